Source: an optimization exercise on an open RTL-to-GDS flow (aim: small area, a short achievable clock period and few clock cycles). Production flows keep margins and buffers that such runs may drop. Function was checked by simulation only, so behaviour that the tests miss may differ from the original. Order is by start time. A run may have started before the one above it ended, and the first run may already hold edits. Not every run is shown, and edits may drop behaviour that the tests do not exercise. Power and IR drop assume default switching activity.

$ cat flow/design.v
module ev3_cbuf #(
    parameter LOG2CAP = 4
) (
    input  wire       clk,
    input  wire       rst,
    input  wire       push,
    input  wire [7:0] push_data,
    input  wire       pop,
    output wire [7:0] head,
    output wire [7:0] size,
    output wire       empty,
    output wire       full
);
    localparam CAP = 1 << LOG2CAP;
    reg [7:0] mem [0:CAP-1];
    reg [7:0] wr_cnt;
    reg [7:0] rd_cnt;
    wire [7:0] mask = CAP - 1;
    assign size  = wr_cnt - rd_cnt;
    assign empty = (wr_cnt == rd_cnt);
    assign full  = (size & ~mask) != 8'd0;
    assign head  = mem[rd_cnt[LOG2CAP-1:0]];
    always @(posedge clk) begin
        if (rst) begin
            wr_cnt <= 8'd0;
            rd_cnt <= 8'd0;
        end else begin
            if (push)
                wr_cnt <= wr_cnt + 8'd1;
            if (pop)
                rd_cnt <= rd_cnt + 8'd1;
        end
    end
    always @(posedge clk) begin
        if (push)
            mem[wr_cnt[LOG2CAP-1:0]] <= push_data;
    end
endmodule
module ev3_link (
    input  wire        clk,
    input  wire        rst,
    input  wire        cmd_valid,
    output wire        cmd_ready,
    input  wire [23:0] cmd_word,
    input  wire        rx_en,
    input  wire        ses_wfc,
    output reg         rsp_valid,
    output reg  [15:0] rsp_word
);
    localparam [7:0] ST_OK       = 8'h00;
    localparam [7:0] ST_EMPTY    = 8'h01;
    localparam [7:0] ST_FULL     = 8'h02;
    localparam [7:0] ST_TIMEOUT  = 8'h03;
    localparam [7:0] ST_REFUSED  = 8'h04;
    localparam [7:0] ST_DISABLED = 8'h05;
    localparam [7:0] ST_BADOPND  = 8'hFE;
    localparam [7:0] ST_BADOPC   = 8'hFF;
    localparam SAMPLE_SIZE = 64;
    localparam [1:0] S_IDLE = 2'd0;
    localparam [1:0] S_PAY  = 2'd1;
    localparam [1:0] S_CK   = 2'd2;
    reg [1:0] state;
    wire       accept = cmd_valid && cmd_ready;
    wire [7:0] opc    = cmd_word[23:16];
    wire [7:0] opa    = cmd_word[15:8];
    wire [7:0] opb    = cmd_word[7:0];
    assign cmd_ready = (state == S_IDLE);
    reg [7:0] sample [0:SAMPLE_SIZE-1];
    reg [7:0] ck_acc;
    reg [7:0] drop_eq;
    reg [7:0] drop_rx;
    reg [1:0] fault;           
    reg [5:0] sd_addr;         
    reg [5:0] sd_left;         
    reg [7:0] sd_ck;           
    reg        eq_push, eq_pop, rx_push, rx_pop, tx_push, tx_pop;
    reg  [7:0] eq_din, rx_din, tx_din;
    wire [7:0] eq_head, rx_head, tx_head;
    wire [7:0] eq_size, rx_size, tx_size;
    wire       eq_empty, rx_empty, tx_empty;
    wire       eq_full, rx_full, tx_full;
    ev3_cbuf #(.LOG2CAP(4)) u_eq (
        .clk(clk), .rst(rst), .push(eq_push), .push_data(eq_din), .pop(eq_pop),
        .head(eq_head), .size(eq_size), .empty(eq_empty), .full(eq_full)
    );
    ev3_cbuf #(.LOG2CAP(4)) u_rx (
        .clk(clk), .rst(rst), .push(rx_push), .push_data(rx_din), .pop(rx_pop),
        .head(rx_head), .size(rx_size), .empty(rx_empty), .full(rx_full)
    );
    ev3_cbuf #(.LOG2CAP(6)) u_tx (
        .clk(clk), .rst(rst), .push(tx_push), .push_data(tx_din), .pop(tx_pop),
        .head(tx_head), .size(tx_size), .empty(tx_empty), .full(tx_full)
    );
    reg [7:0] sel_size;
    reg       sel_empty, sel_full;
    reg [7:0] sel_drop;
    always @(*) begin
        case (opc[1:0])
            2'd0:    begin sel_size = eq_size; sel_empty = eq_empty; sel_full = eq_full; sel_drop = drop_eq; end
            2'd1:    begin sel_size = rx_size; sel_empty = rx_empty; sel_full = rx_full; sel_drop = drop_rx; end
            default: begin sel_size = tx_size; sel_empty = tx_empty; sel_full = tx_full; sel_drop = 8'd0;    end
        endcase
    end
    reg [3:0] lc_a;      
    reg [3:0] lc_b;      
    always @(*) begin
        case (opa)
            8'd1:    lc_a = 4'b1_000;
            8'd2:    lc_a = 4'b1_001;
            8'd4:    lc_a = 4'b1_010;
            8'd8:    lc_a = 4'b1_011;
            8'd16:   lc_a = 4'b1_100;
            8'd32:   lc_a = 4'b1_101;
            default: lc_a = 4'b0_000;
        endcase
        case (opb)
            8'd1:    lc_b = 4'b1_000;
            8'd2:    lc_b = 4'b1_001;
            8'd4:    lc_b = 4'b1_010;
            8'd8:    lc_b = 4'b1_011;
            8'd16:   lc_b = 4'b1_100;
            8'd32:   lc_b = 4'b1_101;
            default: lc_b = 4'b0_000;
        endcase
    end
    wire [8:0] sd_span   = {1'b0, opa} + {1'b0, opb} + 9'd2;
    wire       sd_range  = (sd_span <= SAMPLE_SIZE);
    wire [7:0] sd_room   = 8'd64 - tx_size;
    wire       sd_fits   = ({1'b0, sd_room} >= ({1'b0, opb} + 9'd2));
    wire [7:0] sd_frame  = {2'b11, lc_b[2:0], opc[2:0]};
    wire       sa_ok     = (opa < SAMPLE_SIZE);
    wire [7:0] sa_rdata  = sample[opa[5:0]];
    wire [7:0] sd_rdata  = sample[sd_addr];
    reg        rsp_en;          
    reg [15:0] rsp_next;
    reg        set_bad_opc, set_bad_opnd;
    reg        ck_we;
    reg [7:0]  ck_next;
    reg        drop_eq_inc, drop_rx_inc;
    reg        smp_we;
    reg [5:0]  smp_waddr;
    reg [7:0]  smp_wdata;
    reg        sd_start;
    always @(*) begin
        rsp_en       = 1'b0;
        rsp_next     = 16'h0000;
        set_bad_opc  = 1'b0;
        set_bad_opnd = 1'b0;
        ck_we        = 1'b0;
        ck_next      = ck_acc;
        drop_eq_inc  = 1'b0;
        drop_rx_inc  = 1'b0;
        smp_we       = 1'b0;
        smp_waddr    = opa[5:0];
        smp_wdata    = opb;
        sd_start     = 1'b0;
        eq_push = 1'b0; eq_pop = 1'b0; eq_din = opa;
        rx_push = 1'b0; rx_pop = 1'b0; rx_din = opa;
        tx_push = 1'b0; tx_pop = 1'b0; tx_din = opa;
        if (state == S_IDLE && accept) begin
            rsp_en = 1'b1;
            casez (opc)
                8'h11: begin
                    if (!rx_en)
                        rsp_next = {ST_DISABLED, 8'h00};
                    else if (rx_full) begin
                        drop_rx_inc = 1'b1;
                        rsp_next    = {ST_FULL, 8'h00};
                    end else
                        rx_push = 1'b1;
                end
                8'h12: begin
                    if (tx_full)
                        rsp_next = {ST_FULL, 8'h00};
                    else
                        tx_push = 1'b1;
                end
                8'h14: begin
                    if (eq_empty)
                        rsp_next = {ST_EMPTY, 8'h00};
                    else begin
                        eq_pop   = 1'b1;
                        rsp_next = {ST_OK, eq_head};
                    end
                end
                8'h15: begin
                    if (rx_empty)
                        rsp_next = {ST_EMPTY, 8'h00};
                    else begin
                        rx_pop   = 1'b1;
                        rsp_next = {ST_OK, rx_head};
                    end
                end
                8'h16: begin
                    if (tx_empty)
                        rsp_next = {ST_EMPTY, 8'h00};
                    else begin
                        tx_pop   = 1'b1;
                        rsp_next = {ST_OK, tx_head};
                    end
                end
                8'h18, 8'h19, 8'h1A: rsp_next = {ST_OK, sel_size};
                8'h1C, 8'h1D, 8'h1E: rsp_next = {ST_OK, 7'd0, sel_empty};
                8'h20, 8'h21, 8'h22: rsp_next = {ST_OK, 7'd0, sel_full};
                8'h24, 8'h25, 8'h26: rsp_next = {ST_OK, sel_drop};
                8'h30: begin ck_we = 1'b1; ck_next = 8'hFF;         rsp_next = {ST_OK, 8'hFF}; end
                8'h31: begin ck_we = 1'b1; ck_next = opa;           rsp_next = {ST_OK, opa}; end
                8'h32: begin ck_we = 1'b1; ck_next = ck_acc ^ opa;  rsp_next = {ST_OK, ck_acc ^ opa}; end
                8'h33: rsp_next = {ST_OK, ck_acc};
                8'h34: rsp_next = {ST_OK, 7'd0, (ck_acc == opa)};
                8'h40, 8'h41, 8'h42, 8'h43: begin
                    if (!lc_a[3]) begin
                        set_bad_opnd = 1'b1;
                        rsp_next     = {ST_BADOPND, 8'h00};
                    end else
                        rsp_next = {ST_OK, opc[1:0], lc_a[2:0], opb[2:0]};
                end
                8'h44: rsp_next = {ST_OK, opa & 8'hC0};
                8'h45: rsp_next = {ST_OK, opa & 8'h07};
                8'h46: rsp_next = {ST_OK, 8'd1 << opa[5:3]};
                8'b0101_0???: rsp_next = {ST_OK, opc[2:0], opa[4:0]};
                8'h58: rsp_next = {ST_OK, 5'd0, opa[7:5]};
                8'h59: rsp_next = {ST_OK, 3'd0, opa[4:0]};
                8'h60: begin
                    if (eq_full) begin
                        drop_eq_inc = 1'b1;
                        rsp_next    = {ST_FULL, 8'h00};
                    end else
                        eq_push = 1'b1;
                end
                8'h61: begin
                    if (eq_full)
                        rsp_next = {ST_TIMEOUT, 8'h00};
                    else
                        eq_push = 1'b1;
                end
                8'b0111_0???: begin
                    if (!lc_b[3] || !sd_range) begin
                        set_bad_opnd = 1'b1;
                        rsp_next     = {ST_BADOPND, 8'h00};
                    end else if (!ses_wfc)
                        rsp_next = {ST_REFUSED, 8'h00};
                    else if (!sd_fits)
                        rsp_next = {ST_FULL, 8'h00};
                    else begin
                        rsp_en    = 1'b0;
                        sd_start  = 1'b1;
                        smp_we    = 1'b1;
                        smp_waddr = opa[5:0];
                        smp_wdata = sd_frame;
                        tx_push   = 1'b1;
                        tx_din    = sd_frame;
                    end
                end
                8'h78: begin
                    if (!sa_ok) begin
                        set_bad_opnd = 1'b1;
                        rsp_next     = {ST_BADOPND, 8'h00};
                    end else
                        smp_we = 1'b1;
                end
                8'h79: begin
                    if (!sa_ok) begin
                        set_bad_opnd = 1'b1;
                        rsp_next     = {ST_BADOPND, 8'h00};
                    end else
                        rsp_next = {ST_OK, sa_rdata};
                end
                8'h7D: rsp_next = {ST_OK, 6'd0, fault};
                default: begin
                    set_bad_opc = 1'b1;
                    rsp_next    = {ST_BADOPC, 8'h00};
                end
            endcase
        end else if (state == S_PAY) begin
            tx_push = 1'b1;
            tx_din  = sd_rdata;
        end else if (state == S_CK) begin
            tx_push   = 1'b1;
            tx_din    = sd_ck;
            smp_we    = 1'b1;
            smp_waddr = sd_addr;
            smp_wdata = sd_ck;
            rsp_en    = 1'b1;
            rsp_next  = {ST_OK, 8'h00};
        end
    end
    always @(posedge clk) begin
        if (rst) begin
            state     <= S_IDLE;
            ck_acc    <= 8'hFF;
            drop_eq   <= 8'd0;
            drop_rx   <= 8'd0;
            fault     <= 2'b00;
            rsp_valid <= 1'b0;
            rsp_word  <= 16'h0000;
        end else begin
            rsp_valid <= rsp_en;
            if (rsp_en)
                rsp_word <= rsp_next;
            if (ck_we)
                ck_acc <= ck_next;
            if (drop_eq_inc && drop_eq != 8'hFF)
                drop_eq <= drop_eq + 8'd1;
            if (drop_rx_inc && drop_rx != 8'hFF)
                drop_rx <= drop_rx + 8'd1;
            if (set_bad_opc)
                fault[0] <= 1'b1;
            if (set_bad_opnd)
                fault[1] <= 1'b1;
            case (state)
                S_IDLE: if (sd_start) state <= S_PAY;
                S_PAY:  if (sd_left == 6'd1) state <= S_CK;
                S_CK:   state <= S_IDLE;
                default: state <= S_IDLE;
            endcase
        end
    end
    always @(posedge clk) begin
        if (sd_start) begin
            sd_addr <= opa[5:0] + 6'd1;
            sd_left <= opb[5:0];
            sd_ck   <= 8'hFF ^ sd_frame;
        end else if (state == S_PAY) begin
            sd_addr <= sd_addr + 6'd1;
            sd_left <= sd_left - 6'd1;
            sd_ck   <= sd_ck ^ sd_rdata;
        end
    end
    always @(posedge clk) begin
        if (smp_we)
            sample[smp_waddr] <= smp_wdata;
    end
endmodule
$ cat flow/run.sh
#!/bin/bash
# synth_recipe.tcl (not shown) runs the flow's synth.tcl, then flattens the netlist and writes it again
# the make line also repeats each setting of config.mk as NAME=value (left out here)
make -C /OpenROAD-flow-scripts/flow DESIGN_CONFIG=/design/flow/config.mk WORK_HOME=/design/flow/orfs CLKGATE_MAP_FILE= SYNTH_SCRIPT=/design/flow/synth_recipe.tcl finish
$ cat flow/config.mk
export PLATFORM = sky130hd
export DESIGN_NAME = ev3_link
export DESIGN_NICKNAME = ev3_link
export VERILOG_FILES = /design/flow/design.v
export SDC_FILE = /design/flow/constraint.sdc
export NUM_CORES = 4
export LEC_CHECK = 0
export CAP_MARGIN = 20
export CORE_MARGIN = 2
export CORE_UTILIZATION = 40
export PLACE_DENSITY = 0.6
export SLEW_MARGIN = 20
$ cat flow/constraint.sdc
create_clock -name core_clock -period 10.0 [get_ports {clk}]
set_input_delay 2.0000 -clock core_clock [delete_from_list [all_inputs] [get_ports {clk}]]
set_output_delay 2.0000 -clock core_clock [all_outputs]
set_load 0.01 [all_outputs]
==> impl_metrics.prom, run 1 <==
# TYPE chip_impl_metric gauge
chip_impl_info{name="run_status",value="timing/DRC/antenna clean"} 1
chip_impl_metric{name="synthCells",unit=""} 3880
chip_impl_metric{name="r2r_setup_slack",unit="ns"} 2.75
chip_impl_metric{name="drive_above_1_share",unit="%"} 20.80
chip_impl_metric{name="area.growth.synth_to_final",unit="%"} 11.99
chip_impl_metric{name="syn-mean-instance-area",unit="µm²"} 16.49
chip_impl_metric{name="max_slew_margin",unit="%"} 18.23
chip_impl_metric{name="num-nets-final",unit=""} 4016
chip_impl_metric{name="synth-simple-area-share",unit="%"} 6.958
chip_impl_metric{name="final_period_minus_worst_setup_slack",unit="ns"} 7.498
chip_impl_metric{name="grt_pass1_vias",unit=""} 37210
chip_impl_metric{name="cts_num_sinks",unit=""} 1409
chip_impl_metric{name="die_area",unit="µm²"} 163200
chip_impl_metric{name="tritoncts.num_buffers",unit=""} 150
chip_impl_metric{name="gp_routability_congestion",unit=""} 0.9606
chip_impl_metric{name="worst_path_largest_cell_delay",unit="ns"} 0.82
chip_impl_metric{name="routed_via_density",unit=""} 6.257
chip_impl_info{name="route.top_layer_used",value="met5"} 1
chip_impl_metric{name="clk_pin_slew_worst_paths",unit="ns"} 0.06
chip_impl_metric{name="power.share.clock",unit="%"} 42.5
chip_impl_info{name="post_synth_top_flop",value="sky130_fd_sc_hd__edfxtp_1"} 1
chip_impl_metric{name="worst_ir_drop_vdd",unit="µV"} 174.5
chip_impl_metric{name="post-place-cells",unit=""} 5836
chip_impl_metric{name="tightestPinTransition",unit="ns"} 1.218
chip_impl_metric{name="worst-path-max-fanout",unit=""} 14
chip_impl_metric{name="grt_start_max_net_pins",unit=""} 105
chip_impl_metric{name="global_route.overflow_total",unit=""} 0
chip_impl_info{name="dominant_combinational_cell_family_by_area_after_synthesis",value="multiplexers"} 1
chip_impl_metric{name="final-max-slew-violation-count",unit=""} 0
chip_impl_metric{name="rows",unit=""} 146
chip_impl_metric{name="count_of_endpoints_failing_setup_in_the_final_report",unit=""} 0
chip_impl_metric{name="htree_num_levels",unit=""} 4
chip_impl_metric{name="post-cts-setup-buffer-count",unit=""} 0
chip_impl_metric{name="synth-seq-area-share",unit="%"} 64.43
chip_impl_metric{name="tns",unit="ns"} 0
chip_impl_metric{name="ys_seq_elements",unit=""} 1409
chip_impl_info{name="reg2reg_from",value="u_tx.wr_cnt[0]$_SDFFE_PP0P_"} 1
chip_impl_info{name="worst_path_max_delay_cell",value="sky130_fd_sc_hd__clkdlybuf4s50_1"} 1
chip_impl_metric{name="filler_cell_count",unit=""} 13660
chip_impl_metric{name="yosys.area_share.adder",unit="%"} 1.451
chip_impl_metric{name="gr-usage-all-layers",unit="%"} 22.85
chip_impl_info{name="worst_hold_path.endpoint",value="fault[0]$_SDFFE_PP0P_"} 1
chip_impl_metric{name="fin_util",unit="%"} 45.19
chip_impl_info{name="worst_hold_startpoint",value="fault[0]$_SDFFE_PP0P_"} 1
chip_impl_metric{name="leakagePower",unit="nW"} 22.12
chip_impl_metric{name="post_synth_xor_area_fraction",unit="%"} 1.588
chip_impl_info{name="critical_path.endpoint_type",value="register"} 1
chip_impl_metric{name="power.density_cell_area",unit="nW/µm²"} 176.3
chip_impl_info{name="rr_endpoint",value="sample[35][2]$_DFFE_PP_"} 1
chip_impl_metric{name="netlist-cell-type-count",unit=""} 90
chip_impl_metric{name="worst_skew_pair.late_latency",unit="ns"} 0.81
chip_impl_metric{name="layoutNonFillerInstCount",unit=""} 6119
chip_impl_metric{name="layout_worst_path_cycle_share",unit="%"} 74.98
chip_impl_metric{name="routed-via-count",unit=""} 38280
chip_impl_metric{name="worstPathRequired",unit="ns"} 10.37
chip_impl_metric{name="die_height",unit="µm"} 403.9
chip_impl_metric{name="layout.area.seq",unit="µm²"} 41240
chip_impl_metric{name="cts-resized-gates",unit=""} 0
chip_impl_metric{name="rr_worst_depth",unit=""} 17
chip_impl_metric{name="synth.mux.area_fraction",unit="%"} 17.91
chip_impl_metric{name="route.detailed.wl_per_inst",unit="µm"} 30.70
chip_impl_metric{name="cts_hold_repair_buffers",unit=""} 0
chip_impl_metric{name="holdWs",unit="ns"} 0.4991
chip_impl_metric{name="route.antenna.remaining_nets",unit=""} 0
chip_impl_info{name="tritoncts_clock_tree",value="built"} 1
chip_impl_metric{name="start_util",unit="%"} 40.35
chip_impl_info{name="crit_family",value="simple AND/OR/NAND/NOR gates"} 1
chip_impl_metric{name="remaining_drc_errors",unit=""} 0
chip_impl_metric{name="switching_power",unit="mW"} 2.947
chip_impl_metric{name="p_comb_share",unit="%"} 5.6
chip_impl_metric{name="num_io_pins",unit=""} 47
chip_impl_metric{name="numPortBuffers",unit=""} 46
chip_impl_metric{name="async_flop_share",unit="%"} 0
chip_impl_metric{name="route.met2.wl",unit="mm"} 87.25
chip_impl_metric{name="non_filler_cell_area_final",unit="µm²"} 71650
chip_impl_metric{name="synthesis.yosys.warnings",unit=""} 3
chip_impl_metric{name="achievable-frequency",unit="GHz"} 0.1334
chip_impl_metric{name="placed_cell_area",unit="µm²"} 66870
chip_impl_metric{name="timing_hold_violations_final",unit=""} 0
chip_impl_metric{name="first_pass_grt_wire_length",unit="mm"} 269.8
chip_impl_metric{name="synth_compound_gate_area_share",unit="%"} 5.583
chip_impl_metric{name="critical_path_arrival",unit="ns"} 7.87
chip_impl_info{name="crit_chain",value="clkdlybuf4s50_1 -> inv_1 -> ha_1 -> inv_1 -> ha_1 -> inv_1 -> fa_1 -> nand2b_1 -> a21oi_1 -> mux2i_1 -> o2111ai_2 -> or4_1 -> buf_4 -> nand3_1 -> nand4_1 -> nor2_1"} 1
chip_impl_info{name="cts-root-buf",value="sky130_fd_sc_hd__clkbuf_16"} 1
chip_impl_info{name="hp_class",value="reg -> reg"} 1
chip_impl_metric{name="postLayoutSetupSlackWorst",unit="ns"} 2.502
chip_impl_metric{name="synth_edf_count",unit=""} 1300
chip_impl_metric{name="share_seq_of_total_power",unit="%"} 51.8
chip_impl_metric{name="grt_antenna_before_repair",unit=""} 12
chip_impl_metric{name="timing.max_cap.violations",unit=""} 0
chip_impl_metric{name="worst-path-buf-inv",unit=""} 5
chip_impl_metric{name="detail_route.wirelength.met1",unit="mm"} 76.59
chip_impl_metric{name="drt-initial-drc-count",unit=""} 4762
chip_impl_metric{name="place_hpwl",unit="mm"} 122.4
chip_impl_metric{name="multi_input_area",unit="µm²"} 21710
chip_impl_metric{name="cts_buffer_depth",unit=""} 3
chip_impl_info{name="setup_repair_after_global_routing_missed_its_margin",value="false"} 1
chip_impl_metric{name="routed_wl",unit="mm"} 187.8
chip_impl_metric{name="internal_power",unit="mW"} 9.685
chip_impl_info{name="worstSetupStartpointType",value="input port"} 1
chip_impl_metric{name="total_power",unit="mW"} 12.63
chip_impl_metric{name="worst-path-stages",unit=""} 16
chip_impl_metric{name="dp_slack",unit="ns"} 1.921
chip_impl_metric{name="met3_length",unit="mm"} 17.06
chip_impl_metric{name="clock-skew-final",unit="ns"} 0.06788
chip_impl_metric{name="whs_path_depth",unit=""} 2
chip_impl_metric{name="synth_fp_nets",unit=""} 3980
chip_impl_info{name="critical_path_class",value="in -> reg"} 1
chip_impl_metric{name="die_w",unit="µm"} 403.9
chip_impl_metric{name="power.switching_fraction",unit="%"} 23.33
chip_impl_metric{name="detailedRoute.firstPassIterationCount",unit=""} 6
chip_impl_metric{name="synthesis.area",unit="µm²"} 63980
chip_impl_info{name="timing.critical_path.mode_cell",value="sky130_fd_sc_hd__inv_1"} 1
chip_impl_metric{name="placeableCoreArea",unit="µm²"} 158600
power groups by stage:
stage | Clock [mW] | Sequential (mW) | Combinational (mW)
after global placement | 0 | 6.67 | 0.707
after detailed placement | 0 | 6.67 | 0.708
after floorplan | 0 | 6.67 | 0.362
final | 5.37 | 6.55 | 0.711
after global routing | 5.67 | 6.55 | 0.750
after CTS | 5.44 | 6.55 | 0.709
cells by family after synthesis:
kind of cell | Yosys count
xor+xnor | 116
buf+inv | 311
fa+ha+maj | 72
mux | 579
compound gates | 519
flops | 1409
simple gates | 874
layout make-up:
cell class / count / share of cell area, %
clock inverters: 98 / 1.226
multi-input cells: 2160 / 30.30
repair buffers: 126 / 1.493
flip-flops and latches: 1409 / 57.55
clock buffers: 181 / 5.436
diodes: 4 / 0.01397
inverters: 69 / 0.3615
well taps: 2072 / 3.618
synthesized netlist by cell type (10+ instances only):
master                     count  area (µm²)
sky130_fd_sc_hd__and3_1       24       150.1
sky130_fd_sc_hd__a32oi_1      10       87.58
sky130_fd_sc_hd__mux2i_1     121        1211
sky130_fd_sc_hd__a22oi_1     103       773.2
sky130_fd_sc_hd__nand4_1      47       294.0
sky130_fd_sc_hd__buf_4        19       142.6
sky130_fd_sc_hd__o21ai_0      74       370.4
sky130_fd_sc_hd__nand3_1      72       360.4
sky130_fd_sc_hd__or3_1        11       68.82
sky130_fd_sc_hd__clkbuf_1    135       506.7
sky130_fd_sc_hd__nor2b_1      41       256.5
sky130_fd_sc_hd__a31oi_1      22       137.6
sky130_fd_sc_hd__inv_1        67       251.5
sky130_fd_sc_hd__a21oi_1     105       525.5
sky130_fd_sc_hd__nor4_1       33       206.5
sky130_fd_sc_hd__dfxtp_1     109        2182
sky130_fd_sc_hd__ha_1         67       838.3
sky130_fd_sc_hd__buf_2        52       260.3
sky130_fd_sc_hd__a221oi_1     13       113.9
sky130_fd_sc_hd__edfxtp_1   1300       39040
sky130_fd_sc_hd__o31ai_1      11       82.58
sky130_fd_sc_hd__nand2b_1     15       93.84
sky130_fd_sc_hd__a22o_1       14       122.6
sky130_fd_sc_hd__xnor2_1      61       534.3
sky130_fd_sc_hd__nor3_1       55       275.3
sky130_fd_sc_hd__and2_1       34       212.7
sky130_fd_sc_hd__mux4_2      452       10180
sky130_fd_sc_hd__nand2_1     159       596.8
sky130_fd_sc_hd__o211ai_1     14       105.1
sky130_fd_sc_hd__buf_1        32       120.1
sky130_fd_sc_hd__a211oi_1     49       367.9
sky130_fd_sc_hd__nor2_1      299        1122
sky130_fd_sc_hd__xor2_1       55       481.7
sky130_fd_sc_hd__o22ai_1      12       75.07
worst min-delay path, delay by kind of cell, from the launching register on:
kind | cells | cell delay (ns)
AND/OR/NAND/NOR | 1 | 0.07
AO/OA/AOI/OAI | 1 | 0.05
flip-flops | 1 | 0.34
routing by layer:
| metal | track usage (%) | vias to the layer above |
|---|---|---|
| met3 | 5.189 | 371 |
| met2 | 35.37 | 2053 |
| met5 | 0 | - |
| met1 | 31.79 | 19970 |
| met4 | 8.078 | 10 |
| li1 | - | 15880 |
sequential cells by signal, indices dropped and copies added (netlist names), 12 cells and up, named ones only:
register / cells
sample: 512
u_tx.mem: 512
u_eq.mem: 128
u_rx.mem: 128
rsp_word: 12
how the worst max path moves through the flow:
stage | from | to
2_1_floorplan | cmd_word[9] | sample[0][1]$_DFFE_PP_
4_1_cts | cmd_word[1] | sample[35][2]$_DFFE_PP_
3_5_place_dp | cmd_word[1] | sample[28][4]$_DFFE_PP_
5_1_grt | cmd_word[1] | sample[35][2]$_DFFE_PP_
6_report | cmd_word[1] | sample[35][2]$_DFFE_PP_
3_3_place_gp | cmd_word[1] | sample[56][0]$_DFFE_PP_
cells in the final DEF (no fill, tap or decap), types with 16 or more instances in the layout:
| cell | Yosys | layout |
|---|---|---|
| sky130_fd_sc_hd__and2_1 | 34 | 35 |
| sky130_fd_sc_hd__and3_1 | 24 | 24 |
| sky130_fd_sc_hd__a21oi_1 | 105 | 99 |
| sky130_fd_sc_hd__nand2_1 | 159 | 155 |
| sky130_fd_sc_hd__xnor2_1 | 61 | 61 |
| sky130_fd_sc_hd__nor2_1 | 299 | 297 |
| sky130_fd_sc_hd__inv_1 | 67 | 67 |
| sky130_fd_sc_hd__nand4_1 | 47 | 47 |
| sky130_fd_sc_hd__a31oi_1 | 22 | 22 |
| sky130_fd_sc_hd__o21ai_0 | 74 | 72 |
| sky130_fd_sc_hd__nor3_1 | 55 | 55 |
| sky130_fd_sc_hd__nor2b_1 | 41 | 39 |
| sky130_fd_sc_hd__buf_4 | 19 | 78 |
| sky130_fd_sc_hd__a22oi_1 | 103 | 103 |
| sky130_fd_sc_hd__a211oi_1 | 49 | 49 |
| sky130_fd_sc_hd__clkinv_1 | 1 | 39 |
| sky130_fd_sc_hd__clkbuf_1 | 135 | 29 |
| sky130_fd_sc_hd__edfxtp_1 | 1300 | 1300 |
| sky130_fd_sc_hd__ha_1 | 67 | 67 |
| sky130_fd_sc_hd__nor4_2 | 2 | 16 |
| sky130_fd_sc_hd__xor2_1 | 55 | 55 |
| sky130_fd_sc_hd__mux2i_1 | 121 | 121 |
| sky130_fd_sc_hd__clkbuf_16 | 0 | 151 |
| sky130_fd_sc_hd__nand3_1 | 72 | 72 |
| sky130_fd_sc_hd__clkinv_2 | 0 | 23 |
| sky130_fd_sc_hd__dfxtp_1 | 109 | 102 |
| sky130_fd_sc_hd__mux4_2 | 452 | 452 |
| sky130_fd_sc_hd__nor4_1 | 33 | 18 |
| sky130_fd_sc_hd__clkdlybuf4s50_1 | 0 | 36 |
Testbench counts, summed over its fixed seeds: cycles 26,323.
==> run 2: changes to the inputs <==
==> flow/design.v (replaced) <==
module ev3_cbuf #(
    parameter LOG2CAP = 4
) (
    input  wire               clk,
    input  wire               rst,
    input  wire               push,
    input  wire [7:0]         push_data,
    input  wire               pop,
    output wire [7:0]         head,
    output wire [LOG2CAP:0]   size,
    output wire               empty,
    output wire               full
);
    localparam CAP = 1 << LOG2CAP;
    reg [7:0]         mem [0:CAP-1];
    reg [LOG2CAP-1:0] wp;
    reg [LOG2CAP-1:0] rp;
    reg [LOG2CAP:0]   cnt;
    assign size  = cnt;
    assign empty = (cnt == 0);
    assign full  = cnt[LOG2CAP];
    assign head  = mem[rp];
    always @(posedge clk) begin
        if (rst) begin
            wp  <= 0;
            rp  <= 0;
            cnt <= 0;
        end else begin
            if (push) begin
                wp  <= wp + 1'b1;
                cnt <= cnt + 1'b1;
            end
            if (pop) begin
                rp  <= rp + 1'b1;
                cnt <= cnt - 1'b1;
            end
        end
    end
    always @(posedge clk) begin
        if (push)
            mem[wp] <= push_data;
    end
endmodule
module ev3_link (
    input  wire        clk,
    input  wire        rst,
    input  wire        cmd_valid,
    output wire        cmd_ready,
    input  wire [23:0] cmd_word,
    input  wire        rx_en,
    input  wire        ses_wfc,
    output reg         rsp_valid,
    output reg  [15:0] rsp_word
);
    localparam [7:0] ST_OK       = 8'h00;
    localparam [7:0] ST_EMPTY    = 8'h01;
    localparam [7:0] ST_FULL     = 8'h02;
    localparam [7:0] ST_TIMEOUT  = 8'h03;
    localparam [7:0] ST_REFUSED  = 8'h04;
    localparam [7:0] ST_DISABLED = 8'h05;
    localparam [7:0] ST_BADOPND  = 8'hFE;
    localparam [7:0] ST_BADOPC   = 8'hFF;
    localparam SAMPLE_SIZE = 64;
    reg        rdy;             
    reg        q_v;
    reg [23:0] q_w;
    reg        q_rxen, q_wfc;
    reg        q_conf;          
    assign cmd_ready = rdy;
    wire       exec = q_v && rdy;
    wire [7:0] opc  = q_w[23:16];
    wire [7:0] opa  = q_w[15:8];
    wire [7:0] opb  = q_w[7:0];
    function conflicts;
        input [7:0] op;
        conflicts = (op == 8'h12) || (op[7:3] == 5'b01110) ||
                    (op == 8'h78) || (op == 8'h79);
    endfunction
    reg [7:0] sample [0:SAMPLE_SIZE-1];
    reg [7:0] tx_mem [0:63];
    reg [5:0] tx_rp;
    reg [5:0] tx_wp;            
    reg [6:0] tx_cnt;           
    reg [7:0] ck_acc;
    reg [7:0] drop_eq;
    reg [7:0] drop_rx;
    reg [1:0] fault;            
    reg       bg_pay;           
    reg       bg_ck;            
    reg [5:0] bg_addr;          
    reg [5:0] bg_left;          
    reg [7:0] bg_acc;           
    wire      bg_active = bg_pay || bg_ck;
    wire       tx_empty = (tx_cnt == 7'd0);
    wire       tx_full  = tx_cnt[6];
    wire [7:0] tx_head  = tx_mem[tx_rp];
    reg        eq_push, eq_pop, rx_push, rx_pop;
    wire [7:0] eq_head, rx_head;
    wire [4:0] eq_size, rx_size;
    wire       eq_empty, rx_empty, eq_full, rx_full;
    ev3_cbuf #(.LOG2CAP(4)) u_eq (
        .clk(clk), .rst(rst), .push(eq_push), .push_data(opa), .pop(eq_pop),
        .head(eq_head), .size(eq_size), .empty(eq_empty), .full(eq_full)
    );
    ev3_cbuf #(.LOG2CAP(4)) u_rx (
        .clk(clk), .rst(rst), .push(rx_push), .push_data(opa), .pop(rx_pop),
        .head(rx_head), .size(rx_size), .empty(rx_empty), .full(rx_full)
    );
    reg [7:0] sel_size;
    reg       sel_empty, sel_full;
    reg [7:0] sel_drop;
    always @(*) begin
        case (opc[1:0])
            2'd0:    begin sel_size = {3'd0, eq_size}; sel_empty = eq_empty; sel_full = eq_full; sel_drop = drop_eq; end
            2'd1:    begin sel_size = {3'd0, rx_size}; sel_empty = rx_empty; sel_full = rx_full; sel_drop = drop_rx; end
            default: begin sel_size = {1'b0, tx_cnt};  sel_empty = tx_empty; sel_full = tx_full; sel_drop = 8'd0;    end
        endcase
    end
    reg [3:0] lc_a;      
    reg [3:0] lc_b;      
    always @(*) begin
        case (opa)
            8'd1:    lc_a = 4'b1_000;
            8'd2:    lc_a = 4'b1_001;
            8'd4:    lc_a = 4'b1_010;
            8'd8:    lc_a = 4'b1_011;
            8'd16:   lc_a = 4'b1_100;
            8'd32:   lc_a = 4'b1_101;
            default: lc_a = 4'b0_000;
        endcase
        case (opb)
            8'd1:    lc_b = 4'b1_000;
            8'd2:    lc_b = 4'b1_001;
            8'd4:    lc_b = 4'b1_010;
            8'd8:    lc_b = 4'b1_011;
            8'd16:   lc_b = 4'b1_100;
            8'd32:   lc_b = 4'b1_101;
            default: lc_b = 4'b0_000;
        endcase
    end
    wire [8:0] sd_span  = {1'b0, opa} + {1'b0, opb} + 9'd2;
    wire       sd_range = (sd_span <= SAMPLE_SIZE);
    wire [8:0] sd_need  = {2'b0, tx_cnt} + {1'b0, opb};
    wire       sd_fits  = (sd_need <= 9'd62);
    wire [7:0] sd_frame = {2'b11, lc_b[2:0], opc[2:0]};
    wire       sa_ok    = (opa < SAMPLE_SIZE);
    wire [5:0] smp_raddr = bg_pay ? bg_addr : opa[5:0];
    wire [7:0] smp_rdata = sample[smp_raddr];
    reg [15:0] rsp_next;
    reg        set_bad_opc, set_bad_opnd;
    reg        ck_we;
    reg [7:0]  ck_next;
    reg        drop_eq_inc, drop_rx_inc;
    reg        sbw;             
    reg        sd_start;        
    reg        tx_put, tx_pop;
    always @(*) begin
        rsp_next     = 16'h0000;
        set_bad_opc  = 1'b0;
        set_bad_opnd = 1'b0;
        ck_we        = 1'b0;
        ck_next      = ck_acc;
        drop_eq_inc  = 1'b0;
        drop_rx_inc  = 1'b0;
        sbw          = 1'b0;
        sd_start     = 1'b0;
        eq_push = 1'b0; eq_pop = 1'b0;
        rx_push = 1'b0; rx_pop = 1'b0;
        tx_put  = 1'b0; tx_pop = 1'b0;
        if (exec) begin
            casez (opc)
                8'h11: begin
                    if (!q_rxen)
                        rsp_next = {ST_DISABLED, 8'h00};
                    else if (rx_full) begin
                        drop_rx_inc = 1'b1;
                        rsp_next    = {ST_FULL, 8'h00};
                    end else
                        rx_push = 1'b1;
                end
                8'h12: begin
                    if (tx_full)
                        rsp_next = {ST_FULL, 8'h00};
                    else
                        tx_put = 1'b1;
                end
                8'h14: begin
                    if (eq_empty)
                        rsp_next = {ST_EMPTY, 8'h00};
                    else begin
                        eq_pop   = 1'b1;
                        rsp_next = {ST_OK, eq_head};
                    end
                end
                8'h15: begin
                    if (rx_empty)
                        rsp_next = {ST_EMPTY, 8'h00};
                    else begin
                        rx_pop   = 1'b1;
                        rsp_next = {ST_OK, rx_head};
                    end
                end
                8'h16: begin
                    if (tx_empty)
                        rsp_next = {ST_EMPTY, 8'h00};
                    else begin
                        tx_pop   = 1'b1;
                        rsp_next = {ST_OK, tx_head};
                    end
                end
                8'h18, 8'h19, 8'h1A: rsp_next = {ST_OK, sel_size};
                8'h1C, 8'h1D, 8'h1E: rsp_next = {ST_OK, 7'd0, sel_empty};
                8'h20, 8'h21, 8'h22: rsp_next = {ST_OK, 7'd0, sel_full};
                8'h24, 8'h25, 8'h26: rsp_next = {ST_OK, sel_drop};
                8'h30: begin ck_we = 1'b1; ck_next = 8'hFF;         rsp_next = {ST_OK, 8'hFF}; end
                8'h31: begin ck_we = 1'b1; ck_next = opa;           rsp_next = {ST_OK, opa}; end
                8'h32: begin ck_we = 1'b1; ck_next = ck_acc ^ opa;  rsp_next = {ST_OK, ck_acc ^ opa}; end
                8'h33: rsp_next = {ST_OK, ck_acc};
                8'h34: rsp_next = {ST_OK, 7'd0, (ck_acc == opa)};
                8'h40, 8'h41, 8'h42, 8'h43: begin
                    if (!lc_a[3]) begin
                        set_bad_opnd = 1'b1;
                        rsp_next     = {ST_BADOPND, 8'h00};
                    end else
                        rsp_next = {ST_OK, opc[1:0], lc_a[2:0], opb[2:0]};
                end
                8'h44: rsp_next = {ST_OK, opa & 8'hC0};
                8'h45: rsp_next = {ST_OK, opa & 8'h07};
                8'h46: rsp_next = {ST_OK, 8'd1 << opa[5:3]};
                8'b0101_0???: rsp_next = {ST_OK, opc[2:0], opa[4:0]};
                8'h58: rsp_next = {ST_OK, 5'd0, opa[7:5]};
                8'h59: rsp_next = {ST_OK, 3'd0, opa[4:0]};
                8'h60: begin
                    if (eq_full) begin
                        drop_eq_inc = 1'b1;
                        rsp_next    = {ST_FULL, 8'h00};
                    end else
                        eq_push = 1'b1;
                end
                8'h61: begin
                    if (eq_full)
                        rsp_next = {ST_TIMEOUT, 8'h00};
                    else
                        eq_push = 1'b1;
                end
                8'b0111_0???: begin
                    if (!lc_b[3] || !sd_range) begin
                        set_bad_opnd = 1'b1;
                        rsp_next     = {ST_BADOPND, 8'h00};
                    end else if (!q_wfc)
                        rsp_next = {ST_REFUSED, 8'h00};
                    else if (!sd_fits)
                        rsp_next = {ST_FULL, 8'h00};
                    else
                        sd_start = 1'b1;
                end
                8'h78: begin
                    if (!sa_ok) begin
                        set_bad_opnd = 1'b1;
                        rsp_next     = {ST_BADOPND, 8'h00};
                    end else
                        sbw = 1'b1;
                end
                8'h79: begin
                    if (!sa_ok) begin
                        set_bad_opnd = 1'b1;
                        rsp_next     = {ST_BADOPND, 8'h00};
                    end else
                        rsp_next = {ST_OK, smp_rdata};
                end
                8'h7D: rsp_next = {ST_OK, 6'd0, fault};
                default: begin
                    set_bad_opc = 1'b1;
                    rsp_next    = {ST_BADOPC, 8'h00};
                end
            endcase
        end
    end
    wire       smp_we    = bg_ck || sbw || sd_start;
    wire [5:0] smp_waddr = bg_ck ? bg_addr : opa[5:0];
    wire [7:0] smp_wdata = bg_ck ? bg_acc : (sd_start ? sd_frame : opb);
    wire       tx_we     = bg_active || tx_put || sd_start;
    wire [7:0] tx_wdata  = bg_pay ? smp_rdata :
                           bg_ck  ? bg_acc :
                           sd_start ? sd_frame : opa;
    wire bg_pay_next = sd_start || (bg_pay && bg_left != 6'd1);
    wire bg_ck_next  = bg_pay && bg_left == 6'd1;
    wire q_v_next    = rdy ? cmd_valid : q_v;
    wire q_conf_next = rdy ? conflicts(cmd_word[23:16]) : q_conf;
    always @(posedge clk) begin
        if (rdy) begin
            q_w    <= cmd_word;
            q_rxen <= rx_en;
            q_wfc  <= ses_wfc;
        end
    end
    always @(posedge clk) begin
        if (rst) begin
            rdy       <= 1'b1;
            q_v       <= 1'b0;
            q_conf    <= 1'b0;
            bg_pay    <= 1'b0;
            bg_ck     <= 1'b0;
            tx_rp     <= 6'd0;
            tx_wp     <= 6'd0;
            tx_cnt    <= 7'd0;
            ck_acc    <= 8'hFF;
            drop_eq   <= 8'd0;
            drop_rx   <= 8'd0;
            fault     <= 2'b00;
            rsp_valid <= 1'b0;
            rsp_word  <= 16'h0000;
        end else begin
            q_v       <= q_v_next;
            q_conf    <= q_conf_next;
            bg_pay    <= bg_pay_next;
            bg_ck     <= bg_ck_next;
            rdy       <= !(q_v_next && q_conf_next && (bg_pay_next || bg_ck_next));
            rsp_valid <= exec;
            if (exec)
                rsp_word <= rsp_next;
            if (ck_we)
                ck_acc <= ck_next;
            if (drop_eq_inc && drop_eq != 8'hFF)
                drop_eq <= drop_eq + 8'd1;
            if (drop_rx_inc && drop_rx != 8'hFF)
                drop_rx <= drop_rx + 8'd1;
            if (set_bad_opc)
                fault[0] <= 1'b1;
            if (set_bad_opnd)
                fault[1] <= 1'b1;
            if (tx_we)
                tx_wp <= tx_wp + 6'd1;
            if (tx_pop)
                tx_rp <= tx_rp + 6'd1;
            if (tx_pop)
                tx_cnt <= tx_cnt - 7'd1;
            else if (tx_put)
                tx_cnt <= tx_cnt + 7'd1;
            else if (sd_start)
                tx_cnt <= tx_cnt + opb[6:0] + 7'd2;
        end
    end
    always @(posedge clk) begin
        if (sd_start) begin
            bg_addr <= opa[5:0] + 6'd1;
            bg_left <= opb[5:0];
            bg_acc  <= 8'hFF ^ sd_frame;
        end else if (bg_pay) begin
            bg_addr <= bg_addr + 6'd1;
            bg_left <= bg_left - 6'd1;
            bg_acc  <= bg_acc ^ smp_rdata;
        end
    end
    always @(posedge clk) begin
        if (smp_we)
            sample[smp_waddr] <= smp_wdata;
    end
    always @(posedge clk) begin
        if (tx_we)
            tx_mem[tx_wp] <= tx_wdata;
    end
endmodule
==> run 2 against run 1 <==
  * Still clean on timing, DRC and antenna
  * Routed wire length is 13% lower
  * Non-clock buffer count is 21 higher
  * Setup slack better by 1.2 ns
  * Clock power is 5.0% higher
  * Largest power group unchanged
==> impl_metrics.prom, run 2 <==
# TYPE chip_impl_metric gauge
chip_impl_info{name="synth.top_cells.by_count",value="sky130_fd_sc_hd__edfxtp_1 (1326), sky130_fd_sc_hd__nor2_1 (357), sky130_fd_sc_hd__mux4_2 (285)"} 1
chip_impl_metric{name="worst_skew_pair.late_latency",unit="ns"} 0.80
chip_impl_metric{name="ys_seq_elements",unit=""} 1429
chip_impl_info{name="post_synth_top_flop",value="sky130_fd_sc_hd__edfxtp_1"} 1
chip_impl_info{name="tritoncts_clock_tree",value="built"} 1
chip_impl_metric{name="syn-mean-instance-area",unit="µm²"} 15.80
chip_impl_metric{name="netlist-cell-type-count",unit=""} 89
chip_impl_metric{name="count_of_endpoints_failing_setup_in_the_final_report",unit=""} 0
chip_impl_metric{name="placed_cell_area",unit="µm²"} 64000
chip_impl_metric{name="drt-initial-drc-count",unit=""} 4039
chip_impl_metric{name="cts_num_sinks",unit=""} 1429
chip_impl_info{name="synth.area.top_cells",value="sky130_fd_sc_hd__edfxtp_1 (65%), sky130_fd_sc_hd__mux4_2 (11%), sky130_fd_sc_hd__dfxtp_1 (3.4%)"} 1
chip_impl_metric{name="clock-skew-final",unit="ns"} 0.03773
chip_impl_info{name="critical_path.endpoint_type",value="register"} 1
chip_impl_metric{name="leakagePower",unit="nW"} 21.20
chip_impl_info{name="rr_endpoint",value="tx_mem[34][3]$_DFFE_PP_"} 1
chip_impl_metric{name="async_flop_share",unit="%"} 0
chip_impl_info{name="yosysMostFrequentCell",value="sky130_fd_sc_hd__edfxtp_1"} 1
chip_impl_metric{name="final-max-slew-violation-count",unit=""} 0
chip_impl_metric{name="total_power",unit="mW"} 12.67
chip_impl_metric{name="multi_input_area",unit="µm²"} 18120
chip_impl_metric{name="worst-path-max-fanout",unit=""} 64
chip_impl_info{name="setup_repair_after_global_routing_missed_its_margin",value="false"} 1
chip_impl_metric{name="tightestPinTransition",unit="ns"} 1.094
chip_impl_metric{name="cts-resized-gates",unit=""} 0
chip_impl_info{name="synth_top_area_cell",value="sky130_fd_sc_hd__edfxtp_1"} 1
chip_impl_metric{name="drive_above_1_share",unit="%"} 17.27
chip_impl_metric{name="synth_fp_nets",unit=""} 3949
chip_impl_metric{name="synthesis.area",unit="µm²"} 60970
chip_impl_metric{name="cts_hold_repair_buffers",unit=""} 0
chip_impl_metric{name="routed_via_density",unit=""} 5.895
chip_impl_metric{name="filler_cell_count",unit=""} 13160
chip_impl_metric{name="worst_ir_drop_vdd",unit="µV"} 200.6
chip_impl_metric{name="post-cts-setup-buffer-count",unit=""} 0
chip_impl_metric{name="area.growth.synth_to_final",unit="%"} 13.14
chip_impl_metric{name="clk_pin_slew_worst_paths",unit="ns"} 0.06
chip_impl_info{name="worst_setup_path_endpoint",value="tx_mem[34][3]$_DFFE_PP_"} 1
chip_impl_metric{name="route.detailed.wl_per_inst",unit="µm"} 26.90
chip_impl_info{name="worstSetupStartpointType",value="register"} 1
chip_impl_metric{name="grt_start_max_net_pins",unit=""} 65
chip_impl_metric{name="critical_path_arrival",unit="ns"} 6.72
chip_impl_metric{name="place_hpwl",unit="mm"} 100.8
chip_impl_info{name="critical_path_class",value="reg -> reg"} 1
chip_impl_info{name="timing.critical_path.from",value="q_w[8]$_DFFE_PP_"} 1
chip_impl_metric{name="cts_buffer_depth",unit=""} 3
chip_impl_metric{name="num_io_pins",unit=""} 47
chip_impl_metric{name="gr-usage-all-layers",unit="%"} 20.71
chip_impl_metric{name="placeableCoreArea",unit="µm²"} 151700
chip_impl_metric{name="num-nets-final",unit=""} 4013
chip_impl_info{name="mostFrequentLayoutCell",value="sky130_fd_sc_hd__edfxtp_1"} 1
chip_impl_metric{name="layout.area.seq",unit="µm²"} 41900
chip_impl_metric{name="synthesis.yosys.warnings",unit=""} 2
chip_impl_metric{name="synthCells",unit=""} 3859
chip_impl_metric{name="non_filler_cell_area_final",unit="µm²"} 68980
chip_impl_metric{name="tritoncts.num_buffers",unit=""} 148
chip_impl_metric{name="start_util",unit="%"} 40.18
chip_impl_metric{name="numPortBuffers",unit=""} 46
chip_impl_metric{name="die_height",unit="µm"} 394.4
chip_impl_metric{name="rr_worst_depth",unit=""} 16
chip_impl_metric{name="die_w",unit="µm"} 394.4
chip_impl_metric{name="rows",unit=""} 143
chip_impl_metric{name="die_area",unit="µm²"} 155600
chip_impl_metric{name="global_route.overflow_total",unit=""} 0
chip_impl_metric{name="synth-seq-area-share",unit="%"} 68.69
chip_impl_info{name="hp_class",value="reg -> reg"} 1
chip_impl_metric{name="r2r_setup_slack",unit="ns"} 3.75
chip_impl_info{name="reg2reg_from",value="q_w[8]$_DFFE_PP_"} 1
chip_impl_info{name="cts-root-buf",value="sky130_fd_sc_hd__clkbuf_16"} 1
chip_impl_metric{name="achievable-frequency",unit="GHz"} 0.1599
chip_impl_metric{name="routed-via-count",unit=""} 35830
chip_impl_metric{name="power.density_cell_area",unit="nW/µm²"} 183.7
chip_impl_metric{name="grt_pass1_vias",unit=""} 34800
chip_impl_metric{name="htree_num_levels",unit=""} 4
chip_impl_info{name="run_status",value="timing/DRC/antenna clean"} 1
chip_impl_metric{name="fin_util",unit="%"} 45.46
chip_impl_metric{name="remaining_drc_errors",unit=""} 0
chip_impl_metric{name="detailedRoute.firstPassIterationCount",unit=""} 6
chip_impl_metric{name="antenna_cells",unit=""} 0
chip_impl_metric{name="final_period_minus_worst_setup_slack",unit="ns"} 6.253
chip_impl_info{name="layout.cells.most_common_list",value="sky130_fd_sc_hd__edfxtp_1 (1326), sky130_fd_sc_hd__nor2_1 (355), sky130_fd_sc_hd__mux4_2 (285)"} 1
chip_impl_metric{name="worstPathRequired",unit="ns"} 10.47
chip_impl_metric{name="grt_antenna_before_repair",unit=""} 3
chip_impl_metric{name="max_slew_margin",unit="%"} 26.38
chip_impl_metric{name="tns",unit="ns"} 0
chip_impl_metric{name="synth_edf_count",unit=""} 1326
chip_impl_metric{name="layout_worst_path_cycle_share",unit="%"} 62.53
chip_impl_metric{name="netlist.area_leader.share",unit="%"} 65.31
chip_impl_metric{name="timing.max_cap.violations",unit=""} 0
chip_impl_metric{name="timing_hold_violations_final",unit=""} 0
chip_impl_metric{name="gp_routability_congestion",unit=""} 0.9319
chip_impl_metric{name="holdWs",unit="ns"} 0.4953
chip_impl_metric{name="routed_wl",unit="mm"} 163.5
chip_impl_metric{name="first_pass_grt_wire_length",unit="mm"} 239.7
chip_impl_metric{name="route.antenna.remaining_nets",unit=""} 0
==> run 2: changes by cell type after synthesis, sizes merged, moves of 58 or more <==
| cell | delta |
|---|---|
| nand2b | +69 |
| mux4 | -167 |
| nand2 | +69 |
| mux2i | -66 |
| a21oi | +58 |
| nor2 | +68 |
==> run 2: cell type report <==
type / instances / area share, %
clock buffer: 170 / 5.565
sequential: 1429 / 60.74
multi-input combinational: 2135 / 26.27
timing repair buffer: 147 / 1.774
inverter: 62 / 0.3374
tap: 2030 / 3.682
clock inverter: 105 / 1.629
==> run 2: worst min-delay path by stage <==
| stage | startpoint | endpoint | slack [ns] | cells past startpoint |
|---|---|---|---|---|
| finish | fault[1]$_SDFFE_PP0P_ | fault[1]$_SDFFE_PP0P_ | 0.50 | 2 |
| detailed placement | fault[1]$_SDFFE_PP0P_ | fault[1]$_SDFFE_PP0P_ | 0.48 | 2 |
| global route | fault[0]$_SDFFE_PP0P_ | fault[0]$_SDFFE_PP0P_ | 0.54 | 2 |
| global placement | tx_rp[5]$_SDFFE_PP0P_ | tx_rp[5]$_SDFFE_PP0P_ | 0.47 | 2 |
| CTS | fault[1]$_SDFFE_PP0P_ | fault[1]$_SDFFE_PP0P_ | 0.50 | 2 |
| floorplan | fault[1]$_SDFFE_PP0P_ | fault[1]$_SDFFE_PP0P_ | 0.44 | 2 |
==> run 2: logic make-up (layout without fill, tap and decap cells) <==
family	count (synthesis)	in the layout	share of synthesized area (%)
XOR/XNOR	87	87	1.250
buffers and inverters	295	484	2.009
multiplexers	361	361	11.83
flip-flops	1429	1429	68.69
adder cells (fa/ha/maj)	62	62	1.367
AND/OR/NAND/NOR	935	935	7.185
AO/OA/AOI/OAI	690	690	7.671
==> run 2: critical path, cell delays in order, from the launching register on <==
cell and delay [ns]:
sky130_fd_sc_hd__edfxtp_1 0.33, sky130_fd_sc_hd__buf_4 0.39, sky130_fd_sc_hd__buf_4 0.62, sky130_fd_sc_hd__ha_1 0.26, sky130_fd_sc_hd__ha_1 0.17, sky130_fd_sc_hd__inv_1 0.06, sky130_fd_sc_hd__fa_1 0.45, sky130_fd_sc_hd__xnor2_1 0.15
sky130_fd_sc_hd__nor4b_1 0.29, sky130_fd_sc_hd__o211ai_1 0.24, sky130_fd_sc_hd__a211oi_1 0.81, sky130_fd_sc_hd__nand3_1 0.52, sky130_fd_sc_hd__buf_4 0.37, sky130_fd_sc_hd__nor2_1 0.21, sky130_fd_sc_hd__a211oi_1 0.11, sky130_fd_sc_hd__o31ai_4 0.25
sky130_fd_sc_hd__buf_4 0.60
==> run 2: stage by stage <==
stage                     std cells  setup slack [ns]
after CTS                      6077             3.918
after floorplan                3859             2.545
after detailed placement       5802             3.950
after global placement         5802             4.056
final                          6078             3.747
after global routing           6078             3.390
==> run 2: per-layer routing <==
metal  track usage, %  part of all wire [%]  wire length (µm)  up-vias
met5                0                     0                 0        -
met4            7.245                   3.3              5316        0
met3            4.690                   9.0             14760      300
met2            31.05                    45             73950     1776
met1            29.74                    42             69460    18320
li1                 -                     -                 -    15440
==> run 2: where the power goes <==
part,internal [mW],total [mW],switching (mW)
registers,6.53,6.55,0.0174
clock network,3.24,5.64,2.40
logic,0.144,0.490,0.346
Testbench counts for the RTL of run 2, summed over its fixed seeds: cycles 19,362.
==> run 3: changes to the inputs <==
==> flow/design.v (replaced) <==
module ev3_cbuf #(
    parameter LOG2CAP = 4
) (
    input  wire               clk,
    input  wire               rst,
    input  wire               push,
    input  wire [7:0]         push_data,
    input  wire               pop,
    output wire [7:0]         head,
    output wire [LOG2CAP:0]   size,
    output wire               empty,
    output wire               full
);
    localparam CAP = 1 << LOG2CAP;
    reg [7:0]         mem [0:CAP-1];
    reg [LOG2CAP-1:0] wp;
    reg [LOG2CAP-1:0] rp;
    reg [LOG2CAP:0]   cnt;
    assign size  = cnt;
    assign empty = (cnt == 0);
    assign full  = cnt[LOG2CAP];
    assign head  = mem[rp];
    always @(posedge clk) begin
        if (rst) begin
            wp  <= 0;
            rp  <= 0;
            cnt <= 0;
        end else begin
            if (push) begin
                wp  <= wp + 1'b1;
                cnt <= cnt + 1'b1;
            end
            if (pop) begin
                rp  <= rp + 1'b1;
                cnt <= cnt - 1'b1;
            end
        end
    end
    always @(posedge clk) begin
        if (push)
            mem[wp] <= push_data;
    end
endmodule
module ev3_link (
    input  wire        clk,
    input  wire        rst,
    input  wire        cmd_valid,
    output wire        cmd_ready,
    input  wire [23:0] cmd_word,
    input  wire        rx_en,
    input  wire        ses_wfc,
    output reg         rsp_valid,
    output reg  [15:0] rsp_word
);
    localparam [7:0] ST_OK       = 8'h00;
    localparam [7:0] ST_EMPTY    = 8'h01;
    localparam [7:0] ST_FULL     = 8'h02;
    localparam [7:0] ST_TIMEOUT  = 8'h03;
    localparam [7:0] ST_REFUSED  = 8'h04;
    localparam [7:0] ST_DISABLED = 8'h05;
    localparam [7:0] ST_BADOPND  = 8'hFE;
    localparam [7:0] ST_BADOPC   = 8'hFF;
    localparam SAMPLE_SIZE = 64;
    localparam K_RXPUSH = 0;    
    localparam K_TXPUT  = 1;    
    localparam K_EQPOP  = 2;    
    localparam K_RXPOP  = 3;    
    localparam K_TXPOP  = 4;    
    localparam K_SIZE   = 5;    
    localparam K_EMPTY  = 6;    
    localparam K_FULL   = 7;    
    localparam K_DROPS  = 8;    
    localparam K_CKFOLD = 9;    
    localparam K_CKREAD = 10;   
    localparam K_CKCHK  = 11;   
    localparam K_EQTRY  = 12;   
    localparam K_EQPUSH = 13;   
    localparam K_SEND   = 14;   
    localparam K_SBR    = 15;   
    localparam K_FAULT  = 16;   
    localparam K_CKINIT = 17;   
    localparam K_CKSEED = 18;   
    localparam K_SBW    = 19;   
    localparam NK       = 20;
    wire [7:0] i_opc = cmd_word[23:16];
    wire [7:0] i_opa = cmd_word[15:8];
    wire [7:0] i_opb = cmd_word[7:0];
    function [3:0] log2len;
        input [7:0] v;
        case (v)
            8'd1:    log2len = 4'b1_000;
            8'd2:    log2len = 4'b1_001;
            8'd4:    log2len = 4'b1_010;
            8'd8:    log2len = 4'b1_011;
            8'd16:   log2len = 4'b1_100;
            8'd32:   log2len = 4'b1_101;
            default: log2len = 4'b0_000;
        endcase
    endfunction
    wire [3:0] i_lca    = log2len(i_opa);
    wire [3:0] i_lcb    = log2len(i_opb);
    wire [8:0] i_span   = {1'b0, i_opa} + {1'b0, i_opb} + 9'd2;
    wire       i_sdlegal = i_lcb[3] && (i_span <= SAMPLE_SIZE);
    wire       i_sa_ok  = (i_opa < SAMPLE_SIZE);
    reg [NK-1:0] i_k;
    reg          i_pure;        
    reg [15:0]   i_prsp;        
    reg          i_fopc, i_fopnd;
    reg          i_conf;        
    always @(*) begin
        i_k    = {NK{1'b0}};
        i_pure = 1'b1;
        i_prsp = 16'h0000;
        i_fopc = 1'b0;
        i_fopnd = 1'b0;
        i_conf = 1'b0;
        casez (i_opc)
            8'h11: begin
                if (!rx_en) i_prsp = {ST_DISABLED, 8'h00};
                else begin i_pure = 1'b0; i_k[K_RXPUSH] = 1'b1; end
            end
            8'h12: begin i_pure = 1'b0; i_k[K_TXPUT] = 1'b1; i_conf = 1'b1; end
            8'h14: begin i_pure = 1'b0; i_k[K_EQPOP] = 1'b1; end
            8'h15: begin i_pure = 1'b0; i_k[K_RXPOP] = 1'b1; end
            8'h16: begin i_pure = 1'b0; i_k[K_TXPOP] = 1'b1; end
            8'h18, 8'h19, 8'h1A: begin i_pure = 1'b0; i_k[K_SIZE]  = 1'b1; end
            8'h1C, 8'h1D, 8'h1E: begin i_pure = 1'b0; i_k[K_EMPTY] = 1'b1; end
            8'h20, 8'h21, 8'h22: begin i_pure = 1'b0; i_k[K_FULL]  = 1'b1; end
            8'h24, 8'h25, 8'h26: begin i_pure = 1'b0; i_k[K_DROPS] = 1'b1; end
            8'h30: begin i_k[K_CKINIT] = 1'b1; i_prsp = {ST_OK, 8'hFF}; end
            8'h31: begin i_k[K_CKSEED] = 1'b1; i_prsp = {ST_OK, i_opa}; end
            8'h32: begin i_pure = 1'b0; i_k[K_CKFOLD] = 1'b1; end
            8'h33: begin i_pure = 1'b0; i_k[K_CKREAD] = 1'b1; end
            8'h34: begin i_pure = 1'b0; i_k[K_CKCHK]  = 1'b1; end
            8'h40, 8'h41, 8'h42, 8'h43: begin
                if (!i_lca[3]) begin
                    i_fopnd = 1'b1;
                    i_prsp  = {ST_BADOPND, 8'h00};
                end else
                    i_prsp = {ST_OK, i_opc[1:0], i_lca[2:0], i_opb[2:0]};
            end
            8'h44: i_prsp = {ST_OK, i_opa & 8'hC0};
            8'h45: i_prsp = {ST_OK, i_opa & 8'h07};
            8'h46: i_prsp = {ST_OK, 8'd1 << i_opa[5:3]};
            8'b0101_0???: i_prsp = {ST_OK, i_opc[2:0], i_opa[4:0]};
            8'h58: i_prsp = {ST_OK, 5'd0, i_opa[7:5]};
            8'h59: i_prsp = {ST_OK, 3'd0, i_opa[4:0]};
            8'h60: begin i_pure = 1'b0; i_k[K_EQTRY]  = 1'b1; end
            8'h61: begin i_pure = 1'b0; i_k[K_EQPUSH] = 1'b1; end
            8'b0111_0???: begin
                i_conf = 1'b1;
                if (!i_sdlegal) begin
                    i_fopnd = 1'b1;
                    i_prsp  = {ST_BADOPND, 8'h00};
                end else if (!ses_wfc)
                    i_prsp = {ST_REFUSED, 8'h00};
                else begin
                    i_pure = 1'b0;
                    i_k[K_SEND] = 1'b1;
                end
            end
            8'h78: begin
                i_conf = 1'b1;
                if (!i_sa_ok) begin
                    i_fopnd = 1'b1;
                    i_prsp  = {ST_BADOPND, 8'h00};
                end else
                    i_k[K_SBW] = 1'b1;
            end
            8'h79: begin
                i_conf = 1'b1;
                if (!i_sa_ok) begin
                    i_fopnd = 1'b1;
                    i_prsp  = {ST_BADOPND, 8'h00};
                end else begin
                    i_pure = 1'b0;
                    i_k[K_SBR] = 1'b1;
                end
            end
            8'h7D: begin i_pure = 1'b0; i_k[K_FAULT] = 1'b1; end
            default: begin
                i_fopc = 1'b1;
                i_prsp = {ST_BADOPC, 8'h00};
            end
        endcase
    end
    reg          rdy;           
    reg          q_v;
    reg [23:0]   q_w;
    reg [NK-1:0] q_k;
    reg          q_pure;
    reg [15:0]   q_prsp;
    reg          q_fopc, q_fopnd;
    reg          q_conf;
    assign cmd_ready = rdy;
    wire       exec = q_v && rdy;
    wire [7:0] opc  = q_w[23:16];
    wire [7:0] opa  = q_w[15:8];
    wire [7:0] opb  = q_w[7:0];
    reg [7:0] sample [0:SAMPLE_SIZE-1];
    reg [7:0] tx_mem [0:63];
    reg [5:0] tx_rp;
    reg [5:0] tx_wp;            
    reg [6:0] tx_cnt;           
    reg [7:0] ck_acc;
    reg [7:0] drop_eq;
    reg [7:0] drop_rx;
    reg [1:0] fault;            
    reg       bg_pay;           
    reg       bg_first;         
    reg       bg_ck;            
    reg [5:0] bg_left;          
    reg [7:0] bg_acc;           
    reg [5:0] bg_wa;            
    reg [5:0] smp_ra;           
    wire      bg_active = bg_pay || bg_ck;
    wire      bg_last   = (bg_left == 6'd1);
    wire       tx_empty = (tx_cnt == 7'd0);
    wire       tx_full  = tx_cnt[6];
    wire [7:0] tx_head  = tx_mem[tx_rp];
    wire [7:0] smp_rdata = sample[smp_ra];
    wire       eq_push, eq_pop, rx_push, rx_pop;
    wire [7:0] eq_head, rx_head;
    wire [4:0] eq_size, rx_size;
    wire       eq_empty, rx_empty, eq_full, rx_full;
    ev3_cbuf #(.LOG2CAP(4)) u_eq (
        .clk(clk), .rst(rst), .push(eq_push), .push_data(opa), .pop(eq_pop),
        .head(eq_head), .size(eq_size), .empty(eq_empty), .full(eq_full)
    );
    ev3_cbuf #(.LOG2CAP(4)) u_rx (
        .clk(clk), .rst(rst), .push(rx_push), .push_data(opa), .pop(rx_pop),
        .head(rx_head), .size(rx_size), .empty(rx_empty), .full(rx_full)
    );
    reg [7:0] sel_size;
    reg       sel_empty, sel_full;
    reg [7:0] sel_drop;
    always @(*) begin
        case (opc[1:0])
            2'd0:    begin sel_size = {3'd0, eq_size}; sel_empty = eq_empty; sel_full = eq_full; sel_drop = drop_eq; end
            2'd1:    begin sel_size = {3'd0, rx_size}; sel_empty = rx_empty; sel_full = rx_full; sel_drop = drop_rx; end
            default: begin sel_size = {1'b0, tx_cnt};  sel_empty = tx_empty; sel_full = tx_full; sel_drop = 8'd0;    end
        endcase
    end
    wire [3:0] lcb      = log2len(opb);
    wire [7:0] sd_frame = {2'b11, lcb[2:0], opc[2:0]};
    wire [8:0] sd_need  = {2'b0, tx_cnt} + {1'b0, opb};
    wire       sd_fits  = (sd_need <= 9'd62);
    wire x_rxpush = exec && q_k[K_RXPUSH];
    wire x_txput  = exec && q_k[K_TXPUT];
    wire x_eqpop  = exec && q_k[K_EQPOP];
    wire x_rxpop  = exec && q_k[K_RXPOP];
    wire x_txpop  = exec && q_k[K_TXPOP];
    wire x_eqtry  = exec && q_k[K_EQTRY];
    wire x_eqpush = exec && q_k[K_EQPUSH];
    wire x_send   = exec && q_k[K_SEND];
    wire x_sbw    = exec && q_k[K_SBW];
    assign rx_push = x_rxpush && !rx_full;
    assign rx_pop  = x_rxpop && !rx_empty;
    assign eq_push = (x_eqtry || x_eqpush) && !eq_full;
    assign eq_pop  = x_eqpop && !eq_empty;
    wire   tx_put  = x_txput && !tx_full;
    wire   tx_pop  = x_txpop && !tx_empty;
    wire   sd_start = x_send && sd_fits;
    wire   ck_we   = exec && (q_k[K_CKINIT] || q_k[K_CKSEED] || q_k[K_CKFOLD]);
    wire [7:0] ck_next = q_k[K_CKINIT] ? 8'hFF :
                         q_k[K_CKSEED] ? opa : (ck_acc ^ opa);
    wire [15:0] st_rsp =
          ({16{q_k[K_RXPUSH]}} & {(rx_full ? ST_FULL : ST_OK), 8'h00})
        | ({16{q_k[K_TXPUT]}}  & {(tx_full ? ST_FULL : ST_OK), 8'h00})
        | ({16{q_k[K_EQPOP]}}  & (eq_empty ? {ST_EMPTY, 8'h00} : {ST_OK, eq_head}))
        | ({16{q_k[K_RXPOP]}}  & (rx_empty ? {ST_EMPTY, 8'h00} : {ST_OK, rx_head}))
        | ({16{q_k[K_TXPOP]}}  & (tx_empty ? {ST_EMPTY, 8'h00} : {ST_OK, tx_head}))
        | ({16{q_k[K_SIZE]}}   & {ST_OK, sel_size})
        | ({16{q_k[K_EMPTY]}}  & {ST_OK, 7'd0, sel_empty})
        | ({16{q_k[K_FULL]}}   & {ST_OK, 7'd0, sel_full})
        | ({16{q_k[K_DROPS]}}  & {ST_OK, sel_drop})
        | ({16{q_k[K_CKFOLD]}} & {ST_OK, ck_acc ^ opa})
        | ({16{q_k[K_CKREAD]}} & {ST_OK, ck_acc})
        | ({16{q_k[K_CKCHK]}}  & {ST_OK, 7'd0, (ck_acc == opa)})
        | ({16{q_k[K_EQTRY]}}  & {(eq_full ? ST_FULL : ST_OK), 8'h00})
        | ({16{q_k[K_EQPUSH]}} & {(eq_full ? ST_TIMEOUT : ST_OK), 8'h00})
        | ({16{q_k[K_SEND]}}   & {(sd_fits ? ST_OK : ST_FULL), 8'h00})
        | ({16{q_k[K_SBR]}}    & {ST_OK, smp_rdata})
        | ({16{q_k[K_FAULT]}}  & {ST_OK, 6'd0, fault});
    wire [15:0] rsp_next = q_pure ? q_prsp : st_rsp;
    wire       smp_we    = bg_first || bg_ck || x_sbw;
    wire [5:0] smp_waddr = (bg_first || bg_ck) ? bg_wa : opa[5:0];
    wire [7:0] smp_wdata = bg_first ? ~bg_acc : bg_ck ? bg_acc : opb;
    wire       tx_we     = bg_active || ((x_txput || x_send) && !tx_full);
    wire       tx_adv    = bg_active || tx_put || sd_start;
    wire [7:0] tx_wdata  = bg_pay ? smp_rdata :
                           bg_ck  ? bg_acc :
                           q_k[K_SEND] ? sd_frame : opa;
    wire bg_pay_next  = sd_start || (bg_pay && !bg_last);
    wire q_v_next     = rdy ? cmd_valid : q_v;
    wire q_conf_next  = rdy ? i_conf : q_conf;
    wire [5:0] q_a_next = rdy ? i_opa[5:0] : opa[5:0];
    always @(posedge clk) begin
        if (rdy) begin
            q_w    <= cmd_word;
            q_k    <= i_k;
            q_pure <= i_pure;
            q_prsp <= i_prsp;
            q_fopc <= i_fopc;
            q_fopnd <= i_fopnd;
        end
        rsp_word <= rsp_next;
        if (sd_start)
            smp_ra <= opa[5:0] + 6'd1;
        else if (bg_pay)
            smp_ra <= smp_ra + 6'd1;
        else
            smp_ra <= q_a_next;
    end
    always @(posedge clk) begin
        if (rst) begin
            rdy       <= 1'b1;
            q_v       <= 1'b0;
            q_conf    <= 1'b0;
            bg_pay    <= 1'b0;
            bg_first  <= 1'b0;
            bg_ck     <= 1'b0;
            tx_rp     <= 6'd0;
            tx_wp     <= 6'd0;
            tx_cnt    <= 7'd0;
            ck_acc    <= 8'hFF;
            drop_eq   <= 8'd0;
            drop_rx   <= 8'd0;
            fault     <= 2'b00;
            rsp_valid <= 1'b0;
        end else begin
            q_v       <= q_v_next;
            q_conf    <= q_conf_next;
            bg_pay    <= bg_pay_next;
            bg_first  <= sd_start;
            bg_ck     <= bg_pay && bg_last;
            rdy       <= !(q_v_next && q_conf_next && (sd_start || bg_pay));
            rsp_valid <= exec;
            if (ck_we)
                ck_acc <= ck_next;
            if (x_eqtry && eq_full && drop_eq != 8'hFF)
                drop_eq <= drop_eq + 8'd1;
            if (x_rxpush && rx_full && drop_rx != 8'hFF)
                drop_rx <= drop_rx + 8'd1;
            if (exec && q_fopc)
                fault[0] <= 1'b1;
            if (exec && q_fopnd)
                fault[1] <= 1'b1;
            if (tx_adv)
                tx_wp <= tx_wp + 6'd1;
            if (tx_pop)
                tx_rp <= tx_rp + 6'd1;
            if (tx_pop)
                tx_cnt <= tx_cnt - 7'd1;
            else if (tx_put)
                tx_cnt <= tx_cnt + 7'd1;
            else if (sd_start)
                tx_cnt <= tx_cnt + opb[6:0] + 7'd2;
        end
    end
    always @(posedge clk) begin
        if (sd_start) begin
            bg_left <= opb[5:0];
            bg_acc  <= 8'hFF ^ sd_frame;
            bg_wa   <= opa[5:0];
        end else if (bg_pay) begin
            bg_left <= bg_left - 6'd1;
            bg_acc  <= bg_acc ^ smp_rdata;
            if (bg_last)
                bg_wa <= smp_ra + 6'd1;
        end
    end
    always @(posedge clk) begin
        if (smp_we)
            sample[smp_waddr] <= smp_wdata;
    end
    always @(posedge clk) begin
        if (tx_we)
            tx_mem[tx_wp] <= tx_wdata;
    end
endmodule
==> run 3 against run 2 <==
  * Critical path depth fell by 7
  * Clock skew rose by 0.028 ns
  * Synthesized cell count fell by 8.2%
  * Global-route usage fell by 1.5 points
  * Critical path type unchanged
==> impl_metrics.prom, run 3 <==
# TYPE chip_impl_metric gauge
chip_impl_info{name="run_status",value="timing/DRC/antenna clean"} 1
chip_impl_metric{name="htree_num_levels",unit=""} 4
chip_impl_metric{name="grt_antenna_before_repair",unit=""} 6
chip_impl_info{name="yosysMostFrequentCell",value="sky130_fd_sc_hd__edfxtp_1"} 1
chip_impl_metric{name="netlist-cell-type-count",unit=""} 83
chip_impl_metric{name="antenna_cells",unit=""} 0
chip_impl_metric{name="die_w",unit="µm"} 392.7
chip_impl_metric{name="tns",unit="ns"} 0
chip_impl_metric{name="gp_routability_congestion",unit=""} 0.8683
chip_impl_metric{name="routed_via_density",unit=""} 5.670
chip_impl_metric{name="synth-seq-area-share",unit="%"} 70.87
chip_impl_info{name="tritoncts_clock_tree",value="built"} 1
chip_impl_metric{name="layout_worst_path_cycle_share",unit="%"} 46.15
chip_impl_metric{name="worstPathRequired",unit="ns"} 10.39
chip_impl_info{name="worstSetupStartpointType",value="register"} 1
chip_impl_metric{name="remaining_drc_errors",unit=""} 0
chip_impl_metric{name="place_hpwl",unit="mm"} 93.23
chip_impl_metric{name="non_filler_cell_area_final",unit="µm²"} 67910
chip_impl_metric{name="routed_wl",unit="mm"} 148.5
chip_impl_info{name="cts-root-buf",value="sky130_fd_sc_hd__clkbuf_16"} 1
chip_impl_info{name="critical_path.endpoint_type",value="register"} 1
chip_impl_metric{name="route.detailed.wl_per_inst",unit="µm"} 25.90
chip_impl_metric{name="synthesis.area",unit="µm²"} 60440
chip_impl_metric{name="placeableCoreArea",unit="µm²"} 150000
chip_impl_metric{name="rows",unit=""} 142
chip_impl_metric{name="start_util",unit="%"} 40.30
chip_impl_info{name="layout.cells.most_common_list",value="sky130_fd_sc_hd__edfxtp_1 (1353), sky130_fd_sc_hd__nor2_1 (299), sky130_fd_sc_hd__mux4_2 (279)"} 1
chip_impl_metric{name="timing.max_cap.violations",unit=""} 0
chip_impl_metric{name="worst-path-max-fanout",unit=""} 64
chip_impl_metric{name="power.density_cell_area",unit="nW/µm²"} 185.4
chip_impl_metric{name="leakagePower",unit="nW"} 21.17
chip_impl_metric{name="synthCells",unit=""} 3543
chip_impl_metric{name="route.antenna.remaining_nets",unit=""} 0
chip_impl_metric{name="layoutNonFillerInstCount",unit=""} 5734
chip_impl_metric{name="multi_input_area",unit="µm²"} 16570
chip_impl_metric{name="die_height",unit="µm"} 392.7
chip_impl_metric{name="cts-resized-gates",unit=""} 0
chip_impl_info{name="synth.area.top_cells",value="sky130_fd_sc_hd__edfxtp_1 (67%), sky130_fd_sc_hd__mux4_2 (10%), sky130_fd_sc_hd__dfxtp_1 (3.6%)"} 1
chip_impl_metric{name="clk_pin_slew_worst_paths",unit="ns"} 0.07
chip_impl_metric{name="post-place-cells",unit=""} 5457
chip_impl_metric{name="drt-initial-drc-count",unit=""} 3450
chip_impl_metric{name="dp_slack",unit="ns"} 4.673
chip_impl_metric{name="tritoncts.num_buffers",unit=""} 150
chip_impl_metric{name="cts_num_sinks",unit=""} 1463
chip_impl_metric{name="final_period_minus_worst_setup_slack",unit="ns"} 4.615
chip_impl_metric{name="count_of_endpoints_failing_setup_in_the_final_report",unit=""} 0
chip_impl_metric{name="synthesis.yosys.warnings",unit=""} 2
chip_impl_metric{name="num_io_pins",unit=""} 47
chip_impl_info{name="mostFrequentLayoutCell",value="sky130_fd_sc_hd__edfxtp_1"} 1
chip_impl_metric{name="gr-usage-all-layers",unit="%"} 19.25
chip_impl_metric{name="routed-via-count",unit=""} 32510
chip_impl_metric{name="first_pass_grt_wire_length",unit="mm"} 219.0
chip_impl_metric{name="worst_ir_drop_vdd",unit="µV"} 183.7
chip_impl_metric{name="max_slew_margin",unit="%"} 21.32
chip_impl_metric{name="synth_edf_count",unit=""} 1353
chip_impl_metric{name="postLayoutSetupSlackWorst",unit="ns"} 5.385
chip_impl_metric{name="synth_fp_nets",unit=""} 3636
chip_impl_metric{name="filler_cell_count",unit=""} 12940
chip_impl_metric{name="clock-skew-final",unit="ns"} 0.06614
chip_impl_info{name="critical_path_class",value="reg -> reg"} 1
chip_impl_metric{name="cts_hold_repair_buffers",unit=""} 0
chip_impl_metric{name="layout.area.seq",unit="µm²"} 42850
chip_impl_metric{name="cts_buffer_depth",unit=""} 3
chip_impl_metric{name="post-cts-setup-buffer-count",unit=""} 0
chip_impl_metric{name="achievable-frequency",unit="GHz"} 0.2167
chip_impl_metric{name="die_area",unit="µm²"} 154200
chip_impl_metric{name="syn-mean-instance-area",unit="µm²"} 17.06
chip_impl_metric{name="critical_path_arrival",unit="ns"} 5.00
chip_impl_info{name="setup_repair_after_global_routing_missed_its_margin",value="false"} 1
chip_impl_metric{name="total_power",unit="mW"} 12.59
chip_impl_metric{name="async_flop_share",unit="%"} 0
chip_impl_metric{name="timing_hold_violations_final",unit=""} 0
chip_impl_metric{name="grt_pass1_vias",unit=""} 32210
chip_impl_info{name="synth_top_area_cell",value="sky130_fd_sc_hd__edfxtp_1"} 1
chip_impl_metric{name="fin_util",unit="%"} 45.29
chip_impl_metric{name="grt_start_max_net_pins",unit=""} 94
chip_impl_metric{name="numPortBuffers",unit=""} 46
chip_impl_info{name="post_synth_top_flop",value="sky130_fd_sc_hd__edfxtp_1"} 1
chip_impl_metric{name="tightestPinTransition",unit="ns"} 1.150
chip_impl_metric{name="holdWs",unit="ns"} 0.4805
chip_impl_info{name="synth.top_cells.by_count",value="sky130_fd_sc_hd__edfxtp_1 (1353), sky130_fd_sc_hd__nor2_1 (301), sky130_fd_sc_hd__mux4_2 (279)"} 1
chip_impl_metric{name="global_route.overflow_total",unit=""} 0
chip_impl_metric{name="worst_skew_pair.late_latency",unit="ns"} 0.80
chip_impl_info{name="hp_class",value="reg -> reg"} 1
chip_impl_metric{name="num-nets-final",unit=""} 3686
chip_impl_metric{name="area.growth.synth_to_final",unit="%"} 12.36
chip_impl_metric{name="detailedRoute.firstPassIterationCount",unit=""} 8
chip_impl_metric{name="netlist.area_leader.share",unit="%"} 67.22
chip_impl_metric{name="drive_above_1_share",unit="%"} 16.68
chip_impl_metric{name="placed_cell_area",unit="µm²"} 63100
chip_impl_metric{name="final-max-slew-violation-count",unit=""} 0
chip_impl_metric{name="ys_seq_elements",unit=""} 1463
-- run 3: worst paths after layout --
path / endpoint / slack (ns) / from / depth (start not counted)
hold / removal: fault[0]$_SDFFE_PP0P_ / 0.48 / fault[0]$_SDFFE_PP0P_ / 2
hold reg to reg: fault[0]$_SDFFE_PP0P_ / 0.48 / fault[0]$_SDFFE_PP0P_ / 2
setup reg to reg: tx_mem[28][2]$_DFFE_PP_ / 5.38 / smp_ra[0]$_DFF_P_ / 9
setup / recovery: tx_mem[28][2]$_DFFE_PP_ / 5.38 / smp_ra[0]$_DFF_P_ / 9
-- run 3: critical path, cell delays in order (launching register included) --
cell                       delay (ns)
sky130_fd_sc_hd__dfxtp_4         0.86
sky130_fd_sc_hd__buf_4           0.73
sky130_fd_sc_hd__mux4_2          0.60
sky130_fd_sc_hd__a22o_1          0.28
sky130_fd_sc_hd__a211oi_1        0.58
sky130_fd_sc_hd__a211oi_1        0.19
sky130_fd_sc_hd__a21o_1          0.29
sky130_fd_sc_hd__nand2_1         0.13
sky130_fd_sc_hd__o21ai_4         0.06
sky130_fd_sc_hd__buf_4           0.30
-- run 3: layout make-up --
class	instances	area share, %
clock buffers	190	5.793
multi-input cells	1818	24.41
repair buffers	109	1.404
well taps	2016	3.714
inverters	51	0.2819
clock inverters	87	1.295
flip-flops and latches	1463	63.10
-- run 3: per-layer routing --
| metal | vias to the layer above | GRT usage [%] | part of all wire, % |
|---|---|---|---|
| li1 | 14250 | - | - |
| met5 | - | 0 | 0.026 |
| met1 | 16910 | 28.16 | 45 |
| met3 | 213 | 3.666 | 6.7 |
| met2 | 1133 | 29.48 | 46 |
| met4 | 6 | 5.239 | 2.3 |
-- run 3: power breakdown --
group	internal (mW)	switching [mW]	total [mW]
clock network	3.02	2.41	5.43
logic	0.144	0.282	0.426
registers	6.69	0.0367	6.73
-- run 3: logic make-up (layout without fill, tap and decap cells) --
kind of cell,Yosys count,in the layout,synth area share (%)
flops,1463,1463,70.87
buf+inv,262,437,2.089
mux,427,427,12.87
fa+ha+maj,64,64,1.437
compound gates,538,538,6.099
simple gates,703,703,5.387
xor+xnor,86,86,1.246
Testbench counts for the RTL of run 3, summed over its fixed seeds: cycles 19,362.
==> run 4: changes to the inputs <==
--- a/flow/design.v
+++ b/flow/design.v
@@ -38,5 +38,5 @@
     end
     always @(posedge clk) begin
-        if (push)
+        if (!full)
             mem[wp] <= push_data;
     end
@@ -100,6 +100,18 @@
     wire [3:0] i_lca    = log2len(i_opa);
     wire [3:0] i_lcb    = log2len(i_opb);
-    wire [8:0] i_span   = {1'b0, i_opa} + {1'b0, i_opb} + 9'd2;
-    wire       i_sdlegal = i_lcb[3] && (i_span <= SAMPLE_SIZE);
+    reg        i_sdrange;
+    always @(*) begin
+        case (i_lcb[2:0])
+            3'd0:    i_sdrange = (i_opa <= 8'd61);
+            3'd1:    i_sdrange = (i_opa <= 8'd60);
+            3'd2:    i_sdrange = (i_opa <= 8'd58);
+            3'd3:    i_sdrange = (i_opa <= 8'd54);
+            3'd4:    i_sdrange = (i_opa <= 8'd46);
+            default: i_sdrange = (i_opa <= 8'd30);
+        endcase
+    end
+    wire       i_sdlegal = i_lcb[3] && i_sdrange;
+    wire       i_send   = (i_opc[7:3] == 5'b01110);
+    wire [5:0] i_ra     = i_send ? i_opa[5:0] + 6'd1 : i_opa[5:0];
     wire       i_sa_ok  = (i_opa < SAMPLE_SIZE);
     reg [NK-1:0] i_k;
@@ -193,4 +205,6 @@
     reg          q_fopc, q_fopnd;
     reg          q_conf;
+    reg [2:0]    q_lcb;         
+    reg [5:0]    q_ra;          
     assign cmd_ready = rdy;
     wire       exec = q_v && rdy;
@@ -214,4 +228,5 @@
     reg [5:0] bg_wa;            
     reg [5:0] smp_ra;           
+    reg [7:0] smp_rq;           
     wire      bg_active = bg_pay || bg_ck;
     wire      bg_last   = (bg_left == 6'd1);
@@ -242,8 +257,16 @@
         endcase
     end
-    wire [3:0] lcb      = log2len(opb);
-    wire [7:0] sd_frame = {2'b11, lcb[2:0], opc[2:0]};
-    wire [8:0] sd_need  = {2'b0, tx_cnt} + {1'b0, opb};
-    wire       sd_fits  = (sd_need <= 9'd62);
+    wire [7:0] sd_frame = {2'b11, q_lcb, opc[2:0]};
+    reg        sd_fits;
+    always @(*) begin
+        case (q_lcb)
+            3'd0:    sd_fits = (tx_cnt <= 7'd61);
+            3'd1:    sd_fits = (tx_cnt <= 7'd60);
+            3'd2:    sd_fits = (tx_cnt <= 7'd58);
+            3'd3:    sd_fits = (tx_cnt <= 7'd54);
+            3'd4:    sd_fits = (tx_cnt <= 7'd46);
+            default: sd_fits = (tx_cnt <= 7'd30);
+        endcase
+    end
     wire x_rxpush = exec && q_k[K_RXPUSH];
     wire x_txput  = exec && q_k[K_TXPUT];
@@ -287,7 +310,7 @@
     wire [5:0] smp_waddr = (bg_first || bg_ck) ? bg_wa : opa[5:0];
     wire [7:0] smp_wdata = bg_first ? ~bg_acc : bg_ck ? bg_acc : opb;
-    wire       tx_we     = bg_active || ((x_txput || x_send) && !tx_full);
+    wire       tx_we     = bg_active || !tx_full;
     wire       tx_adv    = bg_active || tx_put || sd_start;
-    wire [7:0] tx_wdata  = bg_pay ? smp_rdata :
+    wire [7:0] tx_wdata  = bg_pay ? smp_rq :
                            bg_ck  ? bg_acc :
                            q_k[K_SEND] ? sd_frame : opa;
@@ -295,5 +318,5 @@
     wire q_v_next     = rdy ? cmd_valid : q_v;
     wire q_conf_next  = rdy ? i_conf : q_conf;
-    wire [5:0] q_a_next = rdy ? i_opa[5:0] : opa[5:0];
+    wire [5:0] q_ra_next = rdy ? i_ra : q_ra;
     always @(posedge clk) begin
         if (rdy) begin
@@ -304,12 +327,13 @@
             q_fopc <= i_fopc;
             q_fopnd <= i_fopnd;
+            q_lcb  <= i_lcb[2:0];
+            q_ra   <= i_ra;
         end
         rsp_word <= rsp_next;
-        if (sd_start)
-            smp_ra <= opa[5:0] + 6'd1;
-        else if (bg_pay)
+        smp_rq   <= smp_rdata;
+        if (sd_start || bg_pay)
             smp_ra <= smp_ra + 6'd1;
         else
-            smp_ra <= q_a_next;
+            smp_ra <= q_ra_next;
     end
     always @(posedge clk) begin
@@ -366,7 +390,7 @@
         end else if (bg_pay) begin
             bg_left <= bg_left - 6'd1;
-            bg_acc  <= bg_acc ^ smp_rdata;
+            bg_acc  <= bg_acc ^ smp_rq;
             if (bg_last)
-                bg_wa <= smp_ra + 6'd1;
+                bg_wa <= smp_ra;
         end
     end
==> flow/flow/run.sh (new file) <==
#!/bin/bash
# The standard layout (standard synthesis, floorplan, placement, CTS,
# routing) with the timing repair steps aimed at a shorter period than the
# 10 ns clock: the same constraints, the repair just works until the setup
# slack reaches SETUP_SLACK_MARGIN. make's full output goes to flow_make.log;
# ORFS keeps each step's own log under orfs/logs/.
set -euo pipefail
bash standard.sh SETUP_SLACK_MARGIN=6.6 finish > flow_make.log 2>&1
==> flow/standard.sh (new file) <==
#!/bin/bash
# synth_recipe.tcl (not shown) runs the flow's synth.tcl, then flattens the netlist and writes it again
# the make line also repeats each setting of config.mk as NAME=value (left out here)
make -C /OpenROAD-flow-scripts/flow DESIGN_CONFIG=/design/flow/config.mk WORK_HOME=/design/flow/orfs CLKGATE_MAP_FILE= SYNTH_SCRIPT=/design/flow/synth_recipe.tcl "${@:-finish}"
--- a/flow/config.mk
+++ b/flow/config.mk
@@ -8,5 +8,7 @@
 export CAP_MARGIN = 20
 export CORE_MARGIN = 2
-export CORE_UTILIZATION = 40
-export PLACE_DENSITY = 0.6
+export CORE_UTILIZATION = 60
+export CTS_CLUSTER_DIAMETER = 100
+export CTS_CLUSTER_SIZE = 30
+export PLACE_DENSITY = 0.7
 export SLEW_MARGIN = 20
removed: flow/run.sh
==> run 4 against run 3 <==
  * Still clean on timing, DRC and antenna
  * Cell count decreased by 13%
  * Non-clock buffer count increased by 16
  * Routed wire length is 1.5% lower
  * Utilization up 19 points
  * Total power fell by 19%
  * Clock power down 47%
  * Critical path type unchanged
==> impl_metrics.prom, run 4 <==
# TYPE chip_impl_metric gauge
chip_impl_metric{name="place_hpwl",unit="mm"} 90.72
chip_impl_metric{name="netlist.area_leader.share",unit="%"} 66.75
chip_impl_metric{name="grt_antenna_before_repair",unit=""} 1
chip_impl_metric{name="tightestPinTransition",unit="ns"} 1.159
chip_impl_metric{name="final-max-slew-violation-count",unit=""} 0
chip_impl_metric{name="achievable-frequency",unit="GHz"} 0.2848
chip_impl_metric{name="clk_pin_slew_worst_paths",unit="ns"} 0.11
chip_impl_metric{name="worst_ir_drop_vdd",unit="µV"} 147.8
chip_impl_metric{name="grt_start_max_net_pins",unit=""} 81
chip_impl_metric{name="synth_fp_nets",unit=""} 3689
chip_impl_metric{name="netlist-cell-type-count",unit=""} 88
chip_impl_metric{name="synthesis.area",unit="µm²"} 61010
chip_impl_metric{name="start_util",unit="%"} 60.74
chip_impl_metric{name="cts_buffer_depth",unit=""} 3
chip_impl_metric{name="filler_cell_count",unit=""} 6952
chip_impl_metric{name="first_pass_grt_wire_length",unit="mm"} 214.8
chip_impl_metric{name="die_height",unit="µm"} 322.9
chip_impl_metric{name="gr-usage-all-layers",unit="%"} 28.09
chip_impl_metric{name="async_flop_share",unit="%"} 0
chip_impl_metric{name="layout_worst_path_cycle_share",unit="%"} 35.12
chip_impl_metric{name="total_power",unit="mW"} 10.16
chip_impl_metric{name="multi_input_area",unit="µm²"} 16900
chip_impl_metric{name="timing.max_cap.violations",unit=""} 0
chip_impl_metric{name="synth_edf_count",unit=""} 1356
chip_impl_metric{name="synthCells",unit=""} 3614
chip_impl_metric{name="routed-via-count",unit=""} 33120
chip_impl_info{name="hp_class",value="reg -> reg"} 1
chip_impl_metric{name="synthesis.yosys.warnings",unit=""} 2
chip_impl_metric{name="remaining_drc_errors",unit=""} 0
chip_impl_metric{name="numPortBuffers",unit=""} 46
chip_impl_metric{name="num_io_pins",unit=""} 47
chip_impl_metric{name="drt-initial-drc-count",unit=""} 4366
chip_impl_info{name="synth.area.top_cells",value="sky130_fd_sc_hd__edfxtp_1 (67%), sky130_fd_sc_hd__mux4_2 (9.6%), sky130_fd_sc_hd__dfxtp_1 (4.1%)"} 1
chip_impl_info{name="synth_top_area_cell",value="sky130_fd_sc_hd__edfxtp_1"} 1
chip_impl_info{name="mostFrequentLayoutCell",value="sky130_fd_sc_hd__edfxtp_1"} 1
chip_impl_metric{name="tritoncts.num_buffers",unit=""} 56
chip_impl_metric{name="gp_routability_congestion",unit=""} 0.9215
chip_impl_metric{name="grt_util_met3",unit="%"} 4.977
chip_impl_metric{name="clock-skew-final",unit="ns"} 0.03711
chip_impl_metric{name="rows",unit=""} 116
chip_impl_metric{name="worst-path-max-fanout",unit=""} 14
chip_impl_metric{name="die_area",unit="µm²"} 104200
chip_impl_metric{name="htree_num_levels",unit=""} 2
chip_impl_metric{name="die_w",unit="µm"} 322.9
chip_impl_metric{name="layout.area.seq",unit="µm²"} 43240
chip_impl_metric{name="worstPathRequired",unit="ns"} 10.34
chip_impl_metric{name="power.density_cell_area",unit="nW/µm²"} 156.5
chip_impl_metric{name="routed_wl",unit="mm"} 146.3
chip_impl_metric{name="detailedRoute.firstPassIterationCount",unit=""} 6
chip_impl_metric{name="tns",unit="ns"} 0
chip_impl_metric{name="drive_above_1_share",unit="%"} 14.75
chip_impl_metric{name="grt_pass1_vias",unit=""} 32220
chip_impl_info{name="grt_max_usage_layer",value="met2"} 1
chip_impl_metric{name="holdWs",unit="ns"} 0.4885
chip_impl_info{name="layout.cells.most_common_list",value="sky130_fd_sc_hd__edfxtp_1 (1356), sky130_fd_sc_hd__nor2_1 (280), sky130_fd_sc_hd__mux4_2 (260)"} 1
chip_impl_metric{name="area.growth.synth_to_final",unit="%"} 6.387
chip_impl_metric{name="whs_path_depth",unit=""} 1
chip_impl_metric{name="leakagePower",unit="nW"} 20.12
chip_impl_info{name="post_synth_top_flop",value="sky130_fd_sc_hd__edfxtp_1"} 1
chip_impl_metric{name="non_filler_cell_area_final",unit="µm²"} 64900
chip_impl_metric{name="final_period_minus_worst_setup_slack",unit="ns"} 3.512
chip_impl_metric{name="ys_seq_elements",unit=""} 1480
chip_impl_metric{name="route.detailed.wl_per_inst",unit="µm"} 29.31
chip_impl_metric{name="routed_via_density",unit=""} 6.632
chip_impl_info{name="critical_path_class",value="reg -> reg"} 1
chip_impl_metric{name="worst_skew_pair.late_latency",unit="ns"} 0.72
chip_impl_metric{name="placed_cell_area",unit="µm²"} 62760
chip_impl_metric{name="globalRouteMet1Util",unit="%"} 42.84
chip_impl_metric{name="max_slew_margin",unit="%"} 22.27
chip_impl_metric{name="global_route.overflow_total",unit=""} 0
chip_impl_info{name="tritoncts_clock_tree",value="built"} 1
chip_impl_info{name="run_status",value="timing/DRC/antenna clean"} 1
chip_impl_info{name="worstSetupStartpointType",value="register"} 1
chip_impl_info{name="cts-root-buf",value="sky130_fd_sc_hd__clkbuf_16"} 1
chip_impl_metric{name="route.antenna.remaining_nets",unit=""} 0
chip_impl_metric{name="cts_hold_repair_buffers",unit=""} 0
chip_impl_metric{name="num-nets-final",unit=""} 3663
chip_impl_metric{name="placeableCoreArea",unit="µm²"} 100400
chip_impl_metric{name="rr_worst_depth",unit=""} 6
chip_impl_info{name="setup_repair_after_global_routing_missed_its_margin",value="true"} 1
chip_impl_metric{name="synth-seq-area-share",unit="%"} 70.82
chip_impl_metric{name="syn-mean-instance-area",unit="µm²"} 16.88
chip_impl_metric{name="critical_path_arrival",unit="ns"} 3.85
chip_impl_metric{name="count_of_endpoints_failing_setup_in_the_final_report",unit=""} 0
chip_impl_info{name="critical_path.endpoint_type",value="register"} 1
chip_impl_metric{name="cts_num_sinks",unit=""} 1480
chip_impl_info{name="yosysMostFrequentCell",value="sky130_fd_sc_hd__edfxtp_1"} 1
chip_impl_info{name="synth.top_cells.by_count",value="sky130_fd_sc_hd__edfxtp_1 (1356), sky130_fd_sc_hd__nor2_1 (302), sky130_fd_sc_hd__mux4_2 (260)"} 1
chip_impl_metric{name="groute.layer.met2.usage",unit="%"} 42.97
chip_impl_metric{name="timing_hold_violations_final",unit=""} 0
[run 4: cell types whose count changed after synthesis, moves of 16 or more]
cell                       delta
sky130_fd_sc_hd__a211oi_1    -19
sky130_fd_sc_hd__a21oi_1     +18
sky130_fd_sc_hd__a22o_1      -16
sky130_fd_sc_hd__and2_1      +27
sky130_fd_sc_hd__mux2i_1     +30
sky130_fd_sc_hd__mux4_1      +16
sky130_fd_sc_hd__mux4_2      -19
sky130_fd_sc_hd__nand2_1     +28
sky130_fd_sc_hd__o22ai_1     -16
[run 4: final cells by class]
class / instances / area share, %
antenna: 1 / 0.003856
clock buffer: 98 / 2.402
clock inverter: 7 / 0.1349
inverter: 48 / 0.2815
multi-input combinational: 1877 / 26.03
sequential: 1480 / 66.63
tap: 1357 / 2.616
timing repair buffer: 125 / 1.901
[run 4: path summary, 6_finish.rpt]
| kind | slack, ns | to | from |
|---|---|---|---|
| setup / recovery | 6.49 | sample[36][7]$_DFFE_PP_ | rdy$_SDFF_PP1_ |
| hold / removal | 0.49 | rsp_word[10]$_SDFF_PN0_ | q_prsp[10]$_DFFE_PP_ |
| setup reg to reg | 6.49 | sample[36][7]$_DFFE_PP_ | rdy$_SDFF_PP1_ |
| hold reg to reg | 0.49 | rsp_word[10]$_SDFF_PN0_ | q_prsp[10]$_DFFE_PP_ |
[run 4: per-layer routing]
layer  part of all wire [%]  wire length [µm]  vias up
met3                    9.4             13700      203
met5                      0                 0        -
met2                     46             67690     1646
li1                       -                 -    14200
met4                    2.5              3655        0
met1                     42             61270    17070
[run 4: where the power goes]
part / internal (mW) / leakage, nW / switching [mW]
clock: 1.09 / 0.781 / 1.80
sequential: 6.76 / 13.4 / 0.0293
combinational: 0.160 / 5.97 / 0.314
[run 4: cells by family after synthesis]
family,synth area share (%)
flops,70.82
fa+ha+maj,0.9804
simple gates,6.114
xor+xnor,1.120
mux,13.20
buf+inv,2.170
compound gates,5.603
[run 4: critical path, cell delays in order (launching register included)]
cell and delay [ns]:
sky130_fd_sc_hd__dfxtp_4 0.39, sky130_fd_sc_hd__buf_4 0.22, sky130_fd_sc_hd__and2_1 0.66, sky130_fd_sc_hd__nand4b_1 0.15, sky130_fd_sc_hd__o21ai_0 0.23, sky130_fd_sc_hd__nand2_1 0.63
sky130_fd_sc_hd__nor2_1 0.87
[run 4: timing repair]
item,CTS,global route
setup buffers,6,5
setup endpoints to repair,330,192
pin swaps,5,7
resized for setup,104,48
cloned,3,2
[run 4: per-stage QoR]
stage | utilization [%] | cells | setup WS [ns]
after CTS | 64.43 | 4985 | 6.413
after global routing | 64.62 | 4993 | 6.485
after detailed placement | 62.49 | 4871 | 5.198
after global placement | 62.49 | 4871 | 5.261
final | 64.62 | 4993 | 6.488
after floorplan | - | 3614 | 6.306
Testbench counts for the RTL of run 4, summed over its fixed seeds: cycles 19,362.
==> run 5: changes to the inputs <==
==> flow/run.sh (new file) <==
#!/bin/bash
# synth_recipe.tcl (not shown) runs the flow's synth.tcl, then flattens the netlist and writes it again
# the make line also repeats each setting of config.mk as NAME=value (left out here)
make -C /OpenROAD-flow-scripts/flow DESIGN_CONFIG=/design/flow/config.mk WORK_HOME=/design/flow/orfs CLKGATE_MAP_FILE= SYNTH_SCRIPT=/design/flow/synth_recipe.tcl finish
removed: flow/flow/run.sh
removed: flow/standard.sh
==> run 5 against run 4 <==
  * Clock power about the same
  * Total power fell by 0.17%
  * Flip-flop and latch count unchanged
  * Largest power group unchanged
  * Worst hold slack worse by 0.0081 ns
  * Setup slack got worse by 0.99 ns
  * Largest cell class unchanged
  * Non-clock buffer count fell by 19
  * Synthesized cell count unchanged
  * Final area down 0.88%
  * Combinational power down 4.2%
==> impl_metrics.prom, run 5 <==
# TYPE chip_impl_metric gauge
chip_impl_info{name="run_status",value="timing/DRC/antenna clean"} 1
chip_impl_metric{name="r2r_setup_slack",unit="ns"} 6.02
chip_impl_metric{name="global_route.overflow_total",unit=""} 0
chip_impl_info{name="layout.cells.most_common_list",value="sky130_fd_sc_hd__edfxtp_1 (1356), sky130_fd_sc_hd__nor2_1 (302), sky130_fd_sc_hd__mux4_2 (260)"} 1
chip_impl_metric{name="clk_pin_slew_worst_paths",unit="ns"} 0.10
chip_impl_metric{name="routed_wl",unit="mm"} 144.9
chip_impl_metric{name="first_pass_grt_wire_length",unit="mm"} 214.4
chip_impl_metric{name="worst_skew_pair.late_latency",unit="ns"} 0.73
chip_impl_metric{name="synthesis.yosys.warnings",unit=""} 2
chip_impl_metric{name="gr-usage-all-layers",unit="%"} 28.03
chip_impl_metric{name="tightestPinTransition",unit="ns"} 1.020
chip_impl_metric{name="worst-path-max-fanout",unit=""} 57
chip_impl_metric{name="achievable-frequency",unit="GHz"} 0.2219
chip_impl_metric{name="start_util",unit="%"} 60.74
chip_impl_metric{name="leakagePower",unit="nW"} 19.84
chip_impl_metric{name="cts_buffer_depth",unit=""} 3
chip_impl_metric{name="synthesis.area",unit="µm²"} 61010
chip_impl_metric{name="post-cts-setup-buffer-count",unit=""} 0
chip_impl_metric{name="filler_cell_count",unit=""} 7005
chip_impl_metric{name="num-nets-final",unit=""} 3644
chip_impl_metric{name="whs_path_depth",unit=""} 2
chip_impl_info{name="cts-root-buf",value="sky130_fd_sc_hd__clkbuf_16"} 1
chip_impl_metric{name="max_slew_margin",unit="%"} 31.89
chip_impl_metric{name="worst_path_largest_cell_delay",unit="ns"} 0.67
chip_impl_metric{name="layout.area.seq",unit="µm²"} 43230
chip_impl_info{name="synth.area.top_cells",value="sky130_fd_sc_hd__edfxtp_1 (67%), sky130_fd_sc_hd__mux4_2 (9.6%), sky130_fd_sc_hd__dfxtp_1 (4.1%)"} 1
chip_impl_metric{name="routed-via-count",unit=""} 33040
chip_impl_metric{name="clock-skew-final",unit="ns"} 0.04271
chip_impl_metric{name="synthCells",unit=""} 3614
chip_impl_metric{name="tritoncts.num_buffers",unit=""} 56
chip_impl_metric{name="worst_ir_drop_vdd",unit="µV"} 138.0
chip_impl_metric{name="synth-seq-area-share",unit="%"} 70.82
chip_impl_metric{name="rows",unit=""} 116
chip_impl_metric{name="total_power",unit="mW"} 10.14
chip_impl_metric{name="cts_hold_repair_buffers",unit=""} 0
chip_impl_metric{name="fin_util",unit="%"} 64.05
chip_impl_metric{name="area.growth.synth_to_final",unit="%"} 5.445
chip_impl_metric{name="route.antenna.remaining_nets",unit=""} 0
chip_impl_info{name="crit_chain",value="buf_4 -> clkdlybuf4s50_1"} 1
chip_impl_info{name="worstSetupStartpointType",value="register"} 1
chip_impl_info{name="post_synth_top_flop",value="sky130_fd_sc_hd__edfxtp_1"} 1
chip_impl_info{name="critical_path.endpoint_type",value="output pin"} 1
chip_impl_info{name="yosysMostFrequentCell",value="sky130_fd_sc_hd__edfxtp_1"} 1
chip_impl_metric{name="die_w",unit="µm"} 322.9
chip_impl_metric{name="synth_edf_count",unit=""} 1356
chip_impl_metric{name="route.detailed.wl_per_inst",unit="µm"} 29.20
chip_impl_metric{name="detailedRoute.firstPassIterationCount",unit=""} 6
chip_impl_info{name="tritoncts_clock_tree",value="built"} 1
chip_impl_metric{name="ys_seq_elements",unit=""} 1480
chip_impl_metric{name="tns",unit="ns"} 0
chip_impl_metric{name="netlist.area_leader.share",unit="%"} 66.75
chip_impl_info{name="worst_path_max_delay_cell",value="sky130_fd_sc_hd__clkdlybuf4s50_1"} 1
chip_impl_metric{name="timing_hold_violations_final",unit=""} 0
chip_impl_metric{name="cts_num_sinks",unit=""} 1480
chip_impl_metric{name="drt-initial-drc-count",unit=""} 4344
chip_impl_metric{name="htree_num_levels",unit=""} 2
chip_impl_metric{name="timing.max_cap.violations",unit=""} 0
chip_impl_metric{name="die_area",unit="µm²"} 104200
chip_impl_metric{name="num_io_pins",unit=""} 47
chip_impl_info{name="synth.top_cells.by_count",value="sky130_fd_sc_hd__edfxtp_1 (1356), sky130_fd_sc_hd__nor2_1 (302), sky130_fd_sc_hd__mux4_2 (260)"} 1
chip_impl_metric{name="grt_start_max_net_pins",unit=""} 105
chip_impl_metric{name="final-max-slew-violation-count",unit=""} 0
chip_impl_metric{name="count_of_endpoints_failing_setup_in_the_final_report",unit=""} 0
chip_impl_metric{name="critical_path_arrival",unit="ns"} 2.51
chip_impl_info{name="hp_class",value="reg -> reg"} 1
chip_impl_metric{name="final_period_minus_worst_setup_slack",unit="ns"} 4.506
chip_impl_metric{name="worstPathRequired",unit="ns"} 8.00
chip_impl_metric{name="cts-resized-gates",unit=""} 0
chip_impl_info{name="mostFrequentLayoutCell",value="sky130_fd_sc_hd__edfxtp_1"} 1
chip_impl_metric{name="async_flop_share",unit="%"} 0
chip_impl_metric{name="remaining_drc_errors",unit=""} 0
chip_impl_metric{name="power.density_cell_area",unit="nW/µm²"} 157.6
chip_impl_metric{name="place_hpwl",unit="mm"} 93.10
chip_impl_metric{name="layout_worst_path_cycle_share",unit="%"} 45.06
chip_impl_info{name="critical_path_class",value="reg -> out"} 1
chip_impl_metric{name="grt_pass1_vias",unit=""} 32340
chip_impl_info{name="setup_repair_after_global_routing_missed_its_margin",value="false"} 1
chip_impl_metric{name="layoutNonFillerInstCount",unit=""} 4962
chip_impl_metric{name="die_height",unit="µm"} 322.9
chip_impl_metric{name="post-place-cells",unit=""} 4868
chip_impl_metric{name="grt_antenna_before_repair",unit=""} 3
chip_impl_metric{name="routed_via_density",unit=""} 6.659
chip_impl_metric{name="placeableCoreArea",unit="µm²"} 100400
chip_impl_metric{name="syn-mean-instance-area",unit="µm²"} 16.88
chip_impl_info{name="synth_top_area_cell",value="sky130_fd_sc_hd__edfxtp_1"} 1
chip_impl_metric{name="numPortBuffers",unit=""} 46
chip_impl_metric{name="drive_above_1_share",unit="%"} 12.51
chip_impl_metric{name="antenna_cells",unit=""} 0
chip_impl_metric{name="gp_routability_congestion",unit=""} 0.9003
chip_impl_metric{name="rr_worst_depth",unit=""} 8
chip_impl_metric{name="synth_fp_nets",unit=""} 3689
chip_impl_metric{name="multi_input_area",unit="µm²"} 16680
chip_impl_metric{name="netlist-cell-type-count",unit=""} 88
-- run 5: cell counts after synthesis --
No cell type changed its count.
-- run 5: per-stage QoR --
stage | setup slack (ns) | hold WS [ns] | cell area [µm²]
5_1_grt | 5.353 | 0.5061 | 64330
2_1_floorplan | 5.525 | 0.4261 | 61010
6_report | 5.494 | 0.4804 | 64330
4_1_cts | 5.398 | 0.4837 | 64320
3_3_place_gp | 5.315 | 0.4599 | 62700
3_5_place_dp | 5.284 | 0.4674 | 62710
-- run 5: worst paths after layout --
check / start / endpoint
hold / removal: q_ra[3]$_DFF_P_ / q_ra[3]$_DFF_P_
hold reg to reg: q_ra[3]$_DFF_P_ / q_ra[3]$_DFF_P_
setup reg to reg: register / rsp_word[6]$_DFF_P_
setup / recovery: rdy$_SDFF_PP1_ / cmd_ready
-- run 5: layer usage --
layer / GRT usage [%] / vias to the layer above / share of wire [%]
met5: 0 / - / 0.019
met3: 3.932 / 264 / 8.7
met2: 44.13 / 1677 / 47
met1: 41.12 / 16940 / 40
li1: - / 14150 / -
met4: 9.147 / 4 / 3.5
-- run 5: layout make-up --
type                            instances  area share [%]
Sequential cell                      1480           67.20
Timing Repair Buffer                  106           1.447
Clock buffer                           86           2.387
Multi-Input combinational cell       1877           25.93
Tap cell                             1357           2.639
Inverter                               48          0.2840
Clock inverter                          8          0.1206
-- run 5: worst max-delay path: cells and delay by family (launching register included) --
kind	cells	cell delay, ns
buf+inv	2	1.27
flops	1	0.53
-- run 5: cells by family (layout without fill, tap and decap cells) --
group | count (synthesis) | count (layout) | synth area share (%)
XOR/XNOR | 78 | 78 | 1.120
AND/OR/NAND/NOR | 789 | 789 | 6.114
adder cells (fa/ha/maj) | 46 | 46 | 0.9804
flip-flops | 1480 | 1480 | 70.82
AO/OA/AOI/OAI | 512 | 512 | 5.603
buffers and inverters | 257 | 248 | 2.170
multiplexers | 452 | 452 | 13.20
-- run 5: report_power, final --
group          internal [mW]  switching (mW)  total (mW)  leakage [nW]
registers               6.76          0.0421        6.81          13.4
clock network           1.09            1.79        2.88         0.773
logic                  0.160           0.294       0.454          5.69
total                   8.01            2.13        10.1          19.8
==> run 6: changes to the inputs <==
--- a/flow/design.v
+++ b/flow/design.v
@@ -82,5 +82,6 @@
     localparam K_CKSEED = 18;   
     localparam K_SBW    = 19;   
-    localparam NK       = 20;
+    localparam K_FRMAKE = 20;   
+    localparam NK       = 21;
     wire [7:0] i_opc = cmd_word[23:16];
     wire [7:0] i_opa = cmd_word[15:8];
@@ -98,18 +99,11 @@
         endcase
     endfunction
-    wire [3:0] i_lca    = log2len(i_opa);
     wire [3:0] i_lcb    = log2len(i_opb);
-    reg        i_sdrange;
-    always @(*) begin
-        case (i_lcb[2:0])
-            3'd0:    i_sdrange = (i_opa <= 8'd61);
-            3'd1:    i_sdrange = (i_opa <= 8'd60);
-            3'd2:    i_sdrange = (i_opa <= 8'd58);
-            3'd3:    i_sdrange = (i_opa <= 8'd54);
-            3'd4:    i_sdrange = (i_opa <= 8'd46);
-            default: i_sdrange = (i_opa <= 8'd30);
-        endcase
-    end
-    wire       i_sdlegal = i_lcb[3] && i_sdrange;
+    wire       i_sdlegal = ((i_opb == 8'd1)  && (i_opa <= 8'd61)) ||
+                           ((i_opb == 8'd2)  && (i_opa <= 8'd60)) ||
+                           ((i_opb == 8'd4)  && (i_opa <= 8'd58)) ||
+                           ((i_opb == 8'd8)  && (i_opa <= 8'd54)) ||
+                           ((i_opb == 8'd16) && (i_opa <= 8'd46)) ||
+                           ((i_opb == 8'd32) && (i_opa <= 8'd30));
     wire       i_send   = (i_opc[7:3] == 5'b01110);
     wire [5:0] i_ra     = i_send ? i_opa[5:0] + 6'd1 : i_opa[5:0];
@@ -145,11 +139,5 @@
             8'h33: begin i_pure = 1'b0; i_k[K_CKREAD] = 1'b1; end
             8'h34: begin i_pure = 1'b0; i_k[K_CKCHK]  = 1'b1; end
-            8'h40, 8'h41, 8'h42, 8'h43: begin
-                if (!i_lca[3]) begin
-                    i_fopnd = 1'b1;
-                    i_prsp  = {ST_BADOPND, 8'h00};
-                end else
-                    i_prsp = {ST_OK, i_opc[1:0], i_lca[2:0], i_opb[2:0]};
-            end
+            8'h40, 8'h41, 8'h42, 8'h43: begin i_pure = 1'b0; i_k[K_FRMAKE] = 1'b1; end
             8'h44: i_prsp = {ST_OK, i_opa & 8'hC0};
             8'h45: i_prsp = {ST_OK, i_opa & 8'h07};
@@ -160,16 +148,5 @@
             8'h60: begin i_pure = 1'b0; i_k[K_EQTRY]  = 1'b1; end
             8'h61: begin i_pure = 1'b0; i_k[K_EQPUSH] = 1'b1; end
-            8'b0111_0???: begin
-                i_conf = 1'b1;
-                if (!i_sdlegal) begin
-                    i_fopnd = 1'b1;
-                    i_prsp  = {ST_BADOPND, 8'h00};
-                end else if (!ses_wfc)
-                    i_prsp = {ST_REFUSED, 8'h00};
-                else begin
-                    i_pure = 1'b0;
-                    i_k[K_SEND] = 1'b1;
-                end
-            end
+            8'b0111_0???: begin i_pure = 1'b0; i_k[K_SEND] = 1'b1; i_conf = 1'b1; end
             8'h78: begin
                 i_conf = 1'b1;
@@ -198,4 +175,5 @@
     end
     reg          rdy;           
+    reg          blk;           
     reg          q_v;
     reg [23:0]   q_w;
@@ -205,8 +183,10 @@
     reg          q_fopc, q_fopnd;
     reg          q_conf;
+    reg          q_sdlegal;     
+    reg          q_wfc;
     reg [2:0]    q_lcb;         
     reg [5:0]    q_ra;          
     assign cmd_ready = rdy;
-    wire       exec = q_v && rdy;
+    wire       exec = q_v && !blk;
     wire [7:0] opc  = q_w[23:16];
     wire [7:0] opa  = q_w[15:8];
@@ -284,5 +264,7 @@
     wire   tx_put  = x_txput && !tx_full;
     wire   tx_pop  = x_txpop && !tx_empty;
-    wire   sd_start = x_send && sd_fits;
+    wire   sd_ok    = q_sdlegal && q_wfc;
+    wire   sd_start = x_send && sd_ok && sd_fits;
+    wire [3:0] lca  = log2len(opa);
     wire   ck_we   = exec && (q_k[K_CKINIT] || q_k[K_CKSEED] || q_k[K_CKFOLD]);
     wire [7:0] ck_next = q_k[K_CKINIT] ? 8'hFF :
@@ -303,22 +285,36 @@
         | ({16{q_k[K_EQTRY]}}  & {(eq_full ? ST_FULL : ST_OK), 8'h00})
         | ({16{q_k[K_EQPUSH]}} & {(eq_full ? ST_TIMEOUT : ST_OK), 8'h00})
-        | ({16{q_k[K_SEND]}}   & {(sd_fits ? ST_OK : ST_FULL), 8'h00})
+        | ({16{q_k[K_SEND]}}   & {(!q_sdlegal ? ST_BADOPND : !q_wfc ? ST_REFUSED :
+                                      sd_fits ? ST_OK : ST_FULL), 8'h00})
+        | ({16{q_k[K_FRMAKE]}} & (lca[3] ? {ST_OK, opc[1:0], lca[2:0], opb[2:0]}
+                                         : {ST_BADOPND, 8'h00}))
         | ({16{q_k[K_SBR]}}    & {ST_OK, smp_rdata})
         | ({16{q_k[K_FAULT]}}  & {ST_OK, 6'd0, fault});
     wire [15:0] rsp_next = q_pure ? q_prsp : st_rsp;
-    wire       smp_we    = bg_first || bg_ck || x_sbw;
-    wire [5:0] smp_waddr = (bg_first || bg_ck) ? bg_wa : opa[5:0];
+    reg  [7:0] smp_whi, smp_wlo;
     wire [7:0] smp_wdata = bg_first ? ~bg_acc : bg_ck ? bg_acc : opb;
-    wire       tx_we     = bg_active || !tx_full;
     wire       tx_adv    = bg_active || tx_put || sd_start;
+    wire [5:0] tx_wp_next  = rst ? 6'd0 : tx_wp + {5'd0, tx_adv};
+    wire [6:0] tx_cnt_next = rst      ? 7'd0 :
+                             tx_pop   ? tx_cnt - 7'd1 :
+                             tx_put   ? tx_cnt + 7'd1 :
+                             sd_start ? tx_cnt + opb[6:0] + 7'd2 : tx_cnt;
+    wire       tx_we_next  = sd_start || bg_pay || !tx_cnt_next[6];
+    reg  [7:0] tx_whi, tx_wlo;
     wire [7:0] tx_wdata  = bg_pay ? smp_rq :
                            bg_ck  ? bg_acc :
                            q_k[K_SEND] ? sd_frame : opa;
     wire bg_pay_next  = sd_start || (bg_pay && !bg_last);
-    wire q_v_next     = rdy ? cmd_valid : q_v;
-    wire q_conf_next  = rdy ? i_conf : q_conf;
-    wire [5:0] q_ra_next = rdy ? i_ra : q_ra;
+    wire q_v_next     = blk ? q_v : cmd_valid;
+    wire q_conf_next  = blk ? q_conf : i_conf;
+    wire [5:0] q_ra_next = blk ? q_ra : i_ra;
+    wire       q_sbw_next = blk ? q_k[K_SBW] : i_k[K_SBW];
+    wire [5:0] q_a_next   = blk ? opa[5:0] : i_opa[5:0];
+    wire       smp_we_next = sd_start || (bg_pay && bg_last) ||
+                             (q_v_next && q_sbw_next && !bg_pay);
+    wire [5:0] smp_wa_next = sd_start ? opa[5:0] :
+                             bg_pay   ? smp_ra : q_a_next;
     always @(posedge clk) begin
-        if (rdy) begin
+        if (!blk) begin
             q_w    <= cmd_word;
             q_k    <= i_k;
@@ -328,8 +324,16 @@
             q_fopnd <= i_fopnd;
             q_lcb  <= i_lcb[2:0];
+            q_sdlegal <= i_sdlegal;
+            q_wfc  <= ses_wfc;
             q_ra   <= i_ra;
         end
         rsp_word <= rsp_next;
+        tx_wp    <= tx_wp_next;
+        tx_cnt   <= tx_cnt_next;
+        tx_whi   <= tx_we_next ? (8'd1 << tx_wp_next[5:3]) : 8'd0;
+        tx_wlo   <= 8'd1 << tx_wp_next[2:0];
         smp_rq   <= smp_rdata;
+        smp_whi  <= smp_we_next ? (8'd1 << smp_wa_next[5:3]) : 8'd0;
+        smp_wlo  <= 8'd1 << smp_wa_next[2:0];
         if (sd_start || bg_pay)
             smp_ra <= smp_ra + 6'd1;
@@ -340,4 +344,5 @@
         if (rst) begin
             rdy       <= 1'b1;
+            blk       <= 1'b0;
             q_v       <= 1'b0;
             q_conf    <= 1'b0;
@@ -346,6 +351,4 @@
             bg_ck     <= 1'b0;
             tx_rp     <= 6'd0;
-            tx_wp     <= 6'd0;
-            tx_cnt    <= 7'd0;
             ck_acc    <= 8'hFF;
             drop_eq   <= 8'd0;
@@ -360,4 +363,5 @@
             bg_ck     <= bg_pay && bg_last;
             rdy       <= !(q_v_next && q_conf_next && (sd_start || bg_pay));
+            blk       <= q_v_next && q_conf_next && (sd_start || bg_pay);
             rsp_valid <= exec;
             if (ck_we)
@@ -369,16 +373,9 @@
             if (exec && q_fopc)
                 fault[0] <= 1'b1;
-            if (exec && q_fopnd)
+            if (exec && (q_fopnd || (q_k[K_SEND] && !q_sdlegal) ||
+                         (q_k[K_FRMAKE] && !lca[3])))
                 fault[1] <= 1'b1;
-            if (tx_adv)
-                tx_wp <= tx_wp + 6'd1;
             if (tx_pop)
                 tx_rp <= tx_rp + 6'd1;
-            if (tx_pop)
-                tx_cnt <= tx_cnt - 7'd1;
-            else if (tx_put)
-                tx_cnt <= tx_cnt + 7'd1;
-            else if (sd_start)
-                tx_cnt <= tx_cnt + opb[6:0] + 7'd2;
         end
     end
@@ -395,11 +392,21 @@
         end
     end
-    always @(posedge clk) begin
-        if (smp_we)
-            sample[smp_waddr] <= smp_wdata;
-    end
-    always @(posedge clk) begin
-        if (tx_we)
-            tx_mem[tx_wp] <= tx_wdata;
-    end
+    genvar gs;
+    generate
+        for (gs = 0; gs < SAMPLE_SIZE; gs = gs + 1) begin : g_smp
+            always @(posedge clk) begin
+                if (smp_whi[gs / 8] && smp_wlo[gs % 8])
+                    sample[gs] <= smp_wdata;
+            end
+        end
+    endgenerate
+    genvar gt;
+    generate
+        for (gt = 0; gt < 64; gt = gt + 1) begin : g_tx
+            always @(posedge clk) begin
+                if (tx_whi[gt / 8] && tx_wlo[gt % 8])
+                    tx_mem[gt] <= tx_wdata;
+            end
+        end
+    endgenerate
 endmodule
==> flow/flow/run.sh (new file) <==
#!/bin/bash
# The standard layout (standard synthesis, floorplan, placement, CTS,
# routing) with changes to how it is made, none to the constraints:
# - the timing repair steps aim at a shorter period than the 10 ns clock
#   (they work until the setup slack reaches SETUP_SLACK_MARGIN);
# - the port buffers are buf_4 cells instead of the delay cells that
#   buffer_ports picks by default;
# - repair may resize a cell to any cell of the same function, not only to
#   one with the same footprint.
# make's full output goes to flow_make.log; ORFS keeps each step's own log
# under orfs/logs/.
set -euo pipefail
bash standard.sh SETUP_SLACK_MARGIN=7.0 MATCH_CELL_FOOTPRINT=0 \
    "BUFFER_PORTS_ARGS=-buffer_cell sky130_fd_sc_hd__buf_4" \
    finish > flow_make.log 2>&1
==> flow/standard.sh (new file) <==
#!/bin/bash
# synth_recipe.tcl (not shown) runs the flow's synth.tcl, then flattens the netlist and writes it again
# the make line also repeats each setting of config.mk as NAME=value (left out here)
make -C /OpenROAD-flow-scripts/flow DESIGN_CONFIG=/design/flow/config.mk WORK_HOME=/design/flow/orfs CLKGATE_MAP_FILE= SYNTH_SCRIPT=/design/flow/synth_recipe.tcl "${@:-finish}"
--- a/flow/config.mk
+++ b/flow/config.mk
@@ -9,6 +9,6 @@
 export CORE_MARGIN = 2
 export CORE_UTILIZATION = 60
-export CTS_CLUSTER_DIAMETER = 100
-export CTS_CLUSTER_SIZE = 30
+export CTS_CLUSTER_DIAMETER = 80
+export CTS_CLUSTER_SIZE = 24
 export PLACE_DENSITY = 0.7
 export SLEW_MARGIN = 20
removed: flow/run.sh
==> run 6 against run 5 <==
  * Worst hold slack worse by 0.0055 ns
  * Total power grew 9.0%
  * Non-clock buffer count up 243
  * Clock power grew 24%
  * First-iteration DRC count is 120% higher
  * Still clean
  * Largest cell class unchanged
  * Sequential power increased by 1%
  * Setup slack improved by 1.2 ns
==> impl_metrics.prom, run 6 <==
# TYPE chip_impl_metric gauge
chip_impl_metric{name="synthesis.yosys.warnings",unit=""} 4
chip_impl_metric{name="htree_num_levels",unit=""} 3
chip_impl_metric{name="global_route.overflow_total",unit=""} 0
chip_impl_metric{name="detailedRoute.firstPassIterationCount",unit=""} 14
chip_impl_metric{name="clk_pin_slew_worst_paths",unit="ns"} 0.10
chip_impl_metric{name="rr_worst_depth",unit=""} 9
chip_impl_metric{name="worst_ir_drop_vdd",unit="µV"} 156.8
chip_impl_metric{name="count_of_endpoints_failing_setup_in_the_final_report",unit=""} 0
chip_impl_metric{name="gp_routability_congestion",unit=""} 1.078
chip_impl_metric{name="critical_path_arrival",unit="ns"} 3.88
chip_impl_info{name="worst_hold_startpoint",value="q_ra[2]$_DFF_P_"} 1
chip_impl_info{name="worstSetupStartpointType",value="register"} 1
chip_impl_info{name="cts-root-buf",value="sky130_fd_sc_hd__clkbuf_16"} 1
chip_impl_metric{name="netlist-cell-type-count",unit=""} 90
chip_impl_metric{name="cts_num_sinks",unit=""} 1504
chip_impl_info{name="tritoncts_clock_tree",value="built"} 1
chip_impl_metric{name="synth_fp_nets",unit=""} 4296
chip_impl_metric{name="area.growth.synth_to_final",unit="%"} 14.05
chip_impl_metric{name="layout_worst_path_cycle_share",unit="%"} 32.84
chip_impl_info{name="synth.area.top_cells",value="sky130_fd_sc_hd__edfxtp_1 (66%), sky130_fd_sc_hd__dfxtp_1 (4.9%), sky130_fd_sc_hd__mux4_2 (2.6%)"} 1
chip_impl_metric{name="clock-skew-final",unit="ns"} 0.04759
chip_impl_metric{name="die_area",unit="µm²"} 105400
chip_impl_metric{name="timing_hold_violations_final",unit=""} 0
chip_impl_info{name="critical_path.endpoint_type",value="register"} 1
chip_impl_info{name="hp_class",value="reg -> reg"} 1
chip_impl_metric{name="power.density_cell_area",unit="nW/µm²"} 157.1
chip_impl_metric{name="gr-usage-all-layers",unit="%"} 39.78
chip_impl_metric{name="route.antenna.remaining_nets",unit=""} 0
chip_impl_metric{name="synth_edf_count",unit=""} 1353
chip_impl_info{name="mostFrequentLayoutCell",value="sky130_fd_sc_hd__edfxtp_1"} 1
chip_impl_metric{name="worst_skew_pair.late_latency",unit="ns"} 0.73
chip_impl_metric{name="placeableCoreArea",unit="µm²"} 101900
chip_impl_metric{name="layoutNonFillerInstCount",unit=""} 5835
chip_impl_info{name="reg2reg_from",value="tx_rp[5]$_SDFFE_PP0P_"} 1
chip_impl_metric{name="place_hpwl",unit="mm"} 134.2
chip_impl_metric{name="routed_via_density",unit=""} 7.480
chip_impl_metric{name="dp_slack",unit="ns"} 5.509
chip_impl_metric{name="multi_input_area",unit="µm²"} 18820
chip_impl_metric{name="synthesis.area",unit="µm²"} 61710
chip_impl_metric{name="timing.max_cap.violations",unit=""} 0
chip_impl_info{name="layout.cells.most_common_list",value="sky130_fd_sc_hd__edfxtp_1 (1353), sky130_fd_sc_hd__buf_4 (242), sky130_fd_sc_hd__nor2_1 (234)"} 1
chip_impl_metric{name="drive_above_1_share",unit="%"} 19.97
chip_impl_metric{name="drt-initial-drc-count",unit=""} 9351
chip_impl_metric{name="post-place-cells",unit=""} 5500
chip_impl_info{name="synth_top_area_cell",value="sky130_fd_sc_hd__edfxtp_1"} 1
chip_impl_metric{name="first_pass_grt_wire_length",unit="mm"} 298.3
chip_impl_metric{name="die_height",unit="µm"} 324.7
chip_impl_metric{name="worstPathRequired",unit="ns"} 10.60
chip_impl_metric{name="die_w",unit="µm"} 324.7
chip_impl_metric{name="r2r_setup_slack",unit="ns"} 6.72
chip_impl_info{name="yosysMostFrequentCell",value="sky130_fd_sc_hd__edfxtp_1"} 1
chip_impl_metric{name="num-nets-final",unit=""} 4494
chip_impl_metric{name="cts_buffer_depth",unit=""} 3
chip_impl_metric{name="async_flop_share",unit="%"} 0
chip_impl_metric{name="worst-path-max-fanout",unit=""} 17
chip_impl_metric{name="whs_path_depth",unit=""} 2
chip_impl_metric{name="tightestPinTransition",unit="ns"} 1.095
chip_impl_metric{name="total_power",unit="mW"} 11.06
chip_impl_info{name="rr_endpoint",value="rsp_word[0]$_DFF_P_"} 1
chip_impl_metric{name="synthCells",unit=""} 4216
chip_impl_metric{name="netlist.area_leader.share",unit="%"} 65.84
chip_impl_metric{name="layout.area.seq",unit="µm²"} 43750
chip_impl_info{name="post_synth_top_flop",value="sky130_fd_sc_hd__edfxtp_1"} 1
chip_impl_metric{name="postLayoutSetupSlackWorst",unit="ns"} 6.716
chip_impl_metric{name="grt_pass1_vias",unit=""} 39950
chip_impl_metric{name="final_period_minus_worst_setup_slack",unit="ns"} 3.284
chip_impl_metric{name="numPortBuffers",unit=""} 46
chip_impl_metric{name="grt_antenna_before_repair",unit=""} 3
chip_impl_metric{name="tns",unit="ns"} 0
chip_impl_metric{name="syn-mean-instance-area",unit="µm²"} 14.64
chip_impl_metric{name="fin_util",unit="%"} 69.07
chip_impl_metric{name="non_filler_cell_area_final",unit="µm²"} 70380
chip_impl_metric{name="filler_cell_count",unit=""} 6891
chip_impl_metric{name="route.detailed.wl_per_inst",unit="µm"} 36.76
chip_impl_info{name="critical_path_class",value="reg -> reg"} 1
chip_impl_metric{name="ys_seq_elements",unit=""} 1504
chip_impl_metric{name="grt_start_max_net_pins",unit=""} 65
chip_impl_metric{name="synth-seq-area-share",unit="%"} 70.74
chip_impl_metric{name="max_slew_margin",unit="%"} 26.71
chip_impl_metric{name="holdWs",unit="ns"} 0.4749
chip_impl_metric{name="rows",unit=""} 117
chip_impl_info{name="worst_hold_path.endpoint",value="q_ra[2]$_DFF_P_"} 1
chip_impl_metric{name="antenna_cells",unit=""} 0
chip_impl_metric{name="leakagePower",unit="nW"} 22.72
chip_impl_metric{name="cts_hold_repair_buffers",unit=""} 0
chip_impl_metric{name="routed_wl",unit="mm"} 214.5
chip_impl_info{name="synth.top_cells.by_count",value="sky130_fd_sc_hd__edfxtp_1 (1353), sky130_fd_sc_hd__nor2_1 (275), sky130_fd_sc_hd__nand2_1 (212)"} 1
chip_impl_metric{name="tritoncts.num_buffers",unit=""} 75
chip_impl_metric{name="final-max-slew-violation-count",unit=""} 0
chip_impl_metric{name="num_io_pins",unit=""} 47
chip_impl_metric{name="placed_cell_area",unit="µm²"} 64100
chip_impl_metric{name="achievable-frequency",unit="GHz"} 0.3045
chip_impl_info{name="run_status",value="timing/DRC/antenna clean"} 1
chip_impl_info{name="setup_repair_after_global_routing_missed_its_margin",value="true"} 1
chip_impl_metric{name="remaining_drc_errors",unit=""} 0
chip_impl_metric{name="start_util",unit="%"} 60.56
chip_impl_metric{name="routed-via-count",unit=""} 43650
## run 6: cell count changes in the layout (fill, tap and decap cells not counted), moves of 36 or more
cell / change
sky130_fd_sc_hd__a22o_1: +36
sky130_fd_sc_hd__a22oi_1: +121
sky130_fd_sc_hd__a32oi_1: +100
sky130_fd_sc_hd__and2_1: +123
sky130_fd_sc_hd__buf_4: +184
sky130_fd_sc_hd__buf_6: +53
sky130_fd_sc_hd__clkdlybuf4s50_1: -45
sky130_fd_sc_hd__mux2i_1: -76
sky130_fd_sc_hd__mux4_2: -189
sky130_fd_sc_hd__nand3_1: +57
sky130_fd_sc_hd__nand4_1: +63
sky130_fd_sc_hd__nor2_1: -68
sky130_fd_sc_hd__nor3_1: +46
## run 6: where the power goes
group / leakage (nW) / switching [mW] / total [mW] / internal (mW)
clock: 1.10 / 2.03 / 3.56 / 1.53
combinational: 8.03 / 0.391 / 0.593 / 0.203
sequential: 13.6 / 0.0388 / 6.91 / 6.87
## run 6: logic make-up after synthesis
logic type | synth area share, %
flip-flops | 70.74
AND/OR/NAND/NOR | 10.32
AO/OA/AOI/OAI | 10.27
buffers and inverters | 2.009
multiplexers | 4.471
XOR/XNOR | 1.121
adder cells (fa/ha/maj) | 1.071
## run 6: cell type report
type / count / area share (%)
timing repair buffer: 349 / 4.990
sequential: 1504 / 62.17
tap: 1368 / 2.432
clock buffer: 117 / 3.010
clock inverter: 13 / 0.2507
inverter: 66 / 0.4018
multi-input combinational: 2418 / 26.75
## run 6: what timing repair did
action | CTS | global route
resized for setup | 384 | 102
setup buffers | 147 | 41
endpoints found under the setup margin | 175 | 68
pin swaps | 85 | 72
gates cloned | 14 | 3
## run 6: worst max path at each step
stage / start / to / slack, ns
floorplan: bg_acc[5]$_DFFE_PN_ / sample[0][5]$_DFFE_PP_ / 6.31
global placement: tx_rp[0]$_SDFFE_PP0P_ / rsp_word[5]$_DFF_P_ / 5.50
detailed placement: tx_rp[0]$_SDFFE_PP0P_ / rsp_word[5]$_DFF_P_ / 5.51
CTS: rsp_word[0]$_DFF_P_ / rsp_word[0] / 6.75
global route: tx_rp[1]$_SDFFE_PP0P_ / rsp_word[0]$_DFF_P_ / 6.72
finish: tx_rp[5]$_SDFFE_PP0P_ / rsp_word[0]$_DFF_P_ / 6.72
## run 6: layer usage
layer,GRT usage (%),vias to the layer above,share of wire (%)
met3,14.00,1014,16
met2,55.02,4414,41
met5,0.7699,-,0.041
met4,19.77,4,7.1
li1,-,17040,-
met1,56.09,21170,36
## run 6: worst max-delay path, stage by stage (launching register included)
cell and delay [ns]:
sky130_fd_sc_hd__dfxtp_4 0.40, sky130_fd_sc_hd__clkbuf_16 0.21, sky130_fd_sc_hd__and2_4 0.25, sky130_fd_sc_hd__a22o_1 0.25
sky130_fd_sc_hd__a22oi_2 0.37, sky130_fd_sc_hd__o211ai_1 0.20, sky130_fd_sc_hd__or4_4 0.58, sky130_fd_sc_hd__a2111oi_4 0.48
sky130_fd_sc_hd__o21ai_1 0.12, sky130_fd_sc_hd__o32a_1 0.30
Testbench counts for the RTL of run 6, summed over its fixed seeds: cycles 19,362.
==> run 7: changes to the inputs <==
--- a/flow/design.v
+++ b/flow/design.v
@@ -195,5 +195,5 @@
     reg [7:0] tx_mem [0:63];
     reg [5:0] tx_rp;
-    reg [5:0] tx_wp;            
+    reg [7:0] tx_whi, tx_wlo;   
     reg [6:0] tx_cnt;           
     reg [7:0] ck_acc;
@@ -213,6 +213,27 @@
     wire       tx_empty = (tx_cnt == 7'd0);
     wire       tx_full  = tx_cnt[6];
-    wire [7:0] tx_head  = tx_mem[tx_rp];
-    wire [7:0] smp_rdata = sample[smp_ra];
+    function [7:0] mux64;
+        input [511:0] v;
+        input [5:0]   a;
+        reg   [511:0] t;
+        integer       l, k;
+        begin
+            t = v;
+            for (l = 0; l < 6; l = l + 1)
+                for (k = 0; k < (32 >> l); k = k + 1)
+                    t[k*8 +: 8] = a[l] ? t[(2*k+1)*8 +: 8] : t[(2*k)*8 +: 8];
+            mux64 = t[7:0];
+        end
+    endfunction
+    wire [511:0] tx_flat, smp_flat;
+    genvar gf;
+    generate
+        for (gf = 0; gf < 64; gf = gf + 1) begin : g_flat
+            assign tx_flat[gf*8 +: 8]  = tx_mem[gf];
+            assign smp_flat[gf*8 +: 8] = sample[gf];
+        end
+    endgenerate
+    wire [7:0] tx_head   = mux64(tx_flat, tx_rp);
+    wire [7:0] smp_rdata = mux64(smp_flat, smp_ra);
     wire       eq_push, eq_pop, rx_push, rx_pop;
     wire [7:0] eq_head, rx_head;
@@ -292,8 +313,7 @@
         | ({16{q_k[K_FAULT]}}  & {ST_OK, 6'd0, fault});
     wire [15:0] rsp_next = q_pure ? q_prsp : st_rsp;
-    reg  [7:0] smp_whi, smp_wlo;
+    reg  [7:0] smp_whn, smp_wln;
     wire [7:0] smp_wdata = bg_first ? ~bg_acc : bg_ck ? bg_acc : opb;
     wire       tx_adv    = bg_active || tx_put || sd_start;
-    wire [5:0] tx_wp_next  = rst ? 6'd0 : tx_wp + {5'd0, tx_adv};
     wire [6:0] tx_cnt_next = rst      ? 7'd0 :
                              tx_pop   ? tx_cnt - 7'd1 :
@@ -301,5 +321,5 @@
                              sd_start ? tx_cnt + opb[6:0] + 7'd2 : tx_cnt;
     wire       tx_we_next  = sd_start || bg_pay || !tx_cnt_next[6];
-    reg  [7:0] tx_whi, tx_wlo;
+    reg        tx_we;
     wire [7:0] tx_wdata  = bg_pay ? smp_rq :
                            bg_ck  ? bg_acc :
@@ -329,11 +349,17 @@
         end
         rsp_word <= rsp_next;
-        tx_wp    <= tx_wp_next;
+        if (rst) begin
+            tx_wlo <= 8'd1;
+            tx_whi <= 8'd1;
+        end else if (tx_adv) begin
+            tx_wlo <= {tx_wlo[6:0], tx_wlo[7]};
+            if (tx_wlo[7])
+                tx_whi <= {tx_whi[6:0], tx_whi[7]};
+        end
         tx_cnt   <= tx_cnt_next;
-        tx_whi   <= tx_we_next ? (8'd1 << tx_wp_next[5:3]) : 8'd0;
-        tx_wlo   <= 8'd1 << tx_wp_next[2:0];
+        tx_we    <= tx_we_next && !rst;
         smp_rq   <= smp_rdata;
-        smp_whi  <= smp_we_next ? (8'd1 << smp_wa_next[5:3]) : 8'd0;
-        smp_wlo  <= 8'd1 << smp_wa_next[2:0];
+        smp_whn  <= (smp_we_next && !rst) ? ~(8'd1 << smp_wa_next[5:3]) : 8'hFF;
+        smp_wln  <= ~(8'd1 << smp_wa_next[2:0]);
         if (sd_start || bg_pay)
             smp_ra <= smp_ra + 6'd1;
@@ -396,5 +422,5 @@
         for (gs = 0; gs < SAMPLE_SIZE; gs = gs + 1) begin : g_smp
             always @(posedge clk) begin
-                if (smp_whi[gs / 8] && smp_wlo[gs % 8])
+                if (!(smp_whn[gs / 8] || smp_wln[gs % 8]))
                     sample[gs] <= smp_wdata;
             end
@@ -405,5 +431,5 @@
         for (gt = 0; gt < 64; gt = gt + 1) begin : g_tx
             always @(posedge clk) begin
-                if (tx_whi[gt / 8] && tx_wlo[gt % 8])
+                if (tx_we && tx_whi[gt / 8] && tx_wlo[gt % 8])
                     tx_mem[gt] <= tx_wdata;
             end
--- a/flow/flow/run.sh
+++ b/flow/flow/run.sh
@@ -11,5 +11,5 @@
 # under orfs/logs/.
 set -euo pipefail
-bash standard.sh SETUP_SLACK_MARGIN=7.0 MATCH_CELL_FOOTPRINT=0 \
+bash standard.sh SETUP_SLACK_MARGIN=6.9 MATCH_CELL_FOOTPRINT=0 \
     "BUFFER_PORTS_ARGS=-buffer_cell sky130_fd_sc_hd__buf_4" \
     finish > flow_make.log 2>&1
--- a/flow/config.mk
+++ b/flow/config.mk
@@ -8,7 +8,7 @@
 export CAP_MARGIN = 20
 export CORE_MARGIN = 2
-export CORE_UTILIZATION = 60
+export CORE_UTILIZATION = 70
 export CTS_CLUSTER_DIAMETER = 80
 export CTS_CLUSTER_SIZE = 24
-export PLACE_DENSITY = 0.7
+export PLACE_DENSITY = 0.8
 export SLEW_MARGIN = 20
==> run 7 against run 6 <==
  * Sequential share of layout area rose by 4.3 points
  * Register-to-register slack improved by 0.14 ns
  * Worst hold slack barely moved
  * Synthesized area shrank 1.1%
  * Sequential power about the same
  * Setup slack improved by 0.090 ns
  * Total power down 2.2%
  * Utilization rose by 6.6 points
  * Combinational power fell by 8.1%
  * First-iteration DRC count is 50% lower
  * Maximum frequency is 2.8% higher
  * Critical path depth fell by 8
==> impl_metrics.prom, run 7 <==
# TYPE chip_impl_metric gauge
chip_impl_info{name="run_status",value="timing/DRC/antenna clean"} 1
chip_impl_metric{name="htree_num_levels",unit=""} 3
chip_impl_metric{name="internal_power",unit="mW"} 8.524
chip_impl_metric{name="die_w",unit="µm"} 299.3
chip_impl_metric{name="routed-via-count",unit=""} 34530
chip_impl_metric{name="timing_hold_violations_final",unit=""} 0
chip_impl_metric{name="route.antenna.remaining_nets",unit=""} 0
chip_impl_metric{name="p_comb_share",unit="%"} 5.0
chip_impl_metric{name="worst-path-stages",unit=""} 1
chip_impl_metric{name="first_pass_grt_wire_length",unit="mm"} 222.7
chip_impl_metric{name="netlist-cell-type-count",unit=""} 83
chip_impl_metric{name="netlist.area_leader.share",unit="%"} 66.58
chip_impl_metric{name="r2r_setup_slack",unit="ns"} 6.86
chip_impl_info{name="yosysMostFrequentCell",value="sky130_fd_sc_hd__edfxtp_1"} 1
chip_impl_info{name="hp_class",value="reg -> reg"} 1
chip_impl_metric{name="tns",unit="ns"} 0
chip_impl_metric{name="synthCells",unit=""} 3649
chip_impl_metric{name="achievable-frequency",unit="GHz"} 0.3131
chip_impl_info{name="post_synth_top_flop",value="sky130_fd_sc_hd__edfxtp_1"} 1
chip_impl_metric{name="clk_pin_slew_worst_paths",unit="ns"} 0.09
chip_impl_info{name="timing.critical_path.from",value="rsp_word[3]$_DFF_P_"} 1
chip_impl_metric{name="synth-seq-area-share",unit="%"} 71.37
chip_impl_info{name="crit_chain",value="buf_6"} 1
chip_impl_metric{name="critical_path_arrival",unit="ns"} 1.19
chip_impl_metric{name="cts_num_sinks",unit=""} 1499
chip_impl_metric{name="area.growth.synth_to_final",unit="%"} 7.463
chip_impl_metric{name="ys_seq_elements",unit=""} 1499
chip_impl_info{name="tritoncts_clock_tree",value="built"} 1
chip_impl_metric{name="worst-path-max-fanout",unit=""} 1
chip_impl_metric{name="die_area",unit="µm²"} 89560
chip_impl_metric{name="power.switching_fraction",unit="%"} 21.18
chip_impl_metric{name="grt_pass1_vias",unit=""} 34080
chip_impl_info{name="critical_path_class",value="reg -> out"} 1
chip_impl_metric{name="clock-skew-final",unit="ns"} 0.01874
chip_impl_metric{name="die_height",unit="µm"} 299.3
chip_impl_metric{name="post-place-cells",unit=""} 4684
chip_impl_metric{name="grt_start_max_net_pins",unit=""} 83
chip_impl_metric{name="synthesis.area",unit="µm²"} 61020
chip_impl_info{name="crit_family",value="flip-flops"} 1
chip_impl_metric{name="fin_util",unit="%"} 75.71
chip_impl_metric{name="worstPathRequired",unit="ns"} 8.00
chip_impl_metric{name="detailedRoute.firstPassIterationCount",unit=""} 6
chip_impl_metric{name="worst_ir_drop_vdd",unit="µV"} 189.9
chip_impl_metric{name="start_util",unit="%"} 70.45
chip_impl_metric{name="tightestPinTransition",unit="ns"} 1.017
chip_impl_metric{name="routed_via_density",unit=""} 7.129
chip_impl_metric{name="power.share.clock",unit="%"} 31.0
chip_impl_metric{name="synth_edf_count",unit=""} 1353
chip_impl_metric{name="grt_antenna_before_repair",unit=""} 0
chip_impl_metric{name="worst_path_largest_cell_delay",unit="ns"} 0.41
chip_impl_metric{name="final_period_minus_worst_setup_slack",unit="ns"} 3.194
chip_impl_metric{name="synthesis.yosys.warnings",unit=""} 4
chip_impl_metric{name="switching_power",unit="mW"} 2.291
chip_impl_info{name="layout.cells.most_common_list",value="sky130_fd_sc_hd__edfxtp_1 (1353), sky130_fd_sc_hd__mux2i_1 (253), sky130_fd_sc_hd__mux4_2 (227)"} 1
chip_impl_metric{name="place_hpwl",unit="mm"} 92.18
chip_impl_metric{name="num-nets-final",unit=""} 3713
chip_impl_metric{name="cts_buffer_depth",unit=""} 3
chip_impl_info{name="worst_setup_path_endpoint",value="rsp_word[3]"} 1
chip_impl_metric{name="gr-usage-all-layers",unit="%"} 33.97
chip_impl_metric{name="final-max-slew-violation-count",unit=""} 0
chip_impl_metric{name="worst-path-buf-inv",unit=""} 1
chip_impl_info{name="synth.area.top_cells",value="sky130_fd_sc_hd__edfxtp_1 (67%), sky130_fd_sc_hd__mux4_2 (8.4%), sky130_fd_sc_hd__dfxtp_1 (4.8%)"} 1
chip_impl_metric{name="gp_routability_congestion",unit=""} 0.9283
chip_impl_metric{name="layout_worst_path_cycle_share",unit="%"} 31.94
chip_impl_info{name="rr_endpoint",value="rsp_word[1]$_DFF_P_"} 1
chip_impl_metric{name="leakagePower",unit="nW"} 20.90
chip_impl_metric{name="synth_fp_nets",unit=""} 3722
chip_impl_metric{name="global_route.overflow_total",unit=""} 0
chip_impl_metric{name="drive_above_1_share",unit="%"} 16.06
chip_impl_metric{name="timing.max_cap.violations",unit=""} 0
chip_impl_metric{name="tritoncts.num_buffers",unit=""} 73
chip_impl_metric{name="rows",unit=""} 108
chip_impl_metric{name="async_flop_share",unit="%"} 0
chip_impl_metric{name="placeableCoreArea",unit="µm²"} 86620
chip_impl_metric{name="rr_worst_depth",unit=""} 9
chip_impl_metric{name="worst_skew_pair.late_latency",unit="ns"} 0.67
chip_impl_metric{name="syn-mean-instance-area",unit="µm²"} 16.72
chip_impl_info{name="cts-root-buf",value="sky130_fd_sc_hd__clkbuf_16"} 1
chip_impl_info{name="mostFrequentLayoutCell",value="sky130_fd_sc_hd__edfxtp_1"} 1
chip_impl_metric{name="num_io_pins",unit=""} 47
chip_impl_metric{name="layoutNonFillerInstCount",unit=""} 4843
chip_impl_info{name="setup_repair_after_global_routing_missed_its_margin",value="true"} 1
chip_impl_metric{name="numPortBuffers",unit=""} 46
chip_impl_metric{name="max_slew_margin",unit="%"} 32.20
chip_impl_metric{name="count_of_endpoints_failing_setup_in_the_final_report",unit=""} 0
chip_impl_metric{name="drt-initial-drc-count",unit=""} 4721
chip_impl_metric{name="share_seq_of_total_power",unit="%"} 64.0
chip_impl_metric{name="remaining_drc_errors",unit=""} 0
chip_impl_metric{name="power.density_cell_area",unit="nW/µm²"} 164.9
chip_impl_info{name="synth_top_area_cell",value="sky130_fd_sc_hd__edfxtp_1"} 1
chip_impl_metric{name="route.detailed.wl_per_inst",unit="µm"} 31.30
chip_impl_info{name="synth.top_cells.by_count",value="sky130_fd_sc_hd__edfxtp_1 (1353), sky130_fd_sc_hd__mux2i_1 (254), sky130_fd_sc_hd__mux4_2 (227)"} 1
chip_impl_info{name="critical_path.endpoint_type",value="output pin"} 1
chip_impl_info{name="worst_path_max_delay_cell",value="sky130_fd_sc_hd__dfxtp_4"} 1
chip_impl_metric{name="routed_wl",unit="mm"} 151.6
chip_impl_info{name="worstSetupStartpointType",value="register"} 1
chip_impl_info{name="reg2reg_from",value="smp_ra[2]$_DFF_P_"} 1
## run 7: changes by cell type in the layout (fill, tap and decap cells not counted), sizes merged, moves of 57 or more
| cell | change |
|---|---|
| buf | -187 |
| and2 | -144 |
| mux4 | +156 |
| a32oi | -115 |
| nand3 | -57 |
| nand4 | -64 |
| a22oi | -161 |
| mux2i | +164 |
## run 7: cell type report
type | instances | area [µm²]
Sequential cell | 1499 | 43620
Fill cell | 4775 | 21040
Multi-Input combinational cell | 1871 | 16630
Clock buffer | 114 | 2066
Timing Repair Buffer | 148 | 1541
Tap cell | 1155 | 1445
Inverter | 47 | 180.2
Clock inverter | 8 | 91.34
Antenna cell | 1 | 2.502
## run 7: metal layers
metal  track usage (%)  vias up  wire [µm]
met4             17.45        0       9173
met2             54.81     2200      73970
met5                 0        -          0
met3             4.762      445      14040
met1             46.26    17460      54430
li1                  -    14420          -
## run 7: worst min path at each step
| stage | endpoint | slack (ns) | from | depth (start not counted) |
|---|---|---|---|---|
| floorplan | rsp_word[8]$_DFF_P_ | 0.42 | q_prsp[8]$_DFFE_PN_ | 1 |
| detailed placement | q_ra[5]$_DFF_P_ | 0.46 | q_ra[5]$_DFF_P_ | 2 |
| global placement | fault[1]$_SDFFE_PP0P_ | 0.44 | fault[1]$_SDFFE_PP0P_ | 2 |
| CTS | q_ra[5]$_DFF_P_ | 0.47 | q_ra[5]$_DFF_P_ | 2 |
| global route | q_ra[2]$_DFF_P_ | 0.50 | q_ra[2]$_DFF_P_ | 2 |
| finish | q_ra[5]$_DFF_P_ | 0.47 | q_ra[5]$_DFF_P_ | 2 |
## run 7: through the flow
step                setup WS (ns)  hold WS (ns)  total power, mW  area (µm²)
finish                      6.806        0.4746            10.82       65580
global route                6.676        0.5001            11.06       65580
CTS                         6.771        0.4715            10.80       65170
detailed placement          5.733        0.4570            7.558       62490
global placement            5.816        0.4406            7.535       62470
floorplan                   6.315        0.4213            7.359       61250
## run 7: power by group through the flow
stage | sequential (mW) | clock [mW] | combinational, mW
final | 6.92 | 3.35 | 0.545
after global routing | 6.92 | 3.56 | 0.572
after CTS | 6.92 | 3.36 | 0.519
after detailed placement | 7.06 | 0 | 0.496
after global placement | 7.06 | 0 | 0.475
after floorplan | 7.04 | 0 | 0.322
## run 7: kinds of logic after synthesis
kind of cell / Yosys count / synth area share (%)
mux: 494 / 12.78
simple gates: 702 / 5.536
buf+inv: 280 / 2.233
fa+ha+maj: 44 / 0.9390
xor+xnor: 75 / 1.076
flops: 1499 / 71.37
compound gates: 555 / 6.065
## run 7: timing repair
action,4_1_cts,5_1_grt
cloned,1,1
pin swaps,3,17
setup buffers,14,19
hold buffers,0,0
setup endpoints to repair,90,84
gates resized for setup,101,50
Testbench counts for the RTL of run 7, summed over its fixed seeds: cycles 19,362.
==> run 8: changes to the inputs <==
--- a/flow/flow/run.sh
+++ b/flow/flow/run.sh
@@ -11,5 +11,5 @@
 # under orfs/logs/.
 set -euo pipefail
-bash standard.sh SETUP_SLACK_MARGIN=6.9 MATCH_CELL_FOOTPRINT=0 \
+bash standard.sh SETUP_SLACK_MARGIN=6.8 MATCH_CELL_FOOTPRINT=0 \
     "BUFFER_PORTS_ARGS=-buffer_cell sky130_fd_sc_hd__buf_4" \
     finish > flow_make.log 2>&1
--- a/flow/config.mk
+++ b/flow/config.mk
@@ -10,5 +10,5 @@
 export CORE_UTILIZATION = 70
 export CTS_CLUSTER_DIAMETER = 80
-export CTS_CLUSTER_SIZE = 24
+export CTS_CLUSTER_SIZE = 30
 export PLACE_DENSITY = 0.8
 export SLEW_MARGIN = 20
==> run 8 against run 7 <==
  * Routed wire length shrank 3.7%
  * Largest power group unchanged
  * Global-route usage down 1.4 points
  * Count of clock-buffer cells in the layout down 19
  * Largest cell class unchanged
==> impl_metrics.prom, run 8 <==
# TYPE chip_impl_metric gauge
chip_impl_info{name="run_status",value="timing/DRC/antenna clean"} 1
chip_impl_metric{name="first_pass_grt_wire_length",unit="mm"} 216.4
chip_impl_metric{name="worst_skew_pair.late_latency",unit="ns"} 0.69
chip_impl_metric{name="drive_above_1_share",unit="%"} 14.56
chip_impl_info{name="cts-root-buf",value="sky130_fd_sc_hd__clkbuf_16"} 1
chip_impl_info{name="synth.area.top_cells",value="sky130_fd_sc_hd__edfxtp_1 (67%), sky130_fd_sc_hd__mux4_2 (8.4%), sky130_fd_sc_hd__dfxtp_1 (4.8%)"} 1
chip_impl_metric{name="synthesis.area",unit="µm²"} 61020
chip_impl_metric{name="worst-path-max-fanout",unit=""} 1
chip_impl_metric{name="worst_ir_drop_vdd",unit="µV"} 154.1
chip_impl_info{name="layout.cells.most_common_list",value="sky130_fd_sc_hd__edfxtp_1 (1353), sky130_fd_sc_hd__mux2i_1 (253), sky130_fd_sc_hd__mux4_2 (227)"} 1
chip_impl_metric{name="critical_path_arrival",unit="ns"} 1.22
chip_impl_metric{name="final_period_minus_worst_setup_slack",unit="ns"} 3.223
chip_impl_info{name="synth.top_cells.by_count",value="sky130_fd_sc_hd__edfxtp_1 (1353), sky130_fd_sc_hd__mux2i_1 (254), sky130_fd_sc_hd__mux4_2 (227)"} 1
chip_impl_metric{name="tightestPinTransition",unit="ns"} 1.156
chip_impl_metric{name="netlist.area_leader.share",unit="%"} 66.58
chip_impl_info{name="timing.critical_path.from",value="rsp_word[1]$_DFF_P_"} 1
chip_impl_metric{name="count_of_endpoints_failing_setup_in_the_final_report",unit=""} 0
chip_impl_metric{name="num_io_pins",unit=""} 47
chip_impl_metric{name="timing_hold_violations_final",unit=""} 0
chip_impl_metric{name="ys_seq_elements",unit=""} 1499
chip_impl_info{name="rr_endpoint",value="rsp_word[1]$_DFF_P_"} 1
chip_impl_metric{name="power.density_cell_area",unit="nW/µm²"} 160.2
chip_impl_metric{name="routed_via_density",unit=""} 7.135
chip_impl_metric{name="area.growth.synth_to_final",unit="%"} 6.091
chip_impl_metric{name="antenna_cells",unit=""} 0
chip_impl_metric{name="timing.max_cap.violations",unit=""} 0
chip_impl_metric{name="synth-seq-area-share",unit="%"} 71.37
chip_impl_metric{name="tritoncts.num_buffers",unit=""} 57
chip_impl_info{name="crit_chain",value="buf_6"} 1
chip_impl_metric{name="synth_edf_count",unit=""} 1353
chip_impl_metric{name="final-max-slew-violation-count",unit=""} 0
chip_impl_metric{name="placed_cell_area",unit="µm²"} 62450
chip_impl_metric{name="gr-usage-all-layers",unit="%"} 32.61
chip_impl_metric{name="route.antenna.remaining_nets",unit=""} 0
chip_impl_metric{name="htree_num_levels",unit=""} 2
chip_impl_metric{name="routed-via-count",unit=""} 34310
chip_impl_metric{name="worst-path-buf-inv",unit=""} 1
chip_impl_metric{name="global_route.overflow_total",unit=""} 0
chip_impl_metric{name="dp_slack",unit="ns"} 5.499
chip_impl_metric{name="cts_buffer_depth",unit=""} 3
chip_impl_info{name="worstSetupStartpointType",value="register"} 1
chip_impl_metric{name="grt_pass1_vias",unit=""} 33280
chip_impl_metric{name="synthCells",unit=""} 3649
chip_impl_metric{name="syn-mean-instance-area",unit="µm²"} 16.72
chip_impl_metric{name="gp_routability_congestion",unit=""} 0.9115
chip_impl_metric{name="synth_fp_nets",unit=""} 3722
chip_impl_metric{name="fin_util",unit="%"} 74.74
chip_impl_info{name="worst_setup_path_endpoint",value="rsp_word[1]"} 1
chip_impl_info{name="mostFrequentLayoutCell",value="sky130_fd_sc_hd__edfxtp_1"} 1
chip_impl_metric{name="max_slew_margin",unit="%"} 22.85
chip_impl_metric{name="r2r_setup_slack",unit="ns"} 6.80
chip_impl_metric{name="achievable-frequency",unit="GHz"} 0.3103
chip_impl_info{name="setup_repair_after_global_routing_missed_its_margin",value="true"} 1
chip_impl_info{name="worst_hold_startpoint",value="q_ra[5]$_DFF_P_"} 1
chip_impl_metric{name="layout_worst_path_cycle_share",unit="%"} 32.23
chip_impl_info{name="post_synth_top_flop",value="sky130_fd_sc_hd__edfxtp_1"} 1
chip_impl_metric{name="leakagePower",unit="nW"} 20.54
chip_impl_metric{name="clk_pin_slew_worst_paths",unit="ns"} 0.12
chip_impl_metric{name="start_util",unit="%"} 70.45
chip_impl_info{name="hp_class",value="reg -> reg"} 1
chip_impl_metric{name="grt_start_max_net_pins",unit=""} 83
chip_impl_metric{name="clock-skew-final",unit="ns"} 0.02824
chip_impl_metric{name="rows",unit=""} 108
chip_impl_metric{name="drt-initial-drc-count",unit=""} 4970
chip_impl_metric{name="holdWs",unit="ns"} 0.4787
chip_impl_metric{name="place_hpwl",unit="mm"} 91.48
chip_impl_info{name="yosysMostFrequentCell",value="sky130_fd_sc_hd__edfxtp_1"} 1
chip_impl_metric{name="die_height",unit="µm"} 299.3
chip_impl_metric{name="worstPathRequired",unit="ns"} 8.00
chip_impl_metric{name="cts_num_sinks",unit=""} 1499
chip_impl_metric{name="worst_path_largest_cell_delay",unit="ns"} 0.43
chip_impl_metric{name="synthesis.yosys.warnings",unit=""} 4
chip_impl_metric{name="worst-path-stages",unit=""} 1
chip_impl_metric{name="rr_worst_depth",unit=""} 8
chip_impl_info{name="crit_family",value="flip-flops"} 1
chip_impl_info{name="critical_path.endpoint_type",value="output pin"} 1
chip_impl_metric{name="netlist-cell-type-count",unit=""} 83
chip_impl_metric{name="numPortBuffers",unit=""} 46
chip_impl_metric{name="die_w",unit="µm"} 299.3
chip_impl_metric{name="route.detailed.wl_per_inst",unit="µm"} 30.36
chip_impl_metric{name="num-nets-final",unit=""} 3684
chip_impl_info{name="synth_top_area_cell",value="sky130_fd_sc_hd__edfxtp_1"} 1
chip_impl_metric{name="async_flop_share",unit="%"} 0
chip_impl_metric{name="routed_wl",unit="mm"} 146.0
chip_impl_metric{name="non_filler_cell_area_final",unit="µm²"} 64740
chip_impl_metric{name="detailedRoute.firstPassIterationCount",unit=""} 7
chip_impl_metric{name="die_area",unit="µm²"} 89560
chip_impl_metric{name="postLayoutSetupSlackWorst",unit="ns"} 6.777
chip_impl_metric{name="tns",unit="ns"} 0
chip_impl_info{name="reg2reg_from",value="smp_ra[0]$_DFF_P_"} 1
chip_impl_info{name="tritoncts_clock_tree",value="built"} 1
chip_impl_info{name="critical_path_class",value="reg -> out"} 1
chip_impl_metric{name="placeableCoreArea",unit="µm²"} 86620
chip_impl_metric{name="remaining_drc_errors",unit=""} 0
chip_impl_metric{name="grt_antenna_before_repair",unit=""} 1
chip_impl_info{name="worst_path_max_delay_cell",value="sky130_fd_sc_hd__dfxtp_4"} 1
## run 8: final cells by class
type	count	area, µm²
well taps	1155	1445
repair buffers	135	1316
multi-input cells	1871	16530
fillers	4827	21880
clock inverters	7	70.07
flip-flops and latches	1499	43600
clock buffers	95	1600
inverters	47	180.2
## run 8: logic make-up after synthesis
logic type	after synthesis	share of synthesized area [%]
flip-flops	1499	71.37
adder cells (fa/ha/maj)	44	0.9390
multiplexers	494	12.78
XOR/XNOR	75	1.076
AND/OR/NAND/NOR	702	5.536
AO/OA/AOI/OAI	555	6.065
buffers and inverters	280	2.233
## run 8: stage by stage
stage	power, mW	std cells
4_1_cts	10.34	4794
3_3_place_gp	7.527	4686
2_1_floorplan	7.357	3649
5_1_grt	10.59	4809
6_report	10.37	4809
3_5_place_dp	7.550	4686
## run 8: timing repair
action / 4_1_cts / 5_1_grt
cloned: 1 / 2
setup buffers: 5 / 13
resized for setup: 75 / 25
hold buffers: 0 / 0
endpoints found under the setup margin: 55 / 58
pin swaps: 1 / 2
## run 8: where the power goes
part / internal (mW) / switching, mW
combinational: 0.189 / 0.342
clock: 1.12 / 1.80
sequential: 6.86 / 0.0606
## run 8: metal layers
layer | vias up | GRT usage [%] | wire length [µm]
li1 | 14330 | - | -
met1 | 17410 | 45.82 | 53310
met2 | 2223 | 53.19 | 71360
met3 | 348 | 4.972 | 15010
met4 | 2 | 11.73 | 6298
met5 | - | 0 | 10
## run 8: worst min-delay path by stage
stage,cells past startpoint,end
4_1_cts,2,q_ra[5]$_DFF_P_
3_3_place_gp,2,fault[1]$_SDFFE_PP0P_
5_1_grt,2,fault[1]$_SDFFE_PP0P_
2_1_floorplan,1,rsp_word[8]$_DFF_P_
6_report,2,q_ra[5]$_DFF_P_
3_5_place_dp,2,q_ra[4]$_DFF_P_
## run 8: worst min-delay path: stages, from the launching register on
cell and delay, ns:
sky130_fd_sc_hd__dfxtp_1 0.32, sky130_fd_sc_hd__nand2_1 0.05, sky130_fd_sc_hd__o21ai_1 0.07

-- re-timing with driven ports --
The flow's constraints put no driver on any port. The routed layouts listed below were extracted and timed again, unchanged, in two steps. Step 1, drivers: a clkbuf_16 drives clk and a buf_2 each remaining input, both assumed. Step 2 adds t to the input delays and takes it off the output delays; t is the mean of the earliest and latest rising clock arrival at the registers after step 1. Input paths then give back, and output paths get back, about the clock's delay inside the block. Three values: no drivers, after step 1, after step 2; two values: the first two.
run | t (ns) | setup WS [ns] | hold WS [ns] | slew at the worst register clock pin (ns) | worst data-port slew with drivers (ns)
run 1 | 0.864 | 2.502 / 2.514 / 1.650 | 0.499 / 0.499 / 0.499 | 0.07 / 0.07 | 0.08
run 2 | 0.859 | 3.747 / 3.747 / 3.747 | 0.495 / 0.495 / 0.495 | 0.07 / 0.07 | 0.16
run 3 | 0.843 | 5.385 / 5.385 / 4.695 | 0.480 / 0.480 / 0.480 | 0.07 / 0.07 | 0.18
run 4 | 0.774 | 6.488 / 6.488 / 5.900 | 0.488 / 0.488 / 0.488 | 0.12 / 0.12 | 0.10
run 5 | 0.781 | 5.494 / 5.421 / 5.210 | 0.480 / 0.480 / 0.480 | 0.12 / 0.12 | 0.12
run 6 | 0.782 | 6.716 / 6.688 / 6.197 | 0.475 / 0.475 / 0.475 | 0.11 / 0.11 | 0.08
run 7 | 0.732 | 6.806 / 6.733 / 6.151 | 0.475 / 0.475 / 0.475 | 0.10 / 0.10 | 0.13
run 8 | 0.746 | 6.777 / 6.705 / 6.185 | 0.479 / 0.479 / 0.479 | 0.12 / 0.12 | 0.11
After both steps every run listed still meets setup and hold. The setup slack of run 1, which loses most, moves by +0.012 ns with the drivers and by -0.852 ns with both steps.
